What follows belongs to an exercise in optimizing a design on an open flow for small area; a production flow would make more cautious choices. In this exercise RTL edits were held to simulation tests only and were not proved equivalent to the original. Runs are listed by start time; runs that overlapped did not see each other's results, and the first one shown may already differ from the original design. The series may have gaps, and a smaller design here may also do less where the tests do not look. The clock input has no modelled driver; a real chip could not lean on it and would need a root buffer or a full tree.

File: flow/run.sh
#!/bin/bash
# synth_recipe.tcl (not shown) runs the flow's synth.tcl, then flattens the netlist and writes it again
# the make line also repeats each setting of config.mk as NAME=value (left out here)
make -C /OpenROAD-flow-scripts/flow DESIGN_CONFIG=/design/flow/config.mk WORK_HOME=/design/flow/orfs CLKGATE_MAP_FILE= SYNTH_SCRIPT=/design/flow/synth_recipe.tcl finish
File: flow/constraint.sdc
create_clock -name core_clock -period 10.0 [get_ports {clk}]
set_input_delay 2.0000 -clock core_clock [delete_from_list [all_inputs] [get_ports {clk}]]
set_output_delay 2.0000 -clock core_clock [all_outputs]
set_load 0.01 [all_outputs]
File: flow/config.mk
export PLATFORM = sky130hd
export DESIGN_NAME = owb_slave
export DESIGN_NICKNAME = owb_slave
export VERILOG_FILES = /design/flow/design.v
export SDC_FILE = /design/flow/constraint.sdc
export NUM_CORES = 4
export LEC_CHECK = 0
export CAP_MARGIN = 20
export CORE_MARGIN = 2
export CORE_UTILIZATION = 40
export SLEW_MARGIN = 20
File: flow/design.v
module owb_slave (
    input  wire        clk,
    input  wire        por,             
    input  wire        line_in,         
    input  wire [63:0] identity,        
    output wire        line_drive_low
);
    localparam integer TIMER_BITS = 16;
    localparam integer T_W1MIN    = 2;
    localparam integer T_W0MIN    = 29;
    localparam integer T_R0EXT    = 29;
    localparam integer T_RSTMIN   = 199;
    localparam integer T_IDLE     = 14;
    localparam integer T_PRES     = 149;
    localparam         SKIP       = 1'b1;      
    localparam [7:0]   CMD_READ_IDENTITY = 8'h33;
    localparam [7:0]   CMD_DISCOVER      = 8'hF0;
    localparam [1:0] CS_IDLE     = 2'd0;
    localparam [1:0] CS_RESETRX  = 2'd1;
    localparam [1:0] CS_REPORT   = 2'd2;
    localparam [1:0] CS_DISCOVER = 2'd3;
    localparam [2:0] P_WAIT     = 3'd0;
    localparam [2:0] P_WPOLL    = 3'd1;
    localparam [2:0] P_R0HOLD   = 3'd2;
    localparam [2:0] P_RSTPOLL  = 3'd3;
    localparam [2:0] P_RELWAIT  = 3'd4;
    localparam [2:0] P_IDLEHOLD = 3'd5;
    localparam [2:0] P_PRESENCE = 3'd6;
    reg [2:0]            phase;
    reg [TIMER_BITS-1:0] tau;
    reg                  timer_running;
    reg                  drive_low;
    reg                  irq_pending;
    reg                  prev_line;
    reg                  er;       
    reg                  dsw;      
    reg                  to;       
    reg                  inv;      
    reg                  pbv;      
    reg                  armed;    
    reg [1:0]            cs;       
    reg [2:0]            byte_index;
    reg [7:0]            bit_mask;
    reg [7:0]            acc;      
    assign line_drive_low = drive_low;
    function idbit;
        input [63:0] id;
        input [2:0]  bi;
        input [7:0]  bm;
        begin
            idbit = |(id[bi*8 +: 8] & bm);
        end
    endfunction
    reg [2:0]            n_phase;
    reg [TIMER_BITS-1:0] tau_c;        
    reg                  run_c;        
    reg [TIMER_BITS-1:0] n_tau;
    reg                  n_drive;
    reg                  n_to;
    reg                  clr;          
    reg at_first, r0_done, at_wpoll, at_rst, at_relwait, at_idle, at_pres;
    reg ev_wbit, wbit, ev_rearm, ev_reset, do_exit;
    reg                  e_er, e_dsw, e_inv, e_pbv;
    reg [1:0]            e_cs;
    reg [2:0]            e_bi;
    reg [7:0]            e_bm;
    reg [7:0]            e_acc;
    reg                  n_armed;
    reg                  rbr;          
    reg                  b;
    always @(*) begin
        n_phase  = phase;
        tau_c    = tau;
        run_c    = timer_running;
        n_drive  = drive_low;
        n_to     = to;
        clr      = 1'b0;
        at_first = 1'b0; r0_done = 1'b0; at_wpoll = 1'b0; at_rst = 1'b0;
        at_relwait = 1'b0; at_idle = 1'b0; at_pres = 1'b0;
        ev_wbit = 1'b0; wbit = 1'b0; ev_rearm = 1'b0; ev_reset = 1'b0;
        do_exit = 1'b0;
        if (phase == P_WAIT && irq_pending) begin
            clr      = 1'b1;
            at_first = 1'b1;
        end
        if (at_first) begin
            tau_c = {TIMER_BITS{1'b0}};
            run_c = 1'b1;
            if (armed) begin
                if (SKIP && line_in) begin
                    run_c   = 1'b0;
                    n_phase = P_WAIT;
                end else begin
                    n_drive = 1'b1;
                    if (tau_c < T_R0EXT) n_phase = P_R0HOLD;
                    else                 r0_done = 1'b1;
                end
            end else if (er) begin
                ev_rearm = 1'b1;              
                at_rst   = 1'b1;
            end else begin
                at_wpoll = 1'b1;
            end
        end
        if (phase == P_R0HOLD) begin
            if (tau_c >= T_R0EXT) r0_done = 1'b1;
        end
        if (r0_done) begin
            n_drive  = 1'b0;
            ev_rearm = 1'b1;                  
            at_rst   = 1'b1;
        end
        if (phase == P_WPOLL) at_wpoll = 1'b1;
        if (at_wpoll) begin
            if (tau_c >= T_W0MIN) begin
                ev_wbit = 1'b1;               
                wbit    = 1'b0;
                at_rst  = 1'b1;
            end else if (line_in) begin
                if (SKIP && tau_c < T_W1MIN) begin
                    run_c   = 1'b0;
                    n_phase = P_WAIT;
                end else begin
                    ev_wbit = 1'b1;           
                    wbit    = 1'b1;
                    do_exit = 1'b1;
                end
            end else begin
                n_phase = P_WPOLL;
            end
        end
        if (phase == P_RSTPOLL) at_rst = 1'b1;
        if (at_rst) begin
            if (to || tau_c >= T_RSTMIN) begin
                ev_reset   = 1'b1;            
                at_relwait = 1'b1;
            end else if (line_in) begin
                do_exit = 1'b1;
            end else begin
                n_phase = P_RSTPOLL;
            end
        end
        if (phase == P_RELWAIT) at_relwait = 1'b1;
        if (at_relwait) begin
            if (!line_in) begin
                n_phase = P_RELWAIT;
            end else begin
                tau_c   = {TIMER_BITS{1'b0}};
                at_idle = 1'b1;
            end
        end
        if (phase == P_IDLEHOLD) at_idle = 1'b1;
        if (at_idle) begin
            if (tau_c < T_IDLE) begin
                n_phase = P_IDLEHOLD;
            end else begin
                n_drive = 1'b1;
                tau_c   = {TIMER_BITS{1'b0}};
                at_pres = 1'b1;
            end
        end
        if (phase == P_PRESENCE) at_pres = 1'b1;
        if (at_pres) begin
            if (tau_c < T_PRES) begin
                n_phase = P_PRESENCE;
            end else begin
                n_drive = 1'b0;
                n_to    = 1'b0;
                clr     = 1'b1;
                do_exit = 1'b1;
            end
        end
        if (do_exit) begin
            n_phase = P_WAIT;
            run_c   = 1'b0;
        end
        n_tau = tau_c;
        if (run_c) begin
            n_tau = tau_c + 1'b1;
            if (&tau_c) n_to = 1'b1;
        end
        e_er  = er;  e_dsw = dsw; e_inv = inv; e_pbv = pbv;
        e_cs  = cs;  e_bi  = byte_index; e_bm = bit_mask; e_acc = acc;
        n_armed = armed;
        rbr = 1'b0;
        b   = 1'b0;
        if (ev_wbit) begin
            e_pbv = wbit;
            if (e_cs == CS_RESETRX) begin
                if (wbit) e_acc = e_acc | e_bm;
                if (e_bm == 8'h80) begin
                    e_bm = 8'h01;
                    if (e_acc == CMD_READ_IDENTITY) begin
                        e_cs  = CS_REPORT;
                        e_bi  = 3'd0;
                        e_bm  = 8'h01;
                        e_er  = 1'b1;         
                        e_dsw = 1'b0;
                        rbr   = 1'b1;
                    end else if (e_acc == CMD_DISCOVER) begin
                        e_cs  = CS_DISCOVER;
                        e_bi  = 3'd0;
                        e_bm  = 8'h01;
                        e_inv = 1'b0;
                        e_er  = 1'b1;         
                        e_dsw = 1'b0;
                        rbr   = 1'b1;
                    end else begin
                        e_cs  = CS_IDLE;
                    end
                end else begin
                    e_bm = e_bm << 1;
                end
            end else if (e_cs == CS_DISCOVER) begin
                if (wbit != idbit(identity, e_bi, e_bm)) begin
                    e_cs = CS_IDLE;           
                end else begin
                    if (e_bm == 8'h80) begin
                        e_bm = 8'h01;
                        if (e_bi == 3'd7) begin
                            e_bi = 3'd0;
                            e_cs = CS_IDLE;
                        end else begin
                            e_bi = e_bi + 1'b1;
                        end
                    end else begin
                        e_bm = e_bm << 1;
                    end
                    e_er  = 1'b1;             
                    e_dsw = 1'b0;
                    rbr   = 1'b1;
                end
            end
        end
        if (ev_rearm) begin
            if (e_dsw) begin
                e_er  = 1'b0;
                e_dsw = 1'b0;
            end else begin
                rbr = 1'b1;
            end
        end
        if (rbr) begin
            b = idbit(identity, e_bi, e_bm);
            if (e_cs == CS_REPORT) begin
                e_pbv = b;
                if (e_bm == 8'h80) begin
                    e_bm = 8'h01;
                    if (e_bi == 3'd7) begin
                        e_bi = 3'd0;
                        e_cs = CS_IDLE;
                    end else begin
                        e_bi = e_bi + 1'b1;
                    end
                end else begin
                    e_bm = e_bm << 1;
                end
            end else if (e_cs == CS_DISCOVER) begin
                if (!e_inv) begin
                    e_inv = 1'b1;
                    e_pbv = b;
                end else begin
                    e_inv = 1'b0;
                    e_dsw = 1'b1;
                    e_pbv = !b;
                end
            end else begin
                e_pbv = 1'b1;
            end
        end
        if (ev_reset) begin
            e_acc = 8'h00;
            e_bi  = 3'd0;
            e_bm  = 8'h01;
            e_cs  = CS_RESETRX;
            e_er  = 1'b0;
            e_dsw = 1'b0;
            e_inv = 1'b0;
        end
        if (do_exit) n_armed = e_er & ~e_pbv;
    end
    always @(posedge clk) begin
        if (por) begin
            phase         <= P_WAIT;
            tau           <= {TIMER_BITS{1'b0}};
            timer_running <= 1'b0;
            drive_low     <= 1'b0;
            irq_pending   <= 1'b0;
            prev_line     <= 1'b0;    
            er            <= 1'b0;
            dsw           <= 1'b0;
            to            <= 1'b0;
            inv           <= 1'b0;
            pbv           <= 1'b1;
            armed         <= 1'b0;
            cs            <= CS_IDLE;
            byte_index    <= 3'd0;
            bit_mask      <= 8'h01;
            acc           <= 8'h00;
        end else begin
            phase         <= n_phase;
            tau           <= n_tau;
            timer_running <= run_c;
            drive_low     <= n_drive;
            irq_pending   <= (irq_pending & ~clr) | (prev_line & ~line_in);
            prev_line     <= line_in;
            er            <= e_er;
            dsw           <= e_dsw;
            to            <= n_to;
            inv           <= e_inv;
            pbv           <= e_pbv;
            armed         <= n_armed;
            cs            <= e_cs;
            byte_index    <= e_bi;
            bit_mask      <= e_bm;
            acc           <= e_acc;
        end
    end
endmodule
==> results of run 1 <==
==> layout make-up <==
cell class	count	area, µm²	area share [%]
Inverter	20	75.1	1.42
Clock inverter	1	7.51	0.142
Clock buffer	6	72.6	1.38
Multi-Input combinational cell	469	3260	61.9
Tap cell	140	175	3.32
Sequential cell	50	1000	19.0
Timing Repair Buffer	68	678	12.9
==> synth_stat cells, types with 7 or more instances <==
master / number
sky130_fd_sc_hd__dfxtp_1: 50
sky130_fd_sc_hd__nor2_1: 69
sky130_fd_sc_hd__o21ai_0: 36
sky130_fd_sc_hd__nand2_1: 47
sky130_fd_sc_hd__mux2i_1: 19
sky130_fd_sc_hd__or3_1: 8
sky130_fd_sc_hd__nor4_1: 8
sky130_fd_sc_hd__nand2b_1: 8
sky130_fd_sc_hd__nand3_1: 24
sky130_fd_sc_hd__a41oi_1: 8
sky130_fd_sc_hd__o2111ai_1: 7
sky130_fd_sc_hd__inv_1: 19
sky130_fd_sc_hd__clkbuf_1: 21
sky130_fd_sc_hd__mux4_1: 11
sky130_fd_sc_hd__xor2_1: 7
sky130_fd_sc_hd__a211oi_1: 13
sky130_fd_sc_hd__nor3_1: 20
sky130_fd_sc_hd__and3_1: 11
sky130_fd_sc_hd__a21oi_1: 33
sky130_fd_sc_hd__a22oi_1: 14
sky130_fd_sc_hd__xnor2_1: 7
==> sequential cells by signal, summed over array words and instances (netlist names), 2 cells and up <==
signal / cells
tau: 16
acc: 8
bit_mask: 8
byte_index: 3
phase: 3
cs: 2
==> routing by layer <==
| layer | up-vias | part of all wire [%] | track usage [%] | routed length, µm |
|---|---|---|---|---|
| li1 | 2277 | - | - | - |
| met1 | 2304 | 47 | 43.2 | 7740 |
| met3 | 24 | 11 | 6.64 | 1850 |
| met5 | - | 0 | 0 | 0 |
| met2 | 267 | 40 | 36.9 | 6560 |
| met4 | 0 | 1.4 | 5.33 | 225 |
==> how the worst max path moves through the flow <==
| stage | from | endpoint | slack (ns) | cells after the start |
|---|---|---|---|---|
| after global placement | identity[52] | armed | 3.10 | 14 |
| final | identity[2] | armed | 3.31 | 14 |
| after global routing | identity[5] | armed | 3.06 | 14 |
| after detailed placement | identity[52] | armed | 3.03 | 14 |
| after CTS | identity[52] | armed | 3.36 | 14 |
| after floorplan | identity[10] | armed | 4.46 | 14 |
==> stage by stage <==
stage	utilization, %	hold WS (ns)	instance area (µm²)
final	48.4	0.485	5270
after global routing	48.4	0.513	5270
after CTS	48.4	0.483	5270
after detailed placement	47.7	0.462	5190
after global placement	47.7	0.449	5190
after floorplan	-	0.427	4480
==> cells by family after synthesis <==
family          Yosys count  synth area share, %
compound gates          176                 27.6
simple gates            229                 25.2
buf+inv                  50                 4.94
xor+xnor                 14                 2.73
mux                      44                 15.5
fa+ha+maj                 6                 1.67
flops                    50                 22.3
==> worst max-delay path, delay by kind of cell <==
| kind | cells | cell delay [ns] |
|---|---|---|
| AOI/OAI and AO/OA | 6 | 1.42 |
| and+or+nand+nor | 3 | 1.04 |
| buffers and inverters | 1 | 0.46 |
| muxes | 4 | 1.92 |
==> qor.yml, run 1 <==
dpl_worst_slack_ns: 3.03
post_cts_resized: 0
slew_violations: 0
number_of_cts_inserted_buffers: 5
dieHeight_um: 110
critical_path.max_stage_delay_ns: 0.73
worst_r2r_path_depth: 13
grt.total_usage_pct: 27.4
synth_edf_count: 0
cap_violations: 0
num_rows: 38
timing.hold.worst_path_depth: 2
timing.setup.tns_ns: 0
syn2layout_area_growth_pct: 17.6
clock_sinks: 50
routed_via_density: 6.46
synth_top_area_cell: "sky130_fd_sc_hd__dfxtp_1"
min_delay_worst_endpoint: "acc[3]"
cp.arrival_ns: 6.85
wl_per_cell_um: 21.7
final_cell_mix: "sky130_fd_sc_hd__nor2_1 (69), sky130_fd_sc_hd__clkdlybuf4s50_1 (67), sky130_fd_sc_hd__dfxtp_1 (49)"
detailedRoute.firstPassIterationCount: 6
postSynth.topFlopCell: "sky130_fd_sc_hd__dfxtp_1"
synth.yosys.seq_area_share_pct: 22.3
critPathSlowestCell: "sky130_fd_sc_hd__mux2i_1"
min_from: "acc[3]"
post_synth.cell_area_avg_um2: 7.88
placement.io_buffers: 67
timing.final.crit_period_ns: 6.69
hold_removal_path_class: "reg2reg"
fillCellCount: 1083
antenna_cells: 0
fin_cells: 754
start_util_pct: 41.2
drc: 0
synth_fp_nets: 642
final_critical_path_setup_slack_ns: 3.31
ys_types: 71
core_area_um2: 10900
leading_cell_type_in_the_layout_fill_and_taps_excluded: "sky130_fd_sc_hd__nor2_1"
maxClockFrequency_mhz: 150
timing.max_slew.rel_slack_pct: 34.3
dr_vias: 4872
first_iter_violations: 653
crit_top_cell: "sky130_fd_sc_hd__mux2i_1"
antenna_found_initial: 0
worstMarginPinSlew_ns: 0.978
synthesis.area_um2: 4480
dp.cells: 747
grt_overflow: 0
worst-path-max-fanout: 14
worstSetupEndpointType: "register"
yosys_warnings: 1
floorplan.io_pins: 68
share_of_cells_above_drive_strength_1_pct: 5.21
syn_inst: 569
cts-hold-fix-buffers: 0
final_net_count: 687
status: "complete, no violations"
chipWidth_um: 110
finalSetupViolCount: 0
critPathRequiredTime_ns: 10.17
first_global_vias: 4411
cts_root_buffer: "sky130_fd_sc_hd__clkbuf_8"
critical_path.cell_chain: "clkdlybuf4s50_1, mux4_1, a22oi_1, nand3_1, a22oi_4, mux2_4, nor2_2, mux2i_1, o2111ai_1, a222oi_1, o22ai_1, nor4_2, mux2i_1, a31oi_1"
yosys.area.top_type_share_pct: 22.3
worst_setup_path_start_kind: "input port"
finalWeightedCongestion: 1.10
wirelength_um: 16400
post_synthesis_async_set_or_reset_flop_share_pct: 0
tritoncts: "done"
clock_transition_at_the_registers_of_the_reported_paths_ns: 0.09
largest_net_degree_at_the_start_of_global_routing: 22
synth_area_leaders: "sky130_fd_sc_hd__dfxtp_1 (22%), sky130_fd_sc_hd__mux4_1 (6.4%), sky130_fd_sc_hd__nor2_1 (5.8%)"
rr_startpoint: "byte_index[0]"
rrSetupSlack_ns: 4.60
final-hold-violation-count: 0
drtAntennaViolNets: 0
clk_latency_ns: 0.30
fp.dieArea_um2: 12100
yosys_register_bits: 50
grt_setup_unrepaired: "false"
ctsHtreeMaxLevel: 2
max-clock-path-buffers: 2
fin_skew_ns: 0.00336
post-dp-hpwl_um: 12700
period_share_pct: 66.9
grt_first_pass_wirelength_um: 25000
post_cts.repair.setup_buffers: 0
critical_path.reg2reg.endpoint: "armed"
path_class: "in2reg"
Power of run 1 is not shown: the default activity estimate is doubtful for this run.
==> inputs of run 2 (changes only) <==
==> flow/design.v (replaced) <==
module owb_slave (
    input  wire        clk,
    input  wire        por,             
    input  wire        line_in,         
    input  wire [63:0] identity,        
    output wire        line_drive_low
);
    localparam [2:0] P_WAIT     = 3'd0;
    localparam [2:0] P_WPOLL    = 3'd1;
    localparam [2:0] P_RSTPOLL  = 3'd2;
    localparam [2:0] P_RELWAIT  = 3'd3;
    localparam [2:0] P_IDLEHOLD = 3'd4;
    localparam [2:0] P_R0HOLD   = 3'd6;
    localparam [2:0] P_PRESENCE = 3'd7;
    localparam [2:0] M_IDLEW = 3'd0;    
    localparam [2:0] M_RXA   = 3'd1;    
    localparam [2:0] M_DC    = 3'd2;    
    localparam [2:0] M_RXB   = 3'd3;    
    localparam [2:0] M_IDLER = 3'd4;    
    localparam [2:0] M_REP   = 3'd5;    
    localparam [2:0] M_DA    = 3'd6;    
    localparam [2:0] M_DB    = 3'd7;    
    reg [2:0] ph;
    reg [7:0] t;
    reg       irq;
    reg       prev;
    reg [2:0] m;
    reg       pbv;
    reg [5:0] cur;
    assign line_drive_low = ph[2] & ph[1];
    wire er    = m[2];
    wire armed = er & ~pbv;
    wire t28  = t[4] & t[3] & t[2];
    wire t198 = t[7] & t[6] & t[2] & t[1];
    wire t13  = t[3] & t[2] & t[0];
    wire t162 = t[7] & t[5] & t[1];
    reg [2:0] n_ph;
    reg       clr_t;
    reg       clr_irq;
    reg       ev_wbit, wbit, ev_rearm, ev_reset;
    reg [2:0] n_m;
    reg       n_pbv;
    reg [5:0] n_cur;
    reg       inc;
    wire      b = identity[n_cur];
    wire [2:0] bi = cur[2:0];
    always @(*) begin
        n_ph     = ph;
        clr_t    = 1'b0;
        clr_irq  = 1'b0;
        ev_wbit  = 1'b0;
        wbit     = 1'b0;
        ev_rearm = 1'b0;
        ev_reset = 1'b0;
        case (ph)
            P_WAIT: begin
                clr_t   = 1'b1;
                clr_irq = 1'b1;
                if (irq) begin
                    if (armed) begin
                        if (!line_in) n_ph = P_R0HOLD;
                    end else if (er) begin
                        ev_rearm = 1'b1;                  
                        if (!line_in) n_ph = P_RSTPOLL;
                    end else begin
                        if (!line_in) n_ph = P_WPOLL;
                    end
                end
            end
            P_WPOLL: begin
                if (t28) begin
                    ev_wbit = 1'b1;                       
                    n_ph    = line_in ? P_WAIT : P_RSTPOLL;
                end else if (line_in) begin
                    n_ph = P_WAIT;
                    if (t[4:0] != 5'd0) begin
                        ev_wbit = 1'b1;                   
                        wbit    = 1'b1;
                    end
                end
            end
            P_R0HOLD: begin
                if (t28) begin
                    ev_rearm = 1'b1;                      
                    n_ph     = P_RSTPOLL;
                end
            end
            P_RSTPOLL: begin
                if (t198) begin
                    ev_reset = 1'b1;
                    clr_t    = 1'b1;
                    n_ph     = line_in ? P_IDLEHOLD : P_RELWAIT;
                end else if (line_in) begin
                    n_ph = P_WAIT;
                end
            end
            P_RELWAIT: begin
                clr_t   = 1'b1;
                clr_irq = 1'b1;
                if (line_in) n_ph = P_IDLEHOLD;
            end
            P_IDLEHOLD: begin
                clr_irq = 1'b1;
                if (t13) n_ph = P_PRESENCE;
            end
            P_PRESENCE: begin
                clr_irq = 1'b1;
                if (t162) n_ph = P_WAIT;
            end
            default: n_ph = P_WAIT;
        endcase
    end
    always @(*) begin
        n_m   = m;
        n_pbv = pbv;
        inc   = 1'b0;
        n_cur = cur;
        if (ev_wbit) inc = (m != M_DC);
        if (ev_rearm) inc = (m != M_DA);
        if (ev_reset) n_cur = 6'd56;
        else if (inc) n_cur = cur + 1'b1;
        if (ev_wbit) begin
            n_pbv = wbit;
            case (m)
                M_RXA, M_RXB: begin
                    if (bi == 3'd0) begin
                        n_m = wbit ? M_RXA : M_RXB;
                    end else if (wbit != ((m == M_RXA) ? ~bi[1] : bi[2])) begin
                        n_m = M_IDLEW;
                    end else if (bi == 3'd7) begin
                        n_m   = (m == M_RXA) ? M_REP : M_DA;
                        n_pbv = b;
                    end
                end
                M_DC: begin
                    if (wbit == pbv) begin
                        n_m = M_IDLEW;                    
                    end else if (cur == 6'd0) begin
                        n_m   = M_IDLER;                  
                        n_pbv = 1'b1;
                    end else begin
                        n_m   = M_DA;
                        n_pbv = b;
                    end
                end
                default: ;
            endcase
        end
        if (ev_rearm) begin
            case (m)
                M_REP: begin
                    n_pbv = b;
                    if (n_cur == 6'd63) n_m = M_IDLER;
                end
                M_DA: begin
                    n_pbv = ~b;
                    n_m   = M_DB;
                end
                M_DB: n_m = M_DC;
                default: n_pbv = 1'b1;
            endcase
        end
        if (ev_reset) n_m = M_RXA;
    end
    always @(posedge clk) begin
        if (por) begin
            ph   <= P_WAIT;
            irq  <= 1'b0;
            prev <= 1'b0;
            m    <= M_IDLEW;
        end else begin
            ph   <= n_ph;
            irq  <= (irq & ~clr_irq) | (prev & ~line_in);
            prev <= line_in;
            m    <= n_m;
        end
        t   <= clr_t ? 8'd0 : t + 1'b1;
        pbv <= n_pbv;
        cur <= n_cur;
    end
endmodule
==> qor.yml, run 2 <==
worst_r2r_path_depth: 12  # was 13
yosys.area.top_type_share_pct: 19.6  # was 22.3%
rrSetupSlack_ns: 6.42  # was 4.60 ns
cts-hold-fix-buffers: 0  # unchanged
grt.total_usage_pct: 22.0  # was 27.4%
cap_violations: 0  # unchanged
maxClockFrequency_mhz: 203  # was 150 MHz
syn2layout_area_growth_pct: 29.3  # was 17.6%
share_of_cells_above_drive_strength_1_pct: 4.12  # was 5.21%
place_area_um2: 3000  # was 5190 µm²
cp.arrival_ns: 5.08  # was 6.85 ns
antenna_cells: 0  # unchanged
path_class: "in2reg"  # unchanged
detailedRoute.firstPassIterationCount: 4  # was 6
finalWeightedCongestion: 0.833  # was 1.10
post-dp-hpwl_um: 5710  # was 12700 µm
worst-path-max-fanout: 6  # was 14
antenna_found_initial: 0  # unchanged
clk_latency_ns: 0.27  # was 0.30 ns
yosys_warnings: 1  # unchanged
worst_setup_path_start_kind: "input port"  # unchanged
placement.io_buffers: 67  # unchanged
clock_transition_at_the_registers_of_the_reported_paths_ns: 0.09  # about the same
ys_types: 58  # was 71
synth.yosys.seq_area_share_pct: 19.6  # was 22.3%
first_global_vias: 2344  # was 4411
cts_root_buffer: "sky130_fd_sc_hd__clkbuf_8"  # unchanged
dr_vias: 2489  # was 4872
timing.max_slew.rel_slack_pct: 43.5  # was 34.3%
critical_path.reg2reg.endpoint: "pbv"  # was armed
synth_top_area_cell: "sky130_fd_sc_hd__dfxtp_1"  # unchanged
tritoncts: "done"  # unchanged
leading_cell_type_in_the_layout_fill_and_taps_excluded: "sky130_fd_sc_hd__clkdlybuf4s50_1"  # was sky130_fd_sc_hd__nor2_1
post_synthesis_async_set_or_reset_flop_share_pct: 0  # unchanged
largest_net_degree_at_the_start_of_global_routing: 27  # was 22
fin_skew_ns: 0.0125  # was 0.00336 ns
final_critical_path_setup_slack_ns: 5.08  # was 3.31 ns
dp.cells: 432  # was 747
largest-register: "t"  # was tau
fin_cells: 436  # was 754
post_synth.cell_area_avg_um2: 7.52  # was 7.88 µm²
synth_area_leaders: "sky130_fd_sc_hd__dfxtp_1 (20%), sky130_fd_sc_hd__mux2i_1 (13%), sky130_fd_sc_hd__nand2_1 (5.3%)"  # was sky130_fd_sc_hd__dfxtp_1 (22%), sky130_fd_sc_hd__mux4_1 (6.4%), sky130_fd_sc_hd__nor2_1 (5.8%)
timing.setup.tns_ns: 0  # unchanged
final_cell_mix: "sky130_fd_sc_hd__clkdlybuf4s50_1 (67), sky130_fd_sc_hd__nor2_1 (33), sky130_fd_sc_hd__nand2_1 (33)"  # was sky130_fd_sc_hd__nor2_1 (69), sky130_fd_sc_hd__clkdlybuf4s50_1 (67), sky130_fd_sc_hd__dfxtp_1 (49)
source_of_the_critical_timing_path: "line_in"  # was identity[2]
biggestRegsByFlops: "t: 8 flops, cur: 6 flops"  # was tau: 16 flops, acc: 8 flops, bit_mask: 8 flops
finalSetupViolCount: 0  # unchanged
synth_edf_count: 0  # unchanged
crit_path_end: "pbv"  # was armed
dpl_worst_slack_ns: 4.82  # was 3.03 ns
ctsHtreeMaxLevel: 1  # was 2
worstMarginPinSlew_ns: 0.842  # was 0.978 ns
synthesis.area_um2: 2350  # was 4480 µm²
drc: 0  # unchanged
final_net_count: 437  # was 687
grt_overflow: 0  # unchanged
synth_fp_nets: 385  # was 642
postSynth.topFlopCell: "sky130_fd_sc_hd__dfxtp_1"  # unchanged
timing.final.crit_period_ns: 4.92  # was 6.69 ns
start_util_pct: 41.9  # was 41.2%
clock_sinks: 23  # was 50
fp.dieArea_um2: 6510  # was 12100 µm²
chipWidth_um: 80.7  # was 110 µm
final_cell_area_um2: 3040  # was 5270 µm²
dieHeight_um: 80.7  # was 110 µm
status: "complete, no violations"  # unchanged
final-hold-violation-count: 0  # unchanged
max_reg_flops: 8  # was 16
max-clock-path-buffers: 2  # unchanged
worstSetupEndpointType: "register"  # unchanged
syn_inst: 313  # was 569
core_area_um2: 5610  # was 10900 µm²
critPathRequiredTime_ns: 10.15  # was 10.17 ns
rr_startpoint: "ph[1]"  # was byte_index[0]
ys_top_cells_by_count: "sky130_fd_sc_hd__nand2_1 (33), sky130_fd_sc_hd__nor2_1 (33), sky130_fd_sc_hd__mux2i_1 (30), sky130_fd_sc_hd__dfxtp_1 (23), sky130_fd_sc_hd__a21oi_1 (15)"  # was sky130_fd_sc_hd__nor2_1 (69), sky130_fd_sc_hd__dfxtp_1 (50), sky130_fd_sc_hd__nand2_1 (47), sky130_fd_sc_hd__o21ai_0 (36), sky130_fd_sc_hd__a21oi_1 (33)
post_cts_resized: 0  # unchanged
floorplan.io_pins: 68  # unchanged
hold_removal_path_class: "reg2reg"  # unchanged
yosys_register_bits: 23  # was 50
post_cts.repair.setup_buffers: 0  # unchanged
grt_setup_unrepaired: "false"  # unchanged
routed_via_density: 5.71  # was 6.46
first_iter_violations: 191  # was 653
wl_per_cell_um: 16.2  # was 21.7 µm
drtAntennaViolNets: 0  # unchanged
num_rows: 27  # was 38
number_of_cts_inserted_buffers: 3  # was 5
grt_first_pass_wirelength_um: 11300  # was 25000 µm
slew_violations: 0  # unchanged
wirelength_um: 7080  # was 16400 µm
period_share_pct: 49.2  # was 66.9%
run 2: cell types whose count changed after synthesis, moves of 11 or more:
cell                      before  now
sky130_fd_sc_hd__nand3_1      24   13
sky130_fd_sc_hd__mux4_1       11    0
sky130_fd_sc_hd__nand2_1      47   33
sky130_fd_sc_hd__a21oi_1      33   15
sky130_fd_sc_hd__o21ai_0      36    8
sky130_fd_sc_hd__nor2_1       69   33
sky130_fd_sc_hd__mux2i_1      19   30
sky130_fd_sc_hd__nor3_1       20    9
sky130_fd_sc_hd__dfxtp_1      50   23
run 2: kinds of logic (layout without fill, tap and decap cells):
logic type | after synthesis | count (layout) | synth area share [%]
and+or+nand+nor | 135 | 135 | 29.6
AOI/OAI and AO/OA | 77 | 77 | 24.1
buffers and inverters | 32 | 83 | 7.07
muxes | 31 | 31 | 13.2
DFF | 23 | 23 | 19.6
xor gates and xnor gates | 10 | 10 | 3.72
adders and majority gates | 5 | 5 | 2.66
run 2: area by class of cell:
| class | instances | area (µm²) |
|---|---|---|
| inverter | 11 | 41.3 |
| fill | 557 | 2570 |
| sequential | 23 | 460 |
| tap | 72 | 90.1 |
| multi-input combinational | 258 | 1730 |
| clock buffer | 4 | 45.0 |
| timing repair buffer | 68 | 678 |
run 2: worst max-delay path, cell delays in order:
cell,delay [ns]
sky130_fd_sc_hd__clkdlybuf4s50_1,0.57
sky130_fd_sc_hd__a31o_2,0.19
sky130_fd_sc_hd__nand4_1,0.14
sky130_fd_sc_hd__mux2_2,0.36
sky130_fd_sc_hd__mux2i_1,0.40
sky130_fd_sc_hd__mux2i_1,0.25
sky130_fd_sc_hd__mux2i_1,0.13
sky130_fd_sc_hd__a41oi_1,0.24
sky130_fd_sc_hd__o41ai_1,0.12
sky130_fd_sc_hd__or2_1,0.27
sky130_fd_sc_hd__a311oi_1,0.31
sky130_fd_sc_hd__o21ai_1,0.10
run 2: per-stage QoR:
stage               hold WS (ns)  utilization (%)
finish                     0.459             54.2
global route               0.487             54.2
CTS                        0.463             54.2
detailed placement         0.441             53.4
global placement           0.445             53.4
floorplan                  0.425                -
run 2: how the worst min path moves through the flow:
| stage | end | from | slack [ns] | cells after the start |
|---|---|---|---|---|
| after floorplan | irq | prev | 0.42 | 2 |
| after global placement | irq | prev | 0.45 | 2 |
| after detailed placement | irq | prev | 0.44 | 2 |
| after CTS | irq | prev | 0.46 | 2 |
| after global routing | irq | prev | 0.49 | 2 |
| final | irq | prev | 0.46 | 2 |
run 2: routing by layer:
metal | share of wire (%) | vias to the layer above | GRT usage [%]
li1 | - | 1258 | -
met1 | 51 | 1116 | 32.9
met2 | 43 | 111 | 33.3
met3 | 6.4 | 4 | 3.82
met4 | 0.54 | 0 | 3.56
met5 | 0 | - | 0
Power of run 2 is not shown: the default activity estimate is doubtful for this run.
==> inputs of run 3 (changes only) <==
--- a/flow/design.v
+++ b/flow/design.v
@@ -44,3 +44,9 @@
     reg       inc;
-    wire      b = identity[n_cur];
+    wire      b;
+    owb_idmux u_idmux (
+        .d   (identity),
+        .sln (~(8'd1 << n_cur[2:0])),
+        .hi  (n_cur[5:3]),
+        .b   (b)
+    );
     wire [2:0] bi = cur[2:0];
@@ -181 +187,16 @@
 endmodule
+module owb_idmux (
+    input  wire [63:0] d,
+    input  wire [7:0]  sln,
+    input  wire [2:0]  hi,
+    output wire        b
+);
+    wire [7:0] g;
+    genvar i;
+    generate
+        for (i = 0; i < 8; i = i + 1) begin : grp
+            assign g[i] = &(d[8*i +: 8] | sln);
+        end
+    endgenerate
+    assign b = g[hi];
+endmodule
==> flow/flow/run.sh (new file) <==
#!/bin/bash
# Own layout flow: the standard ORFS flow with two changes.
# - The identity multiplexer (module owb_idmux) is taken from the hand-mapped
#   gate-level netlist flow/idmux_gl.v instead of being synthesised from the RTL;
#   the rest of the design goes through the standard synthesis unchanged.
# - The port buffers are buf_1 cells.
# Logs: subst.log, flow_make.log (all of ORFS's output) and ORFS's own logs
# under orfs/logs.
set -euo pipefail
W=$PWD
python3 flow/subst.py design.v flow/idmux_gl.v > design_own.v 2> subst.log
export BUFFER_PORTS_ARGS="-buffer_cell sky130_fd_sc_hd__buf_1"
bash standard.sh VERILOG_FILES=$W/design_own.v finish > flow_make.log 2>&1
==> flow/flow/idmux_gl.v (new file) <==
// Gate-level owb_idmux: b = identity bit {hi, j} where sln[j] == 0.
// Each byte is the AND over its bits of (d | sln), four o22ai and a nor4;
// the byte results go through two mux4 and a mux2.
module owb_idmux (
    input  wire [63:0] d,
    input  wire [7:0]  sln,
    input  wire [2:0]  hi,
    output wire        b
);
    wire [7:0] g;
    wire [31:0] p;
    wire [1:0] h;
    sky130_fd_sc_hd__o22ai_1 oa0 (.A1(d[0]), .A2(sln[0]), .B1(d[1]), .B2(sln[1]), .Y(p[0]));
    sky130_fd_sc_hd__o22ai_1 oa1 (.A1(d[2]), .A2(sln[2]), .B1(d[3]), .B2(sln[3]), .Y(p[1]));
    sky130_fd_sc_hd__o22ai_1 oa2 (.A1(d[4]), .A2(sln[4]), .B1(d[5]), .B2(sln[5]), .Y(p[2]));
    sky130_fd_sc_hd__o22ai_1 oa3 (.A1(d[6]), .A2(sln[6]), .B1(d[7]), .B2(sln[7]), .Y(p[3]));
    sky130_fd_sc_hd__nor4_1 nr0 (.A(p[0]), .B(p[1]), .C(p[2]), .D(p[3]), .Y(g[0]));
    sky130_fd_sc_hd__o22ai_1 oa4 (.A1(d[8]), .A2(sln[0]), .B1(d[9]), .B2(sln[1]), .Y(p[4]));
    sky130_fd_sc_hd__o22ai_1 oa5 (.A1(d[10]), .A2(sln[2]), .B1(d[11]), .B2(sln[3]), .Y(p[5]));
    sky130_fd_sc_hd__o22ai_1 oa6 (.A1(d[12]), .A2(sln[4]), .B1(d[13]), .B2(sln[5]), .Y(p[6]));
    sky130_fd_sc_hd__o22ai_1 oa7 (.A1(d[14]), .A2(sln[6]), .B1(d[15]), .B2(sln[7]), .Y(p[7]));
    sky130_fd_sc_hd__nor4_1 nr1 (.A(p[4]), .B(p[5]), .C(p[6]), .D(p[7]), .Y(g[1]));
    sky130_fd_sc_hd__o22ai_1 oa8 (.A1(d[16]), .A2(sln[0]), .B1(d[17]), .B2(sln[1]), .Y(p[8]));
    sky130_fd_sc_hd__o22ai_1 oa9 (.A1(d[18]), .A2(sln[2]), .B1(d[19]), .B2(sln[3]), .Y(p[9]));
    sky130_fd_sc_hd__o22ai_1 oa10 (.A1(d[20]), .A2(sln[4]), .B1(d[21]), .B2(sln[5]), .Y(p[10]));
    sky130_fd_sc_hd__o22ai_1 oa11 (.A1(d[22]), .A2(sln[6]), .B1(d[23]), .B2(sln[7]), .Y(p[11]));
    sky130_fd_sc_hd__nor4_1 nr2 (.A(p[8]), .B(p[9]), .C(p[10]), .D(p[11]), .Y(g[2]));
    sky130_fd_sc_hd__o22ai_1 oa12 (.A1(d[24]), .A2(sln[0]), .B1(d[25]), .B2(sln[1]), .Y(p[12]));
    sky130_fd_sc_hd__o22ai_1 oa13 (.A1(d[26]), .A2(sln[2]), .B1(d[27]), .B2(sln[3]), .Y(p[13]));
    sky130_fd_sc_hd__o22ai_1 oa14 (.A1(d[28]), .A2(sln[4]), .B1(d[29]), .B2(sln[5]), .Y(p[14]));
    sky130_fd_sc_hd__o22ai_1 oa15 (.A1(d[30]), .A2(sln[6]), .B1(d[31]), .B2(sln[7]), .Y(p[15]));
    sky130_fd_sc_hd__nor4_1 nr3 (.A(p[12]), .B(p[13]), .C(p[14]), .D(p[15]), .Y(g[3]));
    sky130_fd_sc_hd__o22ai_1 oa16 (.A1(d[32]), .A2(sln[0]), .B1(d[33]), .B2(sln[1]), .Y(p[16]));
    sky130_fd_sc_hd__o22ai_1 oa17 (.A1(d[34]), .A2(sln[2]), .B1(d[35]), .B2(sln[3]), .Y(p[17]));
    sky130_fd_sc_hd__o22ai_1 oa18 (.A1(d[36]), .A2(sln[4]), .B1(d[37]), .B2(sln[5]), .Y(p[18]));
    sky130_fd_sc_hd__o22ai_1 oa19 (.A1(d[38]), .A2(sln[6]), .B1(d[39]), .B2(sln[7]), .Y(p[19]));
    sky130_fd_sc_hd__nor4_1 nr4 (.A(p[16]), .B(p[17]), .C(p[18]), .D(p[19]), .Y(g[4]));
    sky130_fd_sc_hd__o22ai_1 oa20 (.A1(d[40]), .A2(sln[0]), .B1(d[41]), .B2(sln[1]), .Y(p[20]));
    sky130_fd_sc_hd__o22ai_1 oa21 (.A1(d[42]), .A2(sln[2]), .B1(d[43]), .B2(sln[3]), .Y(p[21]));
    sky130_fd_sc_hd__o22ai_1 oa22 (.A1(d[44]), .A2(sln[4]), .B1(d[45]), .B2(sln[5]), .Y(p[22]));
    sky130_fd_sc_hd__o22ai_1 oa23 (.A1(d[46]), .A2(sln[6]), .B1(d[47]), .B2(sln[7]), .Y(p[23]));
    sky130_fd_sc_hd__nor4_1 nr5 (.A(p[20]), .B(p[21]), .C(p[22]), .D(p[23]), .Y(g[5]));
    sky130_fd_sc_hd__o22ai_1 oa24 (.A1(d[48]), .A2(sln[0]), .B1(d[49]), .B2(sln[1]), .Y(p[24]));
    sky130_fd_sc_hd__o22ai_1 oa25 (.A1(d[50]), .A2(sln[2]), .B1(d[51]), .B2(sln[3]), .Y(p[25]));
    sky130_fd_sc_hd__o22ai_1 oa26 (.A1(d[52]), .A2(sln[4]), .B1(d[53]), .B2(sln[5]), .Y(p[26]));
    sky130_fd_sc_hd__o22ai_1 oa27 (.A1(d[54]), .A2(sln[6]), .B1(d[55]), .B2(sln[7]), .Y(p[27]));
    sky130_fd_sc_hd__nor4_1 nr6 (.A(p[24]), .B(p[25]), .C(p[26]), .D(p[27]), .Y(g[6]));
    sky130_fd_sc_hd__o22ai_1 oa28 (.A1(d[56]), .A2(sln[0]), .B1(d[57]), .B2(sln[1]), .Y(p[28]));
    sky130_fd_sc_hd__o22ai_1 oa29 (.A1(d[58]), .A2(sln[2]), .B1(d[59]), .B2(sln[3]), .Y(p[29]));
    sky130_fd_sc_hd__o22ai_1 oa30 (.A1(d[60]), .A2(sln[4]), .B1(d[61]), .B2(sln[5]), .Y(p[30]));
    sky130_fd_sc_hd__o22ai_1 oa31 (.A1(d[62]), .A2(sln[6]), .B1(d[63]), .B2(sln[7]), .Y(p[31]));
    sky130_fd_sc_hd__nor4_1 nr7 (.A(p[28]), .B(p[29]), .C(p[30]), .D(p[31]), .Y(g[7]));
    sky130_fd_sc_hd__mux4_1 mx0 (.A0(g[0]), .A1(g[1]), .A2(g[2]), .A3(g[3]), .S0(hi[0]), .S1(hi[1]), .X(h[0]));
    sky130_fd_sc_hd__mux4_1 mx1 (.A0(g[4]), .A1(g[5]), .A2(g[6]), .A3(g[7]), .S0(hi[0]), .S1(hi[1]), .X(h[1]));
    sky130_fd_sc_hd__mux2_1 mx2 (.A0(h[0]), .A1(h[1]), .S(hi[2]), .X(b));
endmodule
==> flow/flow/subst.py (new file) <==
#!/usr/bin/env python3
"""Print design.v (argv[1]) with its module owb_idmux replaced by the gate-level one in argv[2]."""
import re
import sys

src = open(sys.argv[1]).read()
gl = open(sys.argv[2]).read()
m = re.search(r"^\s*module\s+owb_idmux\b.*?^\s*endmodule\b", src, re.S | re.M)
if not m:
    sys.exit("subst.py: no module owb_idmux in " + sys.argv[1])
sys.stdout.write(src[: m.start()] + "\n" + src[m.end():] + "\n" + gl)
==> flow/standard.sh (new file) <==
#!/bin/bash
# synth_recipe.tcl (not shown) runs the flow's synth.tcl, then flattens the netlist and writes it again
# the make line also repeats each setting of config.mk as NAME=value (left out here)
make -C /OpenROAD-flow-scripts/flow DESIGN_CONFIG=/design/flow/config.mk WORK_HOME=/design/flow/orfs CLKGATE_MAP_FILE= SYNTH_SCRIPT=/design/flow/synth_recipe.tcl "${@:-finish}"
--- a/flow/config.mk
+++ b/flow/config.mk
@@ -7,2 +7,3 @@
 export LEC_CHECK = 0
+export ABC_AREA = 1
 export CAP_MARGIN = 20
removed: flow/run.sh
==> qor.yml, run 3 <==
post_cts_resized: 0  # unchanged
cap_violations: 0  # unchanged
timing.hold.worst_path_depth: 2  # unchanged
finalSetupViolCount: 0  # unchanged
cts-hold-fix-buffers: 0  # unchanged
worst_r2r_path_depth: 24  # was 12
critical_path.reg2reg.endpoint: "pbv"  # unchanged
postSynth.topFlopCell: "sky130_fd_sc_hd__dfxtp_1"  # unchanged
synth_top_area_cell: "sky130_fd_sc_hd__dfxtp_1"  # unchanged
core_area_um2: 5040  # was 5610 µm²
yosys.area.top_type_share_pct: 22.4  # was 19.6%
dr_vias: 2363  # was 2489
period_share_pct: 48.7  # was 49.2%
yosys.cell_count.top_type: "sky130_fd_sc_hd__nand2_1"
cp.arrival_ns: 5.04  # was 5.08 ns
drtAntennaViolNets: 0  # unchanged
routed_via_density: 5.41  # was 5.71
max-clock-path-buffers: 2  # unchanged
maxClockFrequency_mhz: 205  # was 203 MHz
post_synthesis_share_of_cell_area_spent_on_full_adders_half_adders_and_majority_gates_pct: 5.49  # was 2.66%
tritoncts: "done"  # unchanged
timing.max_slew.rel_slack_pct: 68.3  # was 43.5%
first_iter_violations: 178  # was 191
grt_overflow: 0  # unchanged
rrSetupSlack_ns: 6.14  # was 6.42 ns
worstMarginPinSlew_ns: 0.475  # was 0.842 ns
post_synthesis_async_set_or_reset_flop_share_pct: 0  # unchanged
grt.total_usage_pct: 21.8  # was 22.0%
synthesis.area_um2: 2050  # was 2350 µm²
clock_sinks: 23  # unchanged
detailedRoute.firstPassIterationCount: 5  # was 4
final_net_count: 444  # was 437
critical_path.max_stage_delay_ns: 0.49  # was 0.57 ns
grt_setup_unrepaired: "false"  # unchanged
num_rows: 26  # was 27
synth_edf_count: 0  # unchanged
status: "complete, no violations"  # unchanged
wirelength_um: 5790  # was 7080 µm
leading_cell_type_in_the_layout_fill_and_taps_excluded: "sky130_fd_sc_hd__buf_1"  # was sky130_fd_sc_hd__clkdlybuf4s50_1
biggestRegsByFlops: "t: 8 flops, cur: 6 flops"  # unchanged
ff_latch_area_um2: 460  # unchanged
finalWeightedCongestion: 0.915  # was 0.833
final_cell_mix: "sky130_fd_sc_hd__buf_1 (67), sky130_fd_sc_hd__nand2_1 (54), sky130_fd_sc_hd__o22ai_1 (33)"  # was sky130_fd_sc_hd__clkdlybuf4s50_1 (67), sky130_fd_sc_hd__nor2_1 (33), sky130_fd_sc_hd__nand2_1 (33)
synth_area_leaders: "sky130_fd_sc_hd__dfxtp_1 (22%), sky130_fd_sc_hd__o22ai_1 (10%), sky130_fd_sc_hd__nand2_1 (9.9%)"  # was sky130_fd_sc_hd__dfxtp_1 (20%), sky130_fd_sc_hd__mux2i_1 (13%), sky130_fd_sc_hd__nand2_1 (5.3%)
critical_path.top_delay_family: "simple AND/OR/NAND/NOR gates"  # was multiplexers
fp.dieArea_um2: 5720  # was 6510 µm²
rr_startpoint: "ph[1]"  # unchanged
syn2layout_area_growth_pct: 17.9  # was 29.3%
final_util_pct: 48.0  # was 54.2%
number_of_cts_inserted_buffers: 3  # unchanged
worst_setup_path_start_kind: "input port"  # unchanged
largest_net_degree_at_the_start_of_global_routing: 15  # was 27
critical_path.cell_chain: "buf_1, nand2_2, nand2_2, nand3_2, nand2_4, nand2_4, nand2_1, nand3_2, nor2_1, nand2_1, o22ai_1, nor4_1, mux4_1, mux2_1, inv_1, a21oi_1, o21ai_1, nand2_1, nand3_1, nand3_1, o211ai_1, nand2_1"  # was clkdlybuf4s50_1, a31o_2, nand4_1, mux2_2, mux2i_1, mux2i_1, mux2i_1, a41oi_1, o41ai_1, or2_1, a311oi_1, o21ai_1
multi_input_area_um2: 1420  # was 1730 µm²
yosys_register_bits: 23  # unchanged
clock_transition_at_the_registers_of_the_reported_paths_ns: 0.09  # about the same
syn_inst: 299  # was 313
crit_top_cell: "sky130_fd_sc_hd__nand2_1"  # was sky130_fd_sc_hd__mux2i_1
post_cts.repair.setup_buffers: 0  # unchanged
yosys.area_share.xor_xnor_pct: 1.71  # was 3.72%
placement.io_buffers: 67  # unchanged
min_from: "prev"  # unchanged
max_reg_flops: 8  # unchanged
fin_skew_ns: 0.00481  # was 0.0125 ns
share_of_cells_above_drive_strength_1_pct: 8.99  # was 4.12%
synth-simple-area-share_pct: 36.9  # was 29.6%
ys_top_cells_by_count: "sky130_fd_sc_hd__nand2_1 (54), sky130_fd_sc_hd__o22ai_1 (33), sky130_fd_sc_hd__inv_1 (32), sky130_fd_sc_hd__nand3_1 (28), sky130_fd_sc_hd__dfxtp_1 (23)"  # was sky130_fd_sc_hd__nand2_1 (33), sky130_fd_sc_hd__nor2_1 (33), sky130_fd_sc_hd__mux2i_1 (30), sky130_fd_sc_hd__dfxtp_1 (23), sky130_fd_sc_hd__a21oi_1 (15)
ctsHtreeMaxLevel: 1  # unchanged
floorplan.io_pins: 68  # unchanged
post_synth.cell_area_avg_um2: 6.86  # was 7.52 µm²
yosys_warnings: 1  # unchanged
final-hold-violation-count: 0  # unchanged
cts_root_buffer: "sky130_fd_sc_hd__clkbuf_8"  # unchanged
final_critical_path_setup_slack_ns: 5.13  # was 5.08 ns
dieHeight_um: 75.6  # was 80.7 µm
timing.final.crit_period_ns: 4.87  # was 4.92 ns
antenna_cells: 0  # unchanged
fillCellCount: 530  # was 557
wl_per_cell_um: 13.2  # was 16.2 µm
worst-path-max-fanout: 8  # was 6
start_util_pct: 40.7  # was 41.9%
critPathBufInv: 2  # was 1
synth.yosys.seq_area_share_pct: 22.4  # was 19.6%
min_delay_worst_endpoint: "irq"  # unchanged
post-dp-hpwl_um: 4780  # was 5710 µm
timing.setup.tns_ns: 0  # unchanged
dpl_worst_slack_ns: 4.87  # was 4.82 ns
slew_violations: 0  # unchanged
critPathSlowestCell: "sky130_fd_sc_hd__mux4_1"  # was sky130_fd_sc_hd__clkdlybuf4s50_1
largest-register: "t"  # unchanged
worst-path-stages: 22  # was 12
drc: 0  # unchanged
first_global_vias: 2176  # was 2344
synth.area.mux_share_pct: 3.11  # was 13.2%
chipWidth_um: 75.6  # was 80.7 µm
hold_removal_path_class: "reg2reg"  # unchanged
largest_family_of_logic_cells_by_synthesized_area: "simple AND/OR/NAND/NOR gates"  # unchanged
synth_fp_nets: 375  # was 385
critPathRequiredTime_ns: 10.17  # was 10.15 ns
antenna_found_initial: 0  # unchanged
ys_types: 42  # was 58
synth_compound_area_share_pct: 22.2  # was 24.1%
path_class: "in2reg"  # unchanged
worstSetupEndpointType: "register"  # unchanged
clk_latency_ns: 0.28  # was 0.27 ns
grt_first_pass_wirelength_um: 9580  # was 11300 µm
==> run 3: cell count changes in the layout (fill, tap and decap cells not counted), moves of 9 or more <==
cell	delta
sky130_fd_sc_hd__nor2b_1	-9
sky130_fd_sc_hd__buf_1	+67
sky130_fd_sc_hd__nand3_1	+15
sky130_fd_sc_hd__nand2_1	+21
sky130_fd_sc_hd__o22ai_1	+29
sky130_fd_sc_hd__nor2_1	-14
sky130_fd_sc_hd__mux2i_1	-30
sky130_fd_sc_hd__inv_1	+22
sky130_fd_sc_hd__clkdlybuf4s50_1	-67
==> run 3: stage by stage <==
| stage | std cells | hold slack [ns] | cell area, µm² |
|---|---|---|---|
| floorplan | 299 | 0.419 | 2050 |
| CTS | 437 | 0.449 | 2420 |
| finish | 437 | 0.446 | 2420 |
| global placement | 433 | 0.434 | 2370 |
| global route | 437 | 0.476 | 2420 |
| detailed placement | 433 | 0.435 | 2370 |
==> run 3: worst reg2reg max path, cell delays in order (launching register included) <==
cell and delay [ns]:
sky130_fd_sc_hd__dfxtp_1 0.48, sky130_fd_sc_hd__inv_1 0.10, sky130_fd_sc_hd__ha_1 0.24, sky130_fd_sc_hd__nand2_4 0.12
sky130_fd_sc_hd__nor2_4 0.06, sky130_fd_sc_hd__nor2_8 0.14, sky130_fd_sc_hd__inv_6 0.06, sky130_fd_sc_hd__nand2_4 0.10
sky130_fd_sc_hd__nand3_1 0.10, sky130_fd_sc_hd__nand3_2 0.13, sky130_fd_sc_hd__inv_1 0.07, sky130_fd_sc_hd__nor2_1 0.12
sky130_fd_sc_hd__nand2_1 0.23, sky130_fd_sc_hd__o22ai_1 0.30, sky130_fd_sc_hd__nor4_1 0.07, sky130_fd_sc_hd__mux4_1 0.49
sky130_fd_sc_hd__mux2_1 0.32, sky130_fd_sc_hd__inv_1 0.12, sky130_fd_sc_hd__a21oi_1 0.08, sky130_fd_sc_hd__o21ai_1 0.12
sky130_fd_sc_hd__nand2_1 0.06, sky130_fd_sc_hd__nand3_1 0.06, sky130_fd_sc_hd__nand3_1 0.06, sky130_fd_sc_hd__o211ai_1 0.08
sky130_fd_sc_hd__nand2_1 0.06
==> run 3: kinds of logic (layout without fill, tap and decap cells) <==
group,count (synthesis),count (layout)
AOI/OAI and AO/OA,76,76
xor gates and xnor gates,4,4
buffers and inverters,40,108
adders and majority gates,9,9
DFF,23,23
and+or+nand+nor,144,144
muxes,3,3
==> run 3: worst max-delay path by stage <==
stage	start	end	slack, ns
after CTS	line_in	pbv	5.17
final	line_in	pbv	5.13
after floorplan	line_in	pbv	5.51
after global placement	line_in	pbv	4.90
after global routing	line_in	pbv	4.76
after detailed placement	line_in	pbv	4.87
==> run 3: final cells by class <==
cell class	instances	share of cell area, %
clock buffer	3	1.71
timing repair buffer	67	10.4
tap	70	3.62
inverter	37	6.05
multi-input combinational	236	58.9
clock inverter	1	0.310
sequential	23	19.0
==> run 3: per-layer routing <==
metal / routed length, µm / track usage (%) / up-vias
li1: - / - / 1202
met2: 2720 / 38.4 / 113
met3: 391 / 3.31 / 14
met1: 2490 / 26.2 / 1034
met5: 0 / 0 / -
met4: 187 / 9.94 / 0
Power of run 3 is not shown: the default activity estimate is doubtful for this run.
==> inputs of run 4 (changes only) <==
--- a/flow/design.v
+++ b/flow/design.v
@@ -14,10 +14,9 @@
     localparam [2:0] P_PRESENCE = 3'd7;
-    localparam [2:0] M_IDLEW = 3'd0;    
-    localparam [2:0] M_RXA   = 3'd1;    
-    localparam [2:0] M_DC    = 3'd2;    
+    localparam [2:0] M_IDLE  = 3'd0;    
+    localparam [2:0] M_DC    = 3'd1;    
+    localparam [2:0] M_RXA   = 3'd2;    
     localparam [2:0] M_RXB   = 3'd3;    
-    localparam [2:0] M_IDLER = 3'd4;    
-    localparam [2:0] M_REP   = 3'd5;    
-    localparam [2:0] M_DA    = 3'd6;    
-    localparam [2:0] M_DB    = 3'd7;    
+    localparam [2:0] M_DB    = 3'd4;    
+    localparam [2:0] M_DA    = 3'd5;    
+    localparam [2:0] M_REP   = 3'd6;    
     reg [2:0] ph;
@@ -27,11 +26,12 @@
     reg [2:0] m;
-    reg       pbv;
     reg [5:0] cur;
-    assign line_drive_low = ph[2] & ph[1];
+    assign line_drive_low = (ph == P_R0HOLD) | (ph == P_PRESENCE);
+    wire b;                             
     wire er    = m[2];
-    wire armed = er & ~pbv;
-    wire t28  = t[4] & t[3] & t[2];
-    wire t198 = t[7] & t[6] & t[2] & t[1];
-    wire t13  = t[3] & t[2] & t[0];
-    wire t162 = t[7] & t[5] & t[1];
+    wire armed = er & (b ^ (m != M_DB));    
+    wire t0   = ~t[0] & ~t[3];
+    wire t28  = ~t[2] & ~t[3] & t[7];
+    wire t198 = t[0] & t[1] & ~t[2] & t[3] & ~t[4] & ~t[5] & ~t[6];
+    wire t13  = ~t[2] & t[7];
+    wire t162 = t[0] & ~t[1] & ~t[2] & t[3] & t[4] & ~t[5] & ~t[7];
     reg [2:0] n_ph;
@@ -40,14 +40,2 @@
     reg       ev_wbit, wbit, ev_rearm, ev_reset;
-    reg [2:0] n_m;
-    reg       n_pbv;
-    reg [5:0] n_cur;
-    reg       inc;
-    wire      b;
-    owb_idmux u_idmux (
-        .d   (identity),
-        .sln (~(8'd1 << n_cur[2:0])),
-        .hi  (n_cur[5:3]),
-        .b   (b)
-    );
-    wire [2:0] bi = cur[2:0];
     always @(*) begin
@@ -81,3 +69,3 @@
                     n_ph = P_WAIT;
-                    if (t[4:0] != 5'd0) begin
+                    if (!t0) begin
                         ev_wbit = 1'b1;                   
@@ -118,34 +106,27 @@
     end
+    reg [2:0] n_m;
+    reg [5:0] n_cur;
+    wire [2:0] bi = cur[2:0];
     always @(*) begin
         n_m   = m;
-        n_pbv = pbv;
-        inc   = 1'b0;
         n_cur = cur;
-        if (ev_wbit) inc = (m != M_DC);
-        if (ev_rearm) inc = (m != M_DA);
-        if (ev_reset) n_cur = 6'd56;
-        else if (inc) n_cur = cur + 1'b1;
+        if (ev_reset)
+            n_cur = 6'd56;
+        else if (ev_wbit || (ev_rearm && m == M_REP))
+            n_cur = cur + 1'b1;
         if (ev_wbit) begin
-            n_pbv = wbit;
             case (m)
                 M_RXA, M_RXB: begin
-                    if (bi == 3'd0) begin
+                    if (bi == 3'd0)
                         n_m = wbit ? M_RXA : M_RXB;
-                    end else if (wbit != ((m == M_RXA) ? ~bi[1] : bi[2])) begin
-                        n_m = M_IDLEW;
-                    end else if (bi == 3'd7) begin
-                        n_m   = (m == M_RXA) ? M_REP : M_DA;
-                        n_pbv = b;
-                    end
+                    else if (wbit != ((m == M_RXA) ? ~bi[1] : bi[2]))
+                        n_m = M_IDLE;
+                    else if (bi == 3'd7)
+                        n_m = (m == M_RXA) ? M_REP : M_DA;
                 end
                 M_DC: begin
-                    if (wbit == pbv) begin
-                        n_m = M_IDLEW;                    
-                    end else if (cur == 6'd0) begin
-                        n_m   = M_IDLER;                  
-                        n_pbv = 1'b1;
-                    end else begin
-                        n_m   = M_DA;
-                        n_pbv = b;
-                    end
+                    if (wbit != b || cur == 6'd63)
+                        n_m = M_IDLE;                     
+                    else
+                        n_m = M_DA;
                 end
@@ -156,12 +137,6 @@
             case (m)
-                M_REP: begin
-                    n_pbv = b;
-                    if (n_cur == 6'd63) n_m = M_IDLER;
-                end
-                M_DA: begin
-                    n_pbv = ~b;
-                    n_m   = M_DB;
-                end
-                M_DB: n_m = M_DC;
-                default: n_pbv = 1'b1;
+                M_REP: if (cur == 6'd63) n_m = M_IDLE;
+                M_DA:  n_m = M_DB;
+                M_DB:  n_m = M_DC;
+                default: ;
             endcase
@@ -170,2 +145,8 @@
     end
+    owb_idmux u_idmux (
+        .d   (identity),
+        .sln (~(8'd1 << cur[2:0])),
+        .hi  (cur[5:3]),
+        .b   (b)
+    );
     always @(posedge clk) begin
@@ -175,3 +156,3 @@
             prev <= 1'b0;
-            m    <= M_IDLEW;
+            m    <= M_IDLE;
         end else begin
@@ -182,4 +163,3 @@
         end
-        t   <= clr_t ? 8'd0 : t + 1'b1;
-        pbv <= n_pbv;
+        t   <= clr_t ? 8'd0 : {t[6:0], ~(t[7] ^ t[5] ^ t[4] ^ t[2])};
         cur <= n_cur;
==> flow/flow/run.sh (replaced) <==
#!/bin/bash
# Own layout flow: the standard ORFS flow (standard.sh) with these changes.
# - The identity multiplexer (module owb_idmux) is taken from the hand-mapped
#   gate-level netlist flow/idmux_gl.v instead of being synthesised from the RTL.
# - Synthesis is synth_recipe.tcl unchanged except that its abc call uses the
#   area-only script flow/area.abc (flow/synth.tcl), and Yosys's adder
#   extraction is off (ADDER_MAP_FILE empty), so ABC maps the counters too.
# - The port buffers are buf_1 cells.
# - Clock tree synthesis uses clkbuf_4 buffers, in clusters of up to 30 sinks,
#   and adds no dummy loads.
# Logs: subst.log, flow_make.log (all of make's and ORFS's output) and ORFS's
# own per-step logs under orfs/logs.
set -euo pipefail
W=$PWD
export OWB_WORK_DIR=$W
export OWB_FLOW_DIR=$W/flow
python3 flow/subst.py design.v flow/idmux_gl.v > design_own.v 2> subst.log
export BUFFER_PORTS_ARGS="-buffer_cell sky130_fd_sc_hd__buf_1"
export CTS_ARGS="${OWB_CTS_ARGS:--sink_clustering_enable -repair_clock_nets -buf_list sky130_fd_sc_hd__clkbuf_4 -root_buf sky130_fd_sc_hd__clkbuf_4 -sink_clustering_size 30 -dont_use_dummy_load}"
bash standard.sh VERILOG_FILES=$W/design_own.v SYNTH_SCRIPT=$W/flow/synth.tcl ADDER_MAP_FILE= finish > flow_make.log 2>&1
==> flow/flow/area.abc (new file) <==
strash; dc2; &get -n; &dch; &nf -a -R 1000; &put; topo
==> flow/flow/synth.tcl (new file) <==
# The standard flow's synthesis script (synth_recipe.tcl, sourced unchanged) with its
# technology mapping run with an area-only ABC script (flow/area.abc) in
# place of ORFS's: the -script, -D and -constr arguments ORFS gives abc are
# dropped, the liberty and dont_use arguments are kept.
proc abc {args} {
  set keep {}
  set i 0
  while {$i < [llength $args]} {
    set a [lindex $args $i]
    if {$a in {-script -D -constr}} { incr i 2; continue }
    lappend keep $a
    incr i
  }
  puts "abc with flow/area.abc: $keep"
  yosys abc -script $::env(OWB_FLOW_DIR)/area.abc {*}$keep
}
source $::env(OWB_WORK_DIR)/synth_recipe.tcl
==> qor.yml, run 4 <==
leading_cell_type_in_the_layout_fill_and_taps_excluded: "sky130_fd_sc_hd__buf_1"  # unchanged
syn2layout_area_growth_pct: 22.2  # was 17.9%
start_util_pct: 41.4  # was 40.7%
wirelength_um: 4450  # was 5790 µm
drtAntennaViolNets: 0  # unchanged
max_reg_flops: 8  # unchanged
critical_path.max_stage_delay_ns: 0.47  # was 0.49 ns
first_iter_violations: 195  # was 178
postSynth.topFlopCell: "sky130_fd_sc_hd__dfxtp_1"  # unchanged
placement.io_buffers: 67  # unchanged
yosys.area.top_type_share_pct: 29.3  # was 22.4%
cap_violations: 0  # unchanged
slew_violations: 0  # unchanged
routed_via_density: 5.69  # was 5.41
final-hold-violation-count: 0  # unchanged
first_global_vias: 1688  # was 2176
critPathRequiredTime_ns: 10.20  # was 10.17 ns
post-dp-hpwl_um: 3500  # was 4780 µm
synth_fp_nets: 265  # was 375
critPathSlowestCell: "sky130_fd_sc_hd__mux4_1"  # unchanged
period_share_pct: 44.5  # was 48.7%
rr_startpoint: "cur[0]"  # was ph[1]
grt_setup_unrepaired: "false"  # unchanged
hold_removal_path_class: "reg2reg"  # unchanged
min_delay_worst_endpoint: "irq"  # unchanged
finalSetupViolCount: 0  # unchanged
fin_skew_ns: 0.00727  # was 0.00481 ns
drc: 0  # unchanged
finalWeightedCongestion: 0.881  # was 0.915
yosys.cell_count.top_type: "sky130_fd_sc_hd__o22ai_1"  # was sky130_fd_sc_hd__nand2_1
ctsHtreeMaxLevel: 1  # unchanged
synth_top_area_cell: "sky130_fd_sc_hd__dfxtp_1"  # unchanged
max-clock-path-buffers: 2  # unchanged
core_area_um2: 3630  # was 5040 µm²
antenna_cells: 0  # unchanged
status: "complete, no violations"  # unchanged
fp.dieArea_um2: 4270  # was 5720 µm²
timing.hold.worst_path_depth: 2  # unchanged
chipWidth_um: 65.3  # was 75.6 µm
path_class: "in2reg"  # unchanged
clk_latency_ns: 0.30  # was 0.28 ns
biggestRegsByFlops: "t: 8 flops, cur: 6 flops"  # unchanged
post_synth.cell_area_avg_um2: 7.60  # was 6.86 µm²
fillCellCount: 376  # was 530
critical_path.cell_chain: "buf_1, o22ai_1, nor4_1, mux4_1, mux2_1, xor2_1, nand3_1, o32ai_1, a21boi_0, nor2_1, nand2_1, xor2_1, nand2_1"  # was buf_1, nand2_2, nand2_2, nand3_2, nand2_4, nand2_4, nand2_1, nand3_2, nor2_1, nand2_1, o22ai_1, nor4_1, mux4_1, mux2_1, inv_1, a21oi_1, o21ai_1, nand2_1, nand3_1, nand3_1, o211ai_1, nand2_1
dr_vias: 1797  # was 2363
worst-path-max-fanout: 4  # was 8
synthesis.area_um2: 1500  # was 2050 µm²
timing.max_slew.rel_slack_pct: 52.5  # was 68.3%
yosys_warnings: 1  # unchanged
cts_root_buffer: "sky130_fd_sc_hd__clkbuf_4"  # was sky130_fd_sc_hd__clkbuf_8
clock_transition_at_the_registers_of_the_reported_paths_ns: 0.12  # was 0.09 ns
ys_top_cells_by_count: "sky130_fd_sc_hd__o22ai_1 (32), sky130_fd_sc_hd__dfxtp_1 (22), sky130_fd_sc_hd__nor2_1 (16), sky130_fd_sc_hd__o21ai_0 (14)"  # was sky130_fd_sc_hd__nand2_1 (54), sky130_fd_sc_hd__o22ai_1 (33), sky130_fd_sc_hd__inv_1 (32), sky130_fd_sc_hd__nand3_1 (28), sky130_fd_sc_hd__dfxtp_1 (23)
worst_setup_path_start_kind: "input port"  # unchanged
post_cts.repair.setup_buffers: 0  # unchanged
clock_sinks: 22  # was 23
ys_types: 33  # was 42
post_cts_resized: 0  # unchanged
critical_path.reg2reg.endpoint: "cur[4]"  # was pbv
synth.yosys.seq_area_share_pct: 29.3  # was 22.4%
final_util_pct: 50.6  # was 48.0%
final_net_count: 337  # was 444
worst_r2r_path_depth: 14  # was 24
synth_edf_count: 0  # unchanged
share_of_cells_above_drive_strength_1_pct: 1.12  # was 8.99%
detailedRoute.firstPassIterationCount: 5  # unchanged
timing.setup.tns_ns: 0  # unchanged
grt_first_pass_wirelength_um: 7240  # was 9580 µm
post_synthesis_async_set_or_reset_flop_share_pct: 0  # unchanged
floorplan.io_pins: 68  # unchanged
syn_inst: 198  # was 299
rrSetupSlack_ns: 6.17  # was 6.14 ns
wl_per_cell_um: 14.1  # was 13.2 µm
final_cell_mix: "sky130_fd_sc_hd__buf_1 (67), sky130_fd_sc_hd__o22ai_1 (32), sky130_fd_sc_hd__dfxtp_1 (22)"  # was sky130_fd_sc_hd__buf_1 (67), sky130_fd_sc_hd__nand2_1 (54), sky130_fd_sc_hd__o22ai_1 (33)
grt.total_usage_pct: 21.2  # was 21.8%
largest-register: "t"  # unchanged
yosys_register_bits: 22  # was 23
cts-hold-fix-buffers: 0  # unchanged
grt_overflow: 0  # unchanged
number_of_cts_inserted_buffers: 3  # unchanged
cp.arrival_ns: 4.64  # was 5.04 ns
min_from: "prev"  # unchanged
largest_net_degree_at_the_start_of_global_routing: 13  # was 15
maxClockFrequency_mhz: 225  # was 205 MHz
num_rows: 22  # was 26
worstSetupEndpointType: "register"  # unchanged
antenna_found_initial: 0  # unchanged
worstMarginPinSlew_ns: 0.705  # was 0.475 ns
synth_area_leaders: "sky130_fd_sc_hd__dfxtp_1 (29%), sky130_fd_sc_hd__o22ai_1 (13%), sky130_fd_sc_hd__o21ai_0 (4.7%)"  # was sky130_fd_sc_hd__dfxtp_1 (22%), sky130_fd_sc_hd__o22ai_1 (10%), sky130_fd_sc_hd__nand2_1 (9.9%)
dieHeight_um: 65.3  # was 75.6 µm
tritoncts: "done"  # unchanged
timing.final.crit_period_ns: 4.45  # was 4.87 ns
run 4: through the flow:
stage / setup WS (ns) / std cells / area (µm²) / hold WS [ns]
6_report: 5.55 / 316 / 1840 / 0.477
5_1_grt: 5.31 / 316 / 1840 / 0.499
4_1_cts: 5.58 / 316 / 1840 / 0.481
3_5_place_dp: 5.24 / 313 / 1820 / 0.468
3_3_place_gp: 5.31 / 313 / 1820 / 0.455
2_1_floorplan: 5.70 / 198 / 1500 / 0.425
run 4: cell families after synthesis:
group	after synthesis	synth area share (%)
AO/OA/AOI/OAI	69	27.7
XOR/XNOR	8	4.66
buffers and inverters	7	1.75
flip-flops	22	29.3
multiplexers	3	4.24
AND/OR/NAND/NOR	89	32.4
run 4: worst max path at each step:
stage | depth (start not counted) | endpoint | startpoint | slack (ns)
floorplan | 12 | cur[4] | identity[40] | 5.70
CTS | 13 | cur[4] | identity[60] | 5.58
detailed placement | 13 | cur[4] | identity[60] | 5.24
global route | 13 | cur[4] | identity[58] | 5.31
global placement | 13 | cur[4] | identity[60] | 5.31
finish | 13 | cur[4] | identity[60] | 5.55
run 4: metal layers:
metal	share of wire, %	track usage (%)	vias up
li1	-	-	913
met1	44	25.6	795
met2	48	38.0	83
met3	6.6	2.91	6
met4	1.5	7.81	0
met5	0	0	-
run 4: critical path, delay by kind of cell:
kind                   cells  cell delay [ns]
multiplexers               2             0.82
AO/OA/AOI/OAI              3             0.74
AND/OR/NAND/NOR            5             0.65
XOR/XNOR                   2             0.36
buffers and inverters      1             0.07
run 4: layout make-up:
class | count | area, µm² | share of cell area, %
well taps | 48 | 60.1 | 3.27
clock buffers | 3 | 22.5 | 1.23
multi-input cells | 169 | 1040 | 56.4
flip-flops and latches | 22 | 440 | 24.0
repair buffers | 67 | 251 | 13.7
inverters | 7 | 26.3 | 1.43
Power of run 4 is not shown: the default activity estimate is doubtful for this run.
==> inputs of run 5 (changes only) <==
--- a/flow/design.v
+++ b/flow/design.v
@@ -7,9 +7,6 @@
 );
-    localparam [2:0] P_WAIT     = 3'd0;
-    localparam [2:0] P_WPOLL    = 3'd1;
-    localparam [2:0] P_RSTPOLL  = 3'd2;
-    localparam [2:0] P_RELWAIT  = 3'd3;
-    localparam [2:0] P_IDLEHOLD = 3'd4;
-    localparam [2:0] P_R0HOLD   = 3'd6;
-    localparam [2:0] P_PRESENCE = 3'd7;
+    localparam [1:0] P_WAIT    = 2'd0;
+    localparam [1:0] P_SLOT    = 2'd1;
+    localparam [1:0] P_RSTPOLL = 2'd3;
+    localparam [1:0] P_RSTSEQ  = 2'd2;
     localparam [2:0] M_IDLE  = 3'd0;    
@@ -21,3 +18,3 @@
     localparam [2:0] M_REP   = 3'd6;    
-    reg [2:0] ph;
+    reg [1:0] ph;
     reg [7:0] t;
@@ -27,13 +24,14 @@
     reg [5:0] cur;
-    assign line_drive_low = (ph == P_R0HOLD) | (ph == P_PRESENCE);
     wire b;                             
-    wire er    = m[2];
+    wire er    = (m == M_REP) | (m == M_DA) | (m == M_DB);
     wire armed = er & (b ^ (m != M_DB));    
-    wire t0   = ~t[0] & ~t[3];
-    wire t28  = ~t[2] & ~t[3] & t[7];
-    wire t198 = t[0] & t[1] & ~t[2] & t[3] & ~t[4] & ~t[5] & ~t[6];
-    wire t13  = ~t[2] & t[7];
-    wire t162 = t[0] & ~t[1] & ~t[2] & t[3] & t[4] & ~t[5] & ~t[7];
-    reg [2:0] n_ph;
-    reg       clr_t;
+    wire t0   = (t[4:0] == 5'd0);               
+    wire t28  = t[4] & t[3] & t[2];             
+    wire t198 = t[7] & t[6] & t[2] & t[1];      
+    wire tz   = (t == 8'd0);                    
+    wire tpr  = t[7] | t[6] | t[5] | t[4];      
+    wire t164 = t[7] & t[5] & t[2];             
+    assign line_drive_low = ((ph == P_SLOT) & t[7]) | ((ph == P_RSTSEQ) & tpr);
+    reg [1:0] n_ph;
+    reg [7:0] n_t;
     reg       clr_irq;
@@ -42,3 +40,3 @@
         n_ph     = ph;
-        clr_t    = 1'b0;
+        n_t      = t + 1'b1;
         clr_irq  = 1'b0;
@@ -50,8 +48,6 @@
             P_WAIT: begin
-                clr_t   = 1'b1;
+                n_t     = {armed, 7'd0};
                 clr_irq = 1'b1;
                 if (irq) begin
-                    if (armed) begin
-                        if (!line_in) n_ph = P_R0HOLD;
-                    end else if (er) begin
+                    if (!armed && er) begin
                         ev_rearm = 1'b1;                  
@@ -59,3 +55,3 @@
                     end else begin
-                        if (!line_in) n_ph = P_WPOLL;
+                        if (!line_in) n_ph = P_SLOT;
                     end
@@ -63,6 +59,8 @@
             end
-            P_WPOLL: begin
+            P_SLOT: begin
                 if (t28) begin
-                    ev_wbit = 1'b1;                       
-                    n_ph    = line_in ? P_WAIT : P_RSTPOLL;
+                    n_t[7] = 1'b0;
+                    n_ph = line_in ? P_WAIT : P_RSTPOLL;
+                    if (t[7]) ev_rearm = 1'b1;            
+                    else       ev_wbit  = 1'b1;           
                 end else if (line_in) begin
@@ -75,8 +73,2 @@
             end
-            P_R0HOLD: begin
-                if (t28) begin
-                    ev_rearm = 1'b1;                      
-                    n_ph     = P_RSTPOLL;
-                end
-            end
             P_RSTPOLL: begin
@@ -84,4 +76,4 @@
                     ev_reset = 1'b1;
-                    clr_t    = 1'b1;
-                    n_ph     = line_in ? P_IDLEHOLD : P_RELWAIT;
+                    n_t      = {6'd0, line_in, 1'b0};
+                    n_ph     = P_RSTSEQ;
                 end else if (line_in) begin
@@ -90,16 +82,7 @@
             end
-            P_RELWAIT: begin
-                clr_t   = 1'b1;
+            default: begin  
                 clr_irq = 1'b1;
-                if (line_in) n_ph = P_IDLEHOLD;
+                if (tz) n_t = {6'd0, line_in, 1'b0};
+                if (t164) n_ph = P_WAIT;
             end
-            P_IDLEHOLD: begin
-                clr_irq = 1'b1;
-                if (t13) n_ph = P_PRESENCE;
-            end
-            P_PRESENCE: begin
-                clr_irq = 1'b1;
-                if (t162) n_ph = P_WAIT;
-            end
-            default: n_ph = P_WAIT;
         endcase
@@ -163,3 +146,3 @@
         end
-        t   <= clr_t ? 8'd0 : {t[6:0], ~(t[7] ^ t[5] ^ t[4] ^ t[2])};
+        t   <= n_t;
         cur <= n_cur;
==> flow/flow/run.sh (replaced) <==
#!/bin/bash
# Own layout flow: the standard ORFS flow (standard.sh) with these changes.
# - The identity multiplexer (module owb_idmux) is taken from the hand-mapped
#   gate-level netlist flow/idmux_gl.v instead of being synthesised from the RTL.
# - Synthesis is synth_recipe.tcl unchanged except for its abc call
#   (flow/synth.tcl): ABC maps the design with each area-only script in
#   flow/abc_scripts.txt and the smallest mapping is kept. Yosys's adder
#   extraction is off (ADDER_MAP_FILE empty), so ABC maps the counters too.
# - The port buffers are buf_1 cells.
# - Clock tree synthesis uses clkbuf_4 buffers and adds no dummy loads.
# Logs: subst.log, flow_make.log (all of make's and ORFS's output) and ORFS's
# own per-step logs under orfs/logs.
set -euo pipefail
W=$PWD
export OWB_WORK_DIR=$W
export OWB_FLOW_DIR=$W/flow
python3 flow/subst.py design.v flow/idmux_gl.v > design_own.v 2> subst.log
export BUFFER_PORTS_ARGS="-buffer_cell sky130_fd_sc_hd__buf_1"
export CTS_ARGS="${OWB_CTS_ARGS:--repair_clock_nets -buf_list sky130_fd_sc_hd__clkbuf_4 -root_buf sky130_fd_sc_hd__clkbuf_4 -dont_use_dummy_load}"
bash standard.sh VERILOG_FILES=$W/design_own.v SYNTH_SCRIPT=$W/flow/synth.tcl ADDER_MAP_FILE= finish > flow_make.log 2>&1
==> flow/flow/abc_scripts.txt (new file) <==
strash; dc2; &get -n; &dch; &nf -a -R 1000; &put; topo
strash; &get -n; &dch -f; &nf -a -R 1000; &put; topo
strash; &get -n; &fraig -x; &dc2; &dch -f; &nf -a -R 2000; &put; topo
strash; dch; map -a; topo
strash; dc2; &get -n; &dch; &nf -a -R 1000; &put; strash; dc2; &get -n; &dch; &nf -a -R 1000; &put; topo
strash; balance; rewrite; refactor; balance; rewrite; rewrite -z; balance; refactor -z; rewrite -z; balance; &get -n; &dch -f; &nf -a -R 1000; &put; topo
strash; dch; amap; topo
strash; dc2; dch -f; amap; topo
==> flow/flow/synth.tcl (replaced) <==
# The standard flow's synthesis script (synth_recipe.tcl, sourced unchanged) with its
# technology mapping done by ABC with area-only scripts in place of ORFS's:
# each script in flow/abc_scripts.txt (one per line) maps the design, and
# the mapping with the smallest cell area is kept. The -script, -D and
# -constr arguments ORFS gives abc are dropped; the liberty and dont_use
# arguments are kept.
proc abc {args} {
  set keep {}
  set libs {}
  set i 0
  while {$i < [llength $args]} {
    set a [lindex $args $i]
    if {$a in {-script -D -constr}} { incr i 2; continue }
    if {$a eq "-liberty"} { lappend libs [lindex $args [expr {$i + 1}]] }
    lappend keep $a
    incr i
  }
  set f [open $::env(OWB_FLOW_DIR)/abc_scripts.txt r]
  set scripts [split [string trim [read $f]] "\n"]
  close $f
  set statargs {}
  foreach l $libs { lappend statargs -liberty $l }
  yosys design -save owb_pre_abc
  set best_area -1
  set n 0
  foreach s $scripts {
    incr n
    set sf $::env(OWB_WORK_DIR)/owb_abc_$n.script
    set g [open $sf w]
    puts $g $s
    close $g
    yosys design -load owb_pre_abc
    yosys abc -script $sf {*}$keep
    yosys opt_clean
    set out [yosys tee -q -s result.string stat {*}$statargs]
    set area -1
    regexp {Chip area for module[^:]*:\s*([0-9.]+)} $out -> area
    puts "abc script $n ($s): area $area"
    if {$area >= 0 && ($best_area < 0 || $area < $best_area)} {
      set best_area $area
      yosys design -save owb_best_abc
    }
  }
  yosys design -load owb_best_abc
  puts "abc: kept the mapping of area $best_area"
}
source $::env(OWB_WORK_DIR)/synth_recipe.tcl
removed: flow/flow/area.abc
==> qor.yml, run 5 <==
yosys_warnings: 1  # unchanged
leading_cell_type_in_the_layout_fill_and_taps_excluded: "sky130_fd_sc_hd__buf_1"  # unchanged
grt_setup_unrepaired: "false"  # unchanged
placement.io_buffers: 67  # unchanged
yosys.cell_count.top_type: "sky130_fd_sc_hd__o22ai_1"  # unchanged
finalWeightedCongestion: 0.941  # was 0.881
hold_removal_path_class: "reg2reg"  # unchanged
ys_top_cells_by_count: "sky130_fd_sc_hd__o22ai_1 (32), sky130_fd_sc_hd__nor2_1 (27), sky130_fd_sc_hd__dfxtp_1 (21), sky130_fd_sc_hd__nand2_1 (12)"  # was sky130_fd_sc_hd__o22ai_1 (32), sky130_fd_sc_hd__dfxtp_1 (22), sky130_fd_sc_hd__nor2_1 (16), sky130_fd_sc_hd__o21ai_0 (14)
routed_via_density: 5.56  # was 5.69
drc: 0  # unchanged
postSynth.topFlopCell: "sky130_fd_sc_hd__dfxtp_1"  # unchanged
wl_per_cell_um: 13.6  # was 14.1 µm
syn_inst: 186  # was 198
yosys.area.top_type_share_pct: 30.3  # was 29.3%
post_cts.repair.setup_buffers: 0  # unchanged
share_of_cells_above_drive_strength_1_pct: 1.17  # was 1.12%
cts-hold-fix-buffers: 0  # unchanged
synth.yosys.seq_area_share_pct: 30.3  # was 29.3%
post-dp-hpwl_um: 3230  # was 3500 µm
dieHeight_um: 62.9  # was 65.3 µm
finalSetupViolCount: 0  # unchanged
final_net_count: 325  # was 337
grt_overflow: 0  # unchanged
first_iter_violations: 115  # was 195
timing.setup.tns_ns: 0  # unchanged
final_cell_mix: "sky130_fd_sc_hd__buf_1 (67), sky130_fd_sc_hd__o22ai_1 (32), sky130_fd_sc_hd__nor2_1 (27)"  # was sky130_fd_sc_hd__buf_1 (67), sky130_fd_sc_hd__o22ai_1 (32), sky130_fd_sc_hd__dfxtp_1 (22)
clock_transition_at_the_registers_of_the_reported_paths_ns: 0.12  # about the same
wirelength_um: 4100  # was 4450 µm
timing.hold.ws_ns: 0.467  # was 0.477 ns
critPathRequiredTime_ns: 10.21  # was 10.20 ns
fillCellCount: 352  # was 376
yosys_register_bits: 21  # was 22
period_share_pct: 44.9  # was 44.5%
start_util_pct: 41.5  # was 41.4%
cts_root_buffer: "sky130_fd_sc_hd__clkbuf_4"  # unchanged
number_of_cts_inserted_buffers: 3  # unchanged
worst_setup_path_start_kind: "input port"  # unchanged
drtAntennaViolNets: 0  # unchanged
worst-path-max-fanout: 4  # unchanged
synth_edf_count: 0  # unchanged
dpl_worst_slack_ns: 5.16  # was 5.24 ns
slew_violations: 0  # unchanged
tritoncts: "done"  # unchanged
grt_first_pass_wirelength_um: 6970  # was 7240 µm
cp.arrival_ns: 4.69  # was 4.64 ns
ys_types: 31  # was 33
grt.total_usage_pct: 21.4  # was 21.2%
final-hold-violation-count: 0  # unchanged
fin_skew_ns: 0.0174  # was 0.00727 ns
worstMarginPinSlew_ns: 0.799  # was 0.705 ns
core_area_um2: 3340  # was 3630 µm²
chipWidth_um: 62.9  # was 65.3 µm
maxClockFrequency_mhz: 223  # was 225 MHz
detailedRoute.firstPassIterationCount: 7  # was 5
antenna_cells: 0  # unchanged
synth_fp_nets: 253  # was 265
clock_sinks: 21  # was 22
first_global_vias: 1580  # was 1688
synth_top_area_cell: "sky130_fd_sc_hd__dfxtp_1"  # unchanged
largest-register: "t"  # unchanged
path_class: "in2reg"  # unchanged
status: "complete, no violations"  # unchanged
cap_violations: 0  # unchanged
final_cell_area_um2: 1720  # was 1840 µm²
syn2layout_area_growth_pct: 23.9  # was 22.2%
timing.max_slew.rel_slack_pct: 46.2  # was 52.5%
final_critical_path_setup_slack_ns: 5.51  # was 5.55 ns
synthesis.area_um2: 1390  # was 1500 µm²
floorplan.io_pins: 68  # unchanged
antenna_found_initial: 0  # unchanged
largest_net_degree_at_the_start_of_global_routing: 13  # unchanged
post_synth.cell_area_avg_um2: 7.45  # was 7.60 µm²
dr_vias: 1679  # was 1797
fp.dieArea_um2: 3950  # was 4270 µm²
synth_area_leaders: "sky130_fd_sc_hd__dfxtp_1 (30%), sky130_fd_sc_hd__o22ai_1 (14%), sky130_fd_sc_hd__nor2_1 (7.3%)"  # was sky130_fd_sc_hd__dfxtp_1 (29%), sky130_fd_sc_hd__o22ai_1 (13%), sky130_fd_sc_hd__o21ai_0 (4.7%)
ctsHtreeMaxLevel: 1  # unchanged
rrSetupSlack_ns: 6.12  # was 6.17 ns
num_rows: 21  # was 22
post_synthesis_async_set_or_reset_flop_share_pct: 0  # unchanged
max_reg_flops: 8  # unchanged
place_area_um2: 1700  # was 1820 µm²
post_cts_resized: 0  # unchanged
worstSetupEndpointType: "register"  # unchanged
max-clock-path-buffers: 2  # unchanged
biggestRegsByFlops: "t: 8 flops, cur: 6 flops, m: 3 flops"  # was t: 8 flops, cur: 6 flops
clk_latency_ns: 0.30  # about the same
timing.final.crit_period_ns: 4.49  # was 4.45 ns
run 5: cell count changes after synthesis, moves of 3 or more:
cell,before,now
sky130_fd_sc_hd__xnor2_1,5,1
sky130_fd_sc_hd__and2_0,9,4
sky130_fd_sc_hd__o21ai_0,14,11
sky130_fd_sc_hd__a21oi_1,11,6
sky130_fd_sc_hd__nor2b_1,7,4
sky130_fd_sc_hd__nor2_1,16,27
run 5: critical path, stage by stage:
cell and delay (ns):
sky130_fd_sc_hd__buf_1 0.07, sky130_fd_sc_hd__o22ai_1 0.16, sky130_fd_sc_hd__nor4_1 0.10, sky130_fd_sc_hd__mux4_1 0.50, sky130_fd_sc_hd__mux2_1 0.35, sky130_fd_sc_hd__xor2_1 0.20
sky130_fd_sc_hd__nor2b_1 0.19, sky130_fd_sc_hd__a21oi_1 0.11, sky130_fd_sc_hd__o21ai_0 0.33, sky130_fd_sc_hd__and2_0 0.29, sky130_fd_sc_hd__nand3_1 0.15, sky130_fd_sc_hd__a21oi_1 0.16
sky130_fd_sc_hd__o21ai_0 0.08
run 5: cell families after synthesis:
group	share of synthesized area (%)
simple gates	32.2
compound gates	27.2
flops	30.3
buf+inv	1.90
xor+xnor	3.79
mux	4.60
run 5: routing by layer:
| layer | up-vias | global-route usage (%) | routed length [µm] |
|---|---|---|---|
| met5 | - | 0 | 0 |
| li1 | 873 | - | - |
| met4 | 0 | 4.44 | 18 |
| met2 | 63 | 35.4 | 1920 |
| met1 | 741 | 28.8 | 1890 |
| met3 | 2 | 4.14 | 276 |
run 5: worst paths after layout:
kind / start / endpoint / depth (start not counted)
setup reg to reg: cur[0] / cur[5] / 14
hold reg to reg: t[0] / t[0] / 1
hold / removal: t[0] / t[0] / 1
setup / recovery: identity[8] / cur[5] / 13
run 5: per-stage QoR:
| stage | instances | utilization (%) |
|---|---|---|
| after floorplan | 186 | - |
| after global placement | 299 | 50.8 |
| after detailed placement | 299 | 50.8 |
| after CTS | 302 | 51.5 |
| after global routing | 302 | 51.5 |
| final | 302 | 51.5 |
run 5: layout make-up:
cell class                 count  area [µm²]  share of cell area (%)
clock buffer                   3        22.5                    1.31
inverter                       7        26.3                    1.53
multi-input combinational    158         940                    54.7
sequential                    21         420                    24.5
tap                           46        57.6                    3.35
timing repair buffer          67         251                    14.6
Power of run 5 is not shown: the default activity estimate is doubtful for this run.
==> inputs of run 6 (changes only) <==
--- a/flow/flow/run.sh
+++ b/flow/flow/run.sh
@@ -9,3 +9,5 @@
 # - The port buffers are buf_1 cells.
-# - Clock tree synthesis uses clkbuf_4 buffers and adds no dummy loads.
+# - Clock tree synthesis uses clkbuf_8 buffers and adds no dummy loads; then
+#   flow/post_cts.tcl makes the root buffer, which drives only the leaf
+#   buffers, a clkbuf_2.
 # Logs: subst.log, flow_make.log (all of make's and ORFS's output) and ORFS's
@@ -18,3 +20,4 @@
 export BUFFER_PORTS_ARGS="-buffer_cell sky130_fd_sc_hd__buf_1"
-export CTS_ARGS="${OWB_CTS_ARGS:--repair_clock_nets -buf_list sky130_fd_sc_hd__clkbuf_4 -root_buf sky130_fd_sc_hd__clkbuf_4 -dont_use_dummy_load}"
+export CTS_ARGS="${OWB_CTS_ARGS:--repair_clock_nets -buf_list sky130_fd_sc_hd__clkbuf_8 -root_buf sky130_fd_sc_hd__clkbuf_8 -dont_use_dummy_load}"
+export POST_CTS_TCL=$W/flow/post_cts.tcl
 bash standard.sh VERILOG_FILES=$W/design_own.v SYNTH_SCRIPT=$W/flow/synth.tcl ADDER_MAP_FILE= finish > flow_make.log 2>&1
--- a/flow/flow/abc_scripts.txt
+++ b/flow/flow/abc_scripts.txt
@@ -8 +8,6 @@
 strash; dc2; dch -f; amap; topo
+strash; dc2; &get -n; &dch; &nf -a -R 1000; &put; strash; dc2; &get -n; &dch; &nf -a -R 1000; &put; strash; dc2; &get -n; &dch; &nf -a -R 1000; &put; topo
+strash; dc2; &get -n; &dch; &nf -a -R 1000; &put; strash; dc2; &get -n; &dch; &nf -a -R 1000; &put; strash; dc2; &get -n; &dch; &nf -a -R 1000; &put; strash; dc2; &get -n; &dch; &nf -a -R 1000; &put; topo
+strash; dc2; &get -n; &dch; &nf -a -R 1000; &put; strash; &get -n; &dch -f; &nf -a -R 1000; &put; topo
+strash; &get -n; &dch -f; &nf -a -R 1000; &put; strash; dc2; &get -n; &dch; &nf -a -R 1000; &put; topo
+strash; dc2; &get -n; &dch; &nf -a -R 1000; &put; strash; dc2; &get -n; &dch; &nf -a -R 1000; &put; strash; dc2; &get -n; &dch; &nf -a -R 1000; &put; strash; dc2; &get -n; &dch; &nf -a -R 1000; &put; strash; dc2; &get -n; &dch; &nf -a -R 1000; &put; strash; dc2; &get -n; &dch; &nf -a -R 1000; &put; topo
==> flow/flow/post_cts.tcl (new file) <==
# After clock tree synthesis (which builds the tree from clkbuf_8 cells), the
# root buffer, the one the clock port drives, only drives the leaf buffers:
# make it a clkbuf_2, then legalise the placement again.
set roots {}
foreach inst [[ord::get_db_block] getInsts] {
  if {![string match sky130_fd_sc_hd__clkbuf_* [[$inst getMaster] getName]]} { continue }
  foreach it [$inst getITerms] {
    if {![$it isInputSignal]} { continue }
    set n [$it getNet]
    if {$n ne "NULL" && [$n getName] eq "clk"} { lappend roots $inst }
  }
}
foreach inst $roots {
  puts "post_cts.tcl: [$inst getName] [[$inst getMaster] getName] -> sky130_fd_sc_hd__clkbuf_2"
  replace_cell [get_cells [$inst getName]] sky130_fd_sc_hd__clkbuf_2
}
detailed_placement
check_placement -verbose
==> qor.yml, run 6 <==
status: "complete, no violations"  # unchanged
maxClockFrequency_mhz: 219  # was 223 MHz
wirelength_um: 4040  # was 4100 µm
yosys.cell_count.top_type: "sky130_fd_sc_hd__o22ai_1"  # unchanged
critPathRequiredTime_ns: 10.16  # was 10.21 ns
post_synth.cell_area_avg_um2: 7.53  # was 7.45 µm²
synthesis.area_um2: 1380  # was 1390 µm²
worstSetupEndpointType: "register"  # unchanged
dpl_worst_slack_ns: 5.14  # was 5.16 ns
chipWidth_um: 62.7  # was 62.9 µm
clock_transition_at_the_registers_of_the_reported_paths_ns: 0.08  # was 0.12 ns
timing.max_slew.rel_slack_pct: 45.3  # was 46.2%
detailedRoute.firstPassIterationCount: 4  # was 7
timing.final.crit_period_ns: 4.57  # was 4.49 ns
post_synthesis_async_set_or_reset_flop_share_pct: 0  # unchanged
final_cell_mix: "sky130_fd_sc_hd__buf_1 (67), sky130_fd_sc_hd__o22ai_1 (32), sky130_fd_sc_hd__nor2_1 (24)"  # was sky130_fd_sc_hd__buf_1 (67), sky130_fd_sc_hd__o22ai_1 (32), sky130_fd_sc_hd__nor2_1 (27)
synth_area_leaders: "sky130_fd_sc_hd__dfxtp_1 (30%), sky130_fd_sc_hd__o22ai_1 (15%), sky130_fd_sc_hd__nor2_1 (6.5%)"  # was sky130_fd_sc_hd__dfxtp_1 (30%), sky130_fd_sc_hd__o22ai_1 (14%), sky130_fd_sc_hd__nor2_1 (7.3%)
core_area_um2: 3310  # was 3340 µm²
num_rows: 21  # unchanged
worst-path-max-fanout: 4  # unchanged
start_util_pct: 41.6  # was 41.5%
biggestRegsByFlops: "t: 8 flops, cur: 6 flops, m: 3 flops"  # unchanged
synth_fp_nets: 250  # was 253
largest_net_degree_at_the_start_of_global_routing: 13  # unchanged
antenna_cells: 0  # unchanged
syn_inst: 183  # was 186
dieHeight_um: 62.7  # was 62.9 µm
worst_setup_path_start_kind: "input port"  # unchanged
final_net_count: 322  # was 325
grt_first_pass_wirelength_um: 6980  # was 6970 µm
critical_path.top_delay_family: "compound AO/OA/AOI/OAI gates"  # was multiplexers
finalWeightedCongestion: 0.772  # was 0.941
rrSetupSlack_ns: 6.04  # was 6.12 ns
largest-register: "t"  # unchanged
ys_types: 30  # was 31
final_critical_path_setup_slack_ns: 5.43  # was 5.51 ns
slew_violations: 0  # unchanged
dp.cells: 296  # was 299
drc: 0  # unchanged
max_reg_flops: 8  # unchanged
timing.setup.tns_ns: 0  # unchanged
finalSetupViolCount: 0  # unchanged
grt_overflow: 0  # unchanged
floorplan.io_pins: 68  # unchanged
cap_violations: 0  # unchanged
grt_setup_unrepaired: "false"  # unchanged
worstMarginPinSlew_ns: 0.811  # was 0.799 ns
final-hold-violation-count: 0  # unchanged
post-dp-hpwl_um: 3170  # was 3230 µm
drtAntennaViolNets: 0  # unchanged
dr_vias: 1667  # was 1679
yosys_register_bits: 21  # unchanged
grt.total_usage_pct: 21.6  # was 21.4%
fin_cells: 299  # was 302
antenna_found_initial: 0  # unchanged
ys_top_cells_by_count: "sky130_fd_sc_hd__o22ai_1 (32), sky130_fd_sc_hd__nor2_1 (24), sky130_fd_sc_hd__dfxtp_1 (21), sky130_fd_sc_hd__nand2_1 (13), sky130_fd_sc_hd__nor4_1 (12)"  # was sky130_fd_sc_hd__o22ai_1 (32), sky130_fd_sc_hd__nor2_1 (27), sky130_fd_sc_hd__dfxtp_1 (21), sky130_fd_sc_hd__nand2_1 (12)
routed_via_density: 5.58  # was 5.56
period_share_pct: 45.7  # was 44.9%
fp.dieArea_um2: 3930  # was 3950 µm²
critical_path.max_stage_delay_ns: 0.52  # was 0.50 ns
first_iter_violations: 81  # was 115
tritoncts: "done"  # unchanged
synth_edf_count: 0  # unchanged
clock_sinks: 21  # unchanged
critPathSlowestCell: "sky130_fd_sc_hd__mux4_1"  # unchanged
final_cell_area_um2: 1720  # about the same
path_class: "in2reg"  # unchanged
fin_skew_ns: 0.0103  # was 0.0174 ns
wl_per_cell_um: 13.5  # was 13.6 µm
yosys_warnings: 1  # unchanged
share_of_cells_above_drive_strength_1_pct: 1.19  # was 1.17%
critPathBufInv: 1  # unchanged
place_area_um2: 1690  # was 1700 µm²
hold_removal_path_class: "reg2reg"  # unchanged
placement.io_buffers: 67  # unchanged
critical_path.cell_chain: "buf_1, o22ai_1, nor4_1, mux4_1, mux2_1, xor2_1, nor2b_1, nand2_1, o21ai_0, nand3_1, a21oi_1, nand3_1, a21oi_1, o21ai_0"  # was buf_1, o22ai_1, nor4_1, mux4_1, mux2_1, xor2_1, nor2b_1, a21oi_1, o21ai_0, and2_0, nand3_1, a21oi_1, o21ai_0
clk_latency_ns: 0.28  # was 0.30 ns
yosys.area.top_type_share_pct: 30.5  # was 30.3%
syn2layout_area_growth_pct: 24.8  # was 23.9%
synth_top_area_cell: "sky130_fd_sc_hd__dfxtp_1"  # unchanged
synth.yosys.seq_area_share_pct: 30.5  # was 30.3%
leading_cell_type_in_the_layout_fill_and_taps_excluded: "sky130_fd_sc_hd__buf_1"  # unchanged
cp.arrival_ns: 4.73  # was 4.69 ns
postSynth.topFlopCell: "sky130_fd_sc_hd__dfxtp_1"  # unchanged
first_global_vias: 1553  # was 1580
## run 6: changes by cell type after synthesis, moves of 2 or more
cell / previous run / this run
sky130_fd_sc_hd__nand3_1: 6 / 8
sky130_fd_sc_hd__clkinv_1: 7 / 5
sky130_fd_sc_hd__and2_0: 4 / 1
sky130_fd_sc_hd__nor2_1: 27 / 24
## run 6: area by class of cell
cell class	count	area (µm²)
clock buffers	3	32.5
fillers	350	1590
inverters	5	18.8
multi-input cells	157	940
flip-flops and latches	21	420
well taps	46	57.6
repair buffers	67	251
## run 6: kinds of logic (layout without fill, tap and decap cells)
logic type,after synthesis,after routing,synth area share [%]
buffers and inverters,5,75,1.36
xor gates and xnor gates,7,7,4.45
muxes,3,3,4.63
DFF,21,21,30.5
and+or+nand+nor,86,86,31.8
AOI/OAI and AO/OA,61,61,27.3
## run 6: per-layer routing
metal / track usage, % / vias to the layer above / share of wire [%]
met5: 0 / - / 0
met4: 4.44 / 0 / 0.47
met3: 5.05 / 2 / 5.0
met2: 34.3 / 41 / 47
met1: 30.2 / 764 / 48
li1: - / 860 / -
## run 6: worst paths after layout
path	from	cells past startpoint	to
max reg2reg	cur[1]	15	cur[5]
min reg2reg	t[0]	1	t[0]
min	t[0]	1	t[0]
max	identity[12]	14	cur[5]
## run 6: metrics by stage
step	hold WS, ns	utilization, %
2_1_floorplan	0.422	-
3_3_place_gp	0.445	51.0
3_5_place_dp	0.445	51.0
5_1_grt	0.491	52.0
6_report	0.463	52.0
## run 6: worst reg2reg max path: stages, from the launching register on
cell                       delay [ns]
sky130_fd_sc_hd__dfxtp_1         0.40
sky130_fd_sc_hd__nor3_1          0.34
sky130_fd_sc_hd__clkinv_1        0.36
sky130_fd_sc_hd__o22ai_1         0.29
sky130_fd_sc_hd__nor4_1          0.08
sky130_fd_sc_hd__mux4_1          0.50
sky130_fd_sc_hd__mux2_1          0.34
sky130_fd_sc_hd__xor2_1          0.19
sky130_fd_sc_hd__nor2b_1         0.20
sky130_fd_sc_hd__nand2_1         0.07
sky130_fd_sc_hd__o21ai_0         0.16
sky130_fd_sc_hd__nand3_1         0.16
sky130_fd_sc_hd__a21oi_1         0.36
sky130_fd_sc_hd__nand3_1         0.17
sky130_fd_sc_hd__a21oi_1         0.15
sky130_fd_sc_hd__o21ai_0         0.09
Power of run 6 is not shown: the default activity estimate is doubtful for this run.
==> inputs of run 7 (changes only) <==
--- a/flow/design.v
+++ b/flow/design.v
@@ -20,4 +20,2 @@
     reg [7:0] t;
-    reg       irq;
-    reg       prev;
     reg [2:0] m;
@@ -36,3 +34,2 @@
     reg [7:0] n_t;
-    reg       clr_irq;
     reg       ev_wbit, wbit, ev_rearm, ev_reset;
@@ -41,3 +38,2 @@
         n_t      = t + 1'b1;
-        clr_irq  = 1'b0;
         ev_wbit  = 1'b0;
@@ -48,5 +44,4 @@
             P_WAIT: begin
-                n_t     = {armed, 7'd0};
-                clr_irq = 1'b1;
-                if (irq) begin
+                n_t     = {armed, 5'd0, t[0] & ~line_in, line_in};
+                if (t[1]) begin
                     if (!armed && er) begin
@@ -60,2 +55,3 @@
             P_SLOT: begin
+                if (line_in) n_t[1:0] = 2'b01;
                 if (t28) begin
@@ -80,2 +76,3 @@
                     n_ph = P_WAIT;
+                    n_t[1:0] = 2'b01;
                 end
@@ -83,5 +80,7 @@
             default: begin  
-                clr_irq = 1'b1;
                 if (tz) n_t = {6'd0, line_in, 1'b0};
-                if (t164) n_ph = P_WAIT;
+                if (t164) begin
+                    n_ph = P_WAIT;
+                    n_t[0] = 1'b0;      
+                end
             end
@@ -137,12 +136,10 @@
             ph   <= P_WAIT;
-            irq  <= 1'b0;
-            prev <= 1'b0;
             m    <= M_IDLE;
+            t[1:0] <= 2'b00;
         end else begin
             ph   <= n_ph;
-            irq  <= (irq & ~clr_irq) | (prev & ~line_in);
-            prev <= line_in;
             m    <= n_m;
+            t[1:0] <= n_t[1:0];
         end
-        t   <= n_t;
+        t[7:2] <= n_t[7:2];
         cur <= n_cur;
==> qor.yml, run 7 <==
status: "complete, no violations"  # unchanged
synth_compound_area_share_pct: 32.8  # was 27.3%
worst_setup_path_start_kind: "input port"  # unchanged
synth.yosys.seq_area_share_pct: 27.6  # was 30.5%
floorplan.io_pins: 68  # unchanged
drc: 0  # unchanged
hold_removal_path_class: "reg2reg"  # unchanged
final_cell_mix: "sky130_fd_sc_hd__buf_1 (67), sky130_fd_sc_hd__o22ai_1 (33), sky130_fd_sc_hd__nor2_1 (20)"  # was sky130_fd_sc_hd__buf_1 (67), sky130_fd_sc_hd__o22ai_1 (32), sky130_fd_sc_hd__nor2_1 (24)
synth_top_area_cell: "sky130_fd_sc_hd__dfxtp_1"  # unchanged
worst-path-max-fanout: 5  # was 4
ys_top_cells_by_count: "sky130_fd_sc_hd__o22ai_1 (33), sky130_fd_sc_hd__nor2_1 (20), sky130_fd_sc_hd__dfxtp_1 (19), sky130_fd_sc_hd__nand2_1 (12)"  # was sky130_fd_sc_hd__o22ai_1 (32), sky130_fd_sc_hd__nor2_1 (24), sky130_fd_sc_hd__dfxtp_1 (21), sky130_fd_sc_hd__nand2_1 (13), sky130_fd_sc_hd__nor4_1 (12)
core_area_um2: 3310  # unchanged
yosys_warnings: 1  # unchanged
ys_types: 36  # was 30
max_reg_flops: 8  # unchanged
drtAntennaViolNets: 0  # unchanged
finalSetupViolCount: 0  # unchanged
routed_via_density: 5.81  # was 5.58
source_of_the_critical_timing_path: "identity[8]"  # was identity[12]
fin_skew_ns: 0.00931  # was 0.0103 ns
post_synthesis_async_set_or_reset_flop_share_pct: 0  # unchanged
largest_family_of_logic_cells_by_synthesized_area: "compound AO/OA/AOI/OAI gates"  # was simple AND/OR/NAND/NOR gates
grt_first_pass_wirelength_um: 7610  # was 6980 µm
fp.dieArea_um2: 3930  # about the same
grt.total_usage_pct: 23.9  # was 21.6%
grt_setup_unrepaired: "false"  # unchanged
yosys.area_share.xor_xnor_pct: 4.45  # about the same
postSynth.topFlopCell: "sky130_fd_sc_hd__dfxtp_1"  # unchanged
critPathRequiredTime_ns: 10.22  # was 10.16 ns
cap_violations: 0  # unchanged
timing.hold.ws_ns: 0.547  # was 0.463 ns
synthesis.area_um2: 1380  # about the same
clock_transition_at_the_registers_of_the_reported_paths_ns: 0.07  # was 0.08 ns
chipWidth_um: 62.7  # about the same
cp.arrival_ns: 4.70  # was 4.73 ns
timing.max_slew.rel_slack_pct: 59.5  # was 45.3%
largest_net_degree_at_the_start_of_global_routing: 13  # unchanged
maxClockFrequency_mhz: 224  # was 219 MHz
antenna_cells: 0  # unchanged
placement.io_buffers: 67  # unchanged
yosys_register_bits: 19  # was 21
antenna_found_initial: 0  # unchanged
leading_cell_type_in_the_layout_fill_and_taps_excluded: "sky130_fd_sc_hd__buf_1"  # unchanged
grt_overflow: 0  # unchanged
dieHeight_um: 62.7  # about the same
timing.final.crit_period_ns: 4.47  # was 4.57 ns
dr_vias: 1725  # was 1667
worstSetupEndpointType: "register"  # unchanged
syn_inst: 181  # was 183
path_class: "in2reg"  # unchanged
largest-register: "t"  # unchanged
syn2layout_area_growth_pct: 24.8  # about the same
first_global_vias: 1740  # was 1553
synth_edf_count: 0  # unchanged
worstMarginPinSlew_ns: 0.601  # was 0.811 ns
post-dp-hpwl_um: 3460  # was 3170 µm
post_synthesis_share_of_cell_area_spent_on_full_adders_half_adders_and_majority_gates_pct: 0  # unchanged
clk_latency_ns: 0.28  # about the same
synth.area.mux_share_pct: 4.64  # was 4.63%
biggestRegsByFlops: "t: 8 flops, cur: 6 flops, m: 3 flops"  # unchanged
share_of_cells_above_drive_strength_1_pct: 1.20  # was 1.19%
synth_area_leaders: "sky130_fd_sc_hd__dfxtp_1 (28%), sky130_fd_sc_hd__o22ai_1 (15%), sky130_fd_sc_hd__nor2_1 (5.5%)"  # was sky130_fd_sc_hd__dfxtp_1 (30%), sky130_fd_sc_hd__o22ai_1 (15%), sky130_fd_sc_hd__nor2_1 (6.5%)
final_net_count: 320  # was 322
min_from: "t[6]"  # was t[0]
final_cell_area_um2: 1720  # about the same
period_share_pct: 44.7  # was 45.7%
tritoncts: "done"  # unchanged
finalWeightedCongestion: 0.835  # was 0.772
place_area_um2: 1690  # about the same
final-hold-violation-count: 0  # unchanged
synth-simple-area-share_pct: 29.9  # was 31.8%
yosys.area.top_type_share_pct: 27.6  # was 30.5%
timing.setup.tns_ns: 0  # unchanged
synth_fp_nets: 248  # was 250
detailedRoute.firstPassIterationCount: 4  # unchanged
first_iter_violations: 85  # was 81
wl_per_cell_um: 14.8  # was 13.5 µm
slew_violations: 0  # unchanged
rr_startpoint: "cur[1]"  # unchanged
num_rows: 21  # unchanged
post_synth.cell_area_avg_um2: 7.60  # was 7.53 µm²
wirelength_um: 4410  # was 4040 µm
yosys.cell_count.top_type: "sky130_fd_sc_hd__o22ai_1"  # unchanged
clock_sinks: 19  # was 21
start_util_pct: 41.6  # about the same
-- run 7: changes by cell type after synthesis, moves of 3 or more --
| cell | previous run | this run |
|---|---|---|
| sky130_fd_sc_hd__xnor2_1 | 1 | 4 |
| sky130_fd_sc_hd__and3_1 | 2 | 5 |
| sky130_fd_sc_hd__a21oi_1 | 7 | 11 |
| sky130_fd_sc_hd__xor2_1 | 6 | 3 |
| sky130_fd_sc_hd__nor2_1 | 24 | 20 |
| sky130_fd_sc_hd__clkinv_1 | 5 | 2 |
| sky130_fd_sc_hd__nand4_1 | 4 | 1 |
| sky130_fd_sc_hd__o2111ai_1 | 0 | 3 |
| sky130_fd_sc_hd__nor4_1 | 12 | 8 |
-- run 7: worst paths after layout --
| kind | cells past startpoint | slack [ns] | endpoint |
|---|---|---|---|
| hold reg to reg | 2 | 0.55 | t[6] |
| hold / removal | 2 | 0.55 | t[6] |
| setup reg to reg | 13 | 6.24 | cur[5] |
| setup / recovery | 13 | 5.53 | cur[5] |
-- run 7: stage by stage --
step | setup WS [ns] | cells | util (%)
global placement | 5.32 | 294 | 50.9
floorplan | 5.59 | 181 | -
global route | 5.22 | 297 | 51.9
finish | 5.53 | 297 | 51.9
detailed placement | 5.28 | 294 | 50.9
-- run 7: cell families after synthesis --
family,after synthesis
muxes,3
buffers and inverters,2
DFF,19
and+or+nand+nor,79
AOI/OAI and AO/OA,71
xor gates and xnor gates,7
-- run 7: area by class of cell --
cell class,instances,area (µm²)
Clock buffer,3,32.5
Sequential cell,19,380
Timing Repair Buffer,67,251
Inverter,2,7.51
Tap cell,46,57.6
Fill cell,350,1590
Multi-Input combinational cell,160,988
-- run 7: routing by layer --
metal  routed length (µm)  GRT usage [%]
met3                  239           5.41
met2                 2180           40.7
met4                   44           6.67
met5                    0              0
met1                 1950           30.2
-- run 7: critical path, cell delays in order --
cell and delay, ns:
sky130_fd_sc_hd__buf_1 0.08, sky130_fd_sc_hd__o22ai_1 0.17, sky130_fd_sc_hd__nor4_1 0.09, sky130_fd_sc_hd__mux4_1 0.49, sky130_fd_sc_hd__mux2_1 0.35, sky130_fd_sc_hd__xor2_1 0.20
sky130_fd_sc_hd__nor2b_1 0.19, sky130_fd_sc_hd__a32o_1 0.20, sky130_fd_sc_hd__a31o_1 0.20, sky130_fd_sc_hd__nor2b_1 0.31, sky130_fd_sc_hd__nand3_1 0.14, sky130_fd_sc_hd__o21ai_0 0.18
sky130_fd_sc_hd__a21o_1 0.10
Power of run 7 is not shown: the default activity estimate is doubtful for this run.
==> inputs of run 8 (changes only) <==
--- a/flow/flow/run.sh
+++ b/flow/flow/run.sh
@@ -9,5 +9,6 @@
 # - The port buffers are buf_1 cells.
-# - Clock tree synthesis uses clkbuf_8 buffers and adds no dummy loads; then
+# - Clock tree synthesis uses clkbuf_4 buffers and adds no dummy loads; then
 #   flow/post_cts.tcl makes the root buffer, which drives only the leaf
-#   buffers, a clkbuf_2.
+#   buffers, a clkbuf_2, and each leaf buffer driving more than 10 clock
+#   pins a clkbuf_8.
 # Logs: subst.log, flow_make.log (all of make's and ORFS's output) and ORFS's
@@ -20,3 +21,3 @@
 export BUFFER_PORTS_ARGS="-buffer_cell sky130_fd_sc_hd__buf_1"
-export CTS_ARGS="${OWB_CTS_ARGS:--repair_clock_nets -buf_list sky130_fd_sc_hd__clkbuf_8 -root_buf sky130_fd_sc_hd__clkbuf_8 -dont_use_dummy_load}"
+export CTS_ARGS="${OWB_CTS_ARGS:--repair_clock_nets -buf_list sky130_fd_sc_hd__clkbuf_4 -root_buf sky130_fd_sc_hd__clkbuf_4 -dont_use_dummy_load}"
 export POST_CTS_TCL=$W/flow/post_cts.tcl
==> flow/flow/post_cts.tcl (replaced) <==
# After clock tree synthesis (which builds the tree from clkbuf_4 cells):
# the root buffer, the one the clock port drives, only drives the leaf
# buffers and becomes a clkbuf_2; a leaf buffer that drives more than 10
# clock pins becomes a clkbuf_8, to keep the slew at its flip-flops low.
# Then the placement is legalised again.
proc owb_sinks {inst} {
  set n 0
  foreach it [$inst getITerms] {
    if {![$it isOutputSignal]} { continue }
    set net [$it getNet]
    if {$net eq "NULL"} { continue }
    foreach s [$net getITerms] {
      if {[$s isInputSignal]} { incr n }
    }
  }
  return $n
}
set changes {}
foreach inst [[ord::get_db_block] getInsts] {
  if {![string match sky130_fd_sc_hd__clkbuf_* [[$inst getMaster] getName]]} { continue }
  set root 0
  foreach it [$inst getITerms] {
    if {![$it isInputSignal]} { continue }
    set n [$it getNet]
    if {$n ne "NULL" && [$n getName] eq "clk"} { set root 1 }
  }
  set fanout [owb_sinks $inst]
  if {$root} {
    lappend changes [list [$inst getName] sky130_fd_sc_hd__clkbuf_2 $fanout]
  } elseif {$fanout > 10} {
    lappend changes [list [$inst getName] sky130_fd_sc_hd__clkbuf_8 $fanout]
  }
}
foreach c $changes {
  lassign $c name cell fanout
  puts "post_cts.tcl: $name (fanout $fanout) -> $cell"
  replace_cell [get_cells $name] $cell
}
detailed_placement
check_placement -verbose
==> qor.yml, run 8 <==
status: "complete, no violations"  # unchanged
drtAntennaViolNets: 0  # unchanged
worst-path-stages: 13  # unchanged
first_iter_violations: 85  # unchanged
timing.hold.worst_path_depth: 2  # unchanged
antenna_found_initial: 0  # unchanged
fin_skew_ns: 0.0155  # was 0.00931 ns
fp.dieArea_um2: 3930  # unchanged
worstMarginPinSlew_ns: 0.599  # was 0.601 ns
synth_edf_count: 0  # unchanged
wl_per_cell_um: 14.8  # about the same
grt_first_pass_wirelength_um: 7530  # was 7610 µm
synth_area_leaders: "sky130_fd_sc_hd__dfxtp_1 (28%), sky130_fd_sc_hd__o22ai_1 (15%), sky130_fd_sc_hd__nor2_1 (5.5%)"  # unchanged
start_util_pct: 41.6  # unchanged
largest-register: "t"  # unchanged
grt_overflow: 0  # unchanged
yosys_register_bits: 19  # unchanged
first_global_vias: 1751  # was 1740
leading_cell_type_in_the_layout_fill_and_taps_excluded: "sky130_fd_sc_hd__buf_1"  # unchanged
rrSetupSlack_ns: 6.25  # was 6.24 ns
final_critical_path_setup_slack_ns: 5.57  # was 5.53 ns
critical_path.top_delay_family: "compound AO/OA/AOI/OAI gates"  # unchanged
post_synth.cell_area_avg_um2: 7.60  # unchanged
timing.max_slew.rel_slack_pct: 59.6  # was 59.5%
yosys.cell_count.top_type: "sky130_fd_sc_hd__o22ai_1"  # unchanged
post-dp-hpwl_um: 3460  # unchanged
timing.final.crit_period_ns: 4.43  # was 4.47 ns
cap_violations: 0  # unchanged
routed_via_density: 5.73  # was 5.81
post_synthesis_async_set_or_reset_flop_share_pct: 0  # unchanged
critical_path.cell_chain: "buf_1, o22ai_1, nor4_1, mux4_1, mux2_1, xor2_1, nor2b_1, a32o_1, a31o_1, nor2b_1, nand3_1, o21ai_0, a21o_1"  # unchanged
share_of_cells_above_drive_strength_1_pct: 1.20  # unchanged
maxClockFrequency_mhz: 226  # was 224 MHz
worst_r2r_path_depth: 13  # unchanged
num_rows: 21  # unchanged
biggestRegsByFlops: "t: 8 flops, cur: 6 flops, m: 3 flops"  # unchanged
largest_net_degree_at_the_start_of_global_routing: 13  # unchanged
chipWidth_um: 62.7  # unchanged
final_cell_mix: "sky130_fd_sc_hd__buf_1 (67), sky130_fd_sc_hd__o22ai_1 (33), sky130_fd_sc_hd__nor2_1 (20)"  # unchanged
finalSetupViolCount: 0  # unchanged
synthesis.area_um2: 1380  # unchanged
clock_transition_at_the_registers_of_the_reported_paths_ns: 0.11  # was 0.07 ns
drc: 0  # unchanged
grt_setup_unrepaired: "false"  # unchanged
tritoncts: "done"  # unchanged
cp.arrival_ns: 4.68  # was 4.70 ns
worstSetupEndpointType: "register"  # unchanged
synth_fp_nets: 248  # unchanged
syn_inst: 181  # unchanged
final_net_count: 320  # unchanged
antenna_cells: 0  # unchanged
critPathRequiredTime_ns: 10.24  # was 10.22 ns
core_area_um2: 3310  # unchanged
critPathBufInv: 1  # unchanged
yosys.area.top_type_share_pct: 27.6  # unchanged
wirelength_um: 4390  # was 4410 µm
max_reg_flops: 8  # unchanged
synth_top_area_cell: "sky130_fd_sc_hd__dfxtp_1"  # unchanged
grt.total_usage_pct: 23.7  # was 23.9%
postSynth.topFlopCell: "sky130_fd_sc_hd__dfxtp_1"  # unchanged
crit_top_cell: "sky130_fd_sc_hd__nor2b_1"  # unchanged
slew_violations: 0  # unchanged
dr_vias: 1701  # was 1725
yosys_warnings: 1  # unchanged
worst-path-max-fanout: 5  # unchanged
ys_types: 36  # unchanged
critPathSlowestCell: "sky130_fd_sc_hd__mux4_1"  # unchanged
hold_removal_path_class: "reg2reg"  # unchanged
placement.io_buffers: 67  # unchanged
syn2layout_area_growth_pct: 23.9  # was 24.8%
path_class: "in2reg"  # unchanged
clock_sinks: 19  # unchanged
worst_setup_path_start_kind: "input port"  # unchanged
ys_top_cells_by_count: "sky130_fd_sc_hd__o22ai_1 (33), sky130_fd_sc_hd__nor2_1 (20), sky130_fd_sc_hd__dfxtp_1 (19), sky130_fd_sc_hd__nand2_1 (12)"  # unchanged
critical_path.max_stage_delay_ns: 0.49  # about the same
final-hold-violation-count: 0  # unchanged
floorplan.io_pins: 68  # unchanged
timing.setup.tns_ns: 0  # unchanged
period_share_pct: 44.3  # was 44.7%
clk_latency_ns: 0.30  # was 0.28 ns
detailedRoute.firstPassIterationCount: 4  # unchanged
dpl_worst_slack_ns: 5.28  # unchanged
dieHeight_um: 62.7  # unchanged
finalWeightedCongestion: 0.835  # unchanged
synth.yosys.seq_area_share_pct: 27.6  # unchanged
## run 8: worst paths after layout
kind	startpoint	endpoint
min reg2reg	t[6]	t[6]
max reg2reg	cur[1]	cur[5]
min	t[6]	t[6]
max	identity[10]	cur[5]
## run 8: worst min-delay path, cell delays in order (launching register included)
cell and delay (ns):
sky130_fd_sc_hd__dfxtp_1 0.35, sky130_fd_sc_hd__a21oi_1 0.11, sky130_fd_sc_hd__nor3b_1 0.05
## run 8: cells by family (layout without fill, tap and decap cells)
family	Yosys count	count (layout)	share of synthesized area, %
AOI/OAI and AO/OA	71	71	32.8
xor gates and xnor gates	7	7	4.45
DFF	19	19	27.6
muxes	3	3	4.64
and+or+nand+nor	79	79	29.9
buffers and inverters	2	72	0.546
## run 8: area by class of cell
type | count | area (µm²)
timing repair buffer | 67 | 251
tap | 46 | 57.6
fill | 353 | 1610
clock buffer | 3 | 20.0
inverter | 2 | 7.51
sequential | 19 | 380
multi-input combinational | 160 | 988
## run 8: per-stage QoR
step	instance area, µm²	std cells	hold slack, ns	util (%)
floorplan	1380	181	0.477	-
global placement	1690	294	0.538	50.9
detailed placement	1690	294	0.538	50.9
global route	1710	297	0.582	51.5
finish	1710	297	0.551	51.5
## run 8: layer usage
layer	vias to the layer above	global-route usage (%)	routed length [µm]
met5	-	0	0
met4	0	7.78	52
met3	6	5.59	225
met2	54	39.9	2150
met1	768	29.7	1960
li1	873	-	-
Power of run 8 is not shown: the default activity estimate is doubtful for this run.
==> inputs of run 9 (changes only) <==
--- a/flow/design.v
+++ b/flow/design.v
@@ -34,3 +34,3 @@
     reg [7:0] n_t;
-    reg       ev_wbit, wbit, ev_rearm, ev_reset;
+    reg       ev_wbit, wbit, ev_rearm;
     always @(*) begin
@@ -41,3 +41,2 @@
         ev_rearm = 1'b0;
-        ev_reset = 1'b0;
         case (ph)
@@ -70,4 +69,3 @@
             P_RSTPOLL: begin
-                if (t198) begin
-                    ev_reset = 1'b1;
+                if (t198) begin                           
                     n_t      = {6'd0, line_in, 1'b0};
@@ -94,3 +92,3 @@
         n_cur = cur;
-        if (ev_reset)
+        if (ph == P_RSTSEQ)
             n_cur = 6'd56;
@@ -125,3 +123,3 @@
         end
-        if (ev_reset) n_m = M_RXA;
+        if (ph == P_RSTSEQ) n_m = M_RXA;
     end
--- a/flow/flow/abc_scripts.txt
+++ b/flow/flow/abc_scripts.txt
@@ -13 +13,7 @@
 strash; dc2; &get -n; &dch; &nf -a -R 1000; &put; strash; dc2; &get -n; &dch; &nf -a -R 1000; &put; strash; dc2; &get -n; &dch; &nf -a -R 1000; &put; strash; dc2; &get -n; &dch; &nf -a -R 1000; &put; strash; dc2; &get -n; &dch; &nf -a -R 1000; &put; strash; dc2; &get -n; &dch; &nf -a -R 1000; &put; topo
+strash; &get -n; &dch -f; &nf -a -R 1000; &put; strash; &get -n; &dch -f; &nf -a -R 1000; &put; strash; &get -n; &dch -f; &nf -a -R 1000; &put; strash; &get -n; &dch -f; &nf -a -R 1000; &put; topo
+strash; dc2; &get -n; &dch -x; &nf -a -R 1000; &put; strash; dc2; &get -n; &dch -x; &nf -a -R 1000; &put; strash; dc2; &get -n; &dch -x; &nf -a -R 1000; &put; strash; dc2; &get -n; &dch -x; &nf -a -R 1000; &put; topo
+strash; dc2; &get -n; &dch; &nf -a -R 1000; &put; strash; &get -n; &dch -f; &nf -a -R 1000; &put; strash; dc2; &get -n; &dch; &nf -a -R 1000; &put; strash; &get -n; &dch -f; &nf -a -R 1000; &put; topo
+strash; &get -n; &synch2; &nf -a -R 1000; &put; strash; dc2; &get -n; &dch; &nf -a -R 1000; &put; strash; dc2; &get -n; &dch; &nf -a -R 1000; &put; strash; dc2; &get -n; &dch; &nf -a -R 1000; &put; topo
+strash; dc2; &get -n; &dch; &nf -a -R 1000; &put; strash; dc2; &get -n; &dch; &nf -a -R 1000; &put; strash; dc2; &get -n; &dch; &nf -a -R 1000; &put; strash; dc2; &get -n; &dch; &nf -a -R 1000; &put; strash; &get -n; &dch -f; &nf -a -R 1000; &put; topo
+strash; dc2; &get -n; &dch; &nf -a -R 2000 -C 24; &put; strash; dc2; &get -n; &dch; &nf -a -R 1000; &put; strash; dc2; &get -n; &dch; &nf -a -R 1000; &put; strash; dc2; &get -n; &dch; &nf -a -R 1000; &put; topo
==> qor.yml, run 9 <==
postSynth.topFlopCell: "sky130_fd_sc_hd__dfxtp_1"  # unchanged
timing.setup.tns_ns: 0  # unchanged
min_delay_worst_endpoint: "t[3]"  # was t[6]
path_class: "in2reg"  # unchanged
first_global_vias: 1634  # was 1751
post_synthesis_async_set_or_reset_flop_share_pct: 0  # unchanged
antenna_cells: 0  # unchanged
clk_latency_ns: 0.28  # was 0.30 ns
post_synth.cell_area_avg_um2: 7.58  # was 7.60 µm²
finalSetupViolCount: 0  # unchanged
rrSetupSlack_ns: 6.05  # was 6.25 ns
synth_top_area_cell: "sky130_fd_sc_hd__dfxtp_1"  # unchanged
cap_violations: 0  # unchanged
wirelength_um: 4340  # was 4390 µm
yosys_warnings: 1  # unchanged
synth_edf_count: 0  # unchanged
timing.hold.ws_ns: 0.533  # was 0.551 ns
grt_first_pass_wirelength_um: 7240  # was 7530 µm
final_cell_mix: "sky130_fd_sc_hd__buf_1 (67), sky130_fd_sc_hd__o22ai_1 (32), sky130_fd_sc_hd__dfxtp_1 (19)"  # was sky130_fd_sc_hd__buf_1 (67), sky130_fd_sc_hd__o22ai_1 (33), sky130_fd_sc_hd__nor2_1 (20)
largest-register: "t"  # unchanged
largest_net_degree_at_the_start_of_global_routing: 13  # unchanged
max_reg_flops: 8  # unchanged
synth_area_leaders: "sky130_fd_sc_hd__dfxtp_1 (28%), sky130_fd_sc_hd__o22ai_1 (15%), sky130_fd_sc_hd__nor4_1 (5.0%)"  # was sky130_fd_sc_hd__dfxtp_1 (28%), sky130_fd_sc_hd__o22ai_1 (15%), sky130_fd_sc_hd__nor2_1 (5.5%)
start_util_pct: 41.5  # was 41.6%
clock_transition_at_the_registers_of_the_reported_paths_ns: 0.11  # about the same
ys_types: 35  # was 36
rr_startpoint: "cur[1]"  # unchanged
timing.final.crit_period_ns: 4.62  # was 4.43 ns
synthesis.area_um2: 1370  # was 1380 µm²
worstMarginPinSlew_ns: 0.568  # was 0.599 ns
detailedRoute.firstPassIterationCount: 4  # unchanged
post-dp-hpwl_um: 3410  # was 3460 µm
ys_top_cells_by_count: "sky130_fd_sc_hd__o22ai_1 (32), sky130_fd_sc_hd__dfxtp_1 (19), sky130_fd_sc_hd__nor2_1 (18)"  # was sky130_fd_sc_hd__o22ai_1 (33), sky130_fd_sc_hd__nor2_1 (20), sky130_fd_sc_hd__dfxtp_1 (19), sky130_fd_sc_hd__nand2_1 (12)
placement.io_buffers: 67  # unchanged
maxClockFrequency_mhz: 216  # was 226 MHz
first_iter_violations: 147  # was 85
ff_latch_area_um2: 380  # unchanged
slew_violations: 0  # unchanged
finalWeightedCongestion: 0.857  # was 0.835
grt_overflow: 0  # unchanged
grt.total_usage_pct: 22.5  # was 23.7%
biggestRegsByFlops: "t: 8 flops, cur: 6 flops, m: 3 flops"  # unchanged
cp.arrival_ns: 4.80  # was 4.68 ns
yosys.area.top_type_share_pct: 27.7  # was 27.6%
synth.yosys.seq_area_share_pct: 27.7  # was 27.6%
dpl_worst_slack_ns: 5.11  # was 5.28 ns
worst_setup_path_start_kind: "input port"  # unchanged
final_net_count: 320  # unchanged
grt_setup_unrepaired: "false"  # unchanged
wl_per_cell_um: 14.6  # was 14.8 µm
worst_r2r_path_depth: 14  # was 13
drtAntennaViolNets: 0  # unchanged
multi_input_area_um2: 977  # was 988 µm²
dr_vias: 1718  # was 1701
status: "complete, no violations"  # unchanged
share_of_cells_above_drive_strength_1_pct: 1.20  # unchanged
synth_fp_nets: 248  # unchanged
fin_skew_ns: 0.0190  # was 0.0155 ns
final-hold-violation-count: 0  # unchanged
routed_via_density: 5.78  # was 5.73
critical_path.reg2reg.endpoint: "cur[5]"  # unchanged
fillCellCount: 356  # was 353
worst-path-max-fanout: 4  # was 5
hold_removal_path_class: "reg2reg"  # unchanged
core_area_um2: 3310  # unchanged
yosys_register_bits: 19  # unchanged
final_critical_path_setup_slack_ns: 5.38  # was 5.57 ns
final_util_pct: 51.4  # was 51.5%
num_rows: 21  # unchanged
leading_cell_type_in_the_layout_fill_and_taps_excluded: "sky130_fd_sc_hd__buf_1"  # unchanged
worstSetupEndpointType: "register"  # unchanged
clock_sinks: 19  # unchanged
fp.dieArea_um2: 3920  # was 3930 µm²
timing.hold.worst_path_depth: 2  # unchanged
drc: 0  # unchanged
timing.max_slew.rel_slack_pct: 61.7  # was 59.6%
min_from: "t[3]"  # was t[6]
tritoncts: "done"  # unchanged
chipWidth_um: 62.6  # was 62.7 µm
floorplan.io_pins: 68  # unchanged
critPathRequiredTime_ns: 10.18  # was 10.24 ns
syn2layout_area_growth_pct: 24.0  # was 23.9%
syn_inst: 181  # unchanged
dieHeight_um: 62.6  # was 62.7 µm
antenna_found_initial: 0  # unchanged
yosys.cell_count.top_type: "sky130_fd_sc_hd__o22ai_1"  # unchanged
period_share_pct: 46.2  # was 44.3%
==> run 9: logic make-up (layout without fill, tap and decap cells) <==
kind of cell,Yosys count,in the layout,synth area share [%]
XOR/XNOR,5,5,3.19
buffers and inverters,4,74,1.09
flip-flops,19,19,27.7
AO/OA/AOI/OAI,76,76,35.4
multiplexers,3,3,4.65
AND/OR/NAND/NOR,74,74,28.0
==> run 9: through the flow <==
| step | cell area, µm² | instances |
|---|---|---|
| 2_1_floorplan | 1370 | 181 |
| 3_3_place_gp | 1680 | 294 |
| 3_5_place_dp | 1680 | 294 |
| 5_1_grt | 1700 | 297 |
| 6_report | 1700 | 297 |
==> run 9: worst max-delay path by stage <==
stage                            start  endpoint  slack [ns]  depth (start not counted)
final                     identity[40]    cur[5]        5.38                         14
after global routing      identity[14]    cur[5]        5.14                         14
after detailed placement  identity[38]    cur[5]        5.11                         14
after global placement    identity[38]    cur[5]        5.21                         14
after floorplan           identity[40]    cur[5]        5.51                         13
==> run 9: per-layer routing <==
| metal | global-route usage (%) | routed length (µm) | up-vias |
|---|---|---|---|
| li1 | - | - | 884 |
| met1 | 32.1 | 2220 | 763 |
| met2 | 33.2 | 1800 | 61 |
| met3 | 4.14 | 213 | 10 |
| met4 | 9.17 | 108 | 0 |
| met5 | 0 | 0 | - |
==> run 9: layout make-up <==
| cell class | instances | area share, % |
|---|---|---|
| Tap cell | 46 | 3.38 |
| Inverter | 4 | 0.882 |
| Sequential cell | 19 | 22.4 |
| Timing Repair Buffer | 67 | 14.8 |
| Clock buffer | 3 | 1.18 |
| Multi-Input combinational cell | 158 | 57.4 |
==> run 9: worst max-delay path, cell delays in order <==
cell,delay [ns]
sky130_fd_sc_hd__buf_1,0.07
sky130_fd_sc_hd__o22ai_1,0.16
sky130_fd_sc_hd__nor4_1,0.09
sky130_fd_sc_hd__mux4_1,0.50
sky130_fd_sc_hd__mux2_1,0.36
sky130_fd_sc_hd__xor2_1,0.22
sky130_fd_sc_hd__nor2b_1,0.20
sky130_fd_sc_hd__nand2_1,0.06
sky130_fd_sc_hd__o21ai_0,0.16
sky130_fd_sc_hd__a41o_1,0.27
sky130_fd_sc_hd__nor2b_1,0.30
sky130_fd_sc_hd__nand3_1,0.17
sky130_fd_sc_hd__a21oi_1,0.15
sky130_fd_sc_hd__o21ai_0,0.08
Power of run 9 is not shown: the default activity estimate is doubtful for this run.
==> inputs of run 10 (changes only) <==
--- a/flow/flow/run.sh
+++ b/flow/flow/run.sh
@@ -10,5 +10,5 @@
 # - Clock tree synthesis uses clkbuf_4 buffers and adds no dummy loads; then
-#   flow/post_cts.tcl makes the root buffer, which drives only the leaf
-#   buffers, a clkbuf_2, and each leaf buffer driving more than 10 clock
-#   pins a clkbuf_8.
+#   flow/post_cts.tcl removes the root buffer, which drives only the two leaf
+#   buffers, so that the clock port drives them, and makes each leaf buffer
+#   driving more than 10 clock pins a clkbuf_8.
 # Logs: subst.log, flow_make.log (all of make's and ORFS's output) and ORFS's
==> flow/flow/post_cts.tcl (replaced) <==
set block [ord::get_db_block]
set clk_net [$block findNet clk]
proc owb_out_net {inst} {
  foreach it [$inst getITerms] {
    if {[$it isOutputSignal]} { return [$it getNet] }
  }
  return "NULL"
}
proc owb_sinks {net} {
  set l {}
  if {$net eq "NULL"} { return $l }
  foreach s [$net getITerms] {
    if {[$s isInputSignal]} { lappend l $s }
  }
  return $l
}
set roots {}
set leaves {}
foreach inst [$block getInsts] {
  if {![string match sky130_fd_sc_hd__clkbuf_* [[$inst getMaster] getName]]} { continue }
  set root 0
  foreach it [$inst getITerms] {
    if {[$it isInputSignal] && [$it getNet] eq $clk_net} { set root 1 }
  }
  if {$root} { lappend roots $inst } else { lappend leaves $inst }
}
foreach inst $leaves {
  set fanout [llength [owb_sinks [owb_out_net $inst]]]
  if {$fanout > 10} {
    puts "post_cts.tcl: [$inst getName] (fanout $fanout) -> sky130_fd_sc_hd__clkbuf_8"
    replace_cell [get_cells [$inst getName]] sky130_fd_sc_hd__clkbuf_8
  }
}
foreach inst $roots {
  set net [owb_out_net $inst]
  set sinks [owb_sinks $net]
  set ok [expr {[llength $sinks] <= 4}]
  foreach s $sinks {
    set m [[[$s getInst] getMaster] getName]
    if {![string match sky130_fd_sc_hd__clkbuf_* $m]} { set ok 0 }
  }
  if {!$ok} { continue }
  puts "post_cts.tcl: removing root buffer [$inst getName]; clk drives [llength $sinks] leaf buffers"
  foreach s $sinks {
    $s disconnect
    $s connect $clk_net
  }
  foreach it [$inst getITerms] { $it disconnect }
  odb::dbInst_destroy $inst
  odb::dbNet_destroy $net
}
detailed_placement
check_placement -verbose
==> qor.yml, run 10 <==
max_reg_flops: 8  # unchanged
critPathSlowestCell: "sky130_fd_sc_hd__mux4_1"  # unchanged
timing.setup.tns_ns: 0  # unchanged
slew_violations: 0  # unchanged
floorplan.io_pins: 68  # unchanged
timing.final.crit_period_ns: 4.74  # was 4.62 ns
fp.dieArea_um2: 3920  # unchanged
synth.yosys.seq_area_share_pct: 27.7  # unchanged
final_cell_mix: "sky130_fd_sc_hd__buf_1 (67), sky130_fd_sc_hd__o22ai_1 (32), sky130_fd_sc_hd__dfxtp_1 (19)"  # unchanged
timing.max_slew.rel_slack_pct: 61.7  # about the same
final_critical_path_setup_slack_ns: 5.26  # was 5.38 ns
worst_r2r_path_depth: 14  # unchanged
dpl_worst_slack_ns: 5.11  # unchanged
ys_types: 35  # unchanged
worst_setup_path_start_kind: "input port"  # unchanged
chipWidth_um: 62.6  # unchanged
min_delay_worst_endpoint: "t[3]"  # unchanged
cap_violations: 0  # unchanged
rrSetupSlack_ns: 6.05  # about the same
critical_path.top_delay_family: "multiplexers"  # unchanged
wirelength_um: 4320  # was 4340 µm
post_synth.cell_area_avg_um2: 7.58  # unchanged
worst-path-max-fanout: 4  # unchanged
cp.arrival_ns: 4.81  # was 4.80 ns
wl_per_cell_um: 14.6  # about the same
final_cell_area_um2: 1700  # about the same
first_global_vias: 1626  # was 1634
hold_removal_path_class: "reg2reg"  # unchanged
synth_top_area_cell: "sky130_fd_sc_hd__dfxtp_1"  # unchanged
clock_transition_at_the_registers_of_the_reported_paths_ns: 0.11  # about the same
yosys.area.top_type_share_pct: 27.7  # unchanged
maxClockFrequency_mhz: 211  # was 216 MHz
syn2layout_area_growth_pct: 23.6  # was 24.0%
postSynth.topFlopCell: "sky130_fd_sc_hd__dfxtp_1"  # unchanged
critical_path.cell_chain: "buf_1, o22ai_1, nor4_1, mux4_1, mux2_1, xor2_1, nor2b_1, nand2_1, o21ai_0, a41o_1, nor2b_1, nand3_1, a21oi_1, o21ai_0"  # unchanged
synth_area_leaders: "sky130_fd_sc_hd__dfxtp_1 (28%), sky130_fd_sc_hd__o22ai_1 (15%), sky130_fd_sc_hd__nor4_1 (5.0%)"  # unchanged
core_area_um2: 3310  # unchanged
synthesis.area_um2: 1370  # unchanged
fin_skew_ns: 0.0202  # was 0.0190 ns
worstMarginPinSlew_ns: 0.568  # about the same
synth_edf_count: 0  # unchanged
dr_vias: 1720  # was 1718
final-hold-violation-count: 0  # unchanged
drc: 0  # unchanged
post-dp-hpwl_um: 3410  # unchanged
path_class: "in2reg"  # unchanged
synth_fp_nets: 248  # unchanged
syn_inst: 181  # unchanged
critPathRequiredTime_ns: 10.07  # was 10.18 ns
critical_path.max_stage_delay_ns: 0.50  # about the same
yosys.cell_count.top_type: "sky130_fd_sc_hd__o22ai_1"  # unchanged
period_share_pct: 47.4  # was 46.2%
detailedRoute.firstPassIterationCount: 4  # unchanged
min_from: "t[3]"  # unchanged
final_net_count: 319  # was 320
clk_latency_ns: 0.17  # was 0.28 ns
critPathBufInv: 1  # unchanged
antenna_cells: 0  # unchanged
ys_top_cells_by_count: "sky130_fd_sc_hd__o22ai_1 (32), sky130_fd_sc_hd__dfxtp_1 (19), sky130_fd_sc_hd__nor2_1 (18)"  # unchanged
place_area_um2: 1680  # unchanged
biggestRegsByFlops: "t: 8 flops, cur: 6 flops, m: 3 flops"  # unchanged
leading_cell_type_in_the_layout_fill_and_taps_excluded: "sky130_fd_sc_hd__buf_1"  # unchanged
finalSetupViolCount: 0  # unchanged
grt_first_pass_wirelength_um: 7210  # was 7240 µm
routed_via_density: 5.81  # was 5.78
dieHeight_um: 62.6  # unchanged
status: "complete, no violations"  # unchanged
largest-register: "t"  # unchanged
antenna_found_initial: 0  # unchanged
post_synthesis_async_set_or_reset_flop_share_pct: 0  # unchanged
drtAntennaViolNets: 0  # unchanged
num_rows: 21  # unchanged
clock_sinks: 19  # unchanged
yosys_warnings: 1  # unchanged
worstSetupEndpointType: "register"  # unchanged
placement.io_buffers: 67  # unchanged
timing.hold.worst_path_depth: 2  # unchanged
grt_setup_unrepaired: "false"  # unchanged
rr_startpoint: "cur[1]"  # unchanged
grt.total_usage_pct: 22.3  # was 22.5%
timing.hold.ws_ns: 0.533  # about the same
largest_net_degree_at_the_start_of_global_routing: 13  # unchanged
first_iter_violations: 139  # was 147
share_of_cells_above_drive_strength_1_pct: 0.800  # was 1.20%
finalWeightedCongestion: 0.857  # unchanged
grt_overflow: 0  # unchanged
critical_path.reg2reg.endpoint: "cur[5]"  # unchanged
yosys_register_bits: 19  # unchanged
start_util_pct: 41.5  # unchanged
## run 10: final cells by class
type	instances	area, µm²
inverters	4	15.0
fillers	356	1610
flip-flops and latches	19	380
repair buffers	67	251
well taps	46	57.6
multi-input cells	158	977
clock buffers	2	15.0
## run 10: tightest hold or removal path: cells and delay by family, from the launching register on
kind          cells  cell delay [ns]
simple gates      2             0.16
flops             1             0.34
## run 10: how the worst max path moves through the flow
| stage | startpoint | end | cells after the start |
|---|---|---|---|
| finish | identity[40] | cur[5] | 14 |
| floorplan | identity[40] | cur[5] | 13 |
| global placement | identity[38] | cur[5] | 14 |
| detailed placement | identity[38] | cur[5] | 14 |
| global route | identity[14] | cur[5] | 14 |
## run 10: logic make-up after synthesis
logic type             Yosys count  synth area share [%]
AND/OR/NAND/NOR                 74                  28.0
flip-flops                      19                  27.7
XOR/XNOR                         5                  3.19
AO/OA/AOI/OAI                   76                  35.4
buffers and inverters            4                  1.09
multiplexers                     3                  4.65
## run 10: metal layers
layer	global-route usage (%)	vias to the layer above	share of wire, %
met5	0	-	0
met1	32.1	758	50
met2	33.2	68	41
met3	3.60	11	5.6
met4	8.33	0	2.7
li1	-	883	-
## run 10: metrics by stage
stage / cells / utilization (%)
floorplan: 181 / -
global route: 296 / 51.2
global placement: 294 / 50.8
detailed placement: 294 / 50.8
finish: 296 / 51.2
Power of run 10 is not shown: the default activity estimate is doubtful for this run.
==> inputs of run 11 (changes only) <==
--- a/flow/flow/abc_scripts.txt
+++ b/flow/flow/abc_scripts.txt
@@ -19 +19,5 @@
 strash; dc2; &get -n; &dch; &nf -a -R 2000 -C 24; &put; strash; dc2; &get -n; &dch; &nf -a -R 1000; &put; strash; dc2; &get -n; &dch; &nf -a -R 1000; &put; strash; dc2; &get -n; &dch; &nf -a -R 1000; &put; topo
+strash; dc2; &get -n; &dch; &nf -a -R 1000; &put; mfs3 -a; topo
+strash; dc2; &get -n; &dch; &nf -a -R 1000; &put; strash; dc2; &get -n; &dch; &nf -a -R 1000; &put; strash; dc2; &get -n; &dch; &nf -a -R 1000; &put; strash; dc2; &get -n; &dch; &nf -a -R 1000; &put; mfs3 -a; topo
+strash; &get -n; &synch2; &nf -a -R 1000; &put; strash; dc2; &get -n; &dch; &nf -a -R 1000; &put; strash; dc2; &get -n; &dch; &nf -a -R 1000; &put; strash; dc2; &get -n; &dch; &nf -a -R 1000; &put; mfs3 -a; topo
+strash; dc2; &get -n; &dch; &nf -a -R 1000; &put; mfs3 -a; strash; dc2; &get -n; &dch; &nf -a -R 1000; &put; mfs3 -a; topo
==> qor.yml, run 11 <==
grt_first_pass_wirelength_um: 7410  # was 7210 µm
timing.max_slew.rel_slack_pct: 43.3  # was 61.7%
grt.total_usage_pct: 22.8  # was 22.3%
largest_net_degree_at_the_start_of_global_routing: 12  # was 13
cap_violations: 0  # unchanged
leading_cell_type_in_the_layout_fill_and_taps_excluded: "sky130_fd_sc_hd__buf_1"  # unchanged
fin_skew_ns: 0.0215  # was 0.0202 ns
num_rows: 21  # unchanged
finalWeightedCongestion: 0.862  # was 0.857
start_util_pct: 41.1  # was 41.5%
ys_types: 30  # was 35
yosys.area.top_type_share_pct: 28.0  # was 27.7%
post_synthesis_async_set_or_reset_flop_share_pct: 0  # unchanged
drc: 0  # unchanged
grt_overflow: 0  # unchanged
period_share_pct: 47.2  # was 47.4%
ys_top_cells_by_count: "sky130_fd_sc_hd__o22ai_1 (32), sky130_fd_sc_hd__nand2_1 (21), sky130_fd_sc_hd__nor2_1 (20), sky130_fd_sc_hd__dfxtp_1 (19), sky130_fd_sc_hd__o21ai_0 (12)"  # was sky130_fd_sc_hd__o22ai_1 (32), sky130_fd_sc_hd__dfxtp_1 (19), sky130_fd_sc_hd__nor2_1 (18)
detail_route.wirelength.met1_um: 1990  # was 2170 µm
worst-path-max-fanout: 4  # unchanged
wirelength_um: 4140  # was 4320 µm
worstSetupEndpointType: "register"  # unchanged
critical_path.reg2reg.endpoint: "cur[5]"  # unchanged
clock_sinks: 19  # unchanged
critical_path.max_stage_delay_ns: 0.53  # was 0.50 ns
fp.dieArea_um2: 3880  # was 3920 µm²
first_global_vias: 1597  # was 1626
status: "complete, no violations"  # unchanged
largest-register: "t"  # unchanged
syn_inst: 188  # was 181
antenna_found_initial: 0  # unchanged
yosys_warnings: 1  # unchanged
yosys_register_bits: 19  # unchanged
placement.io_buffers: 67  # unchanged
maxClockFrequency_mhz: 212  # was 211 MHz
floorplan.io_pins: 68  # unchanged
rr_startpoint: "cur[0]"  # was cur[1]
dr_wl_met2_um: 1870  # was 1790 µm
synthesis.area_um2: 1360  # was 1370 µm²
share_of_cells_above_drive_strength_1_pct: 0.778  # was 0.800%
place_area_um2: 1670  # was 1680 µm²
critPathBufInv: 1  # unchanged
max_reg_flops: 8  # unchanged
critical_path.top_delay_family: "multiplexers"  # unchanged
slew_violations: 0  # unchanged
critPathRequiredTime_ns: 10.01  # was 10.07 ns
clk_latency_ns: 0.16  # was 0.17 ns
worstMarginPinSlew_ns: 0.841  # was 0.568 ns
clock_transition_at_the_registers_of_the_reported_paths_ns: 0.07  # was 0.11 ns
post-dp-hpwl_um: 3300  # was 3410 µm
path_class: "in2reg"  # unchanged
wl_per_cell_um: 13.6  # was 14.6 µm
final_net_count: 326  # was 319
crit_top_cell: "sky130_fd_sc_hd__nand2_1"
final-hold-violation-count: 0  # unchanged
rrSetupSlack_ns: 6.06  # was 6.05 ns
cp.arrival_ns: 4.73  # was 4.81 ns
synth.yosys.seq_area_share_pct: 28.0  # was 27.7%
finalSetupViolCount: 0  # unchanged
biggestRegsByFlops: "t: 8 flops, cur: 6 flops, m: 3 flops"  # unchanged
hold_removal_path_class: "reg2reg"  # unchanged
timing.final.crit_period_ns: 4.72  # was 4.74 ns
routed-wl-met3_um: 253  # was 243 µm
detailedRoute.firstPassIterationCount: 4  # unchanged
postSynth.topFlopCell: "sky130_fd_sc_hd__dfxtp_1"  # unchanged
antenna_cells: 0  # unchanged
critPathSlowestCell: "sky130_fd_sc_hd__mux4_1"  # unchanged
multi_input_area_um2: 961  # was 977 µm²
syn2layout_area_growth_pct: 24.3  # was 23.6%
synth_fp_nets: 255  # was 248
fillCellCount: 362  # was 356
final_cell_area_um2: 1690  # was 1700 µm²
worst_setup_path_start_kind: "input port"  # unchanged
first_iter_violations: 97  # was 139
grt_setup_unrepaired: "false"  # unchanged
drtAntennaViolNets: 0  # unchanged
routed_via_density: 5.66  # was 5.81
min_delay_worst_endpoint: "t[5]"  # was t[3]
core_area_um2: 3310  # unchanged
chipWidth_um: 62.3  # was 62.6 µm
final_cell_mix: "sky130_fd_sc_hd__buf_1 (67), sky130_fd_sc_hd__o22ai_1 (32), sky130_fd_sc_hd__nand2_1 (21)"  # was sky130_fd_sc_hd__buf_1 (67), sky130_fd_sc_hd__o22ai_1 (32), sky130_fd_sc_hd__dfxtp_1 (19)
timing.setup.tns_ns: 0  # unchanged
ff_latch_area_um2: 380  # unchanged
dr_vias: 1716  # was 1720
worst_r2r_path_depth: 15  # was 14
post_synth.cell_area_avg_um2: 7.23  # was 7.58 µm²
synth_top_area_cell: "sky130_fd_sc_hd__dfxtp_1"  # unchanged
synth_edf_count: 0  # unchanged
synth_area_leaders: "sky130_fd_sc_hd__dfxtp_1 (28%), sky130_fd_sc_hd__o22ai_1 (15%), sky130_fd_sc_hd__nand2_1 (5.8%)"  # was sky130_fd_sc_hd__dfxtp_1 (28%), sky130_fd_sc_hd__o22ai_1 (15%), sky130_fd_sc_hd__nor4_1 (5.0%)
timing.hold.worst_path_depth: 2  # unchanged
critical_path.cell_chain: "buf_1, o22ai_1, nor4_1, mux4_1, mux2_1, xor2_1, nor2b_1, nand2_1, o21ai_0, a31o_1, and2_0, and3_1, xnor2_1, nand2_1"  # was buf_1, o22ai_1, nor4_1, mux4_1, mux2_1, xor2_1, nor2b_1, nand2_1, o21ai_0, a41o_1, nor2b_1, nand3_1, a21oi_1, o21ai_0
min_from: "t[5]"  # was t[3]
yosys.cell_count.top_type: "sky130_fd_sc_hd__o22ai_1"  # unchanged
highest-signal-layer: "met4"  # unchanged
dieHeight_um: 62.3  # was 62.6 µm
-- run 11: changes by cell type after synthesis, moves of 2 or more --
cell	delta
sky130_fd_sc_hd__a21o_1	-3
sky130_fd_sc_hd__a22oi_1	-3
sky130_fd_sc_hd__and2_0	+2
sky130_fd_sc_hd__nand2_1	+10
sky130_fd_sc_hd__nand2b_1	+5
sky130_fd_sc_hd__nor2_1	+2
sky130_fd_sc_hd__nor3b_1	+2
sky130_fd_sc_hd__o21a_1	-3
sky130_fd_sc_hd__o21ai_0	+2
sky130_fd_sc_hd__o31ai_1	-2
sky130_fd_sc_hd__or3b_1	-2
sky130_fd_sc_hd__xnor2_1	+2
-- run 11: worst max path at each step --
stage | start | endpoint | depth (start not counted)
floorplan | identity[40] | cur[5] | 13
global placement | identity[40] | cur[5] | 14
detailed placement | identity[42] | cur[5] | 14
global route | identity[16] | cur[5] | 14
finish | identity[40] | cur[5] | 14
-- run 11: tightest hold or removal path, delay by kind of cell, from the launching register on --
| family | cells | cell delay, ns |
|---|---|---|
| flops | 1 | 0.33 |
| simple gates | 2 | 0.15 |
-- run 11: logic make-up after synthesis --
kind of cell	after synthesis	synth area share [%]
simple gates	90	33.1
compound gates	65	29.0
flops	19	28.0
xor+xnor	6	3.86
buf+inv	5	1.38
mux	3	4.69
-- run 11: metrics by stage --
stage / util [%] / hold WS, ns / cells / setup slack [ns]
after floorplan: - / 0.480 / 188 / 5.50
after global placement: 50.4 / 0.516 / 301 / 5.21
after detailed placement: 50.4 / 0.516 / 301 / 5.18
after global routing: 51.1 / 0.578 / 303 / 4.97
final: 51.1 / 0.528 / 303 / 5.28
-- run 11: cell type report --
type                       instances  share of cell area (%)
multi-input combinational        164                    56.8
sequential                        19                    22.5
timing repair buffer              67                    14.9
tap                               46                    3.40
clock buffer                       2                    1.26
inverter                           5                    1.11
-- run 11: metal layers --
| metal | track usage (%) | vias to the layer above |
|---|---|---|
| li1 | - | 874 |
| met1 | 34.0 | 785 |
| met2 | 35.3 | 53 |
| met3 | 3.80 | 4 |
| met4 | 3.06 | 0 |
| met5 | 0 | - |
Power of run 11 is not shown: the default activity estimate is doubtful for this run.
==> inputs of run 12 (changes only) <==
--- a/flow/flow/abc_scripts.txt
+++ b/flow/flow/abc_scripts.txt
@@ -22,2 +22,6 @@
 strash; &get -n; &synch2; &nf -a -R 1000; &put; strash; dc2; &get -n; &dch; &nf -a -R 1000; &put; strash; dc2; &get -n; &dch; &nf -a -R 1000; &put; strash; dc2; &get -n; &dch; &nf -a -R 1000; &put; mfs3 -a; topo
-strash; dc2; &get -n; &dch; &nf -a -R 1000; &put; mfs3 -a; strash; dc2; &get -n; &dch; &nf -a -R 1000; &put; mfs3 -a; topo
+strash; dc2; &get -n; &dch; &nf -a -R 1000; &put; strash; dc2; &get -n; &dch; &nf -a -R 1000; &put; strash; dc2; &get -n; &dch; &nf -a -R 1000; &put; strash; dc2; &get -n; &dch; &nf -a -R 1000; &put; mfs3 -ae -H 5 -R 4; topo
+strash; &get -n; &synch2; &nf -a -R 1000; &put; strash; dc2; &get -n; &dch; &nf -a -R 1000; &put; strash; dc2; &get -n; &dch; &nf -a -R 1000; &put; strash; dc2; &get -n; &dch; &nf -a -R 1000; &put; mfs3 -ae -H 5 -R 4; topo
+strash; dc2; &get -n; &dch; &nf -a -R 1000; &put; mfs3 -ae -H 5 -R 4; strash; dc2; &get -n; &dch; &nf -a -R 1000; &put; mfs3 -ae -H 5 -R 4; strash; dc2; &get -n; &dch; &nf -a -R 1000; &put; mfs3 -ae -H 5 -R 4; topo
+strash; dc2; &get -n; &dch; &nf -a -R 1000; &put; strash; dc2; &get -n; &dch; &nf -a -R 1000; &put; strash; dc2; &get -n; &dch; &nf -a -R 1000; &put; strash; dc2; &get -n; &dch; &nf -a -R 1000; &put; mfs3 -ae -K 8 -H 6 -R 4; topo
+strash; dc2; &get -n; &dch; &nf -a -R 1000; &put; strash; dc2; &get -n; &dch; &nf -a -R 1000; &put; strash; dc2; &get -n; &dch; &nf -a -R 1000; &put; strash; dc2; &get -n; &dch; &nf -a -R 1000; &put; mfs3 -ae -H 5 -R 4; mfs3 -ae -H 5 -R 4; topo
==> qor.yml, run 12 <==
clock_sinks: 19  # unchanged
yosys_register_bits: 19  # unchanged
cap_violations: 0  # unchanged
worst_setup_path_start_kind: "input port"  # unchanged
synth.yosys.seq_area_share_pct: 28.1  # was 28.0%
leading_cell_type_in_the_layout_fill_and_taps_excluded: "sky130_fd_sc_hd__buf_1"  # unchanged
num_rows: 21  # unchanged
finalSetupViolCount: 0  # unchanged
worstSetupEndpointType: "register"  # unchanged
final-hold-violation-count: 0  # unchanged
wirelength_um: 4170  # was 4140 µm
finalWeightedCongestion: 0.861  # was 0.862
largest_net_degree_at_the_start_of_global_routing: 12  # unchanged
largest-register: "t"  # unchanged
cp.arrival_ns: 4.71  # was 4.73 ns
period_share_pct: 46.9  # was 47.2%
ys_types: 33  # was 30
critical_path.reg2reg.endpoint: "cur[5]"  # unchanged
timing.setup.tns_ns: 0  # unchanged
synth_edf_count: 0  # unchanged
antenna_found_initial: 0  # unchanged
grt_setup_unrepaired: "false"  # unchanged
yosys.cell_count.top_type: "sky130_fd_sc_hd__o22ai_1"  # unchanged
start_util_pct: 41.1  # about the same
worst-path-max-fanout: 4  # unchanged
timing.final.crit_period_ns: 4.69  # was 4.72 ns
worst_r2r_path_depth: 15  # unchanged
postSynth.topFlopCell: "sky130_fd_sc_hd__dfxtp_1"  # unchanged
yosys_warnings: 1  # unchanged
clock_transition_at_the_registers_of_the_reported_paths_ns: 0.07  # about the same
wl_per_cell_um: 13.8  # was 13.6 µm
antenna_cells: 0  # unchanged
routed_via_density: 5.68  # was 5.66
grt_overflow: 0  # unchanged
chipWidth_um: 62.1  # was 62.3 µm
yosys.area.top_type_share_pct: 28.1  # was 28.0%
ys_top_cells_by_count: "sky130_fd_sc_hd__o22ai_1 (32), sky130_fd_sc_hd__nand2_1 (22), sky130_fd_sc_hd__nor2_1 (22), sky130_fd_sc_hd__dfxtp_1 (19), sky130_fd_sc_hd__o21ai_0 (11)"  # was sky130_fd_sc_hd__o22ai_1 (32), sky130_fd_sc_hd__nand2_1 (21), sky130_fd_sc_hd__nor2_1 (20), sky130_fd_sc_hd__dfxtp_1 (19), sky130_fd_sc_hd__o21ai_0 (12)
post-dp-hpwl_um: 3300  # about the same
path_class: "in2reg"  # unchanged
timing.max_slew.rel_slack_pct: 43.6  # was 43.3%
hold_removal_path_class: "reg2reg"  # unchanged
first_global_vias: 1533  # was 1597
timing.hold.worst_path_depth: 2  # unchanged
slew_violations: 0  # unchanged
dieHeight_um: 62.1  # was 62.3 µm
placement.io_buffers: 67  # unchanged
rrSetupSlack_ns: 6.13  # was 6.06 ns
final_cell_mix: "sky130_fd_sc_hd__buf_1 (67), sky130_fd_sc_hd__o22ai_1 (32), sky130_fd_sc_hd__nand2_1 (22), sky130_fd_sc_hd__nor2_1 (22), sky130_fd_sc_hd__dfxtp_1 (19)"  # was sky130_fd_sc_hd__buf_1 (67), sky130_fd_sc_hd__o22ai_1 (32), sky130_fd_sc_hd__nand2_1 (21)
critPathRequiredTime_ns: 10.02  # was 10.01 ns
worstMarginPinSlew_ns: 0.837  # was 0.841 ns
syn2layout_area_growth_pct: 24.4  # was 24.3%
post_synth.cell_area_avg_um2: 7.27  # was 7.23 µm²
floorplan.io_pins: 68  # unchanged
drc: 0  # unchanged
synth_fp_nets: 253  # was 255
dr_vias: 1710  # was 1716
rr_startpoint: "cur[1]"  # was cur[0]
share_of_cells_above_drive_strength_1_pct: 0.784  # was 0.778%
synth_area_leaders: "sky130_fd_sc_hd__dfxtp_1 (28%), sky130_fd_sc_hd__o22ai_1 (15%), sky130_fd_sc_hd__nand2_1 (6.1%)"  # was sky130_fd_sc_hd__dfxtp_1 (28%), sky130_fd_sc_hd__o22ai_1 (15%), sky130_fd_sc_hd__nand2_1 (5.8%)
first_iter_violations: 138  # was 97
drtAntennaViolNets: 0  # unchanged
min_delay_worst_endpoint: "t[5]"  # unchanged
grt.total_usage_pct: 21.8  # was 22.8%
fin_skew_ns: 0.0223  # was 0.0215 ns
grt_first_pass_wirelength_um: 7080  # was 7410 µm
status: "complete, no violations"  # unchanged
fp.dieArea_um2: 3860  # was 3880 µm²
clk_latency_ns: 0.16  # about the same
maxClockFrequency_mhz: 213  # was 212 MHz
biggestRegsByFlops: "t: 8 flops, cur: 6 flops, m: 3 flops"  # unchanged
synthesis.area_um2: 1350  # was 1360 µm²
detailedRoute.firstPassIterationCount: 4  # unchanged
core_area_um2: 3280  # was 3310 µm²
final_net_count: 324  # was 326
max_reg_flops: 8  # unchanged
post_synthesis_async_set_or_reset_flop_share_pct: 0  # unchanged
synth_top_area_cell: "sky130_fd_sc_hd__dfxtp_1"  # unchanged
syn_inst: 186  # was 188
min_from: "t[5]"  # unchanged
-- run 12: critical path, stage by stage --
cell                      delay [ns]
sky130_fd_sc_hd__buf_1          0.07
sky130_fd_sc_hd__o22ai_1        0.17
sky130_fd_sc_hd__nor4_1         0.09
sky130_fd_sc_hd__mux4_1         0.51
sky130_fd_sc_hd__mux2_1         0.35
sky130_fd_sc_hd__xor2_1         0.21
sky130_fd_sc_hd__nor2b_1        0.19
sky130_fd_sc_hd__nand2_1        0.06
sky130_fd_sc_hd__o21ai_0        0.16
sky130_fd_sc_hd__a31o_1         0.26
sky130_fd_sc_hd__and2_0         0.24
sky130_fd_sc_hd__and3_1         0.21
sky130_fd_sc_hd__xnor2_1        0.12
sky130_fd_sc_hd__nand2_1        0.06
-- run 12: area by class of cell --
class	instances	area [µm²]
repair buffers	67	251
multi-input cells	163	956
flip-flops and latches	19	380
fillers	341	1600
well taps	46	57.6
clock buffers	2	21.3
inverters	4	15.0
-- run 12: logic make-up after synthesis --
| family | synth area share (%) |
|---|---|
| XOR/XNOR | 3.89 |
| AO/OA/AOI/OAI | 29.1 |
| AND/OR/NAND/NOR | 32.3 |
| multiplexers | 5.46 |
| flip-flops | 28.1 |
| buffers and inverters | 1.11 |
-- run 12: how the worst max path moves through the flow --
stage                  end         start  slack [ns]  cells past startpoint
finish              cur[5]  identity[44]        5.31                     14
global route        cur[5]  identity[46]        5.06                     14
detailed placement  cur[5]  identity[44]        5.18                     14
global placement    cur[5]  identity[32]        5.24                     14
floorplan           cur[5]  identity[42]        5.51                     13
-- run 12: routing by layer --
layer | up-vias | part of all wire [%] | track usage [%]
met5 | - | 0 | 0
met4 | 0 | 0.55 | 3.89
met3 | 4 | 5.2 | 3.26
met2 | 49 | 47 | 35.3
met1 | 788 | 48 | 31.1
li1 | 869 | - | -
-- run 12: stage by stage --
stage | cells | hold WS [ns] | cell area [µm²] | worst slack, ns | util [%]
6_report | 301 | 0.530 | 1680 | 5.31 | 51.2
5_1_grt | 301 | 0.580 | 1680 | 5.06 | 51.2
3_5_place_dp | 299 | 0.524 | 1660 | 5.18 | 50.6
3_3_place_gp | 299 | 0.512 | 1660 | 5.24 | 50.6
2_1_floorplan | 186 | 0.485 | 1350 | 5.51 | -
Power of run 12 is not shown: the default activity estimate is doubtful for this run.
==> inputs of run 13 (changes only) <==
--- a/flow/design.v
+++ b/flow/design.v
@@ -23,3 +23,3 @@
     wire b;                             
-    wire er    = (m == M_REP) | (m == M_DA) | (m == M_DB);
+    wire er    = m[2];                         
     wire armed = er & (b ^ (m != M_DB));    
--- a/flow/flow/abc_scripts.txt
+++ b/flow/flow/abc_scripts.txt
@@ -26,2 +26 @@
 strash; dc2; &get -n; &dch; &nf -a -R 1000; &put; strash; dc2; &get -n; &dch; &nf -a -R 1000; &put; strash; dc2; &get -n; &dch; &nf -a -R 1000; &put; strash; dc2; &get -n; &dch; &nf -a -R 1000; &put; mfs3 -ae -K 8 -H 6 -R 4; topo
-strash; dc2; &get -n; &dch; &nf -a -R 1000; &put; strash; dc2; &get -n; &dch; &nf -a -R 1000; &put; strash; dc2; &get -n; &dch; &nf -a -R 1000; &put; strash; dc2; &get -n; &dch; &nf -a -R 1000; &put; mfs3 -ae -H 5 -R 4; mfs3 -ae -H 5 -R 4; topo
--- a/flow/flow/synth.tcl
+++ b/flow/flow/synth.tcl
@@ -5,3 +5,5 @@
 # -constr arguments ORFS gives abc are dropped; the liberty and dont_use
-# arguments are kept.
+# arguments are kept. ABC can abort on some inputs, which would end the
+# whole synthesis, so each script is first tried in a separate Yosys run
+# on a copy of the design (log: owb_abc_try_N.log) and skipped if that fails.
 proc abc {args} {
@@ -17,2 +19,3 @@
   }
+  set w $::env(OWB_WORK_DIR)
   set f [open $::env(OWB_FLOW_DIR)/abc_scripts.txt r]
@@ -22,3 +25,6 @@
   foreach l $libs { lappend statargs -liberty $l }
+  set yosys_exe yosys
+  if {[info exists ::env(YOSYS_EXE)] && $::env(YOSYS_EXE) ne ""} { set yosys_exe $::env(YOSYS_EXE) }
   yosys design -save owb_pre_abc
+  yosys write_rtlil $w/owb_pre_abc.il
   set best_area -1
@@ -27,3 +33,3 @@
     incr n
-    set sf $::env(OWB_WORK_DIR)/owb_abc_$n.script
+    set sf $w/owb_abc_$n.script
     set g [open $sf w]
@@ -31,2 +37,11 @@
     close $g
+    set tf $w/owb_abc_try_$n.ys
+    set g [open $tf w]
+    puts $g "read_rtlil $w/owb_pre_abc.il"
+    puts $g "abc -script $sf $keep"
+    close $g
+    if {[catch {exec $yosys_exe -q -l $w/owb_abc_try_$n.log -s $tf >& /dev/null} err]} {
+      puts "abc script $n ($s): failed in its trial run, skipped"
+      continue
+    }
     yosys design -load owb_pre_abc
==> qor.yml, run 13 <==
fp.dieArea_um2: 3830  # was 3860 µm²
synth_edf_count: 0  # unchanged
grt_setup_unrepaired: "false"  # unchanged
fin_skew_ns: 0.0158  # was 0.0223 ns
finalSetupViolCount: 0  # unchanged
synthesis.area_um2: 1340  # was 1350 µm²
synth_area_leaders: "sky130_fd_sc_hd__dfxtp_1 (28%), sky130_fd_sc_hd__o22ai_1 (15%), sky130_fd_sc_hd__o21ai_0 (5.2%)"  # was sky130_fd_sc_hd__dfxtp_1 (28%), sky130_fd_sc_hd__o22ai_1 (15%), sky130_fd_sc_hd__nand2_1 (6.1%)
leading_cell_type_in_the_layout_fill_and_taps_excluded: "sky130_fd_sc_hd__buf_1"  # unchanged
wirelength_um: 4020  # was 4170 µm
antenna_cells: 0  # unchanged
biggestRegsByFlops: "t: 8 flops, cur: 6 flops, m: 3 flops"  # unchanged
grt_first_pass_wirelength_um: 6690  # was 7080 µm
clk_latency_ns: 0.15  # was 0.16 ns
postSynth.topFlopCell: "sky130_fd_sc_hd__dfxtp_1"  # unchanged
worst_setup_path_start_kind: "input port"  # unchanged
yosys_warnings: 1  # unchanged
start_util_pct: 40.8  # was 41.1%
num_rows: 21  # unchanged
critical_path.cell_chain: "buf_1, o22ai_1, nor4_1, mux4_1, mux2_1, xnor2_1, o32ai_1, a41o_1, and2_0, nand3_1, o21ai_0, a21o_1"  # was buf_1, o22ai_1, nor4_1, mux4_1, mux2_1, xor2_1, nor2b_1, nand2_1, o21ai_0, a31o_1, and2_0, and3_1, xnor2_1, nand2_1
final-hold-violation-count: 0  # unchanged
worstSetupEndpointType: "register"  # unchanged
largest_net_degree_at_the_start_of_global_routing: 12  # unchanged
hold_removal_path_class: "reg2reg"  # unchanged
yosys.area.top_type_share_pct: 28.4  # was 28.1%
dieHeight_um: 61.9  # was 62.1 µm
wl_per_cell_um: 13.5  # was 13.8 µm
critPathBufInv: 1  # unchanged
finalWeightedCongestion: 0.875  # was 0.861
critical_path.top_delay_family: "compound AO/OA/AOI/OAI gates"  # was multiplexers
ys_top_cells_by_count: "sky130_fd_sc_hd__o22ai_1 (32), sky130_fd_sc_hd__dfxtp_1 (19), sky130_fd_sc_hd__nor2_1 (18), sky130_fd_sc_hd__nand2_1 (17), sky130_fd_sc_hd__o21ai_0 (14)"  # was sky130_fd_sc_hd__o22ai_1 (32), sky130_fd_sc_hd__nand2_1 (22), sky130_fd_sc_hd__nor2_1 (22), sky130_fd_sc_hd__dfxtp_1 (19), sky130_fd_sc_hd__o21ai_0 (11)
core_area_um2: 3280  # unchanged
first_global_vias: 1497  # was 1533
yosys.cell_count.top_type: "sky130_fd_sc_hd__o22ai_1"  # unchanged
timing.max_slew.rel_slack_pct: 51.4  # was 43.6%
detailedRoute.firstPassIterationCount: 4  # unchanged
yosys_register_bits: 19  # unchanged
share_of_cells_above_drive_strength_1_pct: 0.794  # was 0.784%
floorplan.io_pins: 68  # unchanged
status: "complete, no violations"  # unchanged
period_share_pct: 46.5  # was 46.9%
slew_violations: 0  # unchanged
synth_fp_nets: 250  # was 253
maxClockFrequency_mhz: 215  # was 213 MHz
dr_vias: 1683  # was 1710
path_class: "in2reg"  # unchanged
post_synth.cell_area_avg_um2: 7.32  # was 7.27 µm²
critPathRequiredTime_ns: 10.09  # was 10.02 ns
syn_inst: 183  # was 186
drtAntennaViolNets: 0  # unchanged
antenna_found_initial: 0  # unchanged
clock_sinks: 19  # unchanged
chipWidth_um: 61.9  # was 62.1 µm
worstMarginPinSlew_ns: 0.721  # was 0.837 ns
critPathSlowestCell: "sky130_fd_sc_hd__mux4_1"  # unchanged
max_reg_flops: 8  # unchanged
timing.setup.tns_ns: 0  # unchanged
ys_types: 31  # was 33
final_cell_mix: "sky130_fd_sc_hd__buf_1 (67), sky130_fd_sc_hd__o22ai_1 (32), sky130_fd_sc_hd__dfxtp_1 (19)"  # was sky130_fd_sc_hd__buf_1 (67), sky130_fd_sc_hd__o22ai_1 (32), sky130_fd_sc_hd__nand2_1 (22), sky130_fd_sc_hd__nor2_1 (22), sky130_fd_sc_hd__dfxtp_1 (19)
routed_via_density: 5.65  # was 5.68
timing.final.crit_period_ns: 4.65  # was 4.69 ns
critical_path.max_stage_delay_ns: 0.50  # was 0.51 ns
post-dp-hpwl_um: 3190  # was 3300 µm
worst-path-max-fanout: 4  # unchanged
post_synthesis_async_set_or_reset_flop_share_pct: 0  # unchanged
largest-register: "t"  # unchanged
placement.io_buffers: 67  # unchanged
synth_top_area_cell: "sky130_fd_sc_hd__dfxtp_1"  # unchanged
final_net_count: 321  # was 324
grt.total_usage_pct: 23.2  # was 21.8%
grt_overflow: 0  # unchanged
drc: 0  # unchanged
cap_violations: 0  # unchanged
cp.arrival_ns: 4.73  # was 4.71 ns
synth.yosys.seq_area_share_pct: 28.4  # was 28.1%
first_iter_violations: 167  # was 138
syn2layout_area_growth_pct: 24.6  # was 24.4%
clock_transition_at_the_registers_of_the_reported_paths_ns: 0.07  # about the same
run 13: changes by cell type after synthesis, moves of 3 or more:
cell / previous run / this run
sky130_fd_sc_hd__nand2_1: 22 / 17
sky130_fd_sc_hd__nor2_1: 22 / 18
sky130_fd_sc_hd__and3_1: 5 / 2
sky130_fd_sc_hd__nand2b_1: 5 / 2
sky130_fd_sc_hd__nand3_1: 7 / 10
sky130_fd_sc_hd__nand4_1: 1 / 4
sky130_fd_sc_hd__o21ai_0: 11 / 14
run 13: kinds of logic after synthesis:
logic type             after synthesis  synth area share [%]
multiplexers                         3                  4.76
buffers and inverters                6                  1.68
AND/OR/NAND/NOR                     79                  29.2
flip-flops                          19                  28.4
AO/OA/AOI/OAI                       70                  32.0
XOR/XNOR                             6                  3.92
run 13: tightest hold or removal path: cells and delay by family, from the launching register on:
| kind | cells | cell delay, ns |
|---|---|---|
| DFF | 1 | 0.33 |
| and+or+nand+nor | 2 | 0.15 |
run 13: path summary, 6_finish.rpt:
| check | from | end | slack [ns] | cells after the start |
|---|---|---|---|---|
| setup / recovery | identity[12] | cur[5] | 5.35 | 12 |
| hold / removal | t[4] | t[4] | 0.52 | 2 |
| setup reg to reg | cur[0] | cur[5] | 6.18 | 13 |
| hold reg to reg | t[4] | t[4] | 0.52 | 2 |
run 13: metal layers:
| layer | GRT usage [%] | part of all wire, % | up-vias |
|---|---|---|---|
| li1 | - | - | 864 |
| met1 | 34.6 | 49 | 778 |
| met2 | 36.1 | 46 | 39 |
| met3 | 4.14 | 4.5 | 2 |
| met4 | 2.13 | 0.15 | 0 |
| met5 | 0 | 0 | - |
run 13: stage by stage:
stage	hold WS (ns)	area [µm²]	setup slack [ns]	util (%)	std cells
floorplan	0.477	1340	5.62	-	183
global placement	0.500	1650	5.35	50.2	296
detailed placement	0.506	1650	5.23	50.2	296
global route	0.553	1670	5.08	50.9	298
finish	0.522	1670	5.35	50.9	298
run 13: cell type report:
class | instances | area [µm²]
well taps | 46 | 57.6
clock buffers | 2 | 21.3
repair buffers | 67 | 251
fillers | 370 | 1610
inverters | 6 | 22.5
flip-flops and latches | 19 | 380
multi-input cells | 158 | 937
Power of run 13 is not shown: the default activity estimate is doubtful for this run.
==> inputs of run 14 (changes only) <==
--- a/flow/flow/abc_scripts.txt
+++ b/flow/flow/abc_scripts.txt
@@ -26 +26,7 @@
 strash; dc2; &get -n; &dch; &nf -a -R 1000; &put; strash; dc2; &get -n; &dch; &nf -a -R 1000; &put; strash; dc2; &get -n; &dch; &nf -a -R 1000; &put; strash; dc2; &get -n; &dch; &nf -a -R 1000; &put; mfs3 -ae -K 8 -H 6 -R 4; topo
+strash; &get -n; &deepsyn -I 20 -J 20 -S 0; &put; strash; dc2; &get -n; &dch; &nf -a -R 1000; &put; strash; dc2; &get -n; &dch; &nf -a -R 1000; &put; strash; dc2; &get -n; &dch; &nf -a -R 1000; &put; mfs3 -ae -H 5 -R 4; topo
+strash; &get -n; &deepsyn -I 20 -J 20 -S 1; &put; strash; dc2; &get -n; &dch; &nf -a -R 1000; &put; strash; dc2; &get -n; &dch; &nf -a -R 1000; &put; strash; dc2; &get -n; &dch; &nf -a -R 1000; &put; mfs3 -ae -H 5 -R 4; topo
+strash; &get -n; &deepsyn -I 20 -J 20 -S 2; &put; strash; dc2; &get -n; &dch; &nf -a -R 1000; &put; strash; dc2; &get -n; &dch; &nf -a -R 1000; &put; strash; dc2; &get -n; &dch; &nf -a -R 1000; &put; mfs3 -ae -H 5 -R 4; topo
+strash; &get -n; &deepsyn -I 20 -J 20 -S 3; &put; strash; dc2; &get -n; &dch; &nf -a -R 1000; &put; strash; dc2; &get -n; &dch; &nf -a -R 1000; &put; strash; dc2; &get -n; &dch; &nf -a -R 1000; &put; mfs3 -ae -H 5 -R 4; topo
+strash; &get -n; &deepsyn -I 20 -J 20; &put; strash; &get -n; &synch2; &nf -a -R 1000; &put; strash; dc2; &get -n; &dch; &nf -a -R 1000; &put; strash; dc2; &get -n; &dch; &nf -a -R 1000; &put; mfs3 -ae -H 5 -R 4; topo
+strash; &get -n; &deepsyn -I 40 -J 20 -S 5; &put; strash; dc2; &get -n; &dch; &nf -a -R 1000; &put; strash; dc2; &get -n; &dch; &nf -a -R 1000; &put; strash; dc2; &get -n; &dch; &nf -a -R 1000; &put; mfs3 -ae -H 5 -R 4; topo
==> qor.yml, run 14 <==
biggestRegsByFlops: "t: 8 flops, cur: 6 flops, m: 3 flops"  # unchanged
clock_transition_at_the_registers_of_the_reported_paths_ns: 0.07  # about the same
finalSetupViolCount: 0  # unchanged
post_synth.cell_area_avg_um2: 7.22  # was 7.32 µm²
start_util_pct: 42.5  # was 40.8%
detailedRoute.firstPassIterationCount: 5  # was 4
synthesis.area_um2: 1310  # was 1340 µm²
final_critical_path_setup_slack_ns: 5.44  # was 5.35 ns
fin_cells: 294  # was 298
fp.dieArea_um2: 3740  # was 3830 µm²
synth.yosys.seq_area_share_pct: 29.1  # was 28.4%
dr_vias: 1724  # was 1683
hold_removal_path_class: "reg2reg"  # unchanged
cp.arrival_ns: 4.57  # was 4.73 ns
largest_family_of_logic_cells_by_synthesized_area: "simple AND/OR/NAND/NOR gates"  # was compound AO/OA/AOI/OAI gates
critPathRequiredTime_ns: 10.01  # was 10.09 ns
antenna_cells: 0  # unchanged
post_synthesis_async_set_or_reset_flop_share_pct: 0  # unchanged
largest-register: "t"  # unchanged
num_rows: 20  # was 21
post_synthesis_share_of_cell_area_spent_on_full_adders_half_adders_and_majority_gates_pct: 0  # unchanged
synth.area.mux_share_pct: 4.88  # was 4.76%
chipWidth_um: 61.2  # was 61.9 µm
yosys.area_share.xor_xnor_pct: 3.35  # was 3.92%
path_class: "in2reg"  # unchanged
yosys.area.top_type_share_pct: 29.1  # was 28.4%
status: "complete, no violations"  # unchanged
grt_first_pass_wirelength_um: 7130  # was 6690 µm
syn2layout_area_growth_pct: 25.1  # was 24.6%
worst-path-max-fanout: 4  # unchanged
floorplan.io_pins: 68  # unchanged
share_of_cells_above_drive_strength_1_pct: 0.800  # was 0.794%
fin_skew_ns: 0.0251  # was 0.0158 ns
multi_input_area_um2: 901  # was 937 µm²
final_net_count: 319  # was 321
clock_sinks: 19  # unchanged
synth_compound_area_share_pct: 29.4  # was 32.0%
wl_per_cell_um: 14.2  # was 13.5 µm
worstSetupEndpointType: "register"  # unchanged
finalWeightedCongestion: 0.826  # was 0.875
antenna_found_initial: 0  # unchanged
dpl_worst_slack_ns: 5.32  # was 5.23 ns
routed_via_density: 5.86  # was 5.65
first_global_vias: 1645  # was 1497
clk_latency_ns: 0.15  # about the same
min_from: "t[6]"  # was t[4]
postSynth.topFlopCell: "sky130_fd_sc_hd__dfxtp_1"  # unchanged
timing.max_slew.rel_slack_pct: 67.9  # was 51.4%
yosys_warnings: 1  # unchanged
drc: 0  # unchanged
worstMarginPinSlew_ns: 0.478  # was 0.721 ns
yosys_register_bits: 19  # unchanged
rr_startpoint: "cur[0]"  # unchanged
period_share_pct: 45.6  # was 46.5%
cap_violations: 0  # unchanged
fillCellCount: 319  # was 370
final_cell_mix: "sky130_fd_sc_hd__buf_1 (67), sky130_fd_sc_hd__o22ai_1 (35), sky130_fd_sc_hd__nor2_1 (21)"  # was sky130_fd_sc_hd__buf_1 (67), sky130_fd_sc_hd__o22ai_1 (32), sky130_fd_sc_hd__dfxtp_1 (19)
synth_area_leaders: "sky130_fd_sc_hd__dfxtp_1 (29%), sky130_fd_sc_hd__o22ai_1 (17%), sky130_fd_sc_hd__nor2_1 (6.0%)"  # was sky130_fd_sc_hd__dfxtp_1 (28%), sky130_fd_sc_hd__o22ai_1 (15%), sky130_fd_sc_hd__o21ai_0 (5.2%)
syn_inst: 181  # was 183
ys_types: 28  # was 31
grt_setup_unrepaired: "false"  # unchanged
slew_violations: 0  # unchanged
grt.total_usage_pct: 24.5  # was 23.2%
wirelength_um: 4170  # was 4020 µm
timing.final.crit_period_ns: 4.56  # was 4.65 ns
source_of_the_critical_timing_path: "identity[32]"  # was identity[12]
placement.io_buffers: 67  # unchanged
dieHeight_um: 61.2  # was 61.9 µm
grt_overflow: 0  # unchanged
largest_net_degree_at_the_start_of_global_routing: 13  # was 12
synth_edf_count: 0  # unchanged
synth_top_area_cell: "sky130_fd_sc_hd__dfxtp_1"  # unchanged
dp.cells: 292  # was 296
ff_latch_area_um2: 380  # unchanged
maxClockFrequency_mhz: 219  # was 215 MHz
worst_setup_path_start_kind: "input port"  # unchanged
first_iter_violations: 114  # was 167
leading_cell_type_in_the_layout_fill_and_taps_excluded: "sky130_fd_sc_hd__buf_1"  # unchanged
yosys.cell_count.top_type: "sky130_fd_sc_hd__o22ai_1"  # unchanged
synth_fp_nets: 248  # was 250
timing.setup.tns_ns: 0  # unchanged
final-hold-violation-count: 0  # unchanged
max_reg_flops: 8  # unchanged
core_area_um2: 3080  # was 3280 µm²
ys_top_cells_by_count: "sky130_fd_sc_hd__o22ai_1 (35), sky130_fd_sc_hd__nor2_1 (21), sky130_fd_sc_hd__nand2_1 (20), sky130_fd_sc_hd__dfxtp_1 (19), sky130_fd_sc_hd__a21oi_1 (13)"  # was sky130_fd_sc_hd__o22ai_1 (32), sky130_fd_sc_hd__dfxtp_1 (19), sky130_fd_sc_hd__nor2_1 (18), sky130_fd_sc_hd__nand2_1 (17), sky130_fd_sc_hd__o21ai_0 (14)
synth-simple-area-share_pct: 31.3  # was 29.2%
post-dp-hpwl_um: 3420  # was 3190 µm
drtAntennaViolNets: 0  # unchanged
run 14: changes by cell type after synthesis, moves of 2 or more:
cell                      delta
sky130_fd_sc_hd__nand3_1     -3
sky130_fd_sc_hd__xor2_1      -2
sky130_fd_sc_hd__nand2_1     +3
sky130_fd_sc_hd__nor2_1      +3
sky130_fd_sc_hd__o22ai_1     +3
sky130_fd_sc_hd__a22oi_1     -2
sky130_fd_sc_hd__a21oi_1     +3
sky130_fd_sc_hd__o21ai_0     -8
sky130_fd_sc_hd__and3_1      +2
sky130_fd_sc_hd__nor3_1      +2
sky130_fd_sc_hd__a21o_1      -2
run 14: worst paths after layout:
check	to	slack, ns	cells past startpoint
worst max-delay path	cur[5]	5.44	14
worst min-delay path	t[6]	0.52	1
worst max register to register	cur[5]	6.24	15
worst min register to register	t[6]	0.52	1
run 14: per-stage QoR:
stage / hold WS, ns / instance area [µm²] / util [%]
after floorplan: 0.470 / 1310 / -
after global placement: 0.499 / 1610 / 52.4
after detailed placement: 0.506 / 1610 / 52.4
after global routing: 0.540 / 1640 / 53.1
final: 0.517 / 1640 / 53.1
run 14: cells by family (layout without fill, tap and decap cells):
kind of cell	count (synthesis)	in the layout
compound gates	63	63
xor+xnor	5	5
buf+inv	7	76
flops	19	19
mux	3	3
simple gates	84	84
run 14: layer usage:
metal  GRT usage (%)  routed length, µm  vias to the layer above
li1                -                  -                      851
met1            35.2               1900                      792
met2            38.4               1950                       79
met3            5.04                309                        2
met4            4.04                 10                        0
met5               0                  0                        -
run 14: final cells by class:
cell class                 instances  share of cell area [%]
inverter                           7                    1.61
sequential                        19                    23.3
timing repair buffer              67                    15.4
multi-input combinational        155                    55.1
clock buffer                       2                    1.30
tap                               44                    3.37
run 14: worst max-delay path, cell delays in order:
cell and delay [ns]:
sky130_fd_sc_hd__buf_1 0.08, sky130_fd_sc_hd__o22ai_1 0.17, sky130_fd_sc_hd__nor4_1 0.09, sky130_fd_sc_hd__mux4_1 0.49
sky130_fd_sc_hd__mux2_1 0.36, sky130_fd_sc_hd__xnor2_1 0.21, sky130_fd_sc_hd__o21ai_0 0.11, sky130_fd_sc_hd__nand2_1 0.14
sky130_fd_sc_hd__nor2_1 0.06, sky130_fd_sc_hd__a21oi_1 0.28, sky130_fd_sc_hd__nor2_1 0.15, sky130_fd_sc_hd__and3_1 0.23
sky130_fd_sc_hd__xnor2_1 0.15, sky130_fd_sc_hd__nand2_1 0.06
Power of run 14 is not shown: the default activity estimate is doubtful for this run.
==> inputs of run 15 (changes only) <==
--- a/flow/flow/run.sh
+++ b/flow/flow/run.sh
@@ -5,5 +5,6 @@
 # - Synthesis is synth_recipe.tcl unchanged except for its abc call
-#   (flow/synth.tcl): ABC maps the design with each area-only script in
-#   flow/abc_scripts.txt and the smallest mapping is kept. Yosys's adder
-#   extraction is off (ADDER_MAP_FILE empty), so ABC maps the counters too.
+#   (flow/synth.tcl): each area-only ABC script in flow/abc_scripts.txt maps
+#   a copy of the design, and the one giving the smallest area maps the
+#   design itself. Yosys's adder extraction is off (ADDER_MAP_FILE empty),
+#   so ABC maps the counters too.
 # - The port buffers are buf_1 cells.
--- a/flow/flow/abc_scripts.txt
+++ b/flow/flow/abc_scripts.txt
@@ -27,6 +27,13 @@
 strash; &get -n; &deepsyn -I 20 -J 20 -S 0; &put; strash; dc2; &get -n; &dch; &nf -a -R 1000; &put; strash; dc2; &get -n; &dch; &nf -a -R 1000; &put; strash; dc2; &get -n; &dch; &nf -a -R 1000; &put; mfs3 -ae -H 5 -R 4; topo
-strash; &get -n; &deepsyn -I 20 -J 20 -S 1; &put; strash; dc2; &get -n; &dch; &nf -a -R 1000; &put; strash; dc2; &get -n; &dch; &nf -a -R 1000; &put; strash; dc2; &get -n; &dch; &nf -a -R 1000; &put; mfs3 -ae -H 5 -R 4; topo
-strash; &get -n; &deepsyn -I 20 -J 20 -S 2; &put; strash; dc2; &get -n; &dch; &nf -a -R 1000; &put; strash; dc2; &get -n; &dch; &nf -a -R 1000; &put; strash; dc2; &get -n; &dch; &nf -a -R 1000; &put; mfs3 -ae -H 5 -R 4; topo
+strash; &get -n; &deepsyn -I 20 -J 20 -S 0; &put; strash; dc2; &get -n; &dch; &nf -a -R 1000; &put; strash; dc2; &get -n; &dch; &nf -a -R 1000; &put; strash; dc2; &get -n; &dch; &nf -a -R 1000; &put; mfs3 -ae -H 5 -R 4; mfs3 -ae -H 5 -R 4; topo
+strash; &get -n; &deepsyn -I 20 -J 20 -S 57; &put; strash; dc2; &get -n; &dch; &nf -a -R 1000; &put; strash; dc2; &get -n; &dch; &nf -a -R 1000; &put; strash; dc2; &get -n; &dch; &nf -a -R 1000; &put; mfs3 -ae -H 5 -R 4; topo
+strash; &get -n; &deepsyn -I 20 -J 20 -S 57; &put; strash; dc2; &get -n; &dch; &nf -a -R 1000; &put; strash; dc2; &get -n; &dch; &nf -a -R 1000; &put; strash; dc2; &get -n; &dch; &nf -a -R 1000; &put; mfs3 -ae -H 5 -R 4; mfs3 -ae -H 5 -R 4; topo
 strash; &get -n; &deepsyn -I 20 -J 20 -S 3; &put; strash; dc2; &get -n; &dch; &nf -a -R 1000; &put; strash; dc2; &get -n; &dch; &nf -a -R 1000; &put; strash; dc2; &get -n; &dch; &nf -a -R 1000; &put; mfs3 -ae -H 5 -R 4; topo
+strash; &get -n; &deepsyn -I 20 -J 20 -S 3; &put; strash; dc2; &get -n; &dch; &nf -a -R 1000; &put; strash; dc2; &get -n; &dch; &nf -a -R 1000; &put; strash; dc2; &get -n; &dch; &nf -a -R 1000; &put; mfs3 -ae -H 5 -R 4; mfs3 -ae -H 5 -R 4; topo
+strash; &get -n; &deepsyn -I 20 -J 20 -S 88; &put; strash; dc2; &get -n; &dch; &nf -a -R 1000; &put; strash; dc2; &get -n; &dch; &nf -a -R 1000; &put; strash; dc2; &get -n; &dch; &nf -a -R 1000; &put; mfs3 -ae -H 5 -R 4; topo
+strash; &get -n; &deepsyn -I 20 -J 20 -S 88; &put; strash; dc2; &get -n; &dch; &nf -a -R 1000; &put; strash; dc2; &get -n; &dch; &nf -a -R 1000; &put; strash; dc2; &get -n; &dch; &nf -a -R 1000; &put; mfs3 -ae -H 5 -R 4; mfs3 -ae -H 5 -R 4; topo
+strash; &get -n; &deepsyn -I 20 -J 20 -S 42; &put; strash; dc2; &get -n; &dch; &nf -a -R 1000; &put; strash; dc2; &get -n; &dch; &nf -a -R 1000; &put; strash; dc2; &get -n; &dch; &nf -a -R 1000; &put; mfs3 -ae -H 5 -R 4; topo
+strash; &get -n; &deepsyn -I 20 -J 20 -S 42; &put; strash; dc2; &get -n; &dch; &nf -a -R 1000; &put; strash; dc2; &get -n; &dch; &nf -a -R 1000; &put; strash; dc2; &get -n; &dch; &nf -a -R 1000; &put; mfs3 -ae -H 5 -R 4; mfs3 -ae -H 5 -R 4; topo
+strash; &get -n; &deepsyn -I 20 -J 20 -S 23; &put; strash; dc2; &get -n; &dch; &nf -a -R 1000; &put; strash; dc2; &get -n; &dch; &nf -a -R 1000; &put; strash; dc2; &get -n; &dch; &nf -a -R 1000; &put; mfs3 -ae -H 5 -R 4; topo
+strash; &get -n; &deepsyn -I 20 -J 20 -S 23; &put; strash; dc2; &get -n; &dch; &nf -a -R 1000; &put; strash; dc2; &get -n; &dch; &nf -a -R 1000; &put; strash; dc2; &get -n; &dch; &nf -a -R 1000; &put; mfs3 -ae -H 5 -R 4; mfs3 -ae -H 5 -R 4; topo
 strash; &get -n; &deepsyn -I 20 -J 20; &put; strash; &get -n; &synch2; &nf -a -R 1000; &put; strash; dc2; &get -n; &dch; &nf -a -R 1000; &put; strash; dc2; &get -n; &dch; &nf -a -R 1000; &put; mfs3 -ae -H 5 -R 4; topo
-strash; &get -n; &deepsyn -I 40 -J 20 -S 5; &put; strash; dc2; &get -n; &dch; &nf -a -R 1000; &put; strash; dc2; &get -n; &dch; &nf -a -R 1000; &put; strash; dc2; &get -n; &dch; &nf -a -R 1000; &put; mfs3 -ae -H 5 -R 4; topo
--- a/flow/flow/synth.tcl
+++ b/flow/flow/synth.tcl
@@ -2,8 +2,9 @@
 # technology mapping done by ABC with area-only scripts in place of ORFS's:
-# each script in flow/abc_scripts.txt (one per line) maps the design, and
-# the mapping with the smallest cell area is kept. The -script, -D and
-# -constr arguments ORFS gives abc are dropped; the liberty and dont_use
-# arguments are kept. ABC can abort on some inputs, which would end the
-# whole synthesis, so each script is first tried in a separate Yosys run
-# on a copy of the design (log: owb_abc_try_N.log) and skipped if that fails.
+# each script in flow/abc_scripts.txt (one per line) maps a copy of the
+# design in a separate Yosys run (log owb_abc_try_N.log, area in
+# owb_abc_area_N.txt), and the script whose mapping has the smallest cell
+# area then maps the design itself (ABC is deterministic, so it gives the
+# same mapping). A script that makes ABC abort is skipped. The -script, -D
+# and -constr arguments ORFS gives abc are dropped; the liberty and dont_use
+# arguments are kept.
 proc abc {args} {
@@ -27,5 +28,5 @@
   if {[info exists ::env(YOSYS_EXE)] && $::env(YOSYS_EXE) ne ""} { set yosys_exe $::env(YOSYS_EXE) }
-  yosys design -save owb_pre_abc
   yosys write_rtlil $w/owb_pre_abc.il
   set best_area -1
+  set best_sf ""
   set n 0
@@ -37,2 +38,3 @@
     close $g
+    set af $w/owb_abc_area_$n.txt
     set tf $w/owb_abc_try_$n.ys
@@ -41,2 +43,4 @@
     puts $g "abc -script $sf $keep"
+    puts $g "opt_clean"
+    puts $g "tee -o $af stat $statargs"
     close $g
@@ -46,6 +50,5 @@
     }
-    yosys design -load owb_pre_abc
-    yosys abc -script $sf {*}$keep
-    yosys opt_clean
-    set out [yosys tee -q -s result.string stat {*}$statargs]
+    set g [open $af r]
+    set out [read $g]
+    close $g
     set area -1
@@ -55,7 +58,12 @@
       set best_area $area
-      yosys design -save owb_best_abc
+      set best_sf $sf
     }
   }
-  yosys design -load owb_best_abc
-  puts "abc: kept the mapping of area $best_area"
+  puts "abc: mapping with $best_sf (area $best_area)"
+  yosys abc -script $best_sf {*}$keep
+  yosys opt_clean
+  set out [yosys tee -q -s result.string stat {*}$statargs]
+  set area -1
+  regexp {Chip area for module[^:]*:\s*([0-9.]+)} $out -> area
+  puts "abc: area of the kept mapping $area"
 }
==> qor.yml, run 15 <==
syn_inst: 181  # unchanged
yosys_register_bits: 19  # unchanged
dr_vias: 1724  # unchanged
synth.yosys.seq_area_share_pct: 29.1  # unchanged
multi_input_area_um2: 901  # unchanged
syn2layout_area_growth_pct: 25.1  # unchanged
post_synthesis_async_set_or_reset_flop_share_pct: 0  # unchanged
ff_latch_area_um2: 380  # unchanged
fp.dieArea_um2: 3740  # unchanged
grt.total_usage_pct: 24.5  # unchanged
leading_cell_type_in_the_layout_fill_and_taps_excluded: "sky130_fd_sc_hd__buf_1"  # unchanged
routed_via_density: 5.86  # unchanged
status: "complete, no violations"  # unchanged
critPathSlowestCell: "sky130_fd_sc_hd__mux4_1"  # unchanged
final-hold-violation-count: 0  # unchanged
grt_overflow: 0  # unchanged
start_util_pct: 42.5  # unchanged
critPathBufInv: 1  # unchanged
synth_top_area_cell: "sky130_fd_sc_hd__dfxtp_1"  # unchanged
cp.arrival_ns: 4.57  # about the same
drc: 0  # unchanged
hold_removal_path_class: "reg2reg"  # unchanged
finalWeightedCongestion: 0.826  # unchanged
yosys.cell_count.top_type: "sky130_fd_sc_hd__o22ai_1"  # unchanged
final_cell_mix: "sky130_fd_sc_hd__buf_1 (67), sky130_fd_sc_hd__o22ai_1 (35), sky130_fd_sc_hd__nor2_1 (21)"  # unchanged
largest-register: "t"  # unchanged
final_critical_path_setup_slack_ns: 5.44  # unchanged
critical_path.top_delay_family: "multiplexers"  # unchanged
antenna_found_initial: 0  # unchanged
min_from: "t[6]"  # unchanged
clock_sinks: 19  # unchanged
chipWidth_um: 61.2  # unchanged
maxClockFrequency_mhz: 219  # unchanged
ys_types: 28  # unchanged
dpl_worst_slack_ns: 5.32  # unchanged
timing.max_slew.rel_slack_pct: 67.9  # unchanged
grt_first_pass_wirelength_um: 7130  # unchanged
period_share_pct: 45.6  # unchanged
worstSetupEndpointType: "register"  # unchanged
synth_edf_count: 0  # unchanged
synth_fp_nets: 248  # unchanged
max_reg_flops: 8  # unchanged
cap_violations: 0  # unchanged
worstMarginPinSlew_ns: 0.478  # unchanged
critical_path.max_stage_delay_ns: 0.49  # about the same
final_net_count: 319  # unchanged
critPathRequiredTime_ns: 10.01  # about the same
core_area_um2: 3080  # unchanged
num_rows: 20  # unchanged
synth_area_leaders: "sky130_fd_sc_hd__dfxtp_1 (29%), sky130_fd_sc_hd__o22ai_1 (17%), sky130_fd_sc_hd__nor2_1 (6.0%)"  # unchanged
worst_setup_path_start_kind: "input port"  # unchanged
finalSetupViolCount: 0  # unchanged
floorplan.io_pins: 68  # unchanged
postSynth.topFlopCell: "sky130_fd_sc_hd__dfxtp_1"  # unchanged
first_iter_violations: 114  # unchanged
post_synth.cell_area_avg_um2: 7.22  # unchanged
wirelength_um: 4170  # unchanged
path_class: "in2reg"  # unchanged
wl_per_cell_um: 14.2  # unchanged
dieHeight_um: 61.2  # unchanged
antenna_cells: 0  # unchanged
yosys_warnings: 1  # unchanged
fin_skew_ns: 0.0251  # unchanged
timing.setup.tns_ns: 0  # unchanged
slew_violations: 0  # unchanged
clock_transition_at_the_registers_of_the_reported_paths_ns: 0.07  # about the same
clk_latency_ns: 0.15  # about the same
largest_net_degree_at_the_start_of_global_routing: 13  # unchanged
place_area_um2: 1610  # unchanged
post-dp-hpwl_um: 3420  # unchanged
rr_startpoint: "cur[0]"  # unchanged
synthesis.area_um2: 1310  # unchanged
worst-path-max-fanout: 4  # unchanged
critical_path.cell_chain: "buf_1, o22ai_1, nor4_1, mux4_1, mux2_1, xnor2_1, o21ai_0, nand2_1, nor2_1, a21oi_1, nor2_1, and3_1, xnor2_1, nand2_1"  # unchanged
share_of_cells_above_drive_strength_1_pct: 0.800  # unchanged
fillCellCount: 319  # unchanged
source_of_the_critical_timing_path: "identity[32]"  # unchanged
biggestRegsByFlops: "t: 8 flops, cur: 6 flops, m: 3 flops"  # unchanged
final_cell_area_um2: 1640  # unchanged
drtAntennaViolNets: 0  # unchanged
first_global_vias: 1645  # unchanged
timing.hold.ws_ns: 0.517  # unchanged
yosys.area.top_type_share_pct: 29.1  # unchanged
placement.io_buffers: 67  # unchanged
ys_top_cells_by_count: "sky130_fd_sc_hd__o22ai_1 (35), sky130_fd_sc_hd__nor2_1 (21), sky130_fd_sc_hd__nand2_1 (20), sky130_fd_sc_hd__dfxtp_1 (19), sky130_fd_sc_hd__a21oi_1 (13)"  # unchanged
grt_setup_unrepaired: "false"  # unchanged
detailedRoute.firstPassIterationCount: 5  # unchanged
timing.final.crit_period_ns: 4.56  # unchanged
[run 15: metrics by stage]
stage               util [%]  cells
global placement        52.4    292
detailed placement      52.4    292
floorplan                  -    181
finish                  53.1    294
global route            53.1    294
[run 15: metal layers]
layer,GRT usage [%],up-vias,wire length (µm),share of wire (%)
li1,-,851,-,-
met1,35.2,792,1900,46
met2,38.4,79,1950,47
met3,5.04,2,309,7.4
met4,4.04,0,10,0.24
met5,0,-,0,0
[run 15: kinds of logic (layout without fill, tap and decap cells)]
kind of cell	count (synthesis)	after routing	share of synthesized area, %
XOR/XNOR	5	5	3.35
multiplexers	3	3	4.88
AO/OA/AOI/OAI	63	63	29.4
buffers and inverters	7	76	2.01
flip-flops	19	19	29.1
AND/OR/NAND/NOR	84	84	31.3
[run 15: cell type report]
cell class	instances	share of cell area (%)
timing repair buffer	67	15.4
inverter	7	1.61
sequential	19	23.3
tap	44	3.37
multi-input combinational	155	55.1
clock buffer	2	1.30
[run 15: final timing paths]
path,to,slack [ns],cells past startpoint
max reg2reg,cur[5],6.24,15
min,t[6],0.52,1
max,cur[5],5.44,14
min reg2reg,t[6],0.52,1
Power of run 15 is not shown: the default activity estimate is doubtful for this run.
==> inputs of run 16 (changes only) <==
--- a/flow/flow/abc_scripts.txt
+++ b/flow/flow/abc_scripts.txt
@@ -27,13 +27,30 @@
 strash; &get -n; &deepsyn -I 20 -J 20 -S 0; &put; strash; dc2; &get -n; &dch; &nf -a -R 1000; &put; strash; dc2; &get -n; &dch; &nf -a -R 1000; &put; strash; dc2; &get -n; &dch; &nf -a -R 1000; &put; mfs3 -ae -H 5 -R 4; topo
-strash; &get -n; &deepsyn -I 20 -J 20 -S 0; &put; strash; dc2; &get -n; &dch; &nf -a -R 1000; &put; strash; dc2; &get -n; &dch; &nf -a -R 1000; &put; strash; dc2; &get -n; &dch; &nf -a -R 1000; &put; mfs3 -ae -H 5 -R 4; mfs3 -ae -H 5 -R 4; topo
-strash; &get -n; &deepsyn -I 20 -J 20 -S 57; &put; strash; dc2; &get -n; &dch; &nf -a -R 1000; &put; strash; dc2; &get -n; &dch; &nf -a -R 1000; &put; strash; dc2; &get -n; &dch; &nf -a -R 1000; &put; mfs3 -ae -H 5 -R 4; topo
-strash; &get -n; &deepsyn -I 20 -J 20 -S 57; &put; strash; dc2; &get -n; &dch; &nf -a -R 1000; &put; strash; dc2; &get -n; &dch; &nf -a -R 1000; &put; strash; dc2; &get -n; &dch; &nf -a -R 1000; &put; mfs3 -ae -H 5 -R 4; mfs3 -ae -H 5 -R 4; topo
+strash; &get -n; &deepsyn -I 20 -J 20 -S 1; &put; strash; dc2; &get -n; &dch; &nf -a -R 1000; &put; strash; dc2; &get -n; &dch; &nf -a -R 1000; &put; strash; dc2; &get -n; &dch; &nf -a -R 1000; &put; mfs3 -ae -H 5 -R 4; topo
+strash; &get -n; &deepsyn -I 20 -J 20 -S 2; &put; strash; dc2; &get -n; &dch; &nf -a -R 1000; &put; strash; dc2; &get -n; &dch; &nf -a -R 1000; &put; strash; dc2; &get -n; &dch; &nf -a -R 1000; &put; mfs3 -ae -H 5 -R 4; topo
 strash; &get -n; &deepsyn -I 20 -J 20 -S 3; &put; strash; dc2; &get -n; &dch; &nf -a -R 1000; &put; strash; dc2; &get -n; &dch; &nf -a -R 1000; &put; strash; dc2; &get -n; &dch; &nf -a -R 1000; &put; mfs3 -ae -H 5 -R 4; topo
-strash; &get -n; &deepsyn -I 20 -J 20 -S 3; &put; strash; dc2; &get -n; &dch; &nf -a -R 1000; &put; strash; dc2; &get -n; &dch; &nf -a -R 1000; &put; strash; dc2; &get -n; &dch; &nf -a -R 1000; &put; mfs3 -ae -H 5 -R 4; mfs3 -ae -H 5 -R 4; topo
-strash; &get -n; &deepsyn -I 20 -J 20 -S 88; &put; strash; dc2; &get -n; &dch; &nf -a -R 1000; &put; strash; dc2; &get -n; &dch; &nf -a -R 1000; &put; strash; dc2; &get -n; &dch; &nf -a -R 1000; &put; mfs3 -ae -H 5 -R 4; topo
-strash; &get -n; &deepsyn -I 20 -J 20 -S 88; &put; strash; dc2; &get -n; &dch; &nf -a -R 1000; &put; strash; dc2; &get -n; &dch; &nf -a -R 1000; &put; strash; dc2; &get -n; &dch; &nf -a -R 1000; &put; mfs3 -ae -H 5 -R 4; mfs3 -ae -H 5 -R 4; topo
-strash; &get -n; &deepsyn -I 20 -J 20 -S 42; &put; strash; dc2; &get -n; &dch; &nf -a -R 1000; &put; strash; dc2; &get -n; &dch; &nf -a -R 1000; &put; strash; dc2; &get -n; &dch; &nf -a -R 1000; &put; mfs3 -ae -H 5 -R 4; topo
-strash; &get -n; &deepsyn -I 20 -J 20 -S 42; &put; strash; dc2; &get -n; &dch; &nf -a -R 1000; &put; strash; dc2; &get -n; &dch; &nf -a -R 1000; &put; strash; dc2; &get -n; &dch; &nf -a -R 1000; &put; mfs3 -ae -H 5 -R 4; mfs3 -ae -H 5 -R 4; topo
+strash; &get -n; &deepsyn -I 20 -J 20 -S 4; &put; strash; dc2; &get -n; &dch; &nf -a -R 1000; &put; strash; dc2; &get -n; &dch; &nf -a -R 1000; &put; strash; dc2; &get -n; &dch; &nf -a -R 1000; &put; mfs3 -ae -H 5 -R 4; topo
+strash; &get -n; &deepsyn -I 20 -J 20 -S 5; &put; strash; dc2; &get -n; &dch; &nf -a -R 1000; &put; strash; dc2; &get -n; &dch; &nf -a -R 1000; &put; strash; dc2; &get -n; &dch; &nf -a -R 1000; &put; mfs3 -ae -H 5 -R 4; topo
+strash; &get -n; &deepsyn -I 20 -J 20 -S 6; &put; strash; dc2; &get -n; &dch; &nf -a -R 1000; &put; strash; dc2; &get -n; &dch; &nf -a -R 1000; &put; strash; dc2; &get -n; &dch; &nf -a -R 1000; &put; mfs3 -ae -H 5 -R 4; topo
+strash; &get -n; &deepsyn -I 20 -J 20 -S 7; &put; strash; dc2; &get -n; &dch; &nf -a -R 1000; &put; strash; dc2; &get -n; &dch; &nf -a -R 1000; &put; strash; dc2; &get -n; &dch; &nf -a -R 1000; &put; mfs3 -ae -H 5 -R 4; topo
+strash; &get -n; &deepsyn -I 20 -J 20 -S 8; &put; strash; dc2; &get -n; &dch; &nf -a -R 1000; &put; strash; dc2; &get -n; &dch; &nf -a -R 1000; &put; strash; dc2; &get -n; &dch; &nf -a -R 1000; &put; mfs3 -ae -H 5 -R 4; topo
+strash; &get -n; &deepsyn -I 20 -J 20 -S 9; &put; strash; dc2; &get -n; &dch; &nf -a -R 1000; &put; strash; dc2; &get -n; &dch; &nf -a -R 1000; &put; strash; dc2; &get -n; &dch; &nf -a -R 1000; &put; mfs3 -ae -H 5 -R 4; topo
+strash; &get -n; &deepsyn -I 20 -J 20 -S 10; &put; strash; dc2; &get -n; &dch; &nf -a -R 1000; &put; strash; dc2; &get -n; &dch; &nf -a -R 1000; &put; strash; dc2; &get -n; &dch; &nf -a -R 1000; &put; mfs3 -ae -H 5 -R 4; topo
+strash; &get -n; &deepsyn -I 20 -J 20 -S 11; &put; strash; dc2; &get -n; &dch; &nf -a -R 1000; &put; strash; dc2; &get -n; &dch; &nf -a -R 1000; &put; strash; dc2; &get -n; &dch; &nf -a -R 1000; &put; mfs3 -ae -H 5 -R 4; topo
+strash; &get -n; &deepsyn -I 20 -J 20 -S 12; &put; strash; dc2; &get -n; &dch; &nf -a -R 1000; &put; strash; dc2; &get -n; &dch; &nf -a -R 1000; &put; strash; dc2; &get -n; &dch; &nf -a -R 1000; &put; mfs3 -ae -H 5 -R 4; topo
+strash; &get -n; &deepsyn -I 20 -J 20 -S 13; &put; strash; dc2; &get -n; &dch; &nf -a -R 1000; &put; strash; dc2; &get -n; &dch; &nf -a -R 1000; &put; strash; dc2; &get -n; &dch; &nf -a -R 1000; &put; mfs3 -ae -H 5 -R 4; topo
+strash; &get -n; &deepsyn -I 20 -J 20 -S 14; &put; strash; dc2; &get -n; &dch; &nf -a -R 1000; &put; strash; dc2; &get -n; &dch; &nf -a -R 1000; &put; strash; dc2; &get -n; &dch; &nf -a -R 1000; &put; mfs3 -ae -H 5 -R 4; topo
+strash; &get -n; &deepsyn -I 20 -J 20 -S 15; &put; strash; dc2; &get -n; &dch; &nf -a -R 1000; &put; strash; dc2; &get -n; &dch; &nf -a -R 1000; &put; strash; dc2; &get -n; &dch; &nf -a -R 1000; &put; mfs3 -ae -H 5 -R 4; topo
+strash; &get -n; &deepsyn -I 20 -J 20 -S 16; &put; strash; dc2; &get -n; &dch; &nf -a -R 1000; &put; strash; dc2; &get -n; &dch; &nf -a -R 1000; &put; strash; dc2; &get -n; &dch; &nf -a -R 1000; &put; mfs3 -ae -H 5 -R 4; topo
+strash; &get -n; &deepsyn -I 20 -J 20 -S 17; &put; strash; dc2; &get -n; &dch; &nf -a -R 1000; &put; strash; dc2; &get -n; &dch; &nf -a -R 1000; &put; strash; dc2; &get -n; &dch; &nf -a -R 1000; &put; mfs3 -ae -H 5 -R 4; topo
+strash; &get -n; &deepsyn -I 20 -J 20 -S 18; &put; strash; dc2; &get -n; &dch; &nf -a -R 1000; &put; strash; dc2; &get -n; &dch; &nf -a -R 1000; &put; strash; dc2; &get -n; &dch; &nf -a -R 1000; &put; mfs3 -ae -H 5 -R 4; topo
+strash; &get -n; &deepsyn -I 20 -J 20 -S 19; &put; strash; dc2; &get -n; &dch; &nf -a -R 1000; &put; strash; dc2; &get -n; &dch; &nf -a -R 1000; &put; strash; dc2; &get -n; &dch; &nf -a -R 1000; &put; mfs3 -ae -H 5 -R 4; topo
+strash; &get -n; &deepsyn -I 20 -J 20 -S 20; &put; strash; dc2; &get -n; &dch; &nf -a -R 1000; &put; strash; dc2; &get -n; &dch; &nf -a -R 1000; &put; strash; dc2; &get -n; &dch; &nf -a -R 1000; &put; mfs3 -ae -H 5 -R 4; topo
+strash; &get -n; &deepsyn -I 20 -J 20 -S 21; &put; strash; dc2; &get -n; &dch; &nf -a -R 1000; &put; strash; dc2; &get -n; &dch; &nf -a -R 1000; &put; strash; dc2; &get -n; &dch; &nf -a -R 1000; &put; mfs3 -ae -H 5 -R 4; topo
+strash; &get -n; &deepsyn -I 20 -J 20 -S 22; &put; strash; dc2; &get -n; &dch; &nf -a -R 1000; &put; strash; dc2; &get -n; &dch; &nf -a -R 1000; &put; strash; dc2; &get -n; &dch; &nf -a -R 1000; &put; mfs3 -ae -H 5 -R 4; topo
 strash; &get -n; &deepsyn -I 20 -J 20 -S 23; &put; strash; dc2; &get -n; &dch; &nf -a -R 1000; &put; strash; dc2; &get -n; &dch; &nf -a -R 1000; &put; strash; dc2; &get -n; &dch; &nf -a -R 1000; &put; mfs3 -ae -H 5 -R 4; topo
-strash; &get -n; &deepsyn -I 20 -J 20 -S 23; &put; strash; dc2; &get -n; &dch; &nf -a -R 1000; &put; strash; dc2; &get -n; &dch; &nf -a -R 1000; &put; strash; dc2; &get -n; &dch; &nf -a -R 1000; &put; mfs3 -ae -H 5 -R 4; mfs3 -ae -H 5 -R 4; topo
-strash; &get -n; &deepsyn -I 20 -J 20; &put; strash; &get -n; &synch2; &nf -a -R 1000; &put; strash; dc2; &get -n; &dch; &nf -a -R 1000; &put; strash; dc2; &get -n; &dch; &nf -a -R 1000; &put; mfs3 -ae -H 5 -R 4; topo
+strash; &get -n; &deepsyn -I 20 -J 20 -S 24; &put; strash; dc2; &get -n; &dch; &nf -a -R 1000; &put; strash; dc2; &get -n; &dch; &nf -a -R 1000; &put; strash; dc2; &get -n; &dch; &nf -a -R 1000; &put; mfs3 -ae -H 5 -R 4; topo
+strash; &get -n; &deepsyn -I 20 -J 20 -S 25; &put; strash; dc2; &get -n; &dch; &nf -a -R 1000; &put; strash; dc2; &get -n; &dch; &nf -a -R 1000; &put; strash; dc2; &get -n; &dch; &nf -a -R 1000; &put; mfs3 -ae -H 5 -R 4; topo
+strash; &get -n; &deepsyn -I 20 -J 20 -S 26; &put; strash; dc2; &get -n; &dch; &nf -a -R 1000; &put; strash; dc2; &get -n; &dch; &nf -a -R 1000; &put; strash; dc2; &get -n; &dch; &nf -a -R 1000; &put; mfs3 -ae -H 5 -R 4; topo
+strash; &get -n; &deepsyn -I 20 -J 20 -S 27; &put; strash; dc2; &get -n; &dch; &nf -a -R 1000; &put; strash; dc2; &get -n; &dch; &nf -a -R 1000; &put; strash; dc2; &get -n; &dch; &nf -a -R 1000; &put; mfs3 -ae -H 5 -R 4; topo
+strash; &get -n; &deepsyn -I 20 -J 20 -S 28; &put; strash; dc2; &get -n; &dch; &nf -a -R 1000; &put; strash; dc2; &get -n; &dch; &nf -a -R 1000; &put; strash; dc2; &get -n; &dch; &nf -a -R 1000; &put; mfs3 -ae -H 5 -R 4; topo
+strash; &get -n; &deepsyn -I 20 -J 20 -S 29; &put; strash; dc2; &get -n; &dch; &nf -a -R 1000; &put; strash; dc2; &get -n; &dch; &nf -a -R 1000; &put; strash; dc2; &get -n; &dch; &nf -a -R 1000; &put; mfs3 -ae -H 5 -R 4; topo
==> qor.yml, run 16 <==
cap_violations: 0  # unchanged
largest_net_degree_at_the_start_of_global_routing: 14  # was 13
max_reg_flops: 8  # unchanged
ys_top_cells_by_count: "sky130_fd_sc_hd__o22ai_1 (34), sky130_fd_sc_hd__nand2_1 (23), sky130_fd_sc_hd__nor2_1 (20), sky130_fd_sc_hd__dfxtp_1 (19), sky130_fd_sc_hd__a21oi_1 (11)"  # was sky130_fd_sc_hd__o22ai_1 (35), sky130_fd_sc_hd__nor2_1 (21), sky130_fd_sc_hd__nand2_1 (20), sky130_fd_sc_hd__dfxtp_1 (19), sky130_fd_sc_hd__a21oi_1 (13)
first_global_vias: 1554  # was 1645
post_synthesis_async_set_or_reset_flop_share_pct: 0  # unchanged
synth_edf_count: 0  # unchanged
leading_cell_type_in_the_layout_fill_and_taps_excluded: "sky130_fd_sc_hd__buf_1"  # unchanged
critical_path.cell_chain: "buf_1, o22ai_1, nor4_1, mux4_1, mux2_1, xor2_1, nand4_1, o21ai_0, nand3_1, nor2_1, a21oi_1, nor2_1, nand2_1, nor2_1, o21ai_0"  # was buf_1, o22ai_1, nor4_1, mux4_1, mux2_1, xnor2_1, o21ai_0, nand2_1, nor2_1, a21oi_1, nor2_1, and3_1, xnor2_1, nand2_1
post-dp-hpwl_um: 3360  # was 3420 µm
syn_inst: 177  # was 181
worstSetupEndpointType: "register"  # unchanged
start_util_pct: 42.2  # was 42.5%
final_cell_mix: "sky130_fd_sc_hd__buf_1 (67), sky130_fd_sc_hd__o22ai_1 (34), sky130_fd_sc_hd__nand2_1 (23)"  # was sky130_fd_sc_hd__buf_1 (67), sky130_fd_sc_hd__o22ai_1 (35), sky130_fd_sc_hd__nor2_1 (21)
crit_top_cell: "sky130_fd_sc_hd__nor2_1"
postSynth.topFlopCell: "sky130_fd_sc_hd__dfxtp_1"  # unchanged
yosys.area.top_type_share_pct: 29.3  # was 29.1%
num_rows: 20  # unchanged
final-hold-violation-count: 0  # unchanged
yosys.cell_count.top_type: "sky130_fd_sc_hd__o22ai_1"  # unchanged
drtAntennaViolNets: 0  # unchanged
multi_input_area_um2: 903  # was 901 µm²
share_of_cells_above_drive_strength_1_pct: 0.813  # was 0.800%
grt_setup_unrepaired: "false"  # unchanged
critical_path.top_delay_family: "simple AND/OR/NAND/NOR gates"  # was multiplexers
clk_latency_ns: 0.15  # about the same
period_share_pct: 47.5  # was 45.6%
dieHeight_um: 61.0  # was 61.2 µm
dr_vias: 1677  # was 1724
yosys_warnings: 1  # unchanged
placement.io_buffers: 67  # unchanged
routed_via_density: 5.78  # was 5.86
antenna_found_initial: 0  # unchanged
fp.dieArea_um2: 3720  # was 3740 µm²
synth_fp_nets: 244  # was 248
core_area_um2: 3080  # unchanged
antenna_cells: 0  # unchanged
finalWeightedCongestion: 0.820  # was 0.826
critPathRequiredTime_ns: 10.00  # was 10.01 ns
post_synth.cell_area_avg_um2: 7.34  # was 7.22 µm²
worst-path-max-fanout: 5  # was 4
first_iter_violations: 91  # was 114
drc: 0  # unchanged
grt_overflow: 0  # unchanged
chipWidth_um: 61.0  # was 61.2 µm
fillCellCount: 342  # was 319
worstMarginPinSlew_ns: 0.870  # was 0.478 ns
cp.arrival_ns: 4.75  # was 4.57 ns
synth.yosys.seq_area_share_pct: 29.3  # was 29.1%
yosys_register_bits: 19  # unchanged
floorplan.io_pins: 68  # unchanged
critical_path.max_stage_delay_ns: 0.49  # about the same
grt.total_usage_pct: 23.5  # was 24.5%
critPathBufInv: 1  # unchanged
timing.setup.tns_ns: 0  # unchanged
largest-register: "t"  # unchanged
status: "complete, no violations"  # unchanged
wirelength_um: 4070  # was 4170 µm
wl_per_cell_um: 14.0  # was 14.2 µm
path_class: "in2reg"  # unchanged
grt_first_pass_wirelength_um: 6710  # was 7130 µm
syn2layout_area_growth_pct: 25.2  # was 25.1%
slew_violations: 0  # unchanged
timing.final.crit_period_ns: 4.75  # was 4.56 ns
synth_area_leaders: "sky130_fd_sc_hd__dfxtp_1 (29%), sky130_fd_sc_hd__o22ai_1 (16%), sky130_fd_sc_hd__nand2_1 (6.6%)"  # was sky130_fd_sc_hd__dfxtp_1 (29%), sky130_fd_sc_hd__o22ai_1 (17%), sky130_fd_sc_hd__nor2_1 (6.0%)
detailedRoute.firstPassIterationCount: 4  # was 5
synth_top_area_cell: "sky130_fd_sc_hd__dfxtp_1"  # unchanged
maxClockFrequency_mhz: 211  # was 219 MHz
hold_removal_path_class: "reg2reg"  # unchanged
finalSetupViolCount: 0  # unchanged
worst_setup_path_start_kind: "input port"  # unchanged
clock_sinks: 19  # unchanged
clock_transition_at_the_registers_of_the_reported_paths_ns: 0.07  # about the same
critPathSlowestCell: "sky130_fd_sc_hd__mux4_1"  # unchanged
fin_skew_ns: 0.0190  # was 0.0251 ns
synthesis.area_um2: 1300  # was 1310 µm²
biggestRegsByFlops: "t: 8 flops, cur: 6 flops, m: 3 flops"  # unchanged
timing.max_slew.rel_slack_pct: 40.5  # was 67.9%
final_net_count: 315  # was 319
ff_latch_area_um2: 380  # unchanged
ys_types: 31  # was 28
## run 16: cell count changes in the layout (fill, tap and decap cells not counted), moves of 2 or more
cell | previous run | this run
sky130_fd_sc_hd__nand3_1 | 7 | 5
sky130_fd_sc_hd__a31oi_1 | 2 | 4
sky130_fd_sc_hd__a211oi_1 | 3 | 1
sky130_fd_sc_hd__a21oi_1 | 13 | 11
sky130_fd_sc_hd__nand4_1 | 3 | 1
sky130_fd_sc_hd__o21ai_0 | 6 | 8
sky130_fd_sc_hd__nand2_1 | 20 | 23
sky130_fd_sc_hd__xor2_1 | 1 | 4
sky130_fd_sc_hd__clkinv_1 | 7 | 4
## run 16: layer usage
layer,vias up,track usage [%],part of all wire [%]
li1,841,-,-
met1,788,32.2,47
met2,42,39.0,48
met3,6,4.26,3.6
met4,0,4.35,0.66
met5,-,0,0
## run 16: path summary, 6_finish.rpt
| check | start | end | slack (ns) | cells after the start |
|---|---|---|---|---|
| max | identity[0] | cur[4] | 5.25 | 15 |
| min | t[6] | t[6] | 0.51 | 1 |
| max reg2reg | cur[2] | cur[4] | 6.12 | 15 |
| min reg2reg | t[6] | t[6] | 0.51 | 1 |
## run 16: area by class of cell
cell class                      instances  share of cell area, %
Multi-Input combinational cell        154                   55.5
Sequential cell                        19                   23.4
Timing Repair Buffer                   67                   15.5
Tap cell                               44                   3.38
Clock buffer                            2                   1.31
Inverter                                4                  0.923
## run 16: cell families (layout without fill, tap and decap cells)
group	after synthesis	count (layout)	share of synthesized area (%)
flops	19	19	29.3
mux	3	3	4.91
simple gates	82	82	31.0
xor+xnor	7	7	4.72
compound gates	62	62	28.9
buf+inv	4	73	1.16
## run 16: stage by stage
stage                     instance area [µm²]  setup slack [ns]  utilization, %  hold WS (ns)  instances
after global routing                     1630              4.93            52.8         0.541        290
after floorplan                          1300              5.53               -         0.456        177
final                                    1630              5.25            52.8         0.514        290
after global placement                   1610              5.22            52.2         0.479        288
after detailed placement                 1610              5.13            52.2         0.504        288
Power of run 16 is not shown: the default activity estimate is doubtful for this run.
==> inputs of run 17 (changes only) <==
--- a/flow/flow/abc_scripts.txt
+++ b/flow/flow/abc_scripts.txt
@@ -56 +56,41 @@
 strash; &get -n; &deepsyn -I 20 -J 20 -S 29; &put; strash; dc2; &get -n; &dch; &nf -a -R 1000; &put; strash; dc2; &get -n; &dch; &nf -a -R 1000; &put; strash; dc2; &get -n; &dch; &nf -a -R 1000; &put; mfs3 -ae -H 5 -R 4; topo
+strash; &get -n; &deepsyn -I 20 -J 20 -S 30; &put; strash; dc2; &get -n; &dch; &nf -a -R 1000; &put; strash; dc2; &get -n; &dch; &nf -a -R 1000; &put; strash; dc2; &get -n; &dch; &nf -a -R 1000; &put; mfs3 -ae -H 5 -R 4; topo
+strash; &get -n; &deepsyn -I 20 -J 20 -S 31; &put; strash; dc2; &get -n; &dch; &nf -a -R 1000; &put; strash; dc2; &get -n; &dch; &nf -a -R 1000; &put; strash; dc2; &get -n; &dch; &nf -a -R 1000; &put; mfs3 -ae -H 5 -R 4; topo
+strash; &get -n; &deepsyn -I 20 -J 20 -S 32; &put; strash; dc2; &get -n; &dch; &nf -a -R 1000; &put; strash; dc2; &get -n; &dch; &nf -a -R 1000; &put; strash; dc2; &get -n; &dch; &nf -a -R 1000; &put; mfs3 -ae -H 5 -R 4; topo
+strash; &get -n; &deepsyn -I 20 -J 20 -S 33; &put; strash; dc2; &get -n; &dch; &nf -a -R 1000; &put; strash; dc2; &get -n; &dch; &nf -a -R 1000; &put; strash; dc2; &get -n; &dch; &nf -a -R 1000; &put; mfs3 -ae -H 5 -R 4; topo
+strash; &get -n; &deepsyn -I 20 -J 20 -S 34; &put; strash; dc2; &get -n; &dch; &nf -a -R 1000; &put; strash; dc2; &get -n; &dch; &nf -a -R 1000; &put; strash; dc2; &get -n; &dch; &nf -a -R 1000; &put; mfs3 -ae -H 5 -R 4; topo
+strash; &get -n; &deepsyn -I 20 -J 20 -S 35; &put; strash; dc2; &get -n; &dch; &nf -a -R 1000; &put; strash; dc2; &get -n; &dch; &nf -a -R 1000; &put; strash; dc2; &get -n; &dch; &nf -a -R 1000; &put; mfs3 -ae -H 5 -R 4; topo
+strash; &get -n; &deepsyn -I 20 -J 20 -S 36; &put; strash; dc2; &get -n; &dch; &nf -a -R 1000; &put; strash; dc2; &get -n; &dch; &nf -a -R 1000; &put; strash; dc2; &get -n; &dch; &nf -a -R 1000; &put; mfs3 -ae -H 5 -R 4; topo
+strash; &get -n; &deepsyn -I 20 -J 20 -S 37; &put; strash; dc2; &get -n; &dch; &nf -a -R 1000; &put; strash; dc2; &get -n; &dch; &nf -a -R 1000; &put; strash; dc2; &get -n; &dch; &nf -a -R 1000; &put; mfs3 -ae -H 5 -R 4; topo
+strash; &get -n; &deepsyn -I 20 -J 20 -S 38; &put; strash; dc2; &get -n; &dch; &nf -a -R 1000; &put; strash; dc2; &get -n; &dch; &nf -a -R 1000; &put; strash; dc2; &get -n; &dch; &nf -a -R 1000; &put; mfs3 -ae -H 5 -R 4; topo
+strash; &get -n; &deepsyn -I 20 -J 20 -S 39; &put; strash; dc2; &get -n; &dch; &nf -a -R 1000; &put; strash; dc2; &get -n; &dch; &nf -a -R 1000; &put; strash; dc2; &get -n; &dch; &nf -a -R 1000; &put; mfs3 -ae -H 5 -R 4; topo
+strash; &get -n; &deepsyn -I 20 -J 20 -S 40; &put; strash; dc2; &get -n; &dch; &nf -a -R 1000; &put; strash; dc2; &get -n; &dch; &nf -a -R 1000; &put; strash; dc2; &get -n; &dch; &nf -a -R 1000; &put; mfs3 -ae -H 5 -R 4; topo
+strash; &get -n; &deepsyn -I 20 -J 20 -S 41; &put; strash; dc2; &get -n; &dch; &nf -a -R 1000; &put; strash; dc2; &get -n; &dch; &nf -a -R 1000; &put; strash; dc2; &get -n; &dch; &nf -a -R 1000; &put; mfs3 -ae -H 5 -R 4; topo
+strash; &get -n; &deepsyn -I 20 -J 20 -S 42; &put; strash; dc2; &get -n; &dch; &nf -a -R 1000; &put; strash; dc2; &get -n; &dch; &nf -a -R 1000; &put; strash; dc2; &get -n; &dch; &nf -a -R 1000; &put; mfs3 -ae -H 5 -R 4; topo
+strash; &get -n; &deepsyn -I 20 -J 20 -S 43; &put; strash; dc2; &get -n; &dch; &nf -a -R 1000; &put; strash; dc2; &get -n; &dch; &nf -a -R 1000; &put; strash; dc2; &get -n; &dch; &nf -a -R 1000; &put; mfs3 -ae -H 5 -R 4; topo
+strash; &get -n; &deepsyn -I 20 -J 20 -S 44; &put; strash; dc2; &get -n; &dch; &nf -a -R 1000; &put; strash; dc2; &get -n; &dch; &nf -a -R 1000; &put; strash; dc2; &get -n; &dch; &nf -a -R 1000; &put; mfs3 -ae -H 5 -R 4; topo
+strash; &get -n; &deepsyn -I 20 -J 20 -S 45; &put; strash; dc2; &get -n; &dch; &nf -a -R 1000; &put; strash; dc2; &get -n; &dch; &nf -a -R 1000; &put; strash; dc2; &get -n; &dch; &nf -a -R 1000; &put; mfs3 -ae -H 5 -R 4; topo
+strash; &get -n; &deepsyn -I 20 -J 20 -S 46; &put; strash; dc2; &get -n; &dch; &nf -a -R 1000; &put; strash; dc2; &get -n; &dch; &nf -a -R 1000; &put; strash; dc2; &get -n; &dch; &nf -a -R 1000; &put; mfs3 -ae -H 5 -R 4; topo
+strash; &get -n; &deepsyn -I 20 -J 20 -S 47; &put; strash; dc2; &get -n; &dch; &nf -a -R 1000; &put; strash; dc2; &get -n; &dch; &nf -a -R 1000; &put; strash; dc2; &get -n; &dch; &nf -a -R 1000; &put; mfs3 -ae -H 5 -R 4; topo
+strash; &get -n; &deepsyn -I 20 -J 20 -S 48; &put; strash; dc2; &get -n; &dch; &nf -a -R 1000; &put; strash; dc2; &get -n; &dch; &nf -a -R 1000; &put; strash; dc2; &get -n; &dch; &nf -a -R 1000; &put; mfs3 -ae -H 5 -R 4; topo
+strash; &get -n; &deepsyn -I 20 -J 20 -S 49; &put; strash; dc2; &get -n; &dch; &nf -a -R 1000; &put; strash; dc2; &get -n; &dch; &nf -a -R 1000; &put; strash; dc2; &get -n; &dch; &nf -a -R 1000; &put; mfs3 -ae -H 5 -R 4; topo
+strash; &get -n; &deepsyn -I 20 -J 20 -S 50; &put; strash; dc2; &get -n; &dch; &nf -a -R 1000; &put; strash; dc2; &get -n; &dch; &nf -a -R 1000; &put; strash; dc2; &get -n; &dch; &nf -a -R 1000; &put; mfs3 -ae -H 5 -R 4; topo
+strash; &get -n; &deepsyn -I 20 -J 20 -S 51; &put; strash; dc2; &get -n; &dch; &nf -a -R 1000; &put; strash; dc2; &get -n; &dch; &nf -a -R 1000; &put; strash; dc2; &get -n; &dch; &nf -a -R 1000; &put; mfs3 -ae -H 5 -R 4; topo
+strash; &get -n; &deepsyn -I 20 -J 20 -S 52; &put; strash; dc2; &get -n; &dch; &nf -a -R 1000; &put; strash; dc2; &get -n; &dch; &nf -a -R 1000; &put; strash; dc2; &get -n; &dch; &nf -a -R 1000; &put; mfs3 -ae -H 5 -R 4; topo
+strash; &get -n; &deepsyn -I 20 -J 20 -S 53; &put; strash; dc2; &get -n; &dch; &nf -a -R 1000; &put; strash; dc2; &get -n; &dch; &nf -a -R 1000; &put; strash; dc2; &get -n; &dch; &nf -a -R 1000; &put; mfs3 -ae -H 5 -R 4; topo
+strash; &get -n; &deepsyn -I 20 -J 20 -S 54; &put; strash; dc2; &get -n; &dch; &nf -a -R 1000; &put; strash; dc2; &get -n; &dch; &nf -a -R 1000; &put; strash; dc2; &get -n; &dch; &nf -a -R 1000; &put; mfs3 -ae -H 5 -R 4; topo
+strash; &get -n; &deepsyn -I 20 -J 20 -S 55; &put; strash; dc2; &get -n; &dch; &nf -a -R 1000; &put; strash; dc2; &get -n; &dch; &nf -a -R 1000; &put; strash; dc2; &get -n; &dch; &nf -a -R 1000; &put; mfs3 -ae -H 5 -R 4; topo
+strash; &get -n; &deepsyn -I 20 -J 20 -S 56; &put; strash; dc2; &get -n; &dch; &nf -a -R 1000; &put; strash; dc2; &get -n; &dch; &nf -a -R 1000; &put; strash; dc2; &get -n; &dch; &nf -a -R 1000; &put; mfs3 -ae -H 5 -R 4; topo
+strash; &get -n; &deepsyn -I 20 -J 20 -S 57; &put; strash; dc2; &get -n; &dch; &nf -a -R 1000; &put; strash; dc2; &get -n; &dch; &nf -a -R 1000; &put; strash; dc2; &get -n; &dch; &nf -a -R 1000; &put; mfs3 -ae -H 5 -R 4; topo
+strash; &get -n; &deepsyn -I 20 -J 20 -S 58; &put; strash; dc2; &get -n; &dch; &nf -a -R 1000; &put; strash; dc2; &get -n; &dch; &nf -a -R 1000; &put; strash; dc2; &get -n; &dch; &nf -a -R 1000; &put; mfs3 -ae -H 5 -R 4; topo
+strash; &get -n; &deepsyn -I 20 -J 20 -S 59; &put; strash; dc2; &get -n; &dch; &nf -a -R 1000; &put; strash; dc2; &get -n; &dch; &nf -a -R 1000; &put; strash; dc2; &get -n; &dch; &nf -a -R 1000; &put; mfs3 -ae -H 5 -R 4; topo
+strash; &get -n; &deepsyn -I 20 -J 20 -S 60; &put; strash; dc2; &get -n; &dch; &nf -a -R 1000; &put; strash; dc2; &get -n; &dch; &nf -a -R 1000; &put; strash; dc2; &get -n; &dch; &nf -a -R 1000; &put; mfs3 -ae -H 5 -R 4; topo
+strash; &get -n; &deepsyn -I 20 -J 20 -S 61; &put; strash; dc2; &get -n; &dch; &nf -a -R 1000; &put; strash; dc2; &get -n; &dch; &nf -a -R 1000; &put; strash; dc2; &get -n; &dch; &nf -a -R 1000; &put; mfs3 -ae -H 5 -R 4; topo
+strash; &get -n; &deepsyn -I 20 -J 20 -S 62; &put; strash; dc2; &get -n; &dch; &nf -a -R 1000; &put; strash; dc2; &get -n; &dch; &nf -a -R 1000; &put; strash; dc2; &get -n; &dch; &nf -a -R 1000; &put; mfs3 -ae -H 5 -R 4; topo
+strash; &get -n; &deepsyn -I 20 -J 20 -S 63; &put; strash; dc2; &get -n; &dch; &nf -a -R 1000; &put; strash; dc2; &get -n; &dch; &nf -a -R 1000; &put; strash; dc2; &get -n; &dch; &nf -a -R 1000; &put; mfs3 -ae -H 5 -R 4; topo
+strash; &get -n; &deepsyn -I 20 -J 20 -S 64; &put; strash; dc2; &get -n; &dch; &nf -a -R 1000; &put; strash; dc2; &get -n; &dch; &nf -a -R 1000; &put; strash; dc2; &get -n; &dch; &nf -a -R 1000; &put; mfs3 -ae -H 5 -R 4; topo
+strash; &get -n; &deepsyn -I 20 -J 20 -S 65; &put; strash; dc2; &get -n; &dch; &nf -a -R 1000; &put; strash; dc2; &get -n; &dch; &nf -a -R 1000; &put; strash; dc2; &get -n; &dch; &nf -a -R 1000; &put; mfs3 -ae -H 5 -R 4; topo
+strash; &get -n; &deepsyn -I 20 -J 20 -S 66; &put; strash; dc2; &get -n; &dch; &nf -a -R 1000; &put; strash; dc2; &get -n; &dch; &nf -a -R 1000; &put; strash; dc2; &get -n; &dch; &nf -a -R 1000; &put; mfs3 -ae -H 5 -R 4; topo
+strash; &get -n; &deepsyn -I 20 -J 20 -S 67; &put; strash; dc2; &get -n; &dch; &nf -a -R 1000; &put; strash; dc2; &get -n; &dch; &nf -a -R 1000; &put; strash; dc2; &get -n; &dch; &nf -a -R 1000; &put; mfs3 -ae -H 5 -R 4; topo
+strash; &get -n; &deepsyn -I 20 -J 20 -S 68; &put; strash; dc2; &get -n; &dch; &nf -a -R 1000; &put; strash; dc2; &get -n; &dch; &nf -a -R 1000; &put; strash; dc2; &get -n; &dch; &nf -a -R 1000; &put; mfs3 -ae -H 5 -R 4; topo
+strash; &get -n; &deepsyn -I 20 -J 20 -S 69; &put; strash; dc2; &get -n; &dch; &nf -a -R 1000; &put; strash; dc2; &get -n; &dch; &nf -a -R 1000; &put; strash; dc2; &get -n; &dch; &nf -a -R 1000; &put; mfs3 -ae -H 5 -R 4; topo
==> qor.yml, run 17 <==
status: "complete, no violations"  # unchanged
antenna_found_initial: 0  # unchanged
wl_per_cell_um: 14.0  # unchanged
hold_removal_path_class: "reg2reg"  # unchanged
placement.io_buffers: 67  # unchanged
drc: 0  # unchanged
cp.arrival_ns: 4.75  # about the same
floorplan.io_pins: 68  # unchanged
clock_transition_at_the_registers_of_the_reported_paths_ns: 0.07  # about the same
grt_setup_unrepaired: "false"  # unchanged
start_util_pct: 42.2  # unchanged
yosys.area.top_type_share_pct: 29.3  # unchanged
share_of_cells_above_drive_strength_1_pct: 0.813  # unchanged
multi_input_area_um2: 903  # unchanged
synth_edf_count: 0  # unchanged
path_class: "in2reg"  # unchanged
grt.total_usage_pct: 23.5  # unchanged
post-dp-hpwl_um: 3360  # unchanged
worstSetupEndpointType: "register"  # unchanged
final-hold-violation-count: 0  # unchanged
fillCellCount: 342  # unchanged
synth_top_area_cell: "sky130_fd_sc_hd__dfxtp_1"  # unchanged
drtAntennaViolNets: 0  # unchanged
timing.max_slew.rel_slack_pct: 40.5  # unchanged
final_net_count: 315  # unchanged
fin_skew_ns: 0.0190  # unchanged
timing.final.crit_period_ns: 4.75  # unchanged
rr_startpoint: "cur[2]"  # unchanged
timing.hold.worst_path_depth: 1  # unchanged
final_cell_mix: "sky130_fd_sc_hd__buf_1 (67), sky130_fd_sc_hd__o22ai_1 (34), sky130_fd_sc_hd__nand2_1 (23)"  # unchanged
antenna_cells: 0  # unchanged
synth_area_leaders: "sky130_fd_sc_hd__dfxtp_1 (29%), sky130_fd_sc_hd__o22ai_1 (16%), sky130_fd_sc_hd__nand2_1 (6.6%)"  # unchanged
critical_path.reg2reg.endpoint: "cur[4]"  # unchanged
cap_violations: 0  # unchanged
largest-register: "t"  # unchanged
worst_setup_path_start_kind: "input port"  # unchanged
biggestRegsByFlops: "t: 8 flops, cur: 6 flops, m: 3 flops"  # unchanged
yosys_register_bits: 19  # unchanged
ys_top_cells_by_count: "sky130_fd_sc_hd__o22ai_1 (34), sky130_fd_sc_hd__nand2_1 (23), sky130_fd_sc_hd__nor2_1 (20), sky130_fd_sc_hd__dfxtp_1 (19), sky130_fd_sc_hd__a21oi_1 (11)"  # unchanged
ys_types: 31  # unchanged
first_global_vias: 1554  # unchanged
critPathRequiredTime_ns: 10.00  # about the same
clock_sinks: 19  # unchanged
ff_latch_area_um2: 380  # unchanged
post_synthesis_async_set_or_reset_flop_share_pct: 0  # unchanged
rrSetupSlack_ns: 6.12  # about the same
postSynth.topFlopCell: "sky130_fd_sc_hd__dfxtp_1"  # unchanged
wirelength_um: 4070  # unchanged
chipWidth_um: 61.0  # unchanged
routed_via_density: 5.78  # unchanged
detailedRoute.firstPassIterationCount: 4  # unchanged
syn2layout_area_growth_pct: 25.2  # unchanged
yosys_warnings: 1  # unchanged
dieHeight_um: 61.0  # unchanged
leading_cell_type_in_the_layout_fill_and_taps_excluded: "sky130_fd_sc_hd__buf_1"  # unchanged
num_rows: 20  # unchanged
finalSetupViolCount: 0  # unchanged
fp.dieArea_um2: 3720  # unchanged
maxClockFrequency_mhz: 211  # unchanged
grt_overflow: 0  # unchanged
max_reg_flops: 8  # unchanged
slew_violations: 0  # unchanged
yosys.cell_count.top_type: "sky130_fd_sc_hd__o22ai_1"  # unchanged
largest_net_degree_at_the_start_of_global_routing: 14  # unchanged
timing.setup.tns_ns: 0  # unchanged
core_area_um2: 3080  # unchanged
period_share_pct: 47.5  # unchanged
clk_latency_ns: 0.15  # about the same
min_delay_worst_endpoint: "t[6]"  # unchanged
synthesis.area_um2: 1300  # unchanged
dr_vias: 1677  # unchanged
finalWeightedCongestion: 0.820  # unchanged
worst_r2r_path_depth: 15  # unchanged
synth_fp_nets: 244  # unchanged
worstMarginPinSlew_ns: 0.870  # unchanged
worst-path-max-fanout: 5  # unchanged
syn_inst: 177  # unchanged
grt_first_pass_wirelength_um: 6710  # unchanged
first_iter_violations: 91  # unchanged
post_synth.cell_area_avg_um2: 7.34  # unchanged
synth.yosys.seq_area_share_pct: 29.3  # unchanged
min_from: "t[6]"  # unchanged
==> run 17: cell counts after synthesis <==
No cell type changed its count.
==> run 17: per-stage QoR <==
step,hold slack [ns],setup WS (ns),area [µm²],utilization (%),instances
after global placement,0.479,5.22,1610,52.2,288
after global routing,0.541,4.93,1630,52.8,290
final,0.514,5.25,1630,52.8,290
after floorplan,0.456,5.53,1300,-,177
after detailed placement,0.504,5.13,1610,52.2,288
==> run 17: per-layer routing <==
| layer | GRT usage, % | up-vias | wire length [µm] |
|---|---|---|---|
| li1 | - | 841 | - |
| met1 | 32.2 | 788 | 1930 |
| met2 | 39.0 | 42 | 1960 |
| met3 | 4.26 | 6 | 148 |
| met4 | 4.35 | 0 | 27 |
| met5 | 0 | - | 0 |
==> run 17: worst max-delay path, stage by stage <==
cell and delay, ns:
sky130_fd_sc_hd__buf_1 0.07, sky130_fd_sc_hd__o22ai_1 0.19, sky130_fd_sc_hd__nor4_1 0.09, sky130_fd_sc_hd__mux4_1 0.49
sky130_fd_sc_hd__mux2_1 0.34, sky130_fd_sc_hd__xor2_1 0.20, sky130_fd_sc_hd__nand4_1 0.11, sky130_fd_sc_hd__o21ai_0 0.13
sky130_fd_sc_hd__nand3_1 0.13, sky130_fd_sc_hd__nor2_1 0.17, sky130_fd_sc_hd__a21oi_1 0.16, sky130_fd_sc_hd__nor2_1 0.30
sky130_fd_sc_hd__nand2_1 0.13, sky130_fd_sc_hd__nor2_1 0.14, sky130_fd_sc_hd__o21ai_0 0.10
==> run 17: area by class of cell <==
class,instances,share of cell area [%]
Timing Repair Buffer,67,15.5
Clock buffer,2,1.31
Multi-Input combinational cell,154,55.5
Inverter,4,0.923
Tap cell,44,3.38
Sequential cell,19,23.4
==> run 17: cells by family after synthesis <==
| family | after synthesis | synth area share (%) |
|---|---|---|
| buffers and inverters | 4 | 1.16 |
| xor gates and xnor gates | 7 | 4.72 |
| AOI/OAI and AO/OA | 62 | 28.9 |
| muxes | 3 | 4.91 |
| and+or+nand+nor | 82 | 31.0 |
| DFF | 19 | 29.3 |
==> run 17: worst max path at each step <==
stage | start | to | slack [ns] | depth (start not counted)
2_1_floorplan | identity[40] | cur[4] | 5.53 | 14
3_3_place_gp | identity[56] | cur[4] | 5.22 | 15
3_5_place_dp | identity[42] | cur[4] | 5.13 | 15
5_1_grt | identity[56] | cur[4] | 4.93 | 15
6_report | identity[0] | cur[4] | 5.25 | 15
Power of run 17 is not shown: the default activity estimate is doubtful for this run.

## afterwards: timing with drivers on the ports
In the flow no input, the clock included, has a driving cell. The finished layouts below were timed again as built, in two steps.
Step 1, drivers: a clkbuf_16 drives clk and a buf_2 each remaining input, both assumed.
Step 2, shift: input delay + t, output delay - t, t = (earliest + latest rising clock arrival at the registers) / 2. This alone moves slack from input paths to output paths.
a / b / c = ideal ports / drivers / drivers and shift; a / b = the first two.
| run | t, ns | setup WS [ns] | hold slack, ns | worst setup path at the end | latest minus earliest clock arrival (ns) |
|---|---|---|---|---|---|
| run 1 | 0.339 | 3.311 / 3.318 / 2.980 | 0.485 / 0.485 / 0.485 | input to register | 0.003 / 0.003 |
| run 2 | 0.283 | 5.075 / 5.072 / 4.789 | 0.459 / 0.459 / 0.459 | input to register | 0.013 / 0.013 |
| run 3 | 0.306 | 5.134 / 5.145 / 4.838 | 0.446 / 0.446 / 0.446 | input to register | 0.005 / 0.005 |
| run 4 | 0.316 | 5.553 / 5.555 / 5.239 | 0.477 / 0.477 / 0.477 | input to register | 0.007 / 0.007 |
| run 5 | 0.318 | 5.513 / 5.514 / 5.196 | 0.467 / 0.467 / 0.467 | input to register | 0.017 / 0.018 |
| run 6 | 0.298 | 5.431 / 5.426 / 5.128 | 0.463 / 0.463 / 0.463 | input to register | 0.010 / 0.010 |
| run 7 | 0.302 | 5.527 / 5.525 / 5.223 | 0.547 / 0.547 / 0.547 | input to register | 0.010 / 0.010 |
| run 8 | 0.320 | 5.566 / 5.564 / 5.244 | 0.551 / 0.551 / 0.551 | input to register | 0.015 / 0.016 |
| run 9 | 0.295 | 5.379 / 5.380 / 5.084 | 0.533 / 0.533 / 0.533 | input to register | 0.019 / 0.019 |
| run 10 | 0.188 | 5.263 / 5.269 / 5.081 | 0.533 / 0.533 / 0.533 | input to register | 0.020 / 0.020 |
| run 11 | 0.174 | 5.281 / 5.287 / 5.112 | 0.528 / 0.528 / 0.528 | input to register | 0.021 / 0.021 |
| run 12 | 0.175 | 5.312 / 5.320 / 5.145 | 0.530 / 0.530 / 0.530 | input to register | 0.023 / 0.023 |
| run 13 | 0.169 | 5.355 / 5.352 / 5.183 | 0.522 / 0.522 / 0.522 | input to register | 0.016 / 0.016 |
| run 14 | 0.169 | 5.440 / 5.446 / 5.276 | 0.517 / 0.517 / 0.517 | input to register | 0.025 / 0.025 |
| run 15 | 0.169 | 5.440 / 5.446 / 5.276 | 0.517 / 0.517 / 0.517 | input to register | 0.025 / 0.025 |
| run 16 | 0.169 | 5.255 / 5.263 / 5.093 | 0.514 / 0.514 / 0.514 | input to register | 0.019 / 0.019 |
| run 17 | 0.169 | 5.255 / 5.263 / 5.093 | 0.514 / 0.514 / 0.514 | input to register | 0.019 / 0.019 |
After both steps every run listed still meets setup and hold. For run 1, which loses most, drivers alone change the setup slack by +0.007 ns; drivers and shift together by -0.331 ns.
